Context: an optimization exercise on an open-source flow, tuned for small area and a short achievable clock period. The choices shown serve that exercise and are no tape-out recipe. Only simulation tests tie the RTL to the original design; equivalence was not proved. Order is by start time. A run may have started before the one above it ended, and the first run may already hold edits. Some runs may be left out. An edit can pass the tests and still lose a function that they never use. The flow treats the clock pin as an ideal source, which a real chip does not have.

==> design.v <==
module wwvb_decoder (
    input  wire [63:0] bitseq,
    input  wire [6:0]  bit_len,
    input  wire signed [7:0] tz,
    output wire        incomplete,    
    output wire        invalid,       
    output wire        malformed,     
    output wire [7:0]  raw_minute,
    output wire [7:0]  raw_hour,
    output wire [10:0] raw_doy,
    output wire [7:0]  raw_yy,
    output wire [1:0]  raw_dst,
    output wire        raw_leap,
    output wire [15:0] year,
    output reg  [3:0]  month,
    output reg  [4:0]  day,
    output wire [2:0]  wday,
    output wire [4:0]  local_hour
);
    reg [63:0] elem;
    integer i;
    always @* begin
        for (i = 0; i < 64; i = i + 1)
            elem[i] = (i < bit_len) ? bitseq[i] : 1'b0;
    end
    wire [3:0] min_t  = {elem[0],  elem[1],  elem[2],  elem[3]};
    wire [3:0] min_u  = {elem[5],  elem[6],  elem[7],  elem[8]};
    wire [3:0] hr_t   = {elem[10], elem[11], elem[12], elem[13]};
    wire [3:0] hr_u   = {elem[15], elem[16], elem[17], elem[18]};
    wire [3:0] doy_h  = {elem[20], elem[21], elem[22], elem[23]};
    wire [3:0] doy_t  = {elem[25], elem[26], elem[27], elem[28]};
    wire [3:0] doy_u  = {elem[30], elem[31], elem[32], elem[33]};
    wire [3:0] yr_t   = {elem[45], elem[46], elem[47], elem[48]};
    wire [3:0] yr_u   = {elem[50], elem[51], elem[52], elem[53]};
    assign raw_leap   = elem[56];
    assign raw_dst    = {elem[57], elem[58]};
    assign raw_minute = min_t * 8'd10 + min_u;
    assign raw_hour   = hr_t * 8'd10 + hr_u;
    assign raw_doy    = doy_h * 11'd100 + doy_t * 11'd10 + doy_u;
    assign raw_yy     = yr_t * 8'd10 + yr_u;
    assign year = 16'd2000 + raw_yy;
    assign incomplete = (bit_len < 7'd40);
    assign invalid    = (raw_minute > 8'd59) || (raw_hour > 8'd23) ||
                        (raw_doy < 11'd1) || (raw_doy > 11'd366);
    wire leap_year = ((year % 16'd4) == 16'd0) &&
                     (((year % 16'd100) != 16'd0) || ((year % 16'd400) == 16'd0));
    function [4:0] days_in_month;
        input [3:0] m;
        input       leap;
        begin
            case (m)
                4'd2:                         days_in_month = leap ? 5'd29 : 5'd28;
                4'd4, 4'd6, 4'd9, 4'd11:      days_in_month = 5'd30;
                default:                      days_in_month = 5'd31;
            endcase
        end
    endfunction
    reg [10:0] r;
    reg        found;
    integer    k;
    always @* begin
        r     = raw_doy;
        found = 1'b0;
        month = 4'd1;
        day   = 5'd1;
        for (k = 1; k <= 12; k = k + 1) begin
            if (!found) begin
                if (r <= {6'd0, days_in_month(k[3:0], leap_year)}) begin
                    month = k[3:0];
                    day   = r[4:0];
                    found = 1'b1;
                end else begin
                    r = r - {6'd0, days_in_month(k[3:0], leap_year)};
                end
            end
        end
    end
    assign malformed = !found || (raw_doy < 11'd1);
    wire        jan_feb = (month < 4'd3);
    wire [15:0] z_year  = jan_feb ? year - 16'd1 : year;
    wire [4:0]  z_month = jan_feb ? month + 4'd12 : {1'b0, month};
    wire [15:0] z_k     = z_year % 16'd100;
    wire [15:0] z_j     = z_year / 16'd100;
    wire [15:0] z_sum   = day + (16'd13 * (z_month + 16'd1)) / 16'd5 +
                          z_k + z_k / 16'd4 + z_j / 16'd4 + 16'd5 * z_j;
    wire [15:0] z_h     = z_sum % 16'd7;
    wire [15:0] z_wd    = (z_h + 16'd5) % 16'd7;
    assign wday = z_wd[2:0];
    wwvb_local_hour u_lh (
        .utc_hour (raw_hour[4:0]),
        .tz       (tz),
        .dst      (raw_dst),
        .hour     (local_hour)
    );
endmodule
module wwvb_local_hour (
    input  wire [4:0]        utc_hour,
    input  wire signed [7:0] tz,
    input  wire [1:0]        dst,
    output wire [4:0]        hour
);
    wire signed [9:0] sum = $signed({5'd0, utc_hour}) + tz;
    wire signed [9:0] rem = sum % 10'sd24;
    wire signed [9:0] l0  = (rem < 0) ? rem + 10'sd24 : rem;
    wire        [4:0] l1  = l0[4:0];
    assign hour = (dst == 2'd2) ? ((l1 == 5'd23) ? 5'd0 : l1 + 5'd1) : l1;
endmodule
module wwvb_core #(
    parameter signed [7:0] TZ_INIT = -8'sd5
) (
    input  wire        clk,
    input  wire        rst,
    input  wire        edge_valid,
    input  wire        edge_dir,         
    input  wire [31:0] edge_ts,          
    input  wire        bus_valid,
    input  wire        bus_we,
    input  wire [3:0]  bus_addr,
    input  wire [31:0] bus_wdata,
    output wire        bus_ready,
    output reg         bus_rvalid,
    output reg  [31:0] bus_rdata,
    output reg         rtc_wr,
    output wire [15:0] rtc_year,
    output wire [3:0]  rtc_month,
    output wire [4:0]  rtc_day,
    output wire [2:0]  rtc_wday,
    output wire [4:0]  rtc_hour,
    output wire [5:0]  rtc_minute,
    output wire [5:0]  rtc_second,
    output wire [9:0]  rtc_subsec,
    output reg         evt_valid,
    output wire [2:0]  evt_code
);
    localparam [2:0] RES_NONE = 3'd0, RES_OK = 3'd1, RES_INCOMPLETE = 3'd2,
                     RES_INVALID = 3'd3, RES_MALFORMED = 3'd4;
    reg [31:0] last_edge_time;
    reg        have_edge;
    reg [63:0] bitseq;
    reg [6:0]  bit_len;
    reg [5:0]  sec_cnt;
    reg signed [7:0] tz;
    reg [15:0] clk_year;
    reg [3:0]  clk_month;
    reg [4:0]  clk_day;
    reg [2:0]  clk_wday;
    reg [4:0]  clk_hour;
    reg [5:0]  clk_minute;
    reg [1:0]  clk_dst;
    reg [4:0]  utc_hour;
    reg        synced;
    reg [2:0]  result;
    reg [7:0]  raw_minute_r;
    reg [7:0]  raw_hour_r;
    reg [10:0] raw_doy_r;
    reg [7:0]  raw_yy_r;
    reg [1:0]  raw_dst_r;
    reg        raw_leap_r;
    reg [31:0] snap_date;
    assign bus_ready = !rst && !edge_valid;
    wire do_edge = !rst && edge_valid;
    wire do_fall = do_edge && !edge_dir;
    wire do_bus  = !rst && !edge_valid && bus_valid;
    wire do_rd   = do_bus && !bus_we;
    wire do_wr   = do_bus && bus_we;
    wire [31:0] duration = edge_ts - last_edge_time;
    wire is_bit0 = (duration >= 32'd750) && (duration <= 32'd850);
    wire is_bit1 = (duration >= 32'd450) && (duration <= 32'd550);
    wire is_mark = (duration >= 32'd150) && (duration <= 32'd250);
    wire classify   = do_fall && have_edge;
    wire append_bit = classify && (is_bit0 || is_bit1);
    wire marker     = classify && is_mark;
    wire frame_done = marker && (sec_cnt == 6'd59);
    wire        dec_incomplete, dec_invalid, dec_malformed;
    wire [7:0]  dec_raw_minute, dec_raw_hour, dec_raw_yy;
    wire [10:0] dec_raw_doy;
    wire [1:0]  dec_raw_dst;
    wire        dec_raw_leap;
    wire [15:0] dec_year;
    wire [3:0]  dec_month;
    wire [4:0]  dec_day;
    wire [2:0]  dec_wday;
    wire [4:0]  dec_local_hour;
    wwvb_decoder u_dec (
        .bitseq     (bitseq),
        .bit_len    (bit_len),
        .tz         (tz),
        .incomplete (dec_incomplete),
        .invalid    (dec_invalid),
        .malformed  (dec_malformed),
        .raw_minute (dec_raw_minute),
        .raw_hour   (dec_raw_hour),
        .raw_doy    (dec_raw_doy),
        .raw_yy     (dec_raw_yy),
        .raw_dst    (dec_raw_dst),
        .raw_leap   (dec_raw_leap),
        .year       (dec_year),
        .month      (dec_month),
        .day        (dec_day),
        .wday       (dec_wday),
        .local_hour (dec_local_hour)
    );
    reg [2:0] dec_result;
    always @* begin
        if (dec_incomplete)      dec_result = RES_INCOMPLETE;
        else if (dec_invalid)    dec_result = RES_INVALID;
        else if (dec_malformed)  dec_result = RES_MALFORMED;
        else                     dec_result = RES_OK;
    end
    wire decode_ok = frame_done && (dec_result == RES_OK);
    wire               wr_tz  = do_wr && (bus_addr == 4'h2);
    wire signed [7:0]  new_tz = bus_wdata[7:0];
    wire [4:0]         reconf_hour;
    wwvb_local_hour u_reconf (
        .utc_hour (utc_hour),
        .tz       (new_tz),
        .dst      (clk_dst),
        .hour     (reconf_hour)
    );
    wire [31:0] date_word = {4'b0, clk_wday, clk_day, clk_month, clk_year};
    reg [31:0] rd_value;
    always @* begin
        case (bus_addr)
            4'h0: rd_value = {synced, 5'b0, clk_dst, 3'b0, utc_hour, 3'b0, clk_hour, 2'b0, clk_minute};
            4'h1: rd_value = snap_date;
            4'h2: rd_value = {{24{tz[7]}}, tz};
            4'h3: rd_value = {7'b0, have_edge, 5'b0, result, 1'b0, bit_len, 2'b0, sec_cnt};
            4'h4: rd_value = {3'b0, raw_leap_r, 2'b0, raw_dst_r, raw_yy_r, raw_hour_r, raw_minute_r};
            4'h5: rd_value = {21'b0, raw_doy_r};
            4'h6: rd_value = bitseq[31:0];
            4'h7: rd_value = bitseq[63:32];
            4'h8: rd_value = 32'hFFFF_FFFB;    
            4'h9: rd_value = 32'hFFFF_FFFA;    
            4'hA: rd_value = 32'hFFFF_FFF9;    
            4'hB: rd_value = 32'hFFFF_FFF8;    
            4'hC: rd_value = 32'hFFFF_FFF7;    
            4'hD: rd_value = 32'hFFFF_FFF6;    
            4'hE: rd_value = last_edge_time;
            default: rd_value = 32'h0;
        endcase
    end
    always @(posedge clk) begin
        if (rst) begin
            last_edge_time <= 32'd0;
            have_edge      <= 1'b0;
            bitseq         <= 64'd0;
            bit_len        <= 7'd0;
            sec_cnt        <= 6'd0;
            tz             <= TZ_INIT;
            clk_year       <= 16'd2000;
            clk_month      <= 4'd1;
            clk_day        <= 5'd1;
            clk_wday       <= 3'd5;
            clk_hour       <= 5'd0;
            clk_minute     <= 6'd0;
            clk_dst        <= 2'd0;
            utc_hour       <= 5'd0;
            synced         <= 1'b0;
            result         <= RES_NONE;
            raw_minute_r   <= 8'd0;
            raw_hour_r     <= 8'd0;
            raw_doy_r      <= 11'd0;
            raw_yy_r       <= 8'd0;
            raw_dst_r      <= 2'd0;
            raw_leap_r     <= 1'b0;
            snap_date      <= 32'h0A11_07D0;
            bus_rvalid     <= 1'b0;
            bus_rdata      <= 32'd0;
            rtc_wr         <= 1'b0;
            evt_valid      <= 1'b0;
        end else begin
            bus_rvalid <= do_rd;
            rtc_wr     <= decode_ok || (wr_tz && synced);
            evt_valid  <= frame_done;
            if (do_rd) begin
                bus_rdata <= rd_value;
                if (bus_addr == 4'h0)
                    snap_date <= date_word;
            end
            if (do_edge) begin
                last_edge_time <= edge_ts;
                have_edge      <= 1'b1;
            end
            if (append_bit) begin
                if (bit_len < 7'd64)
                    bitseq[bit_len[5:0]] <= is_bit1;
                if (bit_len < 7'd127)
                    bit_len <= bit_len + 7'd1;
            end
            if (marker)
                sec_cnt <= sec_cnt + 6'd1;
            if (frame_done) begin
                bitseq  <= 64'd0;
                bit_len <= 7'd0;
                sec_cnt <= 6'd0;
                result  <= dec_result;
                if (!dec_incomplete) begin
                    raw_minute_r <= dec_raw_minute;
                    raw_hour_r   <= dec_raw_hour;
                    raw_doy_r    <= dec_raw_doy;
                    raw_yy_r     <= dec_raw_yy;
                    raw_dst_r    <= dec_raw_dst;
                    raw_leap_r   <= dec_raw_leap;
                end
                if (decode_ok) begin
                    clk_year   <= dec_year;
                    clk_month  <= dec_month;
                    clk_day    <= dec_day;
                    clk_wday   <= dec_wday;
                    clk_hour   <= dec_local_hour;
                    clk_minute <= dec_raw_minute[5:0];
                    clk_dst    <= dec_raw_dst;
                    utc_hour   <= dec_raw_hour[4:0];
                    synced     <= 1'b1;
                end
            end
            if (wr_tz) begin
                tz <= new_tz;
                if (synced)
                    clk_hour <= reconf_hour;
            end
        end
    end
    assign rtc_year   = clk_year;
    assign rtc_month  = clk_month;
    assign rtc_day    = clk_day;
    assign rtc_wday   = clk_wday;
    assign rtc_hour   = clk_hour;
    assign rtc_minute = clk_minute;
    assign rtc_second = 6'd0;
    assign rtc_subsec = 10'd0;
    assign evt_code   = result;
endmodule
==> run.sh <==
#!/bin/bash
# synth_recipe.tcl (not shown) runs the flow's synth.tcl, then flattens the netlist and writes it again
# the make line also repeats each setting of config.mk as NAME=value (left out here)
make -C /OpenROAD-flow-scripts/flow DESIGN_CONFIG=/design/flow/config.mk WORK_HOME=/design/flow/orfs CLKGATE_MAP_FILE= SYNTH_SCRIPT=/design/flow/synth_recipe.tcl finish
==> config.mk <==
export PLATFORM = sky130hd
export DESIGN_NAME = wwvb_core
export DESIGN_NICKNAME = wwvb_core
export VERILOG_FILES = /design/flow/design.v
export SDC_FILE = /design/flow/constraint.sdc
export NUM_CORES = 4
export LEC_CHECK = 0
export CAP_MARGIN = 20
export CORE_MARGIN = 2
export CORE_UTILIZATION = 40
export SLEW_MARGIN = 20
==> constraint.sdc <==
create_clock -name core_clock -period 45.0 [get_ports {clk}]
set_input_delay 9.0000 -clock core_clock [delete_from_list [all_inputs] [get_ports {clk}]]
set_output_delay 9.0000 -clock core_clock [all_outputs]
set_load 0.01 [all_outputs]
==> results of run 1 <==
cells in the mapped netlist, types with 32 or more instances:
cell and count:
inv_1 246, mux2i_1 122, nand3_1 102, nand2_1 422, dfxtp_1 259, a22oi_1 46
o21ai_0 194, a21o_1 42, a211oi_1 36, a31oi_1 46, xnor2_1 133, xor2_1 59
a221oi_1 34, fa_1 60, and2_1 43, nor2_1 389, nand2b_1 37, a21boi_0 33
ha_1 182, clkbuf_1 119, o21a_1 47, o211ai_1 43, nor2b_1 34, nor3_1 108
a21oi_1 320, or3_1 32, and3_1 38
sequential cells by signal, indices dropped and copies added, names as in the netlist, 2 cells and up:
| signal | count |
|---|---|
| clk_day | 5 |
| raw_yy_r | 8 |
| clk_dst | 2 |
| tz | 8 |
| clk_year | 11 |
| clk_month | 4 |
| sec_cnt | 6 |
| clk_minute | 6 |
| last_edge_time | 32 |
| raw_dst_r | 2 |
| bitseq | 64 |
| raw_minute_r | 8 |
| result | 3 |
| utc_hour | 5 |
| bus_rdata | 32 |
| raw_doy_r | 11 |
| bit_len | 7 |
| snap_date | 23 |
| raw_hour_r | 8 |
| clk_wday | 3 |
| clk_hour | 5 |
what timing repair did:
item / in CTS / in global routing
resized for setup: 0 / 27
setup endpoints to repair: 0 / 3
setup buffers: 0 / 12
final cells by class:
cell class,instances,area (sq um),area share
timing repair buffer,305,2590,0.0805
multi-input combinational,3130,21300,0.663
clock buffer,40,870,0.0270
inverter,247,927,0.0288
clock inverter,13,100,0.00311
antenna,2,5.00,0.000155
tap,931,1160,0.0362
sequential,259,5190,0.161
per-stage QoR:
| step | std cells | area (sq um) | setup slack (ns) | utilization | setup TNS [ns] |
|---|---|---|---|---|---|
| after floorplan | 3818 | 28100 | 3.47 | - | 0 |
| after global placement | 4860 | 31000 | 2.22 | 0.450 | 0 |
| after detailed placement | 4860 | 31000 | 2.16 | 0.450 | 0 |
| after CTS | 4913 | 32000 | 1.91 | 0.464 | 0 |
| after global routing | 4925 | 32200 | -0.0138 | 0.467 | -0.0138 |
| final | 4927 | 32200 | 3.72 | 0.467 | 0 |
worst register-to-register path, delay by kind of cell (launching register included):
kind | cells | cell delay, ns
multiplexers | 6 | 1.30
AND/OR/NAND/NOR | 58 | 11.05
flip-flops | 1 | 0.30
adder cells (fa/ha/maj) | 30 | 8.92
buffers and inverters | 30 | 3.59
AO/OA/AOI/OAI | 75 | 14.44
XOR/XNOR | 9 | 1.58
placed cells by master, fill, tap and decap left out, types with 31 or more instances in the layout:
cell type          n
a211oi_1          36
a21boi_0          32
a21o_1            42
a21oi_1          317
a221oi_1          34
a22oi_1           45
a31oi_1           46
and2_1            43
and3_1            38
buf_4            183
clkbuf_16         31
clkdlybuf4s50_1  121
conb_1            40
dfxtp_1          257
fa_1              60
ha_1             178
inv_1            246
mux2i_1          121
nand2_1          421
nand2b_1          36
nand3_1          102
nor2_1           384
nor2b_1           34
nor3_1           104
o211ai_1          43
o21a_1            47
o21ai_0          193
or3_1             32
xnor2_1          132
xor2_1            59
cells by family (layout without fill, tap and decap cells):
logic type / after synthesis / after routing
xor+xnor: 194 / 194
fa+ha+maj: 253 / 253
other cells: 2 / 42
simple gates: 1365 / 1365
flops: 259 / 259
buf+inv: 429 / 605
mux: 135 / 135
compound gates: 1143 / 1143
layer usage:
layer | track usage | routed length, microns | vias to the layer above
li1 | - | - | 14000
met1 | 0.350 | 42500 | 13500
met2 | 0.415 | 42400 | 1048
met3 | 0.0332 | 7010 | 158
met4 | 0.0733 | 2900 | 0
met5 | 0 | 0 | -
worst paths after layout:
check | start | endpoint | cells past startpoint
worst max-delay path | bit_len[0]$_SDFFE_PP0P_ | clk_wday[1]$_SDFFE_PP0P_ | 208
worst min-delay path | raw_hour_r[0]$_SDFFE_PP0P_ | raw_hour_r[0]$_SDFFE_PP0P_ | 2
worst min register to register | raw_hour_r[0]$_SDFFE_PP0P_ | raw_hour_r[0]$_SDFFE_PP0P_ | 2
worst max register to register | bit_len[0]$_SDFFE_PP0P_ | clk_wday[1]$_SDFFE_PP0P_ | 208
==> metrics.md, run 1 <==
| Metric | Value |
|---|---|
| Final slew viol count | 0 |
| Clock buffer depth | 3 |
| Grt ovf | 0 |
| FP Rows | 96 |
| Initial core utilization | 0.406 |
| Hold Path Class | reg2reg |
| DRC | 0 |
| F_max | 24.2 MHz |
| Worst path max stage delay | 0.59 ns |
| Worst-Margin Slew | 1.12 ns |
| H-tree depth | 1 |
| Hold Buf Count CTS | 0 |
| Detailed Place HPWL | 73.2 mm |
| Tmin final | 41.28 ns |
| Yosys warns | 2 |
| Yosys top cell area share | 0.185 |
| Top FF cell, synth | dfxtp_1 |
| Initial antenna violation count | 0 |
| Die height | 268 microns |
| CP Data Required Time | 45.45 ns |
| Clk pin slew, worst setup/hold paths | 0.06 ns |
| Setup crit end kind | flip-flop |
| Final hold violation count | 0 |
| First-pass GRT wire length | 147 mm |
| Initial DRC count | 2779 |
| Crit-path max FO | 17 |
| Area Growth Syn to Fin | 15.1% |
| Num ports | 168 |
| Cell mode on critical path | inv_1 |
| Seq cells post-synth | 259 |
| CP bufs+invs | 30 |
| CP Class | reg2reg |
| Post-synthesis cell count | 3780 |
| Final worst-path cycle share | 0.917 |
| EDFF count, synth | 0 |
| Relative slew slack | 0.248 |
| Ys async rst share | 0 |
| DR pass1 iterations | 6 |
| Worst-Skew Late Latency | 0.59 ns |
| Fillers | 7047 |
| TritonCTS Buffers | 31 |
| Layout cell share with drive strength beyond 1 | 0.0971 |
| Die W | 268 microns |
| Ranking of synthesized cells by area | dfxtp_1 19%, ha_1 8.1%, a21oi_1 5.7%, nand2_1 5.7%, nor2_1 5.2% |
| Hold slack | 0.451 ns |
| Worst Setup Start Kind | flip-flop |
| Synth Cell Area | 28000 sq um |
| Outcome | timing/DRC/antenna clean |
| Port buffer count | 123 |
| Vias per cell | 5.84 |
| Core footprint | 68900 sq um |
| Die Area | 72100 sq um |
| TritonCTS clock tree | done |
| Max-Cap Viols | 0 |
| Setup violations, final | 0 |
| Yosys cell types | 126 |
| Largest area contributor in the netlist | dfxtp_1 |
| Main combinational cell family by area after synthesis | compound AO/OA/AOI/OAI gates |
| Post-synthesis mux area share | 0.0489 |
| Post-synthesis simple-gate area fraction | 0.232 |
| Complex-gate fraction of the synthesized area | 0.281 |
| Root buf cell | clkbuf_16 |
| Crit path max-delay family | compound AO/OA/AOI/OAI gates |
| Slowest-stage cell, CP | or4_4 |
| Number of global-route vias before repair | 26200 |
| Via count | 28800 |
| Gpl congestion | 0.993 |
| Post-synthesis adder-cell area fraction | 0.128 |
| Antenna Violating Nets Remaining | 0 |
| Nets | 4290 |
| Drt total wl | 94.8 mm |
| Crit path arrival time | 41.73 ns |
| Syn Area/Cell | 7.40 sq um |
| XOR/XNOR Fraction of Synth Area | 0.0613 |
| GRT Overall Usage | 0.254 |
| Clock Skews | 0.00938 ns |
| Internal reg-to-reg setup slack | 3.72 ns |
| Largest net degree at the start of global routing | 81 |
| Seq/Total Area, Yosys | 0.185 |
| WL/cell | 19.2 microns |
| Clock tree sinks | 259 |
Power of run 1 is not shown: the default activity estimate is doubtful for this run.
==> run 2: changes to the inputs <==
==> design.v (replaced) <==
module wwvb_decoder (
    input  wire [63:0] bitseq,
    input  wire [6:0]  bit_len,
    output wire        incomplete,    
    output wire        invalid,       
    output wire        malformed,     
    output wire [7:0]  raw_minute,
    output wire [7:0]  raw_hour,
    output wire [10:0] raw_doy,
    output wire [7:0]  raw_yy,
    output wire [1:0]  raw_dst,
    output wire        raw_leap
);
    wire [63:0] elem = bitseq;
    wire [3:0] min_t  = {elem[0],  elem[1],  elem[2],  elem[3]};
    wire [3:0] min_u  = {elem[5],  elem[6],  elem[7],  elem[8]};
    wire [3:0] hr_t   = {elem[10], elem[11], elem[12], elem[13]};
    wire [3:0] hr_u   = {elem[15], elem[16], elem[17], elem[18]};
    wire [3:0] doy_h  = {elem[20], elem[21], elem[22], elem[23]};
    wire [3:0] doy_t  = {elem[25], elem[26], elem[27], elem[28]};
    wire [3:0] doy_u  = {elem[30], elem[31], elem[32], elem[33]};
    wire [3:0] yr_t   = {elem[45], elem[46], elem[47], elem[48]};
    wire [3:0] yr_u   = {elem[50], elem[51], elem[52], elem[53]};
    assign raw_leap   = elem[56];
    assign raw_dst    = {elem[57], elem[58]};
    assign raw_minute = {min_t, 3'b0} + {min_t, 1'b0} + min_u;
    assign raw_hour   = {hr_t, 3'b0} + {hr_t, 1'b0} + hr_u;
    assign raw_doy    = {doy_h, 6'b0} + {doy_h, 5'b0} + {doy_h, 2'b0} +
                        {doy_t, 3'b0} + {doy_t, 1'b0} + doy_u;
    assign raw_yy     = {yr_t, 3'b0} + {yr_t, 1'b0} + yr_u;
    wire leap_year = (raw_yy[1:0] == 2'd0) && (raw_yy != 8'd100);
    assign incomplete = (bit_len < 7'd40);
    assign invalid    = (raw_minute > 8'd59) || (raw_hour > 8'd23) ||
                        (raw_doy == 11'd0) || (raw_doy > 11'd366);
    assign malformed  = (raw_doy == 11'd366) && !leap_year;
endmodule
module wwvb_calendar (
    input  wire [7:0]  yy,
    input  wire [8:0]  doy,
    output wire [15:0] year,
    output reg  [3:0]  month,
    output wire [4:0]  day,
    output wire [2:0]  wday
);
    assign year = 16'd2000 + {8'd0, yy};
    wire leap = (yy[1:0] == 2'd0) && (yy != 8'd100);
    wire [8:0] l = {8'd0, leap};
    reg  [8:0] prior;
    always @* begin
        if      (doy > 9'd334 + l) begin month = 4'd12; prior = 9'd334 + l; end
        else if (doy > 9'd304 + l) begin month = 4'd11; prior = 9'd304 + l; end
        else if (doy > 9'd273 + l) begin month = 4'd10; prior = 9'd273 + l; end
        else if (doy > 9'd243 + l) begin month = 4'd9;  prior = 9'd243 + l; end
        else if (doy > 9'd212 + l) begin month = 4'd8;  prior = 9'd212 + l; end
        else if (doy > 9'd181 + l) begin month = 4'd7;  prior = 9'd181 + l; end
        else if (doy > 9'd151 + l) begin month = 4'd6;  prior = 9'd151 + l; end
        else if (doy > 9'd120 + l) begin month = 4'd5;  prior = 9'd120 + l; end
        else if (doy > 9'd90  + l) begin month = 4'd4;  prior = 9'd90  + l; end
        else if (doy > 9'd59  + l) begin month = 4'd3;  prior = 9'd59  + l; end
        else if (doy > 9'd31)      begin month = 4'd2;  prior = 9'd31;      end
        else                       begin month = 4'd1;  prior = 9'd0;       end
    end
    wire [8:0] dd = doy - prior;
    assign day = dd[4:0];
    wire       past_2100 = (yy > 8'd100);
    wire [8:0] ylead = {1'b0, yy} + {3'b0, (yy + 8'd3) >> 2} - {8'd0, past_2100};
    wire [9:0] tot   = {1'b0, ylead} + {1'b0, doy} + 10'd4;
    wire [4:0] f1 = {3'b0, tot[9]} + tot[8:6] + tot[5:3] + tot[2:0];
    wire [3:0] f2 = {2'b0, f1[4:3]} + f1[2:0];
    wire [3:0] f3 = {3'b0, f2[3]} + f2[2:0];
    assign wday = (f3[2:0] == 3'd7) ? 3'd0 : f3[2:0];
endmodule
module wwvb_local_hour (
    input  wire [4:0]        utc_hour,
    input  wire signed [7:0] tz,
    input  wire [1:0]        dst,
    output wire [4:0]        hour
);
    wire [8:0] s  = {4'd0, utc_hour} + {tz[7], tz} + 9'd144 + {8'd0, dst == 2'd2};
    wire [5:0] q  = s[8:3];
    reg  [1:0] m3;
    always @* begin
        case (q)
            6'd0,  6'd3,  6'd6,  6'd9,  6'd12, 6'd15, 6'd18,
            6'd21, 6'd24, 6'd27, 6'd30, 6'd33, 6'd36: m3 = 2'd0;
            6'd1,  6'd4,  6'd7,  6'd10, 6'd13, 6'd16, 6'd19,
            6'd22, 6'd25, 6'd28, 6'd31, 6'd34:        m3 = 2'd1;
            default:                                  m3 = 2'd2;
        endcase
    end
    assign hour = {m3, s[2:0]};
endmodule
module wwvb_core #(
    parameter signed [7:0] TZ_INIT = -8'sd5
) (
    input  wire        clk,
    input  wire        rst,
    input  wire        edge_valid,
    input  wire        edge_dir,         
    input  wire [31:0] edge_ts,          
    input  wire        bus_valid,
    input  wire        bus_we,
    input  wire [3:0]  bus_addr,
    input  wire [31:0] bus_wdata,
    output wire        bus_ready,
    output reg         bus_rvalid,
    output reg  [31:0] bus_rdata,
    output reg         rtc_wr,
    output wire [15:0] rtc_year,
    output wire [3:0]  rtc_month,
    output wire [4:0]  rtc_day,
    output wire [2:0]  rtc_wday,
    output wire [4:0]  rtc_hour,
    output wire [5:0]  rtc_minute,
    output wire [5:0]  rtc_second,
    output wire [9:0]  rtc_subsec,
    output reg         evt_valid,
    output wire [2:0]  evt_code
);
    localparam [2:0] RES_NONE = 3'd0, RES_OK = 3'd1, RES_INCOMPLETE = 3'd2,
                     RES_INVALID = 3'd3, RES_MALFORMED = 3'd4;
    reg [31:0] last_edge_time;
    reg        have_edge;
    reg [63:0] bitseq;
    reg [6:0]  bit_len;
    reg [5:0]  sec_cnt;
    reg signed [7:0] tz;
    reg [7:0]  clk_yy;           
    reg [8:0]  clk_doy;          
    reg [5:0]  clk_minute;
    reg [1:0]  clk_dst;
    reg [4:0]  utc_hour;
    reg        synced;
    reg [2:0]  result;
    reg [7:0]  raw_minute_r;
    reg [7:0]  raw_hour_r;
    reg [10:0] raw_doy_r;
    reg [7:0]  raw_yy_r;
    reg [1:0]  raw_dst_r;
    reg        raw_leap_r;
    reg [7:0]  snap_yy;          
    reg [8:0]  snap_doy;
    reg [3:0]  rd_addr;
    assign bus_ready = !rst && !edge_valid;
    wire do_edge = !rst && edge_valid;
    wire do_fall = do_edge && !edge_dir;
    wire do_bus  = !rst && !edge_valid && bus_valid;
    wire do_rd   = do_bus && !bus_we;
    wire do_wr   = do_bus && bus_we;
    wire [31:0] duration = edge_ts - last_edge_time;
    wire is_bit0 = (duration >= 32'd750) && (duration <= 32'd850);
    wire is_bit1 = (duration >= 32'd450) && (duration <= 32'd550);
    wire is_mark = (duration >= 32'd150) && (duration <= 32'd250);
    wire classify   = do_fall && have_edge;
    wire append_bit = classify && (is_bit0 || is_bit1);
    wire marker     = classify && is_mark;
    wire frame_done = marker && (sec_cnt == 6'd59);
    wire        dec_incomplete, dec_invalid, dec_malformed;
    wire [7:0]  dec_raw_minute, dec_raw_hour, dec_raw_yy;
    wire [10:0] dec_raw_doy;
    wire [1:0]  dec_raw_dst;
    wire        dec_raw_leap;
    wwvb_decoder u_dec (
        .bitseq     (bitseq),
        .bit_len    (bit_len),
        .incomplete (dec_incomplete),
        .invalid    (dec_invalid),
        .malformed  (dec_malformed),
        .raw_minute (dec_raw_minute),
        .raw_hour   (dec_raw_hour),
        .raw_doy    (dec_raw_doy),
        .raw_yy     (dec_raw_yy),
        .raw_dst    (dec_raw_dst),
        .raw_leap   (dec_raw_leap)
    );
    reg [2:0] dec_result;
    always @* begin
        if (dec_incomplete)      dec_result = RES_INCOMPLETE;
        else if (dec_invalid)    dec_result = RES_INVALID;
        else if (dec_malformed)  dec_result = RES_MALFORMED;
        else                     dec_result = RES_OK;
    end
    wire decode_ok = frame_done && (dec_result == RES_OK);
    wire wr_tz = do_wr && (bus_addr == 4'h2);
    wire        rd_snap = bus_rvalid && (rd_addr == 4'h1);
    wire [15:0] cal_year;
    wire [3:0]  cal_month;
    wire [4:0]  cal_day;
    wire [2:0]  cal_wday;
    wwvb_calendar u_cal (
        .yy    (rd_snap ? snap_yy  : clk_yy),
        .doy   (rd_snap ? snap_doy : clk_doy),
        .year  (cal_year),
        .month (cal_month),
        .day   (cal_day),
        .wday  (cal_wday)
    );
    wire [4:0] local_hour;
    wwvb_local_hour u_lh (
        .utc_hour (utc_hour),
        .tz       (tz),
        .dst      (clk_dst),
        .hour     (local_hour)
    );
    wire [4:0] clk_hour = synced ? local_hour : 5'd0;
    always @* begin
        case (rd_addr)
            4'h0: bus_rdata = {synced, 5'b0, clk_dst, 3'b0, utc_hour, 3'b0, clk_hour, 2'b0, clk_minute};
            4'h1: bus_rdata = {4'b0, cal_wday, cal_day, cal_month, cal_year};
            4'h2: bus_rdata = {{24{tz[7]}}, tz};
            4'h3: bus_rdata = {7'b0, have_edge, 5'b0, result, 1'b0, bit_len, 2'b0, sec_cnt};
            4'h4: bus_rdata = {3'b0, raw_leap_r, 2'b0, raw_dst_r, raw_yy_r, raw_hour_r, raw_minute_r};
            4'h5: bus_rdata = {21'b0, raw_doy_r};
            4'h6: bus_rdata = bitseq[31:0];
            4'h7: bus_rdata = bitseq[63:32];
            4'h8: bus_rdata = 32'hFFFF_FFFB;    
            4'h9: bus_rdata = 32'hFFFF_FFFA;    
            4'hA: bus_rdata = 32'hFFFF_FFF9;    
            4'hB: bus_rdata = 32'hFFFF_FFF8;    
            4'hC: bus_rdata = 32'hFFFF_FFF7;    
            4'hD: bus_rdata = 32'hFFFF_FFF6;    
            4'hE: bus_rdata = last_edge_time;
            default: bus_rdata = 32'h0;
        endcase
    end
    always @(posedge clk)
        rd_addr <= bus_addr;
    always @(posedge clk) begin
        if (rst) begin
            last_edge_time <= 32'd0;
            have_edge      <= 1'b0;
            bitseq         <= 64'd0;
            bit_len        <= 7'd0;
            sec_cnt        <= 6'd0;
            tz             <= TZ_INIT;
            clk_yy         <= 8'd0;
            clk_doy        <= 9'd1;
            clk_minute     <= 6'd0;
            clk_dst        <= 2'd0;
            utc_hour       <= 5'd0;
            synced         <= 1'b0;
            result         <= RES_NONE;
            raw_minute_r   <= 8'd0;
            raw_hour_r     <= 8'd0;
            raw_doy_r      <= 11'd0;
            raw_yy_r       <= 8'd0;
            raw_dst_r      <= 2'd0;
            raw_leap_r     <= 1'b0;
            snap_yy        <= 8'd0;
            snap_doy       <= 9'd1;
            bus_rvalid     <= 1'b0;
            rtc_wr         <= 1'b0;
            evt_valid      <= 1'b0;
        end else begin
            bus_rvalid <= do_rd;
            rtc_wr     <= decode_ok || (wr_tz && synced);
            evt_valid  <= frame_done;
            if (do_rd && bus_addr == 4'h0) begin
                snap_yy  <= clk_yy;
                snap_doy <= clk_doy;
            end
            if (do_edge) begin
                last_edge_time <= edge_ts;
                have_edge      <= 1'b1;
            end
            if (append_bit) begin
                if (!bit_len[6] && is_bit1)
                    bitseq[bit_len[5:0]] <= 1'b1;
                if (bit_len != 7'd127)
                    bit_len <= bit_len + 7'd1;
            end
            if (marker)
                sec_cnt <= sec_cnt + 6'd1;
            if (frame_done) begin
                bitseq  <= 64'd0;
                bit_len <= 7'd0;
                sec_cnt <= 6'd0;
                result  <= dec_result;
                if (!dec_incomplete) begin
                    raw_minute_r <= dec_raw_minute;
                    raw_hour_r   <= dec_raw_hour;
                    raw_doy_r    <= dec_raw_doy;
                    raw_yy_r     <= dec_raw_yy;
                    raw_dst_r    <= dec_raw_dst;
                    raw_leap_r   <= dec_raw_leap;
                end
                if (decode_ok) begin
                    clk_yy     <= dec_raw_yy;
                    clk_doy    <= dec_raw_doy[8:0];
                    clk_minute <= dec_raw_minute[5:0];
                    clk_dst    <= dec_raw_dst;
                    utc_hour   <= dec_raw_hour[4:0];
                    synced     <= 1'b1;
                end
            end
            if (wr_tz)
                tz <= bus_wdata[7:0];
        end
    end
    assign rtc_year   = cal_year;
    assign rtc_month  = cal_month;
    assign rtc_day    = cal_day;
    assign rtc_wday   = cal_wday;
    assign rtc_hour   = clk_hour;
    assign rtc_minute = clk_minute;
    assign rtc_second = 6'd0;
    assign rtc_subsec = 10'd0;
    assign evt_code   = result;
endmodule
==> run 2 against run 1 <==
Net effect: synthesized cell count shrank 49%; flip-flop and latch count shrank 45; clock skew rose by 0.0013 ns; hold slack gained 0.0026 ns; cell area down 43%; worst setup slack better by 21 ns; critical path type is now reg2out; largest cell class unchanged.
==> metrics.md, run 2 <==
| Metric | Value |
|---|---|
| Outcome | timing/DRC/antenna clean |
| Worst path max stage delay | 0.92 ns (+0.33 ns) |
| Routed wl met2 | 24.8 mm (-42%) |
| Synth cell count leaders | 241 x nor2_1, 214 x dfxtp_1, 138 x ha_1, 133 x nand2_1, 132 x mux2i_1 |
| Util after Layout | 0.471 (+0.00431) |
| DRC | 0 (unchanged) |
| Crit path max-delay family | adder cells |
| Grt ovf | 0 (unchanged) |
| Slowest-stage cell, CP | dfxtp_1 |
| FP Rows | 72 (-25%) |
| Hold Path Class | reg2reg |
| Dpl ws | 24.99 ns (+22.82 ns) |
| GRT Overall Usage | 0.271 (+0.0171) |
| Post-synthesis cell count | 1941 (-49%) |
| # resized after CTS | 0 (unchanged) |
| Largest net degree at the start of global routing | 78 (-3.7%) |
| Area Growth Syn to Fin | 15.7% |
| Root buf cell | clkbuf_16 |
| Final slew viol count | 0 (unchanged) |
| Hold Buf Count CTS | 0 (unchanged) |
| Clock buffer depth | 3 (unchanged) |
| Detailed Place HPWL | 43.5 mm (-41%) |
| Top FF cell, synth | dfxtp_1 |
| Worst Setup Start Kind | flip-flop |
| Commonest non-fill, non-tap cell in the layout | nor2_1 |
| Core footprint | 38800 sq um (-44%) |
| Ranking of synthesized cells by area | dfxtp_1 27%, ha_1 11%, mux2i_1 8.4%, nor2_1 5.7%, a21oi_1 4.1% |
| Via count | 15200 (-47%) |
| First-pass GRT wire length | 86.5 mm (-41%) |
| Max-Cap Viols | 0 (unchanged) |
| Port buffer count | 123 (unchanged) |
| Setup violations, final | 0 (unchanged) |
| Drt total wl | 56.6 mm (-40%) |
| Number of global-route vias before repair | 14300 (-45%) |
| H-tree depth | 1 (unchanged) |
| CP Data Required Time | 36.00 ns (-9.45 ns) |
| Antenna Violating Nets Remaining | 0 (unchanged) |
| CP bufs+invs | 6 (-80%) |
| Routed met3 length | 4.65 mm (-34%) |
| Largest area contributor in the netlist | dfxtp_1 |
| Cell mode on critical path | ha_1 |
| Tmin final | 20.62 ns (-20.66 ns) |
| Die height | 203 microns (-24%) |
| F_max | 48.5 MHz (+100%) |
| Yosys cell types | 75 (-40%) |
| Biggest registers after layout | bitseq (64), last_edge_time (32), raw_doy_r (11) |
| Gpl congestion | 0.945 (-4.9%) |
| Synth Cell Area | 15800 sq um (-43%) |
| Final hold violation count | 0 (unchanged) |
| Clk pin slew, worst setup/hold paths | 0.06 ns (about the same) |
| Commonest cells after routing, fill and taps aside | 239 x nor2_1, 214 x dfxtp_1, 138 x ha_1 |
| Initial DRC count | 1351 (-51%) |
| TritonCTS Buffers | 25 (-19%) |
| CP Class | reg2out |
| RSZ-0062 raised after global routing | false |
| Crit-path max FO | 23 (+6) |
| Worst-Skew Late Latency | 0.54 ns (-0.05 ns) |
| Worst-Margin Slew | 1.02 ns (-0.102 ns) |
| Count leader, synth | nor2_1 |
| M1 wire length | 25.6 mm (-40%) |
| Setup crit end kind | output pin |
| Num ports | 168 (unchanged) |
| Max layer used | met4 |
| Initial antenna violation count | 0 (unchanged) |
| Ys async rst share | 0 (unchanged) |
| Crit path arrival time | 11.62 ns (-30.11 ns) |
| Post-CTS Setup Inserts | 0 (unchanged) |
| Seq cells post-synth | 214 (-17%) |
| Clock Skews | 0.0107 ns (+0.00131 ns) |
| Relative slew slack | 0.299 (+0.0508) |
| Yosys top cell area share | 0.271 (+0.0855) |
| Final worst-path cycle share | 0.458 (-0.459) |
| Syn Area/Cell | 8.15 sq um (+10%) |
| Setup TNS | 0 ns (unchanged) |
| Worst Setup Slack, final | 24.38 ns (+20.66 ns) |
| Layout cell share with drive strength beyond 1 | 0.0502 (-0.0469) |
| Top reg by flops | bitseq |
| Clock tree sinks | 214 (-17%) |
| Yosys warns | 3 (+1) |
| Nets | 2251 (-48%) |
| Die W | 203 microns (-24%) |
| TritonCTS clock tree | done |
| Initial core utilization | 0.407 (+0.00169) |
| Seq/Total Area, Yosys | 0.271 (+0.0855) |
| Largest register FFs | 64 (unchanged) |
| Die Area | 41200 sq um (-43%) |
| DR pass1 iterations | 6 (unchanged) |
| WL/cell | 22.2 microns (+15%) |
| Vias per cell | 5.95 (+1.9%) |
| EDFF count, synth | 0 (unchanged) |
==> run 2: changes by cell type after synthesis, sizes merged, moves of 77 or more <==
cell / change
nand2: -290
a21oi: -193
nor2: -148
o21ai: -138
inv: -117
nor3: -88
xnor2: -77
==> run 2: final timing paths <==
path / slack [ns] / startpoint / end / depth (start not counted)
worst max-delay path: 24.38 / rd_addr[1]$_DFF_P_ / bus_rdata[27] / 43
worst min-delay path: 0.45 / snap_doy[2]$_SDFFE_PP0P_ / snap_doy[2]$_SDFFE_PP0P_ / 2
worst max register to register: 39.70 / bitseq[22]$_SDFFE_PP0P_ / utc_hour[2]$_SDFFE_PP0P_ / 15
worst min register to register: 0.45 / snap_doy[2]$_SDFFE_PP0P_ / snap_doy[2]$_SDFFE_PP0P_ / 2
==> run 2: metrics by stage <==
stage	instances	hold WS, ns	cell area [sq um]
6_report	2549	0.453	18300
5_1_grt	2548	0.474	18300
4_1_cts	2548	0.455	18300
3_5_place_dp	2506	0.446	17500
3_3_place_gp	2505	0.441	17500
2_1_floorplan	1960	0.436	15900
==> run 2: final cells by class <==
type	instances	area [sq um]
antenna	1	2.50
clock buffer	32	712
clock inverter	10	90.1
fill	3840	20500
inverter	132	495
multi-input combinational	1493	10600
sequential	214	4280
tap	518	648
timing repair buffer	149	1420
==> run 2: kinds of logic (layout without fill, tap and decap cells) <==
family          after synthesis  in the layout  synth area share
simple gates                587            587             0.174
xor+xnor                     79             79            0.0437
compound gates              510            510             0.220
flops                       214            214             0.271
buf+inv                     253            323            0.0656
other cells                   1             21          0.000237
fa+ha+maj                   162            162             0.140
mux                         135            135            0.0857
==> run 2: worst min-delay path, stage by stage, from the launching register on <==
cell and delay (ns):
dfxtp_1 0.31, nand2_1 0.05, a21oi_1 0.05
==> run 2: routing by layer <==
metal	global-route usage	vias to the layer above
met1	0.382	7301
met3	0.0518	72
met2	0.424	615
met5	0	-
met4	0.0730	0
li1	-	7185
Power of run 2 is not shown: the default activity estimate is doubtful for this run.
==> run 3: changes to the inputs <==
--- a/design.v
+++ b/design.v
@@ -1 +1,17 @@
+module wwvb_add11 (
+    input  wire [10:0] a,
+    input  wire [10:0] b,
+    input  wire        cin,
+    output reg  [10:0] s
+);
+    reg c;
+    integer i;
+    always @* begin
+        c = cin;
+        for (i = 0; i < 11; i = i + 1) begin
+            s[i] = a[i] ^ b[i] ^ c;
+            c    = (a[i] & b[i]) | (c & (a[i] ^ b[i]));
+        end
+    end
+endmodule
 module wwvb_decoder (
@@ -23,9 +39,20 @@
     wire [3:0] yr_u   = {elem[50], elem[51], elem[52], elem[53]};
-    assign raw_leap   = elem[56];
-    assign raw_dst    = {elem[57], elem[58]};
-    assign raw_minute = {min_t, 3'b0} + {min_t, 1'b0} + min_u;
-    assign raw_hour   = {hr_t, 3'b0} + {hr_t, 1'b0} + hr_u;
-    assign raw_doy    = {doy_h, 6'b0} + {doy_h, 5'b0} + {doy_h, 2'b0} +
-                        {doy_t, 3'b0} + {doy_t, 1'b0} + doy_u;
-    assign raw_yy     = {yr_t, 3'b0} + {yr_t, 1'b0} + yr_u;
+    assign raw_leap = elem[56];
+    assign raw_dst  = {elem[57], elem[58]};
+    wire [10:0] mi_a, hr_a, yy_a, dy_a, dy_b, dy_c, dy_d;
+    wwvb_add11 u_mi0 (.a({6'd0, min_t, 1'b0}), .b({7'd0, min_u}), .cin(1'b0), .s(mi_a));
+    wwvb_add11 u_mi1 (.a({4'd0, min_t, 3'b0}), .b(mi_a), .cin(1'b0), .s(raw_minute_w));
+    wwvb_add11 u_hr0 (.a({6'd0, hr_t, 1'b0}),  .b({7'd0, hr_u}),  .cin(1'b0), .s(hr_a));
+    wwvb_add11 u_hr1 (.a({4'd0, hr_t, 3'b0}),  .b(hr_a), .cin(1'b0), .s(raw_hour_w));
+    wwvb_add11 u_yy0 (.a({6'd0, yr_t, 1'b0}),  .b({7'd0, yr_u}),  .cin(1'b0), .s(yy_a));
+    wwvb_add11 u_yy1 (.a({4'd0, yr_t, 3'b0}),  .b(yy_a), .cin(1'b0), .s(raw_yy_w));
+    wwvb_add11 u_dy0 (.a({6'd0, doy_h, 1'b0}), .b({7'd0, doy_t}), .cin(1'b0), .s(dy_a));
+    wwvb_add11 u_dy1 (.a({4'd0, doy_h, 3'b0}), .b(dy_a), .cin(1'b0), .s(dy_b));
+    wwvb_add11 u_dy2 (.a({dy_b[9:0], 1'b0}),   .b({7'd0, doy_u}), .cin(1'b0), .s(dy_c));
+    wwvb_add11 u_dy3 (.a({dy_b[7:0], 3'b0}),   .b(dy_c), .cin(1'b0), .s(dy_d));
+    wire [10:0] raw_minute_w, raw_hour_w, raw_yy_w;
+    assign raw_minute = raw_minute_w[7:0];
+    assign raw_hour   = raw_hour_w[7:0];
+    assign raw_yy     = raw_yy_w[7:0];
+    assign raw_doy    = dy_d;
     wire leap_year = (raw_yy[1:0] == 2'd0) && (raw_yy != 8'd100);
@@ -39,3 +66,2 @@
     input  wire [8:0]  doy,
-    output wire [15:0] year,
     output reg  [3:0]  month,
@@ -44,29 +70,45 @@
 );
-    assign year = 16'd2000 + {8'd0, yy};
     wire leap = (yy[1:0] == 2'd0) && (yy != 8'd100);
-    wire [8:0] l = {8'd0, leap};
-    reg  [8:0] prior;
+    wire t2  = doy > 9'd31;
+    wire t3  = leap ? doy > 9'd60  : doy > 9'd59;
+    wire t4  = leap ? doy > 9'd91  : doy > 9'd90;
+    wire t5  = leap ? doy > 9'd121 : doy > 9'd120;
+    wire t6  = leap ? doy > 9'd152 : doy > 9'd151;
+    wire t7  = leap ? doy > 9'd182 : doy > 9'd181;
+    wire t8  = leap ? doy > 9'd213 : doy > 9'd212;
+    wire t9  = leap ? doy > 9'd244 : doy > 9'd243;
+    wire t10 = leap ? doy > 9'd274 : doy > 9'd273;
+    wire t11 = leap ? doy > 9'd305 : doy > 9'd304;
+    wire t12 = leap ? doy > 9'd335 : doy > 9'd334;
+    reg [4:0] k;
     always @* begin
-        if      (doy > 9'd334 + l) begin month = 4'd12; prior = 9'd334 + l; end
-        else if (doy > 9'd304 + l) begin month = 4'd11; prior = 9'd304 + l; end
-        else if (doy > 9'd273 + l) begin month = 4'd10; prior = 9'd273 + l; end
-        else if (doy > 9'd243 + l) begin month = 4'd9;  prior = 9'd243 + l; end
-        else if (doy > 9'd212 + l) begin month = 4'd8;  prior = 9'd212 + l; end
-        else if (doy > 9'd181 + l) begin month = 4'd7;  prior = 9'd181 + l; end
-        else if (doy > 9'd151 + l) begin month = 4'd6;  prior = 9'd151 + l; end
-        else if (doy > 9'd120 + l) begin month = 4'd5;  prior = 9'd120 + l; end
-        else if (doy > 9'd90  + l) begin month = 4'd4;  prior = 9'd90  + l; end
-        else if (doy > 9'd59  + l) begin month = 4'd3;  prior = 9'd59  + l; end
-        else if (doy > 9'd31)      begin month = 4'd2;  prior = 9'd31;      end
-        else                       begin month = 4'd1;  prior = 9'd0;       end
+        if      (t12) begin month = 4'd12; k = 5'd18 - {4'd0, leap}; end   
+        else if (t11) begin month = 4'd11; k = 5'd16 - {4'd0, leap}; end   
+        else if (t10) begin month = 4'd10; k = 5'd15 - {4'd0, leap}; end   
+        else if (t9)  begin month = 4'd9;  k = 5'd13 - {4'd0, leap}; end   
+        else if (t8)  begin month = 4'd8;  k = 5'd12 - {4'd0, leap}; end   
+        else if (t7)  begin month = 4'd7;  k = 5'd11 - {4'd0, leap}; end   
+        else if (t6)  begin month = 4'd6;  k = 5'd9  - {4'd0, leap}; end   
+        else if (t5)  begin month = 4'd5;  k = 5'd8  - {4'd0, leap}; end   
+        else if (t4)  begin month = 4'd4;  k = 5'd6  - {4'd0, leap}; end   
+        else if (t3)  begin month = 4'd3;  k = 5'd5  - {4'd0, leap}; end   
+        else if (t2)  begin month = 4'd2;  k = 5'd1;                  end   
+        else          begin month = 4'd1;  k = 5'd0;                  end
     end
-    wire [8:0] dd = doy - prior;
-    assign day = dd[4:0];
-    wire       past_2100 = (yy > 8'd100);
-    wire [8:0] ylead = {1'b0, yy} + {3'b0, (yy + 8'd3) >> 2} - {8'd0, past_2100};
-    wire [9:0] tot   = {1'b0, ylead} + {1'b0, doy} + 10'd4;
-    wire [4:0] f1 = {3'b0, tot[9]} + tot[8:6] + tot[5:3] + tot[2:0];
-    wire [3:0] f2 = {2'b0, f1[4:3]} + f1[2:0];
-    wire [3:0] f3 = {3'b0, f2[3]} + f2[2:0];
-    assign wday = (f3[2:0] == 3'd7) ? 3'd0 : f3[2:0];
+    wire [10:0] dsum;
+    wwvb_add11 u_day (.a({6'd0, doy[4:0]}), .b({6'd0, k}), .cin(1'b0), .s(dsum));
+    assign day = dsum[4:0];
+    wire [5:0]  q = yy[7:2];
+    wire [1:0]  r = yy[1:0];
+    wire        past_2100 = (yy > 8'd100);
+    wire [10:0] w5q, wa, wb;
+    wwvb_add11 u_w0 (.a({3'd0, q, 2'd0}), .b({5'd0, q}), .cin(r != 2'd0), .s(w5q));
+    wwvb_add11 u_w1 (.a(w5q), .b({9'd0, r} + 11'd3), .cin(!past_2100), .s(wa));
+    wwvb_add11 u_w2 (.a(wa), .b({2'd0, doy}), .cin(1'b0), .s(wb));
+    wire [10:0] f1, f2, f3;
+    wwvb_add11 u_f1a (.a({8'd0, wb[2:0]}), .b({8'd0, wb[5:3]}), .cin(1'b0), .s(f1));
+    wwvb_add11 u_f1b (.a(f1), .b({8'd0, wb[8:6]}), .cin(wb[9]), .s(f2));
+    wire [3:0]  g1 = {2'd0, f2[4:3]} + {1'b0, f2[2:0]};
+    wire [2:0]  g2 = g1[2:0] + {2'd0, g1[3]};
+    assign wday = (g2 == 3'd7) ? 3'd0 : g2;
 endmodule
@@ -78,4 +120,6 @@
 );
-    wire [8:0] s  = {4'd0, utc_hour} + {tz[7], tz} + 9'd144 + {8'd0, dst == 2'd2};
-    wire [5:0] q  = s[8:3];
+    wire [10:0] s0, s;
+    wwvb_add11 u_s0 (.a({6'd0, utc_hour}), .b({3'd0, ~tz[7], tz[6:0]}), .cin(dst == 2'd2), .s(s0));
+    wwvb_add11 u_s1 (.a(s0), .b(11'd16), .cin(1'b0), .s(s));
+    wire [5:0] q = s[8:3];
     reg  [1:0] m3;
@@ -92,2 +136,19 @@
 endmodule
+module wwvb_year (
+    input  wire [7:0]  yy,
+    output wire [15:0] year
+);
+    reg [7:0] yhi;
+    always @* begin
+        case (yy[7:4])
+            4'd0:  yhi = 8'h7D;  4'd1:  yhi = 8'h7E;  4'd2:  yhi = 8'h7F;
+            4'd3:  yhi = 8'h80;  4'd4:  yhi = 8'h81;  4'd5:  yhi = 8'h82;
+            4'd6:  yhi = 8'h83;  4'd7:  yhi = 8'h84;  4'd8:  yhi = 8'h85;
+            4'd9:  yhi = 8'h86;  4'd10: yhi = 8'h87;  4'd11: yhi = 8'h88;
+            4'd12: yhi = 8'h89;  4'd13: yhi = 8'h8A;  4'd14: yhi = 8'h8B;
+            default: yhi = 8'h8C;
+        endcase
+    end
+    assign year = {4'd0, yhi, yy[3:0]};
+endmodule
 module wwvb_core #(
@@ -128,3 +189,5 @@
     reg [7:0]  clk_yy;           
-    reg [8:0]  clk_doy;          
+    reg [3:0]  clk_month;
+    reg [4:0]  clk_day;
+    reg [2:0]  clk_wday;
     reg [5:0]  clk_minute;
@@ -141,3 +204,5 @@
     reg [7:0]  snap_yy;          
-    reg [8:0]  snap_doy;
+    reg [3:0]  snap_month;
+    reg [4:0]  snap_day;
+    reg [2:0]  snap_wday;
     reg [3:0]  rd_addr;
@@ -149,6 +214,19 @@
     wire do_wr   = do_bus && bus_we;
-    wire [31:0] duration = edge_ts - last_edge_time;
-    wire is_bit0 = (duration >= 32'd750) && (duration <= 32'd850);
-    wire is_bit1 = (duration >= 32'd450) && (duration <= 32'd550);
-    wire is_mark = (duration >= 32'd150) && (duration <= 32'd250);
+    reg [9:0] dur;
+    reg       dc;
+    integer   i;
+    always @* begin
+        dc = 1'b1;
+        for (i = 0; i < 10; i = i + 1) begin
+            dur[i] = edge_ts[i] ^ ~last_edge_time[i] ^ dc;
+            dc     = (edge_ts[i] & ~last_edge_time[i]) | (dc & (edge_ts[i] ^ ~last_edge_time[i]));
+        end
+    end
+    wire [21:0] hi_a = edge_ts[31:10];
+    wire [21:0] hi_b = ~last_edge_time[31:10];
+    wire [21:0] hi_c = {hi_a[20:0] | hi_b[20:0], dc};
+    wire dur_short = ~|(hi_a ^ hi_b ^ hi_c);
+    wire is_bit0 = dur_short && (dur >= 10'd750) && (dur <= 10'd850);
+    wire is_bit1 = dur_short && (dur >= 10'd450) && (dur <= 10'd550);
+    wire is_mark = dur_short && (dur >= 10'd150) && (dur <= 10'd250);
     wire classify   = do_fall && have_edge;
@@ -157,2 +235,17 @@
     wire frame_done = marker && (sec_cnt == 6'd59);
+    reg [6:0] bit_len_inc;
+    reg [5:0] sec_cnt_inc;
+    reg       ic;
+    always @* begin
+        ic = 1'b1;
+        for (i = 0; i < 7; i = i + 1) begin
+            bit_len_inc[i] = bit_len[i] ^ ic;
+            ic = ic & bit_len[i];
+        end
+        ic = 1'b1;
+        for (i = 0; i < 6; i = i + 1) begin
+            sec_cnt_inc[i] = sec_cnt[i] ^ ic;
+            ic = ic & sec_cnt[i];
+        end
+    end
     wire        dec_incomplete, dec_invalid, dec_malformed;
@@ -184,15 +277,15 @@
     wire wr_tz = do_wr && (bus_addr == 4'h2);
-    wire        rd_snap = bus_rvalid && (rd_addr == 4'h1);
-    wire [15:0] cal_year;
-    wire [3:0]  cal_month;
-    wire [4:0]  cal_day;
-    wire [2:0]  cal_wday;
+    wire [3:0]  dec_month;
+    wire [4:0]  dec_day;
+    wire [2:0]  dec_wday;
     wwvb_calendar u_cal (
-        .yy    (rd_snap ? snap_yy  : clk_yy),
-        .doy   (rd_snap ? snap_doy : clk_doy),
-        .year  (cal_year),
-        .month (cal_month),
-        .day   (cal_day),
-        .wday  (cal_wday)
+        .yy    (dec_raw_yy),
+        .doy   (dec_raw_doy[8:0]),
+        .month (dec_month),
+        .day   (dec_day),
+        .wday  (dec_wday)
     );
+    wire [15:0] clk_year, snap_year;
+    wwvb_year u_cy (.yy(clk_yy),  .year(clk_year));
+    wwvb_year u_sy (.yy(snap_yy), .year(snap_year));
     wire [4:0] local_hour;
@@ -208,3 +301,3 @@
             4'h0: bus_rdata = {synced, 5'b0, clk_dst, 3'b0, utc_hour, 3'b0, clk_hour, 2'b0, clk_minute};
-            4'h1: bus_rdata = {4'b0, cal_wday, cal_day, cal_month, cal_year};
+            4'h1: bus_rdata = {4'b0, snap_wday, snap_day, snap_month, snap_year};
             4'h2: bus_rdata = {{24{tz[7]}}, tz};
@@ -236,3 +329,5 @@
             clk_yy         <= 8'd0;
-            clk_doy        <= 9'd1;
+            clk_month      <= 4'd1;
+            clk_day        <= 5'd1;
+            clk_wday       <= 3'd5;
             clk_minute     <= 6'd0;
@@ -249,3 +344,5 @@
             snap_yy        <= 8'd0;
-            snap_doy       <= 9'd1;
+            snap_month     <= 4'd1;
+            snap_day       <= 5'd1;
+            snap_wday      <= 3'd5;
             bus_rvalid     <= 1'b0;
@@ -259,3 +356,5 @@
                 snap_yy  <= clk_yy;
-                snap_doy <= clk_doy;
+                snap_month <= clk_month;
+                snap_day   <= clk_day;
+                snap_wday  <= clk_wday;
             end
@@ -269,6 +368,6 @@
                 if (bit_len != 7'd127)
-                    bit_len <= bit_len + 7'd1;
+                    bit_len <= bit_len_inc;
             end
             if (marker)
-                sec_cnt <= sec_cnt + 6'd1;
+                sec_cnt <= sec_cnt_inc;
             if (frame_done) begin
@@ -288,3 +387,5 @@
                     clk_yy     <= dec_raw_yy;
-                    clk_doy    <= dec_raw_doy[8:0];
+                    clk_month  <= dec_month;
+                    clk_day    <= dec_day;
+                    clk_wday   <= dec_wday;
                     clk_minute <= dec_raw_minute[5:0];
@@ -299,6 +400,6 @@
     end
-    assign rtc_year   = cal_year;
-    assign rtc_month  = cal_month;
-    assign rtc_day    = cal_day;
-    assign rtc_wday   = cal_wday;
+    assign rtc_year   = clk_year;
+    assign rtc_month  = clk_month;
+    assign rtc_day    = clk_day;
+    assign rtc_wday   = clk_wday;
     assign rtc_hour   = clk_hour;
==> run 3 against run 2 <==
Net effect: critical path depth shrank 40; area after synthesis down 11%; flip-flop and latch count is 18 higher; count of clock-buffer cells in the layout increased by 6; via count down 16%; routed wire length decreased by 13%; hold slack worse by 0.0013 ns; worst setup slack better by 1.3 ns; cell area decreased by 10%; highest routed layer unchanged.
==> metrics.md, run 3 <==
| Metric | Value |
|---|---|
| RSZ-0062 raised after global routing | false |
| WL/cell | 22.0 microns (-0.80%) |
| GR peak layer | met2 |
| M1 GR Usage | 0.371 (-0.0113) |
| CP Data Required Time | 36.00 ns (about the same) |
| Root buf cell | clkbuf_16 |
| Die height | 192 microns (-5.5%) |
| Final hold violation count | 0 (unchanged) |
| Post-synthesis simple-gate area fraction | 0.183 (+0.00847) |
| Vias per cell | 5.72 (-4.0%) |
| Num ports | 168 (unchanged) |
| Largest net degree at the start of global routing | 72 (-7.7%) |
| Antenna Violating Nets Remaining | 0 (unchanged) |
| N_diodes | 0 (-1) |
| Yosys warns | 5 (+2) |
| DR pass1 iterations | 7 (+1) |
| Worst-Skew Late Latency | 0.54 ns (about the same) |
| Commonest cells after routing, fill and taps aside | 232 x dfxtp_1, 188 x nand2_1, 181 x nor2_1 |
| Tmin final | 19.34 ns (-1.28 ns) |
| Largest area contributor in the netlist | dfxtp_1 |
| Port buffer count | 123 (unchanged) |
| Relative slew slack | 0.202 (-0.0967) |
| Die W | 192 microns (-5.5%) |
| Post-synthesis adder-cell area fraction | 0.175 (+0.0352) |
| Post-CTS Setup Inserts | 0 (unchanged) |
| Setup TNS | 0 ns (unchanged) |
| Initial core utilization | 0.407 (about the same) |
| Layout cell share with drive strength beyond 1 | 0.0486 (-0.00163) |
| Syn Area/Cell | 8.41 sq um (+3.1%) |
| Die Area | 36800 sq um (-11%) |
| Outcome | timing/DRC/antenna clean |
| Final worst-path cycle share | 0.430 (-0.0285) |
| TritonCTS clock tree | done |
| Top reg by flops | bitseq |
| Detailed Place HPWL | 36.5 mm (-16%) |
| Clock Skews | 0.0128 ns (+0.00208 ns) |
| Crit path arrival time | 10.34 ns (-1.28 ns) |
| Clock tree sinks | 232 (+8.4%) |
| CP cell instances | buf_4, nor2_1, clkdlybuf4s50_1 |
| Number of global-route vias before repair | 12000 (-16%) |
| First-pass GRT wire length | 74.1 mm (-14%) |
| F_max | 51.7 MHz (+6.6%) |
| CP Class | in2out |
| Ys async rst share | 0 (unchanged) |
| Initial antenna violation count | 0 (unchanged) |
| Seq cells post-synth | 232 (+8.4%) |
| Post-route cell area | 16500 sq um (-10%) |
| Util after Layout | 0.476 (+0.00431) |
| H-tree depth | 1 (unchanged) |
| Hold Path Class | reg2reg |
| GRT Overall Usage | 0.267 (-0.00414) |
| Core footprint | 34600 sq um (-11%) |
| # resized after CTS | 0 (unchanged) |
| Yosys cell types | 78 (+4.0%) |
| Worst-Margin Slew | 1.20 ns (+0.174 ns) |
| Gpl congestion | 0.930 (-1.5%) |
| XOR/XNOR Fraction of Synth Area | 0.0242 (-0.0195) |
| Worst path max stage delay | 0.60 ns (-0.32 ns) |
| Via count | 12700 (-16%) |
| Setup violations, final | 0 (unchanged) |
| Drt total wl | 49.0 mm (-13%) |
| Setup crit end kind | output pin |
| Final slew viol count | 0 (unchanged) |
| Commonest non-fill, non-tap cell in the layout | dfxtp_1 |
| Post-synthesis mux area share | 0.0425 (-0.0432) |
| Grt ovf | 0 (unchanged) |
| Largest register FFs | 64 (unchanged) |
| Met3 usage | 0.0396 (-0.0122) |
| Biggest registers after layout | bitseq (64), last_edge_time (32), raw_doy_r (11) |
| Post-DP Area | 15600 sq um (-11%) |
| Slowest-stage cell, CP | buf_4 |
| Crit-path max FO | 69 (+200%) |
| Synth Cell Area | 14100 sq um (-11%) |
| Internal reg-to-reg setup slack | 34.76 ns (-4.94 ns) |
| Ranking of synthesized cells by area | dfxtp_1 33%, fa_1 9.2%, ha_1 8.2%, a21oi_1 5.8%, nand2_1 5.0% |
| Seq/Total Area, Yosys | 0.329 (+0.0585) |
| Crit path max-delay family | buffers and inverters |
| Nets | 1982 (-12%) |
| Max-Cap Viols | 0 (unchanged) |
| Main combinational cell family by area after synthesis | simple AND/OR/NAND/NOR gates |
| Top FF cell, synth | dfxtp_1 |
| Clock buffer depth | 3 (unchanged) |
| EDFF count, synth | 0 (unchanged) |
| Complex-gate fraction of the synthesized area | 0.164 (-0.0565) |
| Initial DRC count | 1319 (-2.4%) |
| Worst Setup Start Kind | primary input |
| CP bufs+invs | 2 (-4) |
| Area Growth Syn to Fin | 16.7% |
| Yosys top cell area share | 0.329 (+0.0585) |
| DRC | 0 (unchanged) |
| Count leader, synth | dfxtp_1 |
| Post-synthesis cell count | 1678 (-14%) |
| Synth cell count leaders | 232 x dfxtp_1, 188 x nand2_1, 184 x nor2_1, 163 x a21oi_1, 157 x inv_1 |
| Clk pin slew, worst setup/hold paths | 0.06 ns (about the same) |
| Hold Buf Count CTS | 0 (unchanged) |
| M2 GR Usage | 0.429 (+0.00591) |
| TritonCTS Buffers | 26 (+4.0%) |
| FP Rows | 68 (-5.6%) |
## run 3: cell count changes after synthesis, sizes merged, moves of 45 or more
| cell | previous run | this run |
|---|---|---|
| nand2 | 133 | 188 |
| nor2 | 241 | 184 |
| mux2i | 132 | 52 |
| o21ai | 75 | 23 |
| ha | 138 | 93 |
| a41oi | 52 | 1 |
## run 3: final cells by class
type | count | area (sq um)
repair buffers | 144 | 1380
multi-input cells | 1188 | 8410
fillers | 3401 | 18200
well taps | 455 | 569
inverters | 158 | 593
clock buffers | 38 | 747
clock inverters | 9 | 120
flip-flops and latches | 232 | 4640
## run 3: worst reg2reg max path, delay by kind of cell (launching register included)
family / cells / cell delay [ns]
buffers and inverters: 10 / 0.63
adders and majority gates: 24 / 7.81
xor gates and xnor gates: 3 / 0.48
and+or+nand+nor: 5 / 0.59
DFF: 1 / 0.36
AOI/OAI and AO/OA: 2 / 0.21
## run 3: path summary, 6_finish.rpt
kind,from,to,depth (start not counted)
setup / recovery,rst,bus_ready,3
hold / removal,raw_doy_r[7]$_SDFFE_PP0P_,raw_doy_r[7]$_SDFFE_PP0P_,2
setup reg to reg,bitseq[48]$_SDFFE_PP0P_,clk_wday[0]$_SDFFE_PP1P_,44
hold reg to reg,raw_doy_r[7]$_SDFFE_PP0P_,raw_doy_r[7]$_SDFFE_PP0P_,2
## run 3: cells by family after synthesis
logic type / Yosys count
compound gates: 357
xor+xnor: 39
fa+ha+maj: 158
buf+inv: 277
flops: 232
mux: 58
other cells: 1
simple gates: 556
## run 3: routing by layer
metal  wire length, microns  part of all wire  vias to the layer above
li1                       -                 -                     5867
met1                  21000              0.43                     6198
met2                  22400              0.46                      568
met3                   4270             0.087                       82
met4                   1410             0.029                        0
met5                      0                 0                        -
## run 3: metrics by stage
stage / setup WS (ns) / std cells / hold WS [ns]
global placement: 25.64 / 2177 / 0.437
global route: 25.57 / 2224 / 0.469
detailed placement: 25.66 / 2177 / 0.444
CTS: 25.66 / 2224 / 0.451
finish: 25.66 / 2224 / 0.452
floorplan: 26.61 / 1697 / 0.429
Power of run 3 is not shown: the default activity estimate is doubtful for this run.
==> run 4: changes to the inputs <==
--- a/config.mk
+++ b/config.mk
@@ -9,3 +9,4 @@
 export CORE_MARGIN = 2
-export CORE_UTILIZATION = 40
+export CORE_UTILIZATION = 65
+export PLACE_DENSITY = 0.75
 export SLEW_MARGIN = 20
==> run 4 against run 3 <==
Net effect: register-to-register slack barely moved; still clean on timing, DRC and antenna; utilization grew 29 points; sequential share of layout area increased by 0.32 points; clock skew grew 0.0040 ns; first-iteration DRC count grew 4.4%; largest cell class unchanged; flip-flop and latch count did not move; synthesized cell count is the same; critical path type unchanged; die area fell by 38%.
==> metrics.md, run 4 <==
| Metric | Value |
|---|---|
| Outcome | timing/DRC/antenna clean |
| Post-synthesis cell count | 1678 (unchanged) |
| Relative slew slack | 0.277 (+0.0754) |
| Gpl congestion | 0.985 (+5.9%) |
| Commonest cells after routing, fill and taps aside | 232 x dfxtp_1, 188 x nand2_1, 182 x nor2_1 |
| # resized after CTS | 0 (unchanged) |
| Drt total wl | 45.9 mm (-6.3%) |
| Via count | 13000 (+2.3%) |
| Crit path arrival time | 10.21 ns (-0.13 ns) |
| Clock Skews | 0.0168 ns (+0.00401 ns) |
| DR pass1 iterations | 6 (-1) |
| Largest register FFs | 64 (unchanged) |
| Grt ovf | 0 (unchanged) |
| DRC | 0 (unchanged) |
| TritonCTS Buffers | 25 (-3.8%) |
| Synth Cell Area | 14100 sq um (unchanged) |
| Final hold violation count | 0 (unchanged) |
| Biggest registers after layout | bitseq (64), last_edge_time (32), raw_doy_r (11) |
| Max-Cap Viols | 0 (unchanged) |
| Die height | 151 microns (-21%) |
| Vias per cell | 6.36 (+11%) |
| Yosys warns | 5 (unchanged) |
| EDFF count, synth | 0 (unchanged) |
| Layout cell share with drive strength beyond 1 | 0.0526 (+0.00399) |
| CP Data Required Time | 36.00 ns (about the same) |
| Top reg by flops | bitseq |
| Worst-Margin Slew | 1.08 ns (-0.113 ns) |
| Setup TNS | 0 ns (unchanged) |
| Top FF cell, synth | dfxtp_1 |
| Die W | 151 microns (-21%) |
| Initial antenna violation count | 2 (+2) |
| Initial core utilization | 0.667 (+0.259) |
| RSZ-0062 raised after global routing | false |
| Post-CTS Setup Inserts | 0 (unchanged) |
| First-pass GRT wire length | 69.4 mm (-6.4%) |
| Area Growth Syn to Fin | 15.4% |
| F_max | 52.0 MHz (+0.64%) |
| Initial DRC count | 1377 (+4.4%) |
| Yosys cell types | 78 (unchanged) |
| Clk pin slew, worst setup/hold paths | 0.06 ns (about the same) |
| Ranking of synthesized cells by area | dfxtp_1 33%, fa_1 9.2%, ha_1 8.2%, a21oi_1 5.8%, nand2_1 5.0% |
| FP Rows | 53 (-22%) |
| Commonest non-fill, non-tap cell in the layout | dfxtp_1 |
| Die Area | 22900 sq um (-38%) |
| GRT Overall Usage | 0.400 (+0.133) |
| Slowest-stage cell, CP | clkdlybuf4s50_1 |
| Syn Area/Cell | 8.41 sq um (unchanged) |
| Root buf cell | clkbuf_16 |
| Number of global-route vias before repair | 12100 (+0.73%) |
| CP bufs+invs | 3 (+1) |
| Final worst-path cycle share | 0.427 (-0.00274) |
| Detailed Place HPWL | 33.1 mm (-9.1%) |
| Setup crit end kind | output pin |
| Nets | 1982 (unchanged) |
| Core footprint | 21200 sq um (-39%) |
| WL/cell | 22.5 microns (+2.0%) |
| Crit path max-delay family | buffers and inverters |
| TritonCTS clock tree | done |
| Crit-path max FO | 35 (-49%) |
| Largest net degree at the start of global routing | 90 (+25%) |
| Synth cell count leaders | 232 x dfxtp_1, 188 x nand2_1, 184 x nor2_1, 163 x a21oi_1, 157 x inv_1 |
| CP cell instances | buf_2, buf_4, nor2_1, clkdlybuf4s50_1 |
| Ys async rst share | 0 (unchanged) |
| Seq/Total Area, Yosys | 0.329 (unchanged) |
| Seq cells post-synth | 232 (unchanged) |
| Num ports | 168 (unchanged) |
| H-tree depth | 1 (unchanged) |
| Tmin final | 19.21 ns (-0.123 ns) |
| Clock tree sinks | 232 (unchanged) |
| Final slew viol count | 0 (unchanged) |
| Antenna Violating Nets Remaining | 0 (unchanged) |
| Largest area contributor in the netlist | dfxtp_1 |
| Hold Buf Count CTS | 0 (unchanged) |
| Clock buffer depth | 3 (unchanged) |
| Yosys top cell area share | 0.329 (unchanged) |
| Count leader, synth | dfxtp_1 |
| Port buffer count | 123 (unchanged) |
| CP Class | in2out |
| Setup violations, final | 0 (unchanged) |
| Worst path max stage delay | 0.51 ns (-0.09 ns) |
| Worst-Skew Late Latency | 0.54 ns (about the same) |
| Worst Setup Start Kind | primary input |
| Hold Path Class | reg2reg |
[run 4: layout make-up]
| class | count | area (sq um) |
|---|---|---|
| Antenna cell | 1 | 2.50 |
| Clock buffer | 28 | 667 |
| Multi-Input combinational cell | 1188 | 8420 |
| Sequential cell | 232 | 4640 |
| Tap cell | 275 | 344 |
| Clock inverter | 17 | 220 |
| Inverter | 158 | 593 |
| Fill cell | 1571 | 4870 |
| Timing Repair Buffer | 145 | 1390 |
[run 4: worst reg2reg max path: cells and delay by family (launching register included)]
| kind | cells | cell delay, ns |
|---|---|---|
| AOI/OAI and AO/OA | 3 | 0.26 |
| xor gates and xnor gates | 3 | 0.47 |
| adders and majority gates | 24 | 7.85 |
| buffers and inverters | 10 | 0.67 |
| DFF | 1 | 0.36 |
| and+or+nand+nor | 4 | 0.48 |
[run 4: logic make-up after synthesis]
group / synth area share
other cells: 0.000266
fa+ha+maj: 0.175
compound gates: 0.164
buf+inv: 0.0827
xor+xnor: 0.0242
mux: 0.0425
flops: 0.329
simple gates: 0.183
[run 4: metal layers]
metal | up-vias | share of wire | GRT usage | routed length, microns
met5 | - | 0.00072 | 0 | 33
met4 | 4 | 0.055 | 0.194 | 2520
met3 | 163 | 0.13 | 0.0964 | 6090
met2 | 873 | 0.43 | 0.607 | 19900
met1 | 6113 | 0.38 | 0.537 | 17500
li1 | 5851 | - | - | -
[run 4: worst paths after layout]
check                                               start                        end  slack, ns  cells past startpoint
worst max-delay path                           edge_valid                  bus_ready      25.79                      4
worst min-delay path            raw_dst_r[0]$_SDFFE_PP0P_  raw_dst_r[0]$_SDFFE_PP0P_       0.45                      2
worst max register to register    bitseq[48]$_SDFFE_PP0P_   clk_wday[1]$_SDFFE_PP0P_      34.75                     44
worst min register to register  raw_dst_r[0]$_SDFFE_PP0P_  raw_dst_r[0]$_SDFFE_PP0P_       0.45                      2
[run 4: metrics by stage]
step                hold WS, ns  instances  setup WS [ns]  area, sq um   util
floorplan                 0.429       1697          26.61        14200      -
global placement          0.436       1997          25.79        15400  0.727
detailed placement        0.446       1997          25.78        15400  0.727
CTS                       0.452       2042          25.78        16300  0.769
global route              0.470       2043          25.70        16300  0.770
finish                    0.453       2044          25.79        16300  0.770
Power of run 4 is not shown: the default activity estimate is doubtful for this run.
==> run 5: changes to the inputs <==
==> flow/run.sh (new file) <==
#!/bin/bash
# The standard ORFS layout (standard.sh), with two changes to how the
# layout is made: the port buffers are buf_1 cells instead of the larger
# delay-buffer cells buffer_ports picks on its own, and the clock tree is
# built from clkbuf_4 cells without dummy loads. The full make output goes
# to standard.log here; ORFS keeps each step's log under orfs/logs.
set -euo pipefail
export BUFFER_PORTS_ARGS="-buffer_cell sky130_fd_sc_hd__buf_1"
export CTS_ARGS="-sink_clustering_enable -repair_clock_nets -dont_use_dummy_load -buf_list sky130_fd_sc_hd__clkbuf_4"
bash standard.sh > standard.log 2>&1
==> standard.sh (new file) <==
#!/bin/bash
# synth_recipe.tcl (not shown) runs the flow's synth.tcl, then flattens the netlist and writes it again
# the make line also repeats each setting of config.mk as NAME=value (left out here)
make -C /OpenROAD-flow-scripts/flow DESIGN_CONFIG=/design/flow/config.mk WORK_HOME=/design/flow/orfs CLKGATE_MAP_FILE= SYNTH_SCRIPT=/design/flow/synth_recipe.tcl "${@:-finish}"
--- a/config.mk
+++ b/config.mk
@@ -9,4 +9,3 @@
 export CORE_MARGIN = 2
-export CORE_UTILIZATION = 65
-export PLACE_DENSITY = 0.75
+export CORE_UTILIZATION = 40
 export SLEW_MARGIN = 20
removed: run.sh
==> run 5 against run 4 <==
Net effect: still clean; critical path depth fell by 1; clock skew up 0.049 ns; worst setup slack improved by 0.21 ns; utilization down 33 points; fmax up 1.1%; sequential share of layout area up 1.7 points; cell area fell by 5.7%; hold slack barely moved; non-clock buffer count is 2 lower; largest cell class unchanged; highest routed layer unchanged.
==> metrics.md, run 5 <==
| Metric | Value |
|---|---|
| Outcome | timing/DRC/antenna clean |
| R2R depth | 44 (unchanged) |
| Synth cell count leaders | 232 x dfxtp_1, 188 x nand2_1, 184 x nor2_1, 163 x a21oi_1, 157 x inv_1 |
| Hold slack | 0.453 ns (+0.000333 ns) |
| Biggest registers after layout | bitseq (64), last_edge_time (32), raw_doy_r (11) |
| Clk pin slew, worst setup/hold paths | 0.05 ns (about the same) |
| Crit path launch | rst |
| Commonest cells after routing, fill and taps aside | 232 x dfxtp_1, 188 x nand2_1, 181 x nor2_1 |
| Detailed Place HPWL | 36.1 mm (+8.9%) |
| Die W | 192 microns (+27%) |
| Port buffer count | 123 (unchanged) |
| Worst path max stage delay | 0.40 ns (-0.11 ns) |
| Final hold violation count | 0 (unchanged) |
| CP Class | in2out |
| Worst-Margin Slew | 1.15 ns (+0.0684 ns) |
| Worst Hold Depth | 2 (unchanged) |
| Num ports | 168 (unchanged) |
| Tmin final | 19.00 ns (-0.214 ns) |
| Worst-Skew Late Latency | 0.68 ns (+0.14 ns) |
| Grt ovf | 0 (unchanged) |
| Yosys top cell area share | 0.329 (unchanged) |
| Die height | 192 microns (+27%) |
| Post-synthesis cell count | 1678 (unchanged) |
| Area Growth Syn to Fin | 8.90% |
| CP bufs+invs | 2 (-1) |
| Final slew viol count | 0 (unchanged) |
| Yosys warns | 5 (unchanged) |
| Ranking of synthesized cells by area | dfxtp_1 33%, fa_1 9.2%, ha_1 8.2%, a21oi_1 5.8%, nand2_1 5.0% |
| Largest net degree at the start of global routing | 85 (-5.6%) |
| Worst Setup Start Kind | primary input |
| CP Data Required Time | 36.00 ns (about the same) |
| F_max | 52.6 MHz (+1.1%) |
| Min-delay src | raw_hour_r[0]$_SDFFE_PP0P_ |
| Yosys cell types | 78 (unchanged) |
| Largest register FFs | 64 (unchanged) |
| Number of global-route vias before repair | 12200 (+1.3%) |
| Reg2reg end | clk_wday[1]$_SDFFE_PP0P_ |
| Final worst-path cycle share | 0.422 (-0.00475) |
| Crit path arrival time | 10.00 ns (-0.21 ns) |
| Slowest-stage cell, CP | nor2_1 |
| Count leader, synth | dfxtp_1 |
| H-tree depth | 3 (+2) |
| TritonCTS Buffers | 68 (+170%) |
| Initial core utilization | 0.407 (-0.259) |
| Syn Area/Cell | 8.41 sq um (unchanged) |
| CP cell instances | clkbuf_4, nor2_1, buf_1 |
| Synth Cell Area | 14100 sq um (unchanged) |
| Drt total wl | 48.4 mm (+5.3%) |
| Via count | 12800 (-1.8%) |
| # resized after CTS | 0 (unchanged) |
| Ys async rst share | 0 (unchanged) |
| DRC | 0 (unchanged) |
| First-pass GRT wire length | 72.6 mm (+4.6%) |
| Layout cell share with drive strength beyond 1 | 0.0637 (+0.0111) |
| WHS Endpoint | raw_hour_r[0]$_SDFFE_PP0P_ |
| Hold Path Class | reg2reg |
| Clock buffer depth | 3 (unchanged) |
| Vias per cell | 5.69 (-11%) |
| DR pass1 iterations | 6 (unchanged) |
| Antenna Violating Nets Remaining | 0 (unchanged) |
| Multi-input gate area | 8420 sq um (about the same) |
| RSZ-0062 raised after global routing | false |
| R2r startpoint | bitseq[48]$_SDFFE_PP0P_ |
| GRT Overall Usage | 0.264 (-0.136) |
| Relative slew slack | 0.228 (-0.0498) |
| Hold Buf Count CTS | 0 (unchanged) |
| Largest area contributor in the netlist | dfxtp_1 |
| Seq/Total Area, Yosys | 0.329 (unchanged) |
| Commonest non-fill, non-tap cell in the layout | dfxtp_1 |
| Gpl congestion | 0.946 (-4.0%) |
| Seq cells post-synth | 232 (unchanged) |
| Die Area | 36800 sq um (+61%) |
| Internal reg-to-reg setup slack | 34.76 ns (about the same) |
| TritonCTS clock tree | done |
| Setup TNS | 0 ns (unchanged) |
| Post-route cell area | 15400 sq um (-5.7%) |
| FF/Latch Area | 4640 sq um (unchanged) |
| Post-CTS Setup Inserts | 0 (unchanged) |
| Setup violations, final | 0 (unchanged) |
| Clock tree sinks | 232 (unchanged) |
| Fillers | 3540 (+130%) |
| Post-DP Area | 14800 sq um (-3.5%) |
| Initial antenna violation count | 2 (unchanged) |
| Top FF cell, synth | dfxtp_1 |
| Top reg by flops | bitseq |
| Crit path max-delay family | buffers and inverters |
| Max-Cap Viols | 0 (unchanged) |
| Core footprint | 34600 sq um (+64%) |
| WL/cell | 21.5 microns (-4.2%) |
| Initial DRC count | 1303 (-5.4%) |
| FP Rows | 68 (+28%) |
| EDFF count, synth | 0 (unchanged) |
| Root buf cell | clkbuf_4 |
| Crit-path max FO | 50 (+43%) |
| Nets | 2023 (+2.1%) |
| Clock Skews | 0.0659 ns (+0.0491 ns) |
| Setup crit end kind | output pin |
-- run 5: cell count changes in the layout (fill, tap and decap cells not counted), moves of 3 or more --
cell | before | now
buf_4 | 23 | 20
clkdlybuf4s50_1 | 121 | 0
clkinv_2 | 9 | 0
clkbuf_4 | 0 | 69
clkbuf_8 | 3 | 0
buf_1 | 0 | 121
clkbuf_16 | 25 | 0
bufinv_16 | 5 | 0
-- run 5: metal layers --
layer,GRT usage,part of all wire
met3,0.0804,0.10
met5,0,0.00023
met4,0.106,0.035
met1,0.347,0.42
met2,0.403,0.44
-- run 5: stage by stage --
stage / instances / setup WS, ns / utilization
finish: 2245 / 26.00 / 0.444
detailed placement: 2176 / 25.98 / 0.428
floorplan: 1697 / 26.61 / -
global route: 2245 / 25.98 / 0.444
global placement: 2175 / 25.98 / 0.428
CTS: 2244 / 25.99 / 0.443
-- run 5: worst min-delay path, delay by kind of cell, from the launching register on --
kind / cells / cell delay [ns]
and+or+nand+nor: 1 / 0.05
DFF: 1 / 0.30
AOI/OAI and AO/OA: 1 / 0.05
-- run 5: worst max-delay path by stage --
stage	endpoint	slack, ns	cells after the start
after floorplan	bus_ready	26.61	2
after global placement	bus_ready	25.98	3
after detailed placement	bus_ready	25.98	3
after CTS	bus_ready	25.99	3
after global routing	bus_ready	25.98	3
final	bus_ready	26.00	3
-- run 5: cell families after synthesis --
kind of cell,after synthesis,share of synthesized area
simple gates,556,0.183
compound gates,357,0.164
buf+inv,277,0.0827
flops,232,0.329
fa+ha+maj,158,0.175
mux,58,0.0425
xor+xnor,39,0.0242
other cells,1,0.000266
-- run 5: final cells by class --
class,count,area share
multi-input combinational,1188,0.548
antenna,1,0.000163
clock buffer,68,0.0332
sequential,232,0.302
inverter,158,0.0386
timing repair buffer,143,0.0402
tap,455,0.0371
Power of run 5 is not shown: the default activity estimate is doubtful for this run.
==> run 6: changes to the inputs <==
--- a/design.v
+++ b/design.v
@@ -71,44 +71,83 @@
     wire leap = (yy[1:0] == 2'd0) && (yy != 8'd100);
-    wire t2  = doy > 9'd31;
-    wire t3  = leap ? doy > 9'd60  : doy > 9'd59;
-    wire t4  = leap ? doy > 9'd91  : doy > 9'd90;
-    wire t5  = leap ? doy > 9'd121 : doy > 9'd120;
-    wire t6  = leap ? doy > 9'd152 : doy > 9'd151;
-    wire t7  = leap ? doy > 9'd182 : doy > 9'd181;
-    wire t8  = leap ? doy > 9'd213 : doy > 9'd212;
-    wire t9  = leap ? doy > 9'd244 : doy > 9'd243;
-    wire t10 = leap ? doy > 9'd274 : doy > 9'd273;
-    wire t11 = leap ? doy > 9'd305 : doy > 9'd304;
-    wire t12 = leap ? doy > 9'd335 : doy > 9'd334;
-    reg [4:0] k;
+    wire [3:0] c  = doy[8:5];
+    wire [4:0] lo = doy[4:0];
+    reg  [9:0] lo_t;             
     always @* begin
-        if      (t12) begin month = 4'd12; k = 5'd18 - {4'd0, leap}; end   
-        else if (t11) begin month = 4'd11; k = 5'd16 - {4'd0, leap}; end   
-        else if (t10) begin month = 4'd10; k = 5'd15 - {4'd0, leap}; end   
-        else if (t9)  begin month = 4'd9;  k = 5'd13 - {4'd0, leap}; end   
-        else if (t8)  begin month = 4'd8;  k = 5'd12 - {4'd0, leap}; end   
-        else if (t7)  begin month = 4'd7;  k = 5'd11 - {4'd0, leap}; end   
-        else if (t6)  begin month = 4'd6;  k = 5'd9  - {4'd0, leap}; end   
-        else if (t5)  begin month = 4'd5;  k = 5'd8  - {4'd0, leap}; end   
-        else if (t4)  begin month = 4'd4;  k = 5'd6  - {4'd0, leap}; end   
-        else if (t3)  begin month = 4'd3;  k = 5'd5  - {4'd0, leap}; end   
-        else if (t2)  begin month = 4'd2;  k = 5'd1;                  end   
-        else          begin month = 4'd1;  k = 5'd0;                  end
+        case (c)
+            4'd0: lo_t = {5'd31, 5'd31};
+            4'd1: lo_t = {5'd27, 5'd28};
+            4'd2: lo_t = {5'd26, 5'd27};
+            4'd3: lo_t = {5'd24, 5'd25};
+            4'd4: lo_t = {5'd23, 5'd24};
+            4'd5: lo_t = {5'd21, 5'd22};
+            4'd6: lo_t = {5'd20, 5'd21};
+            4'd7: lo_t = {5'd19, 5'd20};
+            4'd8: lo_t = {5'd17, 5'd18};
+            4'd9: lo_t = {5'd16, 5'd17};
+            4'd10: lo_t = {5'd14, 5'd15};
+            4'd11: lo_t = {5'd13, 5'd14};
+            default: lo_t = {5'd31, 5'd31};
+        endcase
+    end
+    wire [4:0] thr = leap ? lo_t[4:0] : lo_t[9:5];
+    reg gt;
+    integer i;
+    always @* begin
+        gt = 1'b0;
+        for (i = 0; i < 5; i = i + 1)
+            gt = (lo[i] & ~thr[i]) | (~(lo[i] ^ thr[i]) & gt);
     end
+    wire [10:0] mi;              
+    wwvb_add11 u_mi (.a({7'd0, c}), .b(11'd0), .cin(gt), .s(mi));
+    always @* month = mi[3:0] + 4'd1;
+    reg  [9:0] kk;               
+    always @* begin
+        case (mi[3:0])
+            4'd0: kk = {5'd0, 5'd0};
+            4'd1: kk = {5'd1, 5'd1};
+            4'd2: kk = {5'd5, 5'd4};
+            4'd3: kk = {5'd6, 5'd5};
+            4'd4: kk = {5'd8, 5'd7};
+            4'd5: kk = {5'd9, 5'd8};
+            4'd6: kk = {5'd11, 5'd10};
+            4'd7: kk = {5'd12, 5'd11};
+            4'd8: kk = {5'd13, 5'd12};
+            4'd9: kk = {5'd15, 5'd14};
+            4'd10: kk = {5'd16, 5'd15};
+            4'd11: kk = {5'd18, 5'd17};
+            default: kk = {5'd0, 5'd0};
+        endcase
+    end
+    wire [4:0]  k = leap ? kk[4:0] : kk[9:5];
     wire [10:0] dsum;
-    wwvb_add11 u_day (.a({6'd0, doy[4:0]}), .b({6'd0, k}), .cin(1'b0), .s(dsum));
+    wwvb_add11 u_day (.a({6'd0, lo}), .b({6'd0, k}), .cin(1'b0), .s(dsum));
     assign day = dsum[4:0];
-    wire [5:0]  q = yy[7:2];
-    wire [1:0]  r = yy[1:0];
-    wire        past_2100 = (yy > 8'd100);
-    wire [10:0] w5q, wa, wb;
-    wwvb_add11 u_w0 (.a({3'd0, q, 2'd0}), .b({5'd0, q}), .cin(r != 2'd0), .s(w5q));
-    wwvb_add11 u_w1 (.a(w5q), .b({9'd0, r} + 11'd3), .cin(!past_2100), .s(wa));
-    wwvb_add11 u_w2 (.a(wa), .b({2'd0, doy}), .cin(1'b0), .s(wb));
-    wire [10:0] f1, f2, f3;
-    wwvb_add11 u_f1a (.a({8'd0, wb[2:0]}), .b({8'd0, wb[5:3]}), .cin(1'b0), .s(f1));
-    wwvb_add11 u_f1b (.a(f1), .b({8'd0, wb[8:6]}), .cin(wb[9]), .s(f2));
-    wire [3:0]  g1 = {2'd0, f2[4:3]} + {1'b0, f2[2:0]};
-    wire [2:0]  g2 = g1[2:0] + {2'd0, g1[3]};
-    assign wday = (g2 == 3'd7) ? 3'd0 : g2;
+    function [2:0] m7x5;         
+        input [2:0] x;
+        case (x)
+            3'd0: m7x5 = 3'd0;  3'd1: m7x5 = 3'd5;  3'd2: m7x5 = 3'd3;
+            3'd3: m7x5 = 3'd1;  3'd4: m7x5 = 3'd6;  3'd5: m7x5 = 3'd4;
+            3'd6: m7x5 = 3'd2;  default: m7x5 = 3'd0;
+        endcase
+    endfunction
+    wire       past_2100 = (yy > 8'd100);
+    reg  [2:0] e;                
+    always @* begin
+        case ({yy[1:0], past_2100})
+            3'b00_0: e = 3'd4;  3'b00_1: e = 3'd3;
+            3'b01_0: e = 3'd6;  3'b01_1: e = 3'd5;
+            3'b10_0: e = 3'd0;  3'b10_1: e = 3'd6;
+            3'b11_0: e = 3'd1;  default: e = 3'd0;
+        endcase
+    end
+    wire [10:0] s1, s2, s3, s4, s5;
+    wwvb_add11 u_w1 (.a({8'd0, m7x5(yy[7:5])}), .b({8'd0, m7x5(yy[4:2])}), .cin(1'b0), .s(s1));
+    wwvb_add11 u_w2 (.a({8'd0, doy[8:6]}), .b({8'd0, doy[5:3]}), .cin(1'b0), .s(s2));
+    wwvb_add11 u_w3 (.a({8'd0, doy[2:0]}), .b({8'd0, e}), .cin(1'b0), .s(s3));
+    wwvb_add11 u_w4 (.a(s1), .b(s2), .cin(1'b0), .s(s4));
+    wwvb_add11 u_w5 (.a(s4), .b(s3), .cin(1'b0), .s(s5));
+    wire [10:0] g1, g2;
+    wwvb_add11 u_g1 (.a({8'd0, s5[5:3]}), .b({8'd0, s5[2:0]}), .cin(1'b0), .s(g1));
+    wwvb_add11 u_g2 (.a({8'd0, g1[2:0]}), .b(11'd0), .cin(g1[3]), .s(g2));
+    assign wday = (g2[2:0] == 3'd7) ? 3'd0 : g2[2:0];
 endmodule
@@ -140,14 +179,5 @@
 );
-    reg [7:0] yhi;
-    always @* begin
-        case (yy[7:4])
-            4'd0:  yhi = 8'h7D;  4'd1:  yhi = 8'h7E;  4'd2:  yhi = 8'h7F;
-            4'd3:  yhi = 8'h80;  4'd4:  yhi = 8'h81;  4'd5:  yhi = 8'h82;
-            4'd6:  yhi = 8'h83;  4'd7:  yhi = 8'h84;  4'd8:  yhi = 8'h85;
-            4'd9:  yhi = 8'h86;  4'd10: yhi = 8'h87;  4'd11: yhi = 8'h88;
-            4'd12: yhi = 8'h89;  4'd13: yhi = 8'h8A;  4'd14: yhi = 8'h8B;
-            default: yhi = 8'h8C;
-        endcase
-    end
-    assign year = {4'd0, yhi, yy[3:0]};
+    wire [10:0] yhi;
+    wwvb_add11 u_hi (.a({7'd0, yy[7:4]}), .b(11'h07D), .cin(1'b0), .s(yhi));
+    assign year = {4'd0, yhi[7:0], yy[3:0]};
 endmodule
==> flow/run.sh (replaced) <==
#!/bin/bash
# The standard ORFS layout (standard.sh), with two changes to how the
# layout is made: the port buffers are buf_2 cells instead of the larger
# delay-buffer cells buffer_ports picks on its own, and the clock tree is
# built from clkbuf_8 cells without dummy loads. The full make output goes
# to standard.log here; ORFS keeps each step's log under orfs/logs.
set -euo pipefail
export BUFFER_PORTS_ARGS="-buffer_cell sky130_fd_sc_hd__buf_2"
export CTS_ARGS="-sink_clustering_enable -repair_clock_nets -dont_use_dummy_load -buf_list sky130_fd_sc_hd__clkbuf_8"
bash standard.sh > standard.log 2>&1
==> run 6 against run 5 <==
Net effect: flip-flop and latch count fell by 12; fmax rose by 0.25%; critical path type unchanged; cell area rose by 0.26%; sequential share of layout area fell by 1.6 points; utilization rose by 0.23 points; critical path depth rose by 1; die area fell by 0.46%; area after synthesis fell by 0.47%.
==> metrics.md, run 6 <==
| Metric | Value |
|---|---|
| Tmin final | 18.95 ns (-0.0466 ns) |
| Clock Skews | 0.0333 ns (-0.0326 ns) |
| Initial core utilization | 0.406 (-0.000916) |
| Worst-Skew Late Latency | 0.56 ns (-0.12 ns) |
| Initial DRC count | 1136 (-13%) |
| Seq/Total Area, Yosys | 0.314 (-0.0156) |
| Crit-path max FO | 35 (-30%) |
| Via count | 12400 (-2.6%) |
| Ys async rst share | 0 (unchanged) |
| Port buffer count | 123 (unchanged) |
| Syn Area/Cell | 8.67 sq um (+3.2%) |
| DRC | 0 (unchanged) |
| Worst-Margin Slew | 1.07 ns (-0.0816 ns) |
| FP Rows | 68 (unchanged) |
| WL/cell | 21.9 microns (+1.6%) |
| Yosys cell types | 80 (+2.6%) |
| Commonest non-fill, non-tap cell in the layout | dfxtp_1 |
| Max-Cap Viols | 0 (unchanged) |
| Hold Path Class | reg2reg |
| EDFF count, synth | 0 (unchanged) |
| Dpl ws | 26.01 ns (+0.0232 ns) |
| Drt total wl | 47.0 mm (-2.9%) |
| Worst Setup Slack, final | 26.05 ns (+0.0466 ns) |
| Commonest cells after routing, fill and taps aside | 220 x dfxtp_1, 162 x nor2_1, 144 x inv_1 |
| Grt ovf | 0 (unchanged) |
| Area Growth Syn to Fin | 9.70% |
| Relative slew slack | 0.284 (+0.0563) |
| TritonCTS Buffers | 40 (-41%) |
| Num ports | 168 (unchanged) |
| Biggest registers after layout | bitseq (64), last_edge_time (32), raw_doy_r (11) |
| Core footprint | 34500 sq um (-0.25%) |
| Setup TNS | 0 ns (unchanged) |
| Seq cells post-synth | 220 (-5.2%) |
| Final slew viol count | 0 (unchanged) |
| Setup violations, final | 0 (unchanged) |
| Post-CTS Setup Inserts | 0 (unchanged) |
| Layout cell share with drive strength beyond 1 | 0.125 (+0.0611) |
| GRT Overall Usage | 0.257 (-0.00706) |
| Largest net degree at the start of global routing | 85 (unchanged) |
| N_diodes | 0 (-1) |
| CP Data Required Time | 36.00 ns (about the same) |
| Clock tree sinks | 220 (-5.2%) |
| Final hold violation count | 0 (unchanged) |
| DR pass1 iterations | 6 (unchanged) |
| Vias per cell | 5.80 (+2.0%) |
| # resized after CTS | 0 (unchanged) |
| Synth cell count leaders | 220 x dfxtp_1, 165 x nor2_1, 144 x inv_1, 111 x nand2_1, 110 x ha_1 |
| Count leader, synth | dfxtp_1 |
| TritonCTS clock tree | done |
| Nets | 1932 (-4.5%) |
| First-pass GRT wire length | 71.1 mm (-2.1%) |
| Gpl congestion | 0.918 (-2.9%) |
| Top reg by flops | bitseq |
| Largest register FFs | 64 (unchanged) |
| Detailed Place HPWL | 34.4 mm (-4.7%) |
| Yosys top cell area share | 0.314 (-0.0156) |
| Setup crit end kind | output pin |
| Clk pin slew, worst setup/hold paths | 0.04 ns (about the same) |
| Yosys warns | 4 (-1) |
| Initial antenna violation count | 1 (-1) |
| Root buf cell | clkbuf_8 |
| Clock buffer depth | 3 (unchanged) |
| Worst Setup Start Kind | primary input |
| Largest area contributor in the netlist | dfxtp_1 |
| Number of global-route vias before repair | 11900 (-2.6%) |
| CP Class | in2out |
| F_max | 52.8 MHz (+0.25%) |
| Hold Buf Count CTS | 0 (unchanged) |
| Die height | 191 microns (-0.23%) |
| Crit path arrival time | 9.95 ns (-0.05 ns) |
| Top FF cell, synth | dfxtp_1 |
| Post-synthesis cell count | 1619 (-3.5%) |
| H-tree depth | 2 (-1) |
| Final worst-path cycle share | 0.421 (-0.00104) |
| Fillers | 3483 (-1.6%) |
| Synth Cell Area | 14000 sq um (-0.47%) |
| Outcome | timing/DRC/antenna clean |
| Ranking of synthesized cells by area | dfxtp_1 31%, ha_1 9.8%, fa_1 8.0%, mux2i_1 5.1%, nor2_1 4.4% |
| RSZ-0062 raised after global routing | false |
| Die W | 191 microns (-0.23%) |
| Die Area | 36600 sq um (-0.46%) |
| Antenna Violating Nets Remaining | 0 (unchanged) |
==> run 6: cell types whose count changed in the layout (fill, tap and decap cells not counted), moves of 19 or more <==
cell,before,now
clkbuf_4,69,0
mux2i_1,52,72
o21ai_0,22,41
nand2_1,188,111
buf_1,121,0
nor2_1,181,162
a21oi_1,163,86
o21a_1,6,57
clkbuf_8,0,40
buf_2,0,122
==> run 6: stage by stage <==
step / cells / utilization / area [sq um] / hold WS [ns]
floorplan: 1638 / - / 14100 / 0.432
global placement: 2105 / 0.430 / 14800 / 0.443
detailed placement: 2105 / 0.430 / 14800 / 0.449
CTS: 2145 / 0.446 / 15400 / 0.458
global route: 2145 / 0.446 / 15400 / 0.480
finish: 2145 / 0.446 / 15400 / 0.456
==> run 6: area by class of cell <==
| class | count | area (sq um) | share of cell area |
|---|---|---|---|
| Multi-Input combinational cell | 1144 | 8580 | 0.557 |
| Sequential cell | 220 | 4400 | 0.286 |
| Timing Repair Buffer | 141 | 753 | 0.0489 |
| Tap cell | 455 | 569 | 0.0370 |
| Clock buffer | 40 | 551 | 0.0357 |
| Inverter | 145 | 544 | 0.0353 |
==> run 6: worst max-delay path, stage by stage <==
cell	delay, ns
buf_2	0.08
buf_4	0.49
nor2_1	0.18
buf_2	0.18
==> run 6: cells by family after synthesis <==
kind of cell | after synthesis | synth area share
buffers and inverters | 274 | 0.0849
and+or+nand+nor | 461 | 0.156
adders and majority gates | 166 | 0.178
DFF | 220 | 0.314
other | 1 | 0.000267
AOI/OAI and AO/OA | 385 | 0.190
muxes | 74 | 0.0529
xor gates and xnor gates | 38 | 0.0237
==> run 6: path summary, 6_finish.rpt <==
kind         cells after the start                      from                        to  slack, ns
max                              4                edge_valid                 bus_ready      26.05
min                              2  snap_day[2]$_SDFFE_PP0P_  snap_day[2]$_SDFFE_PP0P_       0.46
max reg2reg                     36   bitseq[23]$_SDFFE_PP0P_   clk_day[4]$_SDFFE_PP0P_      35.21
min reg2reg                      2  snap_day[2]$_SDFFE_PP0P_  snap_day[2]$_SDFFE_PP0P_       0.46
==> run 6: metal layers <==
layer	global-route usage	vias to the layer above	routed length, microns
met5	0	-	7
met4	0.0858	2	1460
met3	0.0477	84	3970
met2	0.418	499	21800
met1	0.341	6074	19700
li1	-	5776	-
Power of run 6 is not shown: the default activity estimate is doubtful for this run.
==> run 7: changes to the inputs <==
==> flow/run.sh (replaced) <==
#!/bin/bash
# The standard ORFS layout (standard.sh), with two changes to how the
# layout is made: the port buffers are buf_1 cells instead of the larger
# delay-buffer cells buffer_ports picks on its own, and the clock tree is
# built from clkbuf_4 cells in clusters of up to 10 flip-flops without dummy loads. The full make output goes
# to standard.log here; ORFS keeps each step's log under orfs/logs.
set -euo pipefail
export BUFFER_PORTS_ARGS="-buffer_cell sky130_fd_sc_hd__buf_1"
export CTS_ARGS="-sink_clustering_enable -repair_clock_nets -dont_use_dummy_load -buf_list sky130_fd_sc_hd__clkbuf_4 -sink_clustering_size 10 -sink_clustering_max_diameter 40"
bash standard.sh > standard.log 2>&1
==> run 7 against run 6 <==
Net effect: still clean on timing, DRC and antenna; routed wire length fell by 0.59%; fmax rose by 0.11%; hold slack got worse by 0.0062 ns; via count rose by 0.18%; largest cell class unchanged.
==> metrics.md, run 7 <==
| Metric | Value |
|---|---|
| Outcome | timing/DRC/antenna clean |
| Root buf cell | clkbuf_4 |
| Crit path arrival time | 9.93 ns (-0.02 ns) |
| Clock Skews | 0.0996 ns (+0.0663 ns) |
| Top reg by flops | bitseq |
| Worst Setup Start Kind | primary input |
| Setup crit end kind | output pin |
| Hold slack | 0.450 ns (-0.00619 ns) |
| Hold Path Class | reg2reg |
| # resized after CTS | 0 (unchanged) |
| Detailed Place HPWL | 33.9 mm (-1.5%) |
| Tmin final | 18.93 ns (-0.0214 ns) |
| Worst path max stage delay | 0.49 ns (about the same) |
| Largest register FFs | 64 (unchanged) |
| Die height | 191 microns (unchanged) |
| Commonest cells after routing, fill and taps aside | 220 x dfxtp_1, 163 x nor2_1, 144 x inv_1 |
| M2 GR Usage | 0.418 (-0.000555) |
| Multi-input gate area | 8580 sq um (about the same) |
| Port buffer count | 123 (unchanged) |
| Die W | 191 microns (unchanged) |
| Post-route cell area | 15000 sq um (-2.7%) |
| Fillers | 3492 (+0.26%) |
| Grt ovf | 0 (unchanged) |
| Slowest-stage cell, CP | buf_4 |
| Initial antenna violation count | 1 (unchanged) |
| Synth Cell Area | 14000 sq um (unchanged) |
| Setup TNS | 0 ns (unchanged) |
| DR pass1 iterations | 5 (-1) |
| Area Growth Syn to Fin | 6.76% |
| FF/Latch Area | 4400 sq um (unchanged) |
| H-tree depth | 2 (unchanged) |
| Crit-path max FO | 35 (unchanged) |
| Layout cell share with drive strength beyond 1 | 0.0509 (-0.0739) |
| CP Class | in2out |
| Post-DP Area | 14700 sq um (-0.99%) |
| Yosys warns | 4 (unchanged) |
| Vias per cell | 5.81 (+0.22%) |
| Via count | 12500 (+0.18%) |
| Drt total wl | 46.7 mm (-0.59%) |
| Yosys cell types | 80 (unchanged) |
| Synth cell count leaders | 220 x dfxtp_1, 165 x nor2_1, 144 x inv_1, 111 x nand2_1, 110 x ha_1 |
| Seq cells post-synth | 220 (unchanged) |
| Post-synthesis cell count | 1619 (unchanged) |
| Final hold violation count | 0 (unchanged) |
| EDFF count, synth | 0 (unchanged) |
| Core footprint | 34500 sq um (unchanged) |
| Antenna Violating Nets Remaining | 0 (unchanged) |
| Worst-Skew Late Latency | 0.72 ns (+0.16 ns) |
| GR peak layer | met2 |
| Final worst-path cycle share | 0.421 (-0.000476) |
| Initial core utilization | 0.406 (unchanged) |
| Yosys top cell area share | 0.314 (unchanged) |
| F_max | 52.8 MHz (+0.11%) |
| Final slew viol count | 0 (unchanged) |
| Final Non-Filler Cells | 2144 (-0.047%) |
| Largest net degree at the start of global routing | 85 (unchanged) |
| Ranking of synthesized cells by area | dfxtp_1 31%, ha_1 9.8%, fa_1 8.0%, mux2i_1 5.1%, nor2_1 4.4% |
| DRC | 0 (unchanged) |
| Number of global-route vias before repair | 12000 (+0.40%) |
| CP Data Required Time | 36.00 ns (about the same) |
| FP Rows | 68 (unchanged) |
| Max-Cap Viols | 0 (unchanged) |
| Die Area | 36600 sq um (unchanged) |
| Nets | 1930 (-0.10%) |
| Syn Area/Cell | 8.67 sq um (unchanged) |
| First-pass GRT wire length | 71.2 mm (+0.24%) |
| Placed insts | 2105 (unchanged) |
| TritonCTS Buffers | 38 (-5.0%) |
| Clock tree sinks | 220 (unchanged) |
| Top FF cell, synth | dfxtp_1 |
| Met3 usage | 0.0415 (-0.00624) |
| Commonest non-fill, non-tap cell in the layout | dfxtp_1 |
| Hold Buf Count CTS | 0 (unchanged) |
| Clk pin slew, worst setup/hold paths | 0.10 ns (+0.06 ns) |
| GRT Overall Usage | 0.255 (-0.00166) |
| Relative slew slack | 0.321 (+0.0372) |
| RSZ-0062 raised after global routing | false |
| TritonCTS clock tree | done |
| Clock buffer depth | 3 (unchanged) |
| Worst-Margin Slew | 1.02 ns (-0.0553 ns) |
| Biggest registers after layout | bitseq (64), last_edge_time (32), raw_doy_r (11) |
| M1 GR Usage | 0.334 (-0.00704) |
| Largest area contributor in the netlist | dfxtp_1 |
| Gpl congestion | 0.927 (+0.95%) |
| Initial DRC count | 1298 (+14%) |
| CP cell instances | clkbuf_2, buf_4, nor2_1, buf_1 |
| Ys async rst share | 0 (unchanged) |
| WL/cell | 21.8 microns (-0.54%) |
| Num ports | 168 (unchanged) |
| Setup violations, final | 0 (unchanged) |
| Seq/Total Area, Yosys | 0.314 (unchanged) |
| Post-CTS Setup Inserts | 0 (unchanged) |
| Count leader, synth | dfxtp_1 |
[run 7: cell counts after synthesis]
Identical to the previous run, type by type.
[run 7: kinds of logic (layout without fill, tap and decap cells)]
family / count (synthesis) / in the layout / synth area share
and+or+nand+nor: 461 / 461 / 0.156
muxes: 74 / 74 / 0.0529
other: 1 / 21 / 0.000267
xor gates and xnor gates: 38 / 38 / 0.0237
AOI/OAI and AO/OA: 385 / 385 / 0.190
buffers and inverters: 274 / 324 / 0.0849
adders and majority gates: 166 / 166 / 0.178
DFF: 220 / 220 / 0.314
[run 7: path summary, 6_finish.rpt]
check                          startpoint  depth (start not counted)  slack [ns]                 endpoint
setup / recovery               edge_valid                          4       26.07                bus_ready
hold / removal     clk_yy[6]$_SDFFE_PP0P_                          2        0.45  snap_yy[6]$_SDFFE_PP0P_
setup reg to reg  bitseq[23]$_SDFFE_PP0P_                         36       35.01  clk_day[4]$_SDFFE_PP0P_
hold reg to reg    clk_yy[6]$_SDFFE_PP0P_                          2        0.45  snap_yy[6]$_SDFFE_PP0P_
[run 7: per-layer routing]
metal,routed length [microns],vias up
li1,-,5803
met1,19700,6022
met2,21600,539
met3,3610,93
met4,1750,0
met5,0,-
[run 7: through the flow]
stage / util / setup WS (ns)
global route: 0.434 / 25.98
floorplan: - / 26.59
detailed placement: 0.426 / 26.03
CTS: 0.434 / 26.03
global placement: 0.426 / 26.03
finish: 0.434 / 26.07
[run 7: area by class of cell]
| cell class | count | share of cell area |
|---|---|---|
| Clock buffer | 38 | 0.0190 |
| Sequential cell | 220 | 0.294 |
| Timing Repair Buffer | 141 | 0.0402 |
| Antenna cell | 1 | 0.000167 |
| Tap cell | 455 | 0.0380 |
| Multi-Input combinational cell | 1144 | 0.572 |
| Inverter | 145 | 0.0363 |
[run 7: critical path: cells and delay by family]
family	cells	cell delay, ns
AND/OR/NAND/NOR	1	0.19
buffers and inverters	3	0.73
Power of run 7 is not shown: the default activity estimate is doubtful for this run.
==> run 8: changes to the inputs <==
==> flow/run.sh (replaced) <==
#!/bin/bash
# The standard ORFS layout (standard.sh), with these changes to how the
# layout is made:
#  - synthesis maps the logic with an area-oriented ABC recipe
#    (flow/abc_map.script) in place of ORFS's delay-oriented one; it runs
#    from a copy of ORFS's scripts folder that differs only in that file,
#    so the registers and every other step are the standard ones;
#  - the port buffers are buf_1 cells instead of the larger delay-buffer
#    cells buffer_ports picks on its own;
#  - the clock tree is built from small clock buffers without dummy loads.
# The full make output goes to standard.log here; ORFS keeps each step's
# log under orfs/logs.
set -euo pipefail
rm -rf scripts_abc
cp -r "$FLOW_HOME/scripts" scripts_abc
cp flow/abc_map.script scripts_abc/abc_speed.script
export SCRIPTS_DIR="$PWD/scripts_abc"
export BUFFER_PORTS_ARGS="-buffer_cell sky130_fd_sc_hd__buf_1"
export CTS_ARGS="-sink_clustering_enable -repair_clock_nets -dont_use_dummy_load -buf_list sky130_fd_sc_hd__clkbuf_4"
bash standard.sh > standard.log 2>&1
==> flow/abc_map.script (new file) <==
strash
&get -n
&st
&syn2
&dch
&nf -a -R 1000
&st
&syn2
&dch
&nf -a -R 1000
&st
&syn2
&dch
&nf -a -R 1000
&put
topo
stime -c
==> run 8 against run 7 <==
Net effect: sequential share of layout area rose by 1.8 points; critical path depth fell by 1; routed wire length fell by 8.5%; via count fell by 5.6%; clock skew fell by 0.031 ns; register-to-register slack improved by 0.28 ns; utilization rose by 1.8 points; worst setup slack improved by 0.22 ns; still clean; synthesized cell count fell by 8.3%; non-clock buffer count fell by 4; die area fell by 9.7%.
==> metrics.md, run 8 <==
| Metric | Value |
|---|---|
| Yosys cell types | 53 (-34%) |
| Number of global-route vias before repair | 11300 (-5.6%) |
| Synth Cell Area | 12700 sq um (-9.9%) |
| Nets | 1916 (-0.73%) |
| Drt total wl | 42.7 mm (-8.5%) |
| Setup crit end kind | output pin |
| Core footprint | 31300 sq um (-9.4%) |
| Worst-Margin Slew | 1.18 ns (+0.162 ns) |
| Largest net degree at the start of global routing | 88 (+3.5%) |
| Synth cell count leaders | 272 x nor2_1, 220 x dfxtp_1, 142 x clkinv_1, 113 x a21oi_1, 110 x ha_1 |
| Relative slew slack | 0.209 (-0.112) |
| Post-CTS Setup Inserts | 0 (unchanged) |
| Util after Layout | 0.452 (+0.0177) |
| Crit path arrival time | 9.71 ns (-0.22 ns) |
| Initial DRC count | 1239 (-4.5%) |
| FP Rows | 65 (-4.4%) |
| Worst Setup Start Kind | primary input |
| Top reg by flops | bitseq |
| Grt ovf | 0 (unchanged) |
| Syn Area/Cell | 8.52 sq um (-1.7%) |
| Initial antenna violation count | 1 (unchanged) |
| Tmin final | 18.71 ns (-0.224 ns) |
| Final hold violation count | 0 (unchanged) |
| Initial core utilization | 0.404 (-0.00237) |
| Port buffer count | 123 (unchanged) |
| DRC | 0 (unchanged) |
| Vias per cell | 5.66 (-2.6%) |
| Setup violations, final | 0 (unchanged) |
| Hold Buf Count CTS | 0 (unchanged) |
| Die Area | 33100 sq um (-9.7%) |
| Die W | 182 microns (-5.0%) |
| EDFF count, synth | 0 (unchanged) |
| Max-Cap Viols | 0 (unchanged) |
| Commonest non-fill, non-tap cell in the layout | nor2_1 |
| Ys async rst share | 0 (unchanged) |
| Seq cells post-synth | 220 (unchanged) |
| Biggest registers after layout | bitseq (64), last_edge_time (32), raw_doy_r (11) |
| Final worst-path cycle share | 0.416 (-0.00499) |
| Layout cell share with drive strength beyond 1 | 0.0532 (+0.00222) |
| Setup TNS | 0 ns (unchanged) |
| Worst-Skew Late Latency | 0.75 ns (+0.03 ns) |
| Die height | 182 microns (-5.0%) |
| Commonest cells after routing, fill and taps aside | 269 x nor2_1, 220 x dfxtp_1, 142 x clkinv_1 |
| Crit-path max FO | 23 (-34%) |
| WL/cell | 20.6 microns (-5.6%) |
| CP Data Required Time | 36.00 ns (about the same) |
| Ranking of synthesized cells by area | dfxtp_1 35%, ha_1 11%, fa_1 8.9%, nor2_1 8.1%, a21oi_1 4.5% |
| Via count | 11800 (-5.6%) |
| Seq/Total Area, Yosys | 0.348 (+0.0344) |
| CP Class | in2out |
| Largest area contributor in the netlist | dfxtp_1 |
| Yosys top cell area share | 0.348 (+0.0344) |
| TritonCTS clock tree | done |
| F_max | 53.5 MHz (+1.2%) |
| Gpl congestion | 0.909 (-1.9%) |
| TritonCTS Buffers | 60 (+58%) |
| Area Growth Syn to Fin | 11.8% |
| Clock tree sinks | 220 (unchanged) |
| RSZ-0062 raised after global routing | false |
| Antenna Violating Nets Remaining | 0 (unchanged) |
| Final slew viol count | 0 (unchanged) |
| GRT Overall Usage | 0.258 (+0.00284) |
| H-tree depth | 2 (unchanged) |
| Post-synthesis cell count | 1484 (-8.3%) |
| First-pass GRT wire length | 65.7 mm (-7.8%) |
| DR pass1 iterations | 7 (+2) |
| Clk pin slew, worst setup/hold paths | 0.05 ns (-0.05 ns) |
| # resized after CTS | 0 (unchanged) |
| Count leader, synth | nor2_1 |
| Largest register FFs | 64 (unchanged) |
| Clock Skews | 0.0690 ns (-0.0307 ns) |
| Num ports | 168 (unchanged) |
| Yosys warns | 4 (unchanged) |
| Hold Path Class | reg2reg |
| Root buf cell | clkbuf_4 |
| Top FF cell, synth | dfxtp_1 |
| Clock buffer depth | 3 (unchanged) |
| Detailed Place HPWL | 31.3 mm (-7.8%) |
| Outcome | timing/DRC/antenna clean |
==> run 8: layout make-up <==
class                           instances  area (sq um)
Inverter                              142           533
Fill cell                            3175         17200
Clock buffer                           60           450
Timing Repair Buffer                  137           571
Antenna cell                            1          2.50
Sequential cell                       220          4400
Tap cell                              402           503
Multi-Input combinational cell       1115          7670
==> run 8: per-stage QoR <==
step,cells,hold slack [ns],instance area [sq um],setup WS [ns]
finish,2077,0.464,14100,26.29
global route,2077,0.485,14100,26.29
CTS,2076,0.469,14100,26.31
detailed placement,2016,0.454,13700,26.32
global placement,2016,0.447,13700,26.32
floorplan,1503,0.424,12700,25.86
==> run 8: metal layers <==
metal  global-route usage  routed length (microns)  vias to the layer above
met3               0.0475                     3750                       97
met2                0.416                    19400                      549
met5                    0                        0                        -
met4                0.110                     1670                        0
met1                0.339                    17900                     5563
li1                     -                        -                     5547
==> run 8: cell families after synthesis <==
kind of cell	Yosys count	synth area share
and+or+nand+nor	563	0.197
AOI/OAI and AO/OA	324	0.170
DFF	220	0.348
buffers and inverters	168	0.0576
adders and majority gates	166	0.197
xor gates and xnor gates	36	0.0249
muxes	6	0.00475
other	1	0.000296
==> run 8: final timing paths <==
| path | start | endpoint | slack [ns] | cells past startpoint |
|---|---|---|---|---|
| hold reg to reg | bitseq[55]$_SDFFE_PP0P_ | bitseq[55]$_SDFFE_PP0P_ | 0.46 | 2 |
| setup reg to reg | bitseq[23]$_SDFFE_PP0P_ | clk_day[4]$_SDFFE_PP0P_ | 35.29 | 40 |
| setup / recovery | rst | bus_ready | 26.29 | 3 |
| hold / removal | bitseq[55]$_SDFFE_PP0P_ | bitseq[55]$_SDFFE_PP0P_ | 0.46 | 2 |
==> run 8: critical path: stages <==
cell      delay [ns]
clkbuf_4        0.27
nor2_4          0.22
buf_1           0.19
Power of run 8 is not shown: the default activity estimate is doubtful for this run.
==> run 9: changes to the inputs <==
--- a/flow/run.sh
+++ b/flow/run.sh
@@ -18,3 +18,3 @@
 export BUFFER_PORTS_ARGS="-buffer_cell sky130_fd_sc_hd__buf_1"
-export CTS_ARGS="-sink_clustering_enable -repair_clock_nets -dont_use_dummy_load -buf_list sky130_fd_sc_hd__clkbuf_4"
+export CTS_ARGS="-sink_clustering_enable -repair_clock_nets -dont_use_dummy_load -buf_list sky130_fd_sc_hd__clkbuf_4 -sink_clustering_size 8 -sink_clustering_max_diameter 40"
 bash standard.sh > standard.log 2>&1
==> run 9 against run 8 <==
Net effect: critical path depth unchanged; largest cell class unchanged; worst setup slack gained 0.0017 ns; sequential share of layout area is 0.33 points higher; first-iteration DRC count grew 10%; die area unchanged; highest routed layer is now met5.
==> metrics.md, run 9 <==
| Metric | Value |
|---|---|
| RSZ-0062 raised after global routing | false |
| Initial core utilization | 0.404 (unchanged) |
| Hold slack | 0.475 ns (+0.0105 ns) |
| Drt total wl | 42.4 mm (-0.65%) |
| Die Area | 33100 sq um (unchanged) |
| Relative slew slack | 0.223 (+0.0140) |
| Area Growth Syn to Fin | 10.6% |
| Top reg by flops | bitseq |
| Yosys top cell area share | 0.348 (unchanged) |
| Number of global-route vias before repair | 11100 (-1.8%) |
| Antenna Violating Nets Remaining | 0 (unchanged) |
| Detailed Place HPWL | 31.3 mm (unchanged) |
| Gpl congestion | 0.909 (unchanged) |
| Core footprint | 31300 sq um (unchanged) |
| Outcome | timing/DRC/antenna clean |
| Crit path arrival time | 9.71 ns (about the same) |
| Clock tree sinks | 220 (unchanged) |
| Seq cells post-synth | 220 (unchanged) |
| Synth Cell Area | 12700 sq um (unchanged) |
| Seq/Total Area, Yosys | 0.348 (unchanged) |
| Port buffer count | 123 (unchanged) |
| FF/Latch Area | 4400 sq um (unchanged) |
| Grt ovf | 0 (unchanged) |
| Clock Skews | 0.0502 ns (-0.0188 ns) |
| Worst-Skew Late Latency | 0.68 ns (-0.07 ns) |
| Root buf cell | clkbuf_4 |
| Clock buffer depth | 3 (unchanged) |
| First-pass GRT wire length | 65.1 mm (-0.93%) |
| Worst path max stage delay | 0.27 ns (about the same) |
| Tmin final | 18.71 ns (-0.00170 ns) |
| TritonCTS clock tree | done |
| Final worst-path cycle share | 0.416 (about the same) |
| Ranking of synthesized cells by area | dfxtp_1 35%, ha_1 11%, fa_1 8.9%, nor2_1 8.1%, a21oi_1 4.5% |
| Top FF cell, synth | dfxtp_1 |
| Syn Area/Cell | 8.52 sq um (unchanged) |
| Slowest-stage cell, CP | clkbuf_4 |
| Nets | 1897 (-0.99%) |
| Max-Cap Viols | 0 (unchanged) |
| # resized after CTS | 0 (unchanged) |
| Internal reg-to-reg setup slack | 35.23 ns (-0.06 ns) |
| Crit-path max FO | 23 (unchanged) |
| Largest net degree at the start of global routing | 88 (unchanged) |
| Post-synthesis cell count | 1484 (unchanged) |
| Worst Setup Start Kind | primary input |
| Yosys warns | 4 (unchanged) |
| Die height | 182 microns (unchanged) |
| Final slew viol count | 0 (unchanged) |
| Setup violations, final | 0 (unchanged) |
| GRT Overall Usage | 0.255 (-0.00233) |
| Fillers | 3199 (+0.76%) |
| Initial antenna violation count | 2 (+1) |
| Ys async rst share | 0 (unchanged) |
| F_max | 53.5 MHz (about the same) |
| Worst-Margin Slew | 1.16 ns (-0.0208 ns) |
| Num ports | 168 (unchanged) |
| Count leader, synth | nor2_1 |
| Initial DRC count | 1366 (+10%) |
| TritonCTS Buffers | 41 (-32%) |
| Layout cell share with drive strength beyond 1 | 0.0417 (-0.0115) |
| Largest area contributor in the netlist | dfxtp_1 |
| Setup TNS | 0 ns (unchanged) |
| Setup crit end kind | output pin |
| FP Rows | 65 (unchanged) |
| Post-CTS Setup Inserts | 0 (unchanged) |
| DRC | 0 (unchanged) |
| CP cell instances | clkbuf_4, nor2_4, buf_1 |
| Commonest cells after routing, fill and taps aside | 269 x nor2_1, 220 x dfxtp_1, 142 x clkinv_1 |
| CP Class | in2out |
| Via count | 11700 (-0.74%) |
| Die W | 182 microns (unchanged) |
| Final hold violation count | 0 (unchanged) |
| Hold Path Class | reg2reg |
| Hold Buf Count CTS | 0 (unchanged) |
| Vias per cell | 5.67 (+0.18%) |
| WL/cell | 20.6 microns (+0.27%) |
| Clk pin slew, worst setup/hold paths | 0.08 ns (+0.03 ns) |
| Commonest non-fill, non-tap cell in the layout | nor2_1 |
| Biggest registers after layout | bitseq (64), last_edge_time (32), raw_doy_r (11) |
| Synth cell count leaders | 272 x nor2_1, 220 x dfxtp_1, 142 x clkinv_1, 113 x a21oi_1, 110 x ha_1 |
| Largest register FFs | 64 (unchanged) |
| H-tree depth | 2 (unchanged) |
| Yosys cell types | 53 (unchanged) |
| Util after Layout | 0.447 (-0.00472) |
| CP Data Required Time | 36.00 ns (about the same) |
| Multi-input gate area | 7670 sq um (about the same) |
| DR pass1 iterations | 6 (-1) |
| EDFF count, synth | 0 (unchanged) |
run 9: layout make-up:
| type | count | area share |
|---|---|---|
| Inverter | 142 | 0.0381 |
| Antenna cell | 1 | 0.000179 |
| Tap cell | 402 | 0.0360 |
| Timing Repair Buffer | 137 | 0.0408 |
| Multi-Input combinational cell | 1115 | 0.548 |
| Clock buffer | 41 | 0.0220 |
| Sequential cell | 220 | 0.315 |
run 9: final timing paths:
check	end	cells after the start	startpoint
max	bus_ready	3	rst
min	snap_yy[7]$_SDFFE_PP0P_	2	snap_yy[7]$_SDFFE_PP0P_
max reg2reg	clk_day[4]$_SDFFE_PP0P_	40	bitseq[23]$_SDFFE_PP0P_
min reg2reg	snap_yy[7]$_SDFFE_PP0P_	2	snap_yy[7]$_SDFFE_PP0P_
run 9: kinds of logic (layout without fill, tap and decap cells):
group / Yosys count / in the layout / share of synthesized area
and+or+nand+nor: 563 / 563 / 0.197
xor gates and xnor gates: 36 / 36 / 0.0249
other: 1 / 21 / 0.000296
muxes: 6 / 6 / 0.00475
AOI/OAI and AO/OA: 324 / 324 / 0.170
buffers and inverters: 168 / 320 / 0.0576
DFF: 220 / 220 / 0.348
adders and majority gates: 166 / 166 / 0.197
run 9: stage by stage:
| step | setup slack (ns) | area [sq um] | std cells |
|---|---|---|---|
| floorplan | 25.86 | 12700 | 1503 |
| detailed placement | 26.32 | 13700 | 2016 |
| global route | 26.29 | 14000 | 2058 |
| finish | 26.29 | 14000 | 2058 |
| CTS | 26.31 | 14000 | 2057 |
| global placement | 26.32 | 13700 | 2016 |
run 9: metal layers:
| metal | up-vias | wire [microns] | track usage |
|---|---|---|---|
| li1 | 5512 | - | - |
| met1 | 5556 | 18200 | 0.344 |
| met2 | 511 | 19100 | 0.410 |
| met3 | 88 | 3460 | 0.0393 |
| met4 | 2 | 1690 | 0.103 |
| met5 | - | 13 | 0 |
run 9: worst max-delay path: cells and delay by family:
family / cells / cell delay (ns)
buf+inv: 2 / 0.46
simple gates: 1 / 0.22
Power of run 9 is not shown: the default activity estimate is doubtful for this run.
==> run 10: changes to the inputs <==
--- a/flow/run.sh
+++ b/flow/run.sh
@@ -9,3 +9,5 @@
 #    cells buffer_ports picks on its own;
-#  - the clock tree is built from small clock buffers without dummy loads.
+#  - the clock tree is built from small clock buffers without dummy loads;
+#  - timing repair aims for 27 ns of setup slack, which in this design only
+#    the combinational bus_ready path (input to output) falls short of.
 # The full make output goes to standard.log here; ORFS keeps each step's
@@ -19,2 +21,3 @@
 export CTS_ARGS="-sink_clustering_enable -repair_clock_nets -dont_use_dummy_load -buf_list sky130_fd_sc_hd__clkbuf_4 -sink_clustering_size 8 -sink_clustering_max_diameter 40"
+export SETUP_SLACK_MARGIN=27
 bash standard.sh > standard.log 2>&1
==> run 10 against run 9 <==
Net effect: still clean on timing, DRC and antenna; non-clock buffer count increased by 2; final cell count up 0.15%; flip-flop and latch count stayed put; largest cell class unchanged.
==> metrics.md, run 10 <==
| Metric | Value |
|---|---|
| Outcome | timing/DRC/antenna clean |
| Yosys cell types | 53 (unchanged) |
| Max-Cap Viols | 0 (unchanged) |
| Top FF cell, synth | dfxtp_1 |
| Ranking of synthesized cells by area | dfxtp_1 35%, ha_1 11%, fa_1 8.9%, nor2_1 8.1%, a21oi_1 4.5% |
| Largest area contributor in the netlist | dfxtp_1 |
| Crit-path max FO | 2 (-91%) |
| Seq/Total Area, Yosys | 0.348 (unchanged) |
| CP Class | in2out |
| Port buffer count | 123 (unchanged) |
| Final worst-path cycle share | 0.410 (-0.00590) |
| Clock buffer depth | 3 (unchanged) |
| Ys async rst share | 0 (unchanged) |
| DR pass1 iterations | 7 (+1) |
| Vias per cell | 5.69 (+0.40%) |
| CP Data Required Time | 36.00 ns (about the same) |
| Clk pin slew, worst setup/hold paths | 0.05 ns (-0.03 ns) |
| Commonest cells after routing, fill and taps aside | 269 x nor2_1, 220 x dfxtp_1, 142 x clkinv_1 |
| Clock Skews | 0.150 ns (+0.100 ns) |
| Setup TNS | 0 ns (unchanged) |
| Nets | 1900 (+0.16%) |
| Setup crit end kind | output pin |
| Grt ovf | 0 (unchanged) |
| First-pass GRT wire length | 65.3 mm (+0.41%) |
| Worst path max stage delay | 0.17 ns (-0.10 ns) |
| Seq cells post-synth | 220 (unchanged) |
| RSZ-0062 raised after global routing | true |
| Via count | 11700 (+0.55%) |
| FP Rows | 65 (unchanged) |
| Largest net degree at the start of global routing | 78 (-11%) |
| Largest register FFs | 64 (unchanged) |
| Die Area | 33100 sq um (unchanged) |
| Slowest-stage cell, CP | nor2_4 |
| Tmin final | 18.44 ns (-0.265 ns) |
| Fillers | 3182 (-0.53%) |
| Biggest registers after layout | bitseq (64), last_edge_time (32), raw_doy_r (11) |
| Num ports | 168 (unchanged) |
| Hold slack | 0.469 ns (-0.00514 ns) |
| Relative slew slack | 0.227 (+0.00373) |
| Root buf cell | clkbuf_4 |
| Initial antenna violation count | 2 (unchanged) |
| H-tree depth | 2 (unchanged) |
| Post-CTS Setup Inserts | 0 (unchanged) |
| Antenna Violating Nets Remaining | 0 (unchanged) |
| Yosys warns | 4 (unchanged) |
| Crit path arrival time | 9.44 ns (-0.27 ns) |
| Post-route cell area | 14100 sq um (+0.53%) |
| Yosys top cell area share | 0.348 (unchanged) |
| GRT Overall Usage | 0.258 (+0.00272) |
| Core footprint | 31300 sq um (unchanged) |
| Layout cell share with drive strength beyond 1 | 0.0446 (+0.00294) |
| Die height | 182 microns (unchanged) |
| Post-synthesis cell count | 1484 (unchanged) |
| Worst Setup Start Kind | primary input |
| Commonest non-fill, non-tap cell in the layout | nor2_1 |
| Syn Area/Cell | 8.52 sq um (unchanged) |
| Hold Path Class | reg2reg |
| Top reg by flops | bitseq |
| DRC | 0 (unchanged) |
| F_max | 54.2 MHz (+1.4%) |
| Initial core utilization | 0.404 (unchanged) |
| TritonCTS clock tree | done |
| Gpl congestion | 0.919 (+1.1%) |
| Worst-Skew Late Latency | 0.73 ns (+0.05 ns) |
| Area Growth Syn to Fin | 11.2% |
| Setup violations, final | 0 (unchanged) |
| Clock tree sinks | 220 (unchanged) |
| CP cell instances | clkbuf_16, nor2_4, buf_6 |
| Drt total wl | 42.8 mm (+0.79%) |
| Detailed Place HPWL | 31.2 mm (about the same) |
| TritonCTS Buffers | 42 (+2.4%) |
| EDFF count, synth | 0 (unchanged) |
| Die W | 182 microns (unchanged) |
| Hold Buf Count CTS | 0 (unchanged) |
| Synth cell count leaders | 272 x nor2_1, 220 x dfxtp_1, 142 x clkinv_1, 113 x a21oi_1, 110 x ha_1 |
| Final slew viol count | 0 (unchanged) |
| Worst-Margin Slew | 1.15 ns (-0.00556 ns) |
| WL/cell | 20.8 microns (+0.64%) |
| Initial DRC count | 1381 (+1.1%) |
| Util after Layout | 0.449 (+0.00236) |
| Number of global-route vias before repair | 11000 (-0.55%) |
| Count leader, synth | nor2_1 |
| Post-DP Area | 13700 sq um (+0.11%) |
| Final hold violation count | 0 (unchanged) |
| Synth Cell Area | 12700 sq um (unchanged) |
[run 10: cell counts after synthesis]
No cell type changed its count.
[run 10: cell type report]
type                    count  area, sq um  share of cell area
clock buffers              42          315              0.0224
diodes                      1         2.50            0.000178
repair buffers            139          638              0.0454
multi-input cells        1115         7670               0.545
flip-flops and latches    220         4400               0.313
inverters                 142          533              0.0379
well taps                 402          503              0.0358
[run 10: logic make-up after synthesis]
group,Yosys count,share of synthesized area
AO/OA/AOI/OAI,324,0.170
XOR/XNOR,36,0.0249
adder cells (fa/ha/maj),166,0.197
buffers and inverters,168,0.0576
flip-flops,220,0.348
multiplexers,6,0.00475
other,1,0.000296
AND/OR/NAND/NOR,563,0.197
[run 10: worst paths after layout]
| path | start | to | slack, ns | cells past startpoint |
|---|---|---|---|---|
| setup reg to reg | bitseq[23]$_SDFFE_PP0P_ | clk_day[4]$_SDFFE_PP0P_ | 35.24 | 42 |
| hold / removal | clk_yy[6]$_SDFFE_PP0P_ | clk_yy[6]$_SDFFE_PP0P_ | 0.47 | 2 |
| hold reg to reg | clk_yy[6]$_SDFFE_PP0P_ | clk_yy[6]$_SDFFE_PP0P_ | 0.47 | 2 |
| setup / recovery | rst | bus_ready | 26.56 | 3 |
[run 10: per-layer routing]
metal | share of wire | vias to the layer above | GRT usage
li1 | - | 5531 | -
met1 | 0.42 | 5561 | 0.346
met2 | 0.45 | 530 | 0.411
met3 | 0.083 | 111 | 0.0413
met4 | 0.042 | 0 | 0.115
met5 | 0 | - | 0
[run 10: repair_timing]
item | 4_1_cts | 5_1_grt
resized for setup | 5 | 3
pin swaps | 1 | 1
endpoints found under the setup margin | 1 | 1
[run 10: through the flow]
| stage | cells | setup WS [ns] |
|---|---|---|
| after CTS | 2059 | 26.53 |
| after global routing | 2061 | 26.55 |
| after floorplan | 1503 | 26.56 |
| after detailed placement | 2017 | 26.47 |
| after global placement | 2017 | 26.48 |
| final | 2061 | 26.56 |
[run 10: worst max-delay path: cells and delay by family]
family / cells / cell delay [ns]
buffers and inverters: 2 / 0.26
and+or+nand+nor: 1 / 0.17
Power of run 10 is not shown: the default activity estimate is doubtful for this run.
==> run 11: changes to the inputs <==
--- a/design.v
+++ b/design.v
@@ -159,5 +159,4 @@
 );
-    wire [10:0] s0, s;
-    wwvb_add11 u_s0 (.a({6'd0, utc_hour}), .b({3'd0, ~tz[7], tz[6:0]}), .cin(dst == 2'd2), .s(s0));
-    wwvb_add11 u_s1 (.a(s0), .b(11'd16), .cin(1'b0), .s(s));
+    wire [10:0] s;
+    wwvb_add11 u_s0 (.a({6'd0, utc_hour}), .b({3'd0, ~tz[7], tz[6:0]}), .cin(dst == 2'd2), .s(s));
     wire [5:0] q = s[8:3];
@@ -166,7 +165,9 @@
         case (q)
-            6'd0,  6'd3,  6'd6,  6'd9,  6'd12, 6'd15, 6'd18,
-            6'd21, 6'd24, 6'd27, 6'd30, 6'd33, 6'd36: m3 = 2'd0;
-            6'd1,  6'd4,  6'd7,  6'd10, 6'd13, 6'd16, 6'd19,
-            6'd22, 6'd25, 6'd28, 6'd31, 6'd34:        m3 = 2'd1;
-            default:                                  m3 = 2'd2;
+            6'd1, 6'd4, 6'd7, 6'd10, 6'd13, 6'd16, 6'd19, 6'd22,
+            6'd25, 6'd28, 6'd31, 6'd34, 6'd37, 6'd40, 6'd43, 6'd46,
+            6'd49, 6'd52, 6'd55, 6'd58, 6'd61: m3 = 2'd0;
+            6'd2, 6'd5, 6'd8, 6'd11, 6'd14, 6'd17, 6'd20, 6'd23,
+            6'd26, 6'd29, 6'd32, 6'd35, 6'd38, 6'd41, 6'd44, 6'd47,
+            6'd50, 6'd53, 6'd56, 6'd59, 6'd62: m3 = 2'd1;
+            default: m3 = 2'd2;
         endcase
@@ -233,2 +234,3 @@
     reg        raw_leap_r;
+    reg        raw_valid;        
     reg [7:0]  snap_yy;          
@@ -334,4 +336,4 @@
             4'h3: bus_rdata = {7'b0, have_edge, 5'b0, result, 1'b0, bit_len, 2'b0, sec_cnt};
-            4'h4: bus_rdata = {3'b0, raw_leap_r, 2'b0, raw_dst_r, raw_yy_r, raw_hour_r, raw_minute_r};
-            4'h5: bus_rdata = {21'b0, raw_doy_r};
+            4'h4: bus_rdata = raw_valid ? {3'b0, raw_leap_r, 2'b0, raw_dst_r, raw_yy_r, raw_hour_r, raw_minute_r} : 32'd0;
+            4'h5: bus_rdata = raw_valid ? {21'b0, raw_doy_r} : 32'd0;
             4'h6: bus_rdata = bitseq[31:0];
@@ -344,3 +346,3 @@
             4'hD: bus_rdata = 32'hFFFF_FFF6;    
-            4'hE: bus_rdata = last_edge_time;
+            4'hE: bus_rdata = have_edge ? last_edge_time : 32'd0;
             default: bus_rdata = 32'h0;
@@ -348,7 +350,19 @@
     end
-    always @(posedge clk)
+    always @(posedge clk) begin
         rd_addr <= bus_addr;
+        if (do_edge)
+            last_edge_time <= edge_ts;
+    end
+    always @(posedge clk) begin
+        if (!rst && frame_done && !dec_incomplete) begin
+            raw_minute_r <= dec_raw_minute;
+            raw_hour_r   <= dec_raw_hour;
+            raw_doy_r    <= dec_raw_doy;
+            raw_yy_r     <= dec_raw_yy;
+            raw_dst_r    <= dec_raw_dst;
+            raw_leap_r   <= dec_raw_leap;
+        end
+    end
     always @(posedge clk) begin
         if (rst) begin
-            last_edge_time <= 32'd0;
             have_edge      <= 1'b0;
@@ -367,8 +381,3 @@
             result         <= RES_NONE;
-            raw_minute_r   <= 8'd0;
-            raw_hour_r     <= 8'd0;
-            raw_doy_r      <= 11'd0;
-            raw_yy_r       <= 8'd0;
-            raw_dst_r      <= 2'd0;
-            raw_leap_r     <= 1'b0;
+            raw_valid      <= 1'b0;
             snap_yy        <= 8'd0;
@@ -390,6 +399,4 @@
             end
-            if (do_edge) begin
-                last_edge_time <= edge_ts;
-                have_edge      <= 1'b1;
-            end
+            if (do_edge)
+                have_edge <= 1'b1;
             if (append_bit) begin
@@ -407,10 +414,4 @@
                 result  <= dec_result;
-                if (!dec_incomplete) begin
-                    raw_minute_r <= dec_raw_minute;
-                    raw_hour_r   <= dec_raw_hour;
-                    raw_doy_r    <= dec_raw_doy;
-                    raw_yy_r     <= dec_raw_yy;
-                    raw_dst_r    <= dec_raw_dst;
-                    raw_leap_r   <= dec_raw_leap;
-                end
+                if (!dec_incomplete)
+                    raw_valid <= 1'b1;
                 if (decode_ok) begin
--- a/flow/run.sh
+++ b/flow/run.sh
@@ -20,3 +20,3 @@
 export BUFFER_PORTS_ARGS="-buffer_cell sky130_fd_sc_hd__buf_1"
-export CTS_ARGS="-sink_clustering_enable -repair_clock_nets -dont_use_dummy_load -buf_list sky130_fd_sc_hd__clkbuf_4 -sink_clustering_size 8 -sink_clustering_max_diameter 40"
+export CTS_ARGS="-sink_clustering_enable -repair_clock_nets -dont_use_dummy_load -buf_list sky130_fd_sc_hd__clkbuf_8 -sink_clustering_size 16 -sink_clustering_max_diameter 40"
 export SETUP_SLACK_MARGIN=27
==> run 11 against run 10 <==
Net effect: still clean; worst setup slack improved by 0.13 ns; die area decreased by 0.15%; final cell count decreased by 6.9%; largest cell class unchanged.
==> metrics.md, run 11 <==
| Metric | Value |
|---|---|
| Post-DP Area | 13700 sq um (-0.22%) |
| Drt total wl | 40.8 mm (-4.5%) |
| Area Growth Syn to Fin | 12.5% |
| R2R depth | 42 (unchanged) |
| Seq/Total Area, Yosys | 0.406 (+0.0576) |
| CP Data Required Time | 36.00 ns (about the same) |
| Max layer used | met4 |
| Setup crit end kind | output pin |
| Nets | 1753 (-7.7%) |
| Seq cells post-synth | 221 (+0.45%) |
| Yosys cell types | 53 (unchanged) |
| Initial DRC count | 1269 (-8.1%) |
| Count leader, synth | nor2_1 |
| Hold slack | 0.453 ns (-0.0160 ns) |
| Setup TNS | 0 ns (unchanged) |
| Clk pin slew, worst setup/hold paths | 0.05 ns (about the same) |
| TritonCTS Buffers | 36 (-14%) |
| Final worst-path cycle share | 0.407 (-0.00279) |
| Die height | 182 microns (about the same) |
| Port buffer count | 123 (unchanged) |
| Max-Cap Viols | 0 (unchanged) |
| Num ports | 168 (unchanged) |
| Layout cell share with drive strength beyond 1 | 0.0461 (+0.00151) |
| M1 wire length | 17.4 mm (-3.3%) |
| FP Rows | 65 (unchanged) |
| Biggest registers after layout | bitseq (64), last_edge_time (32), raw_doy_r (11) |
| Top FF cell, synth | dfxtp_1 |
| DRC | 0 (unchanged) |
| Worst-Margin Slew | 1.05 ns (-0.0988 ns) |
| H-tree depth | 2 (unchanged) |
| Worst Hold Depth | 2 (unchanged) |
| Final slew viol count | 0 (unchanged) |
| Post-route cell area | 14200 sq um (+0.99%) |
| Largest area contributor in the netlist | dfxtp_1 |
| Die Area | 33000 sq um (-0.15%) |
| R2r startpoint | bitseq[23]$_SDFFE_PP0P_ |
| Clock tree sinks | 221 (+0.45%) |
| GRT Overall Usage | 0.250 (-0.00828) |
| Post-synthesis cell count | 1346 (-9.3%) |
| RSZ-0062 raised after global routing | true |
| Crit-path max FO | 2 (unchanged) |
| Largest register FFs | 64 (unchanged) |
| Die W | 182 microns (about the same) |
| TritonCTS clock tree | done |
| Yosys warns | 4 (unchanged) |
| Largest net degree at the start of global routing | 74 (-5.1%) |
| Crit path launch | edge_valid |
| Commonest cells after routing, fill and taps aside | 208 x nor2_1, 151 x dfxtp_1, 149 x clkinv_1 |
| Clock buffer depth | 3 (unchanged) |
| Routed met3 length | 2.94 mm (-17%) |
| N_diodes | 0 (-1) |
| Ys async rst share | 0 (unchanged) |
| Worst-Skew Late Latency | 0.56 ns (-0.17 ns) |
| Initial antenna violation count | 0 (-2) |
| Final hold violation count | 0 (unchanged) |
| Reg2reg end | clk_day[4]$_SDFFE_PP0P_ |
| Outcome | timing/DRC/antenna clean |
| WL/cell | 21.3 microns (+2.5%) |
| Synth Cell Area | 12600 sq um (-0.16%) |
| WHS Endpoint | clk_wday[0]$_SDFFE_PP1P_ |
| Number of global-route vias before repair | 10600 (-4.2%) |
| Crit path arrival time | 9.31 ns (-0.13 ns) |
| Tmin final | 18.31 ns (-0.125 ns) |
| Clock Skews | 0.0697 ns (-0.0808 ns) |
| Vias per cell | 5.61 (-1.4%) |
| Core footprint | 31300 sq um (unchanged) |
| Internal reg-to-reg setup slack | 34.72 ns (-0.52 ns) |
| EDFF count, synth | 70 (+70) |
| Worst Setup Start Kind | primary input |
| Commonest non-fill, non-tap cell in the layout | nor2_1 |
| DR pass1 iterations | 6 (-1) |
| F_max | 54.6 MHz (+0.68%) |
| Via count | 10800 (-8.2%) |
| Min-delay src | clk_wday[0]$_SDFFE_PP1P_ |
| Grt ovf | 0 (unchanged) |
| Hold Path Class | reg2reg |
| Syn Area/Cell | 9.38 sq um (+10%) |
| Detailed Place HPWL | 30.3 mm (-3.0%) |
| Top reg by flops | bitseq |
| Setup violations, final | 0 (unchanged) |
| Root buf cell | clkbuf_8 |
| Synth cell count leaders | 210 x nor2_1, 151 x dfxtp_1, 149 x clkinv_1, 121 x a21oi_1, 105 x ha_1 |
| Gpl congestion | 0.918 (about the same) |
| Ranking of synthesized cells by area | dfxtp_1 24%, edfxtp_1 17%, ha_1 10%, fa_1 8.7%, nor2_1 6.2% |
| Relative slew slack | 0.297 (+0.0702) |
| Routed wl met2 | 19.3 mm (-0.46%) |
| Initial core utilization | 0.403 (-0.000639) |
| First-pass GRT wire length | 62.9 mm (-3.7%) |
| CP Class | in2out |
| Antenna Violating Nets Remaining | 0 (unchanged) |
| Yosys top cell area share | 0.239 (-0.109) |
[run 11: changes by cell type after synthesis, moves of 9 or more]
cell / delta
nand3_1: -24
nor3_1: -25
o21ai_0: -20
a221oi_1: +10
xor2_1: -9
a211oi_1: -20
and3_1: +11
nor2_1: -62
edfxtp_1: +70
and2_0: -9
dfxtp_1: -69
[run 11: through the flow]
stage	setup WS (ns)	util	cells
final	26.69	0.454	1919
after global placement	26.55	0.436	1881
after CTS	26.67	0.452	1917
after detailed placement	26.55	0.436	1881
after global routing	26.66	0.454	1919
after floorplan	26.89	-	1365
[run 11: logic make-up (layout without fill, tap and decap cells)]
| family | after synthesis | in the layout | synth area share |
|---|---|---|---|
| compound gates | 290 | 290 | 0.151 |
| flops | 221 | 221 | 0.406 |
| fa+ha+maj | 160 | 160 | 0.191 |
| other cells | 1 | 20 | 0.000297 |
| buf+inv | 175 | 327 | 0.0597 |
| simple gates | 455 | 455 | 0.160 |
| xor+xnor | 32 | 32 | 0.0222 |
| mux | 12 | 12 | 0.00971 |
[run 11: metal layers]
| layer | vias to the layer above | global-route usage |
|---|---|---|
| met5 | - | 0 |
| met3 | 77 | 0.0367 |
| met2 | 443 | 0.411 |
| met4 | 0 | 0.0800 |
| li1 | 5079 | - |
| met1 | 5174 | 0.340 |
[run 11: worst max path at each step]
stage	cells after the start	slack, ns	to
final	3	26.69	bus_ready
after global routing	3	26.66	bus_ready
after CTS	3	26.67	bus_ready
after detailed placement	3	26.55	bus_ready
after global placement	3	26.55	bus_ready
after floorplan	1	26.89	bus_ready
[run 11: timing repair]
action | in CTS | in global routing
setup buffers | 0 | 1
hold buffers | 0 | 0
resized for setup | 5 | 3
pin swaps | 1 | 1
cloned | 0 | 0
endpoints found under the setup margin | 1 | 1
[run 11: final cells by class]
cell class                 instances  area (sq um)
fill                            3093         17100
sequential                       221          5120
tap                              402           503
multi-input combinational        969          6870
timing repair buffer             142           647
inverter                         149           559
clock buffer                      36           495
[run 11: critical path: stages]
cell    delay (ns)
buf_8         0.10
nor2_4        0.11
buf_6         0.11
Power of run 11 is not shown: the default activity estimate is doubtful for this run.
==> run 12: changes to the inputs <==
--- a/flow/run.sh
+++ b/flow/run.sh
@@ -20,3 +20,3 @@
 export BUFFER_PORTS_ARGS="-buffer_cell sky130_fd_sc_hd__buf_1"
-export CTS_ARGS="-sink_clustering_enable -repair_clock_nets -dont_use_dummy_load -buf_list sky130_fd_sc_hd__clkbuf_8 -sink_clustering_size 16 -sink_clustering_max_diameter 40"
+export CTS_ARGS="-sink_clustering_enable -repair_clock_nets -dont_use_dummy_load -buf_list sky130_fd_sc_hd__clkbuf_4 -sink_clustering_size 8 -sink_clustering_max_diameter 40"
 export SETUP_SLACK_MARGIN=27
==> run 12 against run 11 <==
Net effect: still clean on timing, DRC and antenna; utilization shrank 0.59 points; cell area shrank 1.3%; synthesized cell count is the same; sequential share of layout area grew 0.48 points; critical path depth is the same; non-clock buffer count grew 1; count of clock-buffer cells in the layout grew 4; routed wire length grew 0.13%; first-iteration DRC count shrank 15%.
==> metrics.md, run 12 <==
| Metric | Value |
|---|---|
| Setup TNS | 0 ns (unchanged) |
| Num ports | 168 (unchanged) |
| Hold slack | 0.460 ns (+0.00694 ns) |
| Antenna Violating Nets Remaining | 0 (unchanged) |
| CP Data Required Time | 36.00 ns (about the same) |
| Worst-Margin Slew | 1.05 ns (-0.00663 ns) |
| Util after Layout | 0.448 (-0.00591) |
| Top FF cell, synth | dfxtp_1 |
| Multi-input gate area | 6870 sq um (unchanged) |
| RSZ-0062 raised after global routing | true |
| TritonCTS clock tree | done |
| TritonCTS Buffers | 40 (+11%) |
| Clock buffer depth | 3 (unchanged) |
| Root buf cell | clkbuf_4 |
| Worst-Skew Late Latency | 0.67 ns (+0.11 ns) |
| Number of global-route vias before repair | 10600 (+0.17%) |
| Biggest registers after layout | bitseq (64), last_edge_time (32), raw_doy_r (11) |
| Final hold violation count | 0 (unchanged) |
| Core footprint | 31300 sq um (unchanged) |
| Die W | 182 microns (unchanged) |
| Worst path max stage delay | 0.11 ns (about the same) |
| Post-DP Area | 13700 sq um (unchanged) |
| Outcome | timing/DRC/antenna clean |
| Yosys warns | 4 (unchanged) |
| Detailed Place HPWL | 30.3 mm (unchanged) |
| DRC | 0 (unchanged) |
| Crit path arrival time | 9.32 ns (about the same) |
| WL/cell | 21.2 microns (-0.18%) |
| Relative slew slack | 0.301 (+0.00443) |
| Crit-path max FO | 2 (unchanged) |
| DR pass1 iterations | 7 (+1) |
| H-tree depth | 2 (unchanged) |
| Count leader, synth | nor2_1 |
| Top reg by flops | bitseq |
| Port buffer count | 123 (unchanged) |
| Clock tree sinks | 221 (unchanged) |
| Yosys cell types | 53 (unchanged) |
| Synth cell count leaders | 210 x nor2_1, 151 x dfxtp_1, 149 x clkinv_1, 121 x a21oi_1, 105 x ha_1 |
| Slowest-stage cell, CP | nor2_4 |
| Synth Cell Area | 12600 sq um (unchanged) |
| Hold Path Class | reg2reg |
| CP Class | in2out |
| Hold Buf Count CTS | 0 (unchanged) |
| Grt ovf | 0 (unchanged) |
| Initial DRC count | 1079 (-15%) |
| Initial core utilization | 0.403 (unchanged) |
| Nets | 1758 (+0.29%) |
| Clock Skews | 0.0479 ns (-0.0218 ns) |
| Tmin final | 18.32 ns (+0.00530 ns) |
| Seq/Total Area, Yosys | 0.406 (unchanged) |
| CP cell instances | buf_8, nor2_4, buf_6 |
| FF/Latch Area | 5120 sq um (unchanged) |
| Seq cells post-synth | 221 (unchanged) |
| F_max | 54.6 MHz (about the same) |
| Yosys top cell area share | 0.239 (unchanged) |
| FP Rows | 65 (unchanged) |
| Die Area | 33000 sq um (unchanged) |
| Drt total wl | 40.9 mm (+0.13%) |
| Layout cell share with drive strength beyond 1 | 0.0493 (+0.00313) |
| Setup crit end kind | output pin |
| Max-Cap Viols | 0 (unchanged) |
| Clk pin slew, worst setup/hold paths | 0.08 ns (+0.03 ns) |
| Post-route cell area | 14000 sq um (-1.3%) |
| Post-synthesis cell count | 1346 (unchanged) |
| Commonest cells after routing, fill and taps aside | 208 x nor2_1, 151 x dfxtp_1, 149 x clkinv_1 |
| Worst Setup Start Kind | primary input |
| Setup violations, final | 0 (unchanged) |
| Syn Area/Cell | 9.38 sq um (unchanged) |
| Largest area contributor in the netlist | dfxtp_1 |
| Largest register FFs | 64 (unchanged) |
| Largest net degree at the start of global routing | 74 (unchanged) |
| EDFF count, synth | 70 (unchanged) |
| First-pass GRT wire length | 63.2 mm (+0.41%) |
| Commonest non-fill, non-tap cell in the layout | nor2_1 |
| Fillers | 3105 (+0.39%) |
| Crit path max-delay family | buffers and inverters |
| Ranking of synthesized cells by area | dfxtp_1 24%, edfxtp_1 17%, ha_1 10%, fa_1 8.7%, nor2_1 6.2% |
| Initial antenna violation count | 1 (+1) |
| Final worst-path cycle share | 0.407 (about the same) |
| Ys async rst share | 0 (unchanged) |
| GRT Overall Usage | 0.251 (+0.000780) |
| Gpl congestion | 0.918 (unchanged) |
| Area Growth Syn to Fin | 11.0% |
| Vias per cell | 5.65 (+0.60%) |
| Via count | 10900 (+0.91%) |
| Die height | 182 microns (unchanged) |
| Final slew viol count | 0 (unchanged) |
| CP bufs+invs | 2 (unchanged) |
run 12: cell types whose count changed in the layout (fill, tap and decap cells not counted):
| cell | delta |
|---|---|
| buf_4 | +1 |
| clkbuf_8 | -36 |
| clkbuf_4 | +40 |
| diode_2 | +1 |
run 12: path summary, 6_finish.rpt:
path                            start  slack (ns)  depth (start not counted)                        to
min reg2reg  clk_wday[0]$_SDFFE_PP1P_        0.46                          2  clk_wday[0]$_SDFFE_PP1P_
min          clk_wday[0]$_SDFFE_PP1P_        0.46                          2  clk_wday[0]$_SDFFE_PP1P_
max                        edge_valid       26.68                          3                 bus_ready
max reg2reg   bitseq[23]$_SDFFE_PP0P_       34.71                         42   clk_day[4]$_SDFFE_PP0P_
run 12: final cells by class:
class / count / area share
Multi-Input combinational cell: 969 / 0.490
Antenna cell: 1 / 0.000179
Inverter: 149 / 0.0399
Tap cell: 402 / 0.0359
Sequential cell: 221 / 0.366
Timing Repair Buffer: 143 / 0.0467
Clock buffer: 40 / 0.0214
run 12: tightest hold or removal path: cells and delay by family (launching register included):
kind	cells	cell delay, ns
simple gates	2	0.09
flops	1	0.33
run 12: logic make-up (layout without fill, tap and decap cells):
group	after synthesis	count (layout)	share of synthesized area
AOI/OAI and AO/OA	290	290	0.151
xor gates and xnor gates	32	32	0.0222
adders and majority gates	160	160	0.191
buffers and inverters	175	332	0.0597
DFF	221	221	0.406
muxes	12	12	0.00971
other	1	21	0.000297
and+or+nand+nor	455	455	0.160
run 12: routing by layer:
layer	track usage	wire length, microns	vias up
li1	-	-	5101
met1	0.342	17500	5223
met2	0.407	19100	468
met3	0.0395	3010	79
met4	0.0833	1280	0
met5	0	0	-
run 12: what timing repair did:
item	in CTS	in global routing
setup buffers	0	2
gates cloned	0	0
pin swaps	1	1
setup endpoints to repair	1	1
gates resized for setup	5	3
run 12: stage by stage:
step           setup WS (ns)  instances
4_1_cts                26.67       1921
5_1_grt                26.67       1925
6_report               26.68       1925
2_1_floorplan          26.89       1365
3_5_place_dp           26.55       1881
3_3_place_gp           26.55       1881
Power of run 12 is not shown: the default activity estimate is doubtful for this run.
==> run 13: changes to the inputs <==
--- a/config.mk
+++ b/config.mk
@@ -7,5 +7,5 @@
 export LEC_CHECK = 0
-export CAP_MARGIN = 20
+export CAP_MARGIN = 0
 export CORE_MARGIN = 2
 export CORE_UTILIZATION = 40
-export SLEW_MARGIN = 20
+export SLEW_MARGIN = 0
==> run 13 against run 12 <==
Net effect: hold slack lost 0.0027 ns; area after synthesis is the same; highest routed layer unchanged; still clean; critical path depth is the same; flip-flop and latch count is the same; routed wire length is essentially flat; critical path type unchanged; sequential share of layout area grew 0.052 points; non-clock buffer count shrank 1.
==> metrics.md, run 13 <==
| Metric | Value |
|---|---|
| Outcome | timing/DRC/antenna clean |
| Nets | 1757 (-0.057%) |
| Gpl congestion | 0.918 (unchanged) |
| Worst Setup Start Kind | primary input |
| Clock tree sinks | 221 (unchanged) |
| Largest area contributor in the netlist | dfxtp_1 |
| Worst-Skew Late Latency | 0.68 ns (about the same) |
| Number of global-route vias before repair | 10600 (unchanged) |
| Final slew viol count | 0 (unchanged) |
| CP bufs+invs | 2 (unchanged) |
| WL/cell | 21.2 microns (about the same) |
| Crit-path max FO | 2 (unchanged) |
| CP Class | in2out |
| Ys async rst share | 0 (unchanged) |
| Top FF cell, synth | dfxtp_1 |
| Via count | 10900 (+0.23%) |
| Setup violations, final | 0 (unchanged) |
| Synth cell count leaders | 210 x nor2_1, 151 x dfxtp_1, 149 x clkinv_1, 121 x a21oi_1, 105 x ha_1 |
| Detailed Place HPWL | 30.3 mm (unchanged) |
| Die height | 182 microns (unchanged) |
| Synth Cell Area | 12600 sq um (unchanged) |
| Count leader, synth | nor2_1 |
| CP cell instances | buf_8, nor2_4, buf_6 |
| Port buffer count | 123 (unchanged) |
| Hold Path Class | reg2reg |
| Initial core utilization | 0.403 (unchanged) |
| Crit path max-delay family | buffers and inverters |
| Antenna Violating Nets Remaining | 0 (unchanged) |
| Worst path max stage delay | 0.11 ns (about the same) |
| Clock Skews | 0.0574 ns (+0.00946 ns) |
| Relative slew slack | 0.277 (-0.0239) |
| Seq/Total Area, Yosys | 0.406 (unchanged) |
| Yosys top cell area share | 0.239 (unchanged) |
| Die W | 182 microns (unchanged) |
| Largest net degree at the start of global routing | 74 (unchanged) |
| TritonCTS clock tree | done |
| Clock buffer depth | 3 (unchanged) |
| Yosys warns | 4 (unchanged) |
| Num ports | 168 (unchanged) |
| EDFF count, synth | 70 (unchanged) |
| Setup crit end kind | output pin |
| Biggest registers after layout | bitseq (64), last_edge_time (32), raw_doy_r (11) |
| Max-Cap Viols | 0 (unchanged) |
| Slowest-stage cell, CP | nor2_4 |
| Area Growth Syn to Fin | 10.8% |
| Vias per cell | 5.66 (+0.28%) |
| F_max | 54.6 MHz (about the same) |
| Core footprint | 31300 sq um (unchanged) |
| GRT Overall Usage | 0.251 (unchanged) |
| Initial antenna violation count | 1 (unchanged) |
| First-pass GRT wire length | 63.2 mm (unchanged) |
| Seq cells post-synth | 221 (unchanged) |
| Drt total wl | 40.9 mm (about the same) |
| CP Data Required Time | 36.00 ns (about the same) |
| TritonCTS Buffers | 40 (unchanged) |
| Grt ovf | 0 (unchanged) |
| Final hold violation count | 0 (unchanged) |
| Setup TNS | 0 ns (unchanged) |
| Commonest non-fill, non-tap cell in the layout | nor2_1 |
| Initial DRC count | 1122 (+4.0%) |
| Worst-Margin Slew | 1.08 ns (+0.0382 ns) |
| Layout cell share with drive strength beyond 1 | 0.0487 (-0.000625) |
| RSZ-0062 raised after global routing | true |
| Commonest cells after routing, fill and taps aside | 208 x nor2_1, 151 x dfxtp_1, 149 x clkinv_1 |
| Tmin final | 18.32 ns (-0.000300 ns) |
| Post-synthesis cell count | 1346 (unchanged) |
| Die Area | 33000 sq um (unchanged) |
| Yosys cell types | 53 (unchanged) |
| FP Rows | 65 (unchanged) |
| H-tree depth | 2 (unchanged) |
| Largest register FFs | 64 (unchanged) |
| Clk pin slew, worst setup/hold paths | 0.08 ns (about the same) |
| Root buf cell | clkbuf_4 |
| Final worst-path cycle share | 0.407 (about the same) |
| DRC | 0 (unchanged) |
| Hold Buf Count CTS | 0 (unchanged) |
| Ranking of synthesized cells by area | dfxtp_1 24%, edfxtp_1 17%, ha_1 10%, fa_1 8.7%, nor2_1 6.2% |
| Syn Area/Cell | 9.38 sq um (unchanged) |
| Crit path arrival time | 9.32 ns (about the same) |
| Fillers | 3109 (+0.13%) |
| DR pass1 iterations | 6 (-1) |
| Top reg by flops | bitseq |
[run 13: cell counts after synthesis]
Identical to the previous run, type by type.
[run 13: worst reg2reg max path: cells and delay by family (launching register included)]
family	cells	cell delay (ns)
AND/OR/NAND/NOR	5	0.54
adder cells (fa/ha/maj)	18	6.21
flip-flops	1	0.36
buffers and inverters	6	0.74
XOR/XNOR	3	0.92
AO/OA/AOI/OAI	10	1.39
[run 13: metal layers]
| layer | GRT usage | share of wire |
|---|---|---|
| met5 | 0 | 0 |
| met2 | 0.407 | 0.47 |
| met4 | 0.0833 | 0.029 |
| met1 | 0.342 | 0.43 |
| met3 | 0.0395 | 0.075 |
[run 13: metrics by stage]
step	cells	util	area (sq um)	setup slack [ns]	hold WS [ns]
after floorplan	1365	-	12700	26.89	0.414
after global placement	1881	0.436	13700	26.55	0.447
after detailed placement	1881	0.436	13700	26.55	0.447
after CTS	1921	0.446	14000	26.67	0.462
after global routing	1924	0.447	14000	26.67	0.489
final	1924	0.447	14000	26.68	0.458
[run 13: logic make-up after synthesis]
logic type      after synthesis  synth area share
compound gates              290             0.151
flops                       221             0.406
simple gates                455             0.160
mux                          12           0.00971
xor+xnor                     32            0.0222
other cells                   1          0.000297
fa+ha+maj                   160             0.191
buf+inv                     175            0.0597
[run 13: layout make-up]
cell class	instances	area, sq um	area share
clock buffers	40	300	0.0215
diodes	1	2.50	0.000179
inverters	149	559	0.0400
well taps	402	503	0.0359
multi-input cells	969	6870	0.491
repair buffers	142	634	0.0453
flip-flops and latches	221	5120	0.366
[run 13: final timing paths]
check	cells past startpoint	slack, ns	endpoint	start
worst min register to register	2	0.46	clk_wday[0]$_SDFFE_PP1P_	clk_wday[0]$_SDFFE_PP1P_
worst max-delay path	3	26.68	bus_ready	edge_valid
worst max register to register	42	34.70	clk_day[4]$_SDFFE_PP0P_	bitseq[23]$_SDFFE_PP0P_
worst min-delay path	2	0.46	clk_wday[0]$_SDFFE_PP1P_	clk_wday[0]$_SDFFE_PP1P_
[run 13: what timing repair did]
| action | 4_1_cts | 5_1_grt |
|---|---|---|
| endpoints found under the setup margin | 1 | 1 |
| pin swaps | 1 | 1 |
| resized for setup | 5 | 3 |
| gates cloned | 0 | 0 |
| setup buffers | 0 | 2 |
Power of run 13 is not shown: the default activity estimate is doubtful for this run.
==> run 14: changes to the inputs <==
--- a/config.mk
+++ b/config.mk
@@ -7,5 +7,5 @@
 export LEC_CHECK = 0
-export CAP_MARGIN = 0
+export CAP_MARGIN = 20
 export CORE_MARGIN = 2
-export CORE_UTILIZATION = 40
-export SLEW_MARGIN = 0
+export CORE_UTILIZATION = 60
+export SLEW_MARGIN = 20
==> run 14 against run 13 <==
Net effect: fmax decreased by 0.62%; flip-flop and latch count unchanged; non-clock buffer count increased by 4; count of clock-buffer cells in the layout decreased by 2; largest cell class unchanged; sequential share of layout area increased by 0.19 points; cell area decreased by 0.53%; first-iteration DRC count increased by 2.1%; synthesized cell count unchanged; worst setup slack got worse by 0.11 ns.
==> metrics.md, run 14 <==
| Metric | Value |
|---|---|
| Outcome | timing/DRC/antenna clean |
| Largest register FFs | 64 (unchanged) |
| Final slew viol count | 0 (unchanged) |
| Yosys top cell area share | 0.239 (unchanged) |
| FF/Latch Area | 5120 sq um (unchanged) |
| Fillers | 1795 (-42%) |
| GRT Overall Usage | 0.346 (+0.0955) |
| Post-synthesis simple-gate area fraction | 0.160 (unchanged) |
| Clock tree sinks | 221 (unchanged) |
| Final hold violation count | 0 (unchanged) |
| Max-Cap Viols | 0 (unchanged) |
| Clock buffer depth | 3 (unchanged) |
| Final worst-path cycle share | 0.410 (+0.00254) |
| Cell mode on critical path | buf_12 |
| EDFF count, synth | 70 (unchanged) |
| Worst-Skew Late Latency | 0.67 ns (about the same) |
| DRC | 0 (unchanged) |
| Multi-input gate area | 6890 sq um (+0.18%) |
| Largest net degree at the start of global routing | 74 (unchanged) |
| Complex-gate fraction of the synthesized area | 0.151 (unchanged) |
| H-tree depth | 2 (unchanged) |
| Ranking of synthesized cells by area | dfxtp_1 24%, edfxtp_1 17%, ha_1 10%, fa_1 8.7%, nor2_1 6.2% |
| Hold slack | 0.455 ns (-0.00227 ns) |
| Setup TNS | 0 ns (unchanged) |
| Syn Area/Cell | 9.38 sq um (unchanged) |
| Top reg by flops | bitseq |
| CP Data Required Time | 36.00 ns (about the same) |
| Port buffer count | 123 (unchanged) |
| Setup crit end kind | output pin |
| Post-synthesis mux area share | 0.00971 (unchanged) |
| Worst path max stage delay | 0.12 ns (about the same) |
| Count leader, synth | nor2_1 |
| Core footprint | 20800 sq um (-33%) |
| Die height | 149 microns (-18%) |
| Commonest non-fill, non-tap cell in the layout | nor2_1 |
| Antenna Violating Nets Remaining | 0 (unchanged) |
| CP Class | in2out |
| Clock Skews | 0.0756 ns (+0.0183 ns) |
| Seq/Total Area, Yosys | 0.406 (unchanged) |
| Area Growth Syn to Fin | 10.2% |
| Clk pin slew, worst setup/hold paths | 0.06 ns (-0.02 ns) |
| Drt total wl | 38.5 mm (-5.9%) |
| Commonest cells after routing, fill and taps aside | 208 x nor2_1, 151 x dfxtp_1, 149 x clkinv_1 |
| CP cell instances | buf_12, buf_12, nor2_4, buf_6 |
| Via count | 11000 (+0.87%) |
| Crit-path max FO | 2 (unchanged) |
| Root buf cell | clkbuf_4 |
| Vias per cell | 6.11 (+7.9%) |
| Worst Setup Start Kind | primary input |
| Gpl congestion | 0.968 (+5.4%) |
| Initial DRC count | 1146 (+2.1%) |
| Initial antenna violation count | 1 (unchanged) |
| Biggest registers after layout | bitseq (64), last_edge_time (32), raw_doy_r (11) |
| Post-synthesis adder-cell area fraction | 0.191 (unchanged) |
| Synth cell count leaders | 210 x nor2_1, 151 x dfxtp_1, 149 x clkinv_1, 121 x a21oi_1, 105 x ha_1 |
| TritonCTS Buffers | 38 (-5.0%) |
| TritonCTS clock tree | done |
| Initial core utilization | 0.607 (+0.203) |
| Post-synthesis cell count | 1346 (unchanged) |
| RSZ-0062 raised after global routing | true |
| Tmin final | 18.43 ns (+0.114 ns) |
| Slowest-stage cell, CP | buf_12 |
| Yosys cell types | 53 (unchanged) |
| Detailed Place HPWL | 27.8 mm (-8.2%) |
| First-pass GRT wire length | 58.3 mm (-7.8%) |
| DR pass1 iterations | 7 (+1) |
| Grt ovf | 0 (unchanged) |
| Nets | 1759 (+0.11%) |
| Hold Path Class | reg2reg |
| Main combinational cell family by area after synthesis | adder cells |
| Crit path arrival time | 9.43 ns (+0.11 ns) |
| Worst-Margin Slew | 1.07 ns (-0.0146 ns) |
| Yosys warns | 4 (unchanged) |
| F_max | 54.2 MHz (-0.62%) |
| Seq cells post-synth | 221 (unchanged) |
| Ys async rst share | 0 (unchanged) |
| XOR/XNOR Fraction of Synth Area | 0.0222 (unchanged) |
| Die Area | 22200 sq um (-33%) |
| Relative slew slack | 0.282 (+0.00441) |
| Number of global-route vias before repair | 10200 (-3.4%) |
| Hold Buf Count CTS | 0 (unchanged) |
| WL/cell | 21.4 microns (+0.68%) |
| Setup violations, final | 0 (unchanged) |
| Die W | 149 microns (-18%) |
| Layout cell share with drive strength beyond 1 | 0.0499 (+0.00125) |
| FP Rows | 53 (-18%) |
| Top FF cell, synth | dfxtp_1 |
| Largest area contributor in the netlist | dfxtp_1 |
| Synth Cell Area | 12600 sq um (unchanged) |
| Num ports | 168 (unchanged) |
==> run 14: cell types whose count changed in the layout (fill, tap and decap cells not counted), sizes merged <==
cell,delta
clkbuf,-1
buf,+1
bufbuf,+2
==> run 14: repair_timing <==
item | in CTS | in global routing
setup buffers | 1 | 3
pin swaps | 0 | 1
gates resized for setup | 7 | 3
endpoints found under the hold margin | 0 | 0
setup endpoints to repair | 1 | 1
cloned | 2 | 0
==> run 14: worst max-delay path, delay by kind of cell <==
kind / cells / cell delay (ns)
buf+inv: 3 / 0.33
simple gates: 1 / 0.10
==> run 14: final cells by class <==
| type | count | share of cell area |
|---|---|---|
| Multi-Input combinational cell | 969 | 0.495 |
| Sequential cell | 221 | 0.368 |
| Timing Repair Buffer | 146 | 0.0518 |
| Inverter | 149 | 0.0402 |
| Tap cell | 275 | 0.0247 |
| Clock buffer | 38 | 0.0205 |
| Antenna cell | 1 | 0.000180 |
==> run 14: metal layers <==
| metal | up-vias | part of all wire | GRT usage |
|---|---|---|---|
| li1 | 5104 | - | - |
| met1 | 5224 | 0.41 | 0.481 |
| met2 | 582 | 0.46 | 0.545 |
| met3 | 81 | 0.099 | 0.0667 |
| met4 | 0 | 0.031 | 0.121 |
| met5 | - | 0 | 0 |
==> run 14: through the flow <==
stage                     area, sq um  setup WS (ns)  utilization  std cells
after floorplan                 12700          26.89            -       1365
after global placement          13500          26.11        0.648       1754
after detailed placement        13500          26.11        0.649       1754
after CTS                       13900          26.54        0.667       1795
after global routing            13900          26.56        0.669       1799
final                           13900          26.57        0.669       1799
==> run 14: cell families (layout without fill, tap and decap cells) <==
logic type | count (synthesis) | count (layout)
xor gates and xnor gates | 32 | 32
buffers and inverters | 175 | 333
other | 1 | 21
DFF | 221 | 221
AOI/OAI and AO/OA | 290 | 290
adders and majority gates | 160 | 160
and+or+nand+nor | 455 | 455
muxes | 12 | 12
==> run 14: path summary, 6_finish.rpt <==
kind	to	slack, ns	start	depth (start not counted)
worst max-delay path	bus_ready	26.57	rst	4
worst min-delay path	clk_wday[0]$_SDFFE_PP1P_	0.46	clk_wday[0]$_SDFFE_PP1P_	2
worst max register to register	clk_day[4]$_SDFFE_PP0P_	34.70	bitseq[23]$_SDFFE_PP0P_	42
worst min register to register	clk_wday[0]$_SDFFE_PP1P_	0.46	clk_wday[0]$_SDFFE_PP1P_	2
Power of run 14 is not shown: the default activity estimate is doubtful for this run.
==> run 15: changes to the inputs <==
--- a/flow/run.sh
+++ b/flow/run.sh
@@ -7,2 +7,5 @@
 #    so the registers and every other step are the standard ones;
+#  - half-adder cells are left out (added to DONT_USE_CELLS): Yosys's
+#    extract_fa then maps only full adders, and the half adders it would
+#    have made, with the inverters around them, are left to ABC;
 #  - the port buffers are buf_1 cells instead of the larger delay-buffer
@@ -19,2 +22,3 @@
 export SCRIPTS_DIR="$PWD/scripts_abc"
+export DONT_USE_CELLS="sky130_fd_sc_hd__ha_1 sky130_fd_sc_hd__ha_2 sky130_fd_sc_hd__ha_4"
 export BUFFER_PORTS_ARGS="-buffer_cell sky130_fd_sc_hd__buf_1"
==> flow/abc_map.script (replaced) <==
strash
&get -n
&st
&syn2
&dch
&nf -a -p -R 1000 -F 8 -A 8 -C 32
&st
&syn2
&dch
&nf -a -p -R 1000 -F 8 -A 8 -C 32
&st
&syn2
&dch
&nf -a -p -R 1000 -F 8 -A 8 -C 32
&put
topo
stime -c
--- a/config.mk
+++ b/config.mk
@@ -9,3 +9,3 @@
 export CORE_MARGIN = 2
-export CORE_UTILIZATION = 60
+export CORE_UTILIZATION = 40
 export SLEW_MARGIN = 20
==> run 15 against run 14 <==
Net effect: still clean; register-to-register slack improved by 0.04 ns; die area grew 48%; area after synthesis shrank 0.17%; fmax increased by 0.63%; utilization fell by 22 points; count of clock-buffer cells in the layout is 5 higher; final cell count increased by 6.7%.
==> metrics.md, run 15 <==
| Metric | Value |
|---|---|
| F_max | 54.6 MHz (+0.63%) |
| Via count | 10900 (-0.84%) |
| Nets | 1752 (-0.40%) |
| Largest area contributor in the netlist | dfxtp_1 |
| Largest register FFs | 64 (unchanged) |
| Post-synthesis cell count | 1334 (-0.89%) |
| Die W | 182 microns (+22%) |
| Detailed Place HPWL | 30.1 mm (+8.1%) |
| Ranking of synthesized cells by area | dfxtp_1 24%, edfxtp_1 17%, ha_1 10%, fa_1 8.7%, nor2_1 6.0% |
| Final hold violation count | 0 (unchanged) |
| Max-Cap Viols | 0 (unchanged) |
| RSZ-0062 raised after global routing | true |
| Seq/Total Area, Yosys | 0.406 (+0.000684) |
| Num ports | 168 (unchanged) |
| Post-synthesis adder-cell area fraction | 0.192 (+0.000322) |
| Relative slew slack | 0.201 (-0.0806) |
| TritonCTS clock tree | done |
| Count leader, synth | nor2_1 |
| Root buf cell | clkbuf_4 |
| Layout cell share with drive strength beyond 1 | 0.0515 (+0.00155) |
| Yosys warns | 4 (unchanged) |
| Fillers | 3113 (+73%) |
| Die height | 182 microns (+22%) |
| Commonest cells after routing, fill and taps aside | 199 x nor2_1, 151 x dfxtp_1, 146 x clkinv_1 |
| Drt total wl | 40.2 mm (+4.4%) |
| Number of global-route vias before repair | 10400 (+2.1%) |
| XOR/XNOR Fraction of Synth Area | 0.0215 (-0.000657) |
| CP cell instances | buf_8, nor2_4, buf_6 |
| Main combinational cell family by area after synthesis | adder cells |
| Core footprint | 31300 sq um (+50%) |
| Top reg by flops | bitseq |
| Worst path max stage delay | 0.11 ns (about the same) |
| Clock Skews | 0.0546 ns (-0.0210 ns) |
| Crit path arrival time | 9.32 ns (-0.11 ns) |
| Setup crit end kind | output pin |
| WL/cell | 20.9 microns (-2.1%) |
| Largest net degree at the start of global routing | 49 (-34%) |
| Final slew viol count | 0 (unchanged) |
| Outcome | timing/DRC/antenna clean |
| Final worst-path cycle share | 0.407 (-0.00255) |
| H-tree depth | 2 (unchanged) |
| Setup violations, final | 0 (unchanged) |
| Initial DRC count | 1118 (-2.4%) |
| Worst Setup Start Kind | primary input |
| Ys async rst share | 0 (unchanged) |
| DRC | 0 (unchanged) |
| Synth cell count leaders | 202 x nor2_1, 151 x dfxtp_1, 146 x clkinv_1, 114 x a21oi_1, 105 x ha_1 |
| Top FF cell, synth | dfxtp_1 |
| Setup TNS | 0 ns (unchanged) |
| Post-synthesis mux area share | 0.0113 (+0.00160) |
| Clock buffer depth | 3 (unchanged) |
| Antenna Violating Nets Remaining | 0 (unchanged) |
| Area Growth Syn to Fin | 11.2% |
| Worst-Skew Late Latency | 0.65 ns (-0.02 ns) |
| DR pass1 iterations | 6 (-1) |
| Initial core utilization | 0.403 (-0.204) |
| Grt ovf | 0 (unchanged) |
| Die Area | 33000 sq um (+48%) |
| CP Data Required Time | 36.00 ns (about the same) |
| EDFF count, synth | 70 (unchanged) |
| Worst-Margin Slew | 1.18 ns (+0.114 ns) |
| Complex-gate fraction of the synthesized area | 0.151 (-0.000440) |
| Port buffer count | 123 (unchanged) |
| Synth Cell Area | 12600 sq um (-0.17%) |
| Syn Area/Cell | 9.45 sq um (+0.73%) |
| TritonCTS Buffers | 43 (+13%) |
| Hold Path Class | reg2reg |
| Yosys top cell area share | 0.240 (+0.000404) |
| GRT Overall Usage | 0.244 (-0.102) |
| Vias per cell | 5.68 (-7.0%) |
| Post-synthesis simple-gate area fraction | 0.159 (-0.000722) |
| First-pass GRT wire length | 61.4 mm (+5.4%) |
| Crit-path max FO | 2 (unchanged) |
| Commonest non-fill, non-tap cell in the layout | nor2_1 |
| Biggest registers after layout | bitseq (64), last_edge_time (32), raw_doy_r (11) |
| Slowest-stage cell, CP | nor2_4 |
| CP Class | in2out |
| Clock tree sinks | 221 (unchanged) |
| Initial antenna violation count | 1 (unchanged) |
| Gpl congestion | 0.935 (-3.4%) |
| Clk pin slew, worst setup/hold paths | 0.08 ns (+0.02 ns) |
| FP Rows | 65 (+23%) |
| Seq cells post-synth | 221 (unchanged) |
| Yosys cell types | 59 (+11%) |
| Tmin final | 18.32 ns (-0.115 ns) |
run 15: final cells by class:
type | count | area (sq um) | share of cell area
antenna | 1 | 2.50 | 0.000178
clock buffer | 43 | 323 | 0.0230
tap | 402 | 503 | 0.0359
timing repair buffer | 146 | 664 | 0.0474
inverter | 146 | 548 | 0.0391
sequential | 221 | 5120 | 0.366
multi-input combinational | 960 | 6860 | 0.489
run 15: routing by layer:
| layer | wire length [microns] | GRT usage |
|---|---|---|
| met2 | 18500 | 0.390 |
| met5 | 0 | 0 |
| met1 | 17200 | 0.332 |
| met4 | 1420 | 0.0956 |
| met3 | 3050 | 0.0377 |
run 15: final timing paths:
| kind | startpoint | end | slack (ns) | cells past startpoint |
|---|---|---|---|---|
| setup reg to reg | bitseq[23]$_SDFFE_PP0P_ | clk_day[4]$_SDFFE_PP0P_ | 34.74 | 40 |
| setup / recovery | edge_valid | bus_ready | 26.68 | 3 |
| hold / removal | snap_day[0]$_SDFFE_PP1P_ | snap_day[0]$_SDFFE_PP1P_ | 0.46 | 2 |
| hold reg to reg | snap_day[0]$_SDFFE_PP1P_ | snap_day[0]$_SDFFE_PP1P_ | 0.46 | 2 |
run 15: logic make-up (layout without fill, tap and decap cells):
family                   count (synthesis)  after routing
flip-flops                             221            221
adder cells (fa/ha/maj)                160            160
AO/OA/AOI/OAI                          290            290
other                                    1             21
XOR/XNOR                                31             31
buffers and inverters                  172            335
multiplexers                            14             14
AND/OR/NAND/NOR                        445            445
run 15: timing repair:
item / 4_1_cts / 5_1_grt
pin swaps: 1 / 1
hold buffers: 0 / 0
resized for setup: 4 / 4
endpoints found under the setup margin: 1 / 1
setup buffers: 1 / 1
run 15: worst max-delay path: cells and delay by family:
kind	cells	cell delay, ns
buffers and inverters	2	0.21
AND/OR/NAND/NOR	1	0.11
run 15: stage by stage:
stage	util	setup WS (ns)	cells	instance area, sq um	hold slack, ns
floorplan	-	26.89	1353	12700	0.414
global placement	0.436	26.57	1873	13700	0.442
detailed placement	0.436	26.57	1873	13700	0.448
CTS	0.447	26.67	1917	14000	0.459
global route	0.448	26.67	1919	14000	0.483
finish	0.448	26.68	1919	14000	0.459
Power of run 15 is not shown: the default activity estimate is doubtful for this run.
==> run 16: changes to the inputs <==
--- a/flow/run.sh
+++ b/flow/run.sh
@@ -22,3 +22,2 @@
 export SCRIPTS_DIR="$PWD/scripts_abc"
-export DONT_USE_CELLS="sky130_fd_sc_hd__ha_1 sky130_fd_sc_hd__ha_2 sky130_fd_sc_hd__ha_4"
 export BUFFER_PORTS_ARGS="-buffer_cell sky130_fd_sc_hd__buf_1"
@@ -26,2 +25,7 @@
 export SETUP_SLACK_MARGIN=27
-bash standard.sh > standard.log 2>&1
+# The platform's DONT_USE_CELLS and the half adders, on the make command
+# line (ORFS unsets variables from the environment between its steps).
+DONT_USE=$(make -C "$FLOW_HOME" DESIGN_CONFIG="$PWD/config.mk" WORK_HOME="$PWD/orfs" \
+  print-DONT_USE_CELLS 2> print_dont_use.log | sed -n 's/^DONT_USE_CELLS: //p')
+[[ -n "$DONT_USE" ]]
+bash standard.sh "DONT_USE_CELLS=$DONT_USE sky130_fd_sc_hd__ha_1 sky130_fd_sc_hd__ha_2 sky130_fd_sc_hd__ha_4" finish > standard.log 2>&1
==> run 16 against run 15 <==
Net effect: still clean; hold slack lost 0.0042 ns; worst setup slack worse by 0.11 ns; fmax is 0.62% lower; register-to-register slack better by 0.62 ns; clock skew rose by 0.010 ns.
==> metrics.md, run 16 <==
| Metric | Value |
|---|---|
| Worst-Skew Late Latency | 0.68 ns (+0.03 ns) |
| H-tree depth | 2 (unchanged) |
| Final slew viol count | 0 (unchanged) |
| Worst path max stage delay | 0.12 ns (about the same) |
| Top FF cell, synth | dfxtp_1 |
| Largest net degree at the start of global routing | 78 (+59%) |
| F_max | 54.2 MHz (-0.62%) |
| Relative slew slack | 0.277 (+0.0757) |
| Hold Path Class | reg2reg |
| WL/cell | 21.5 microns (+2.6%) |
| Crit-path max FO | 2 (unchanged) |
| Yosys top cell area share | 0.256 (+0.0160) |
| Hold slack | 0.455 ns (-0.00423 ns) |
| Number of global-route vias before repair | 10100 (-3.0%) |
| Yosys cell types | 57 (-3.4%) |
| Setup violations, final | 0 (unchanged) |
| Root buf cell | clkbuf_4 |
| Num ports | 168 (unchanged) |
| Final hold violation count | 0 (unchanged) |
| EDFF count, synth | 70 (unchanged) |
| Worst Hold Depth | 2 (unchanged) |
| Seq cells post-synth | 221 (unchanged) |
| Biggest registers after layout | bitseq (64), last_edge_time (32), raw_doy_r (11) |
| TritonCTS clock tree | done |
| Largest register FFs | 64 (unchanged) |
| GRT Overall Usage | 0.262 (+0.0178) |
| RSZ-0062 raised after global routing | true |
| Nets | 1619 (-7.6%) |
| Post-synthesis cell count | 1307 (-2.0%) |
| Via count | 10900 (-0.38%) |
| Initial antenna violation count | 1 (unchanged) |
| Detailed Place HPWL | 29.0 mm (-3.5%) |
| Outcome | timing/DRC/antenna clean |
| Setup TNS | 0 ns (unchanged) |
| Min-delay src | snap_day[0]$_SDFFE_PP1P_ |
| Commonest non-fill, non-tap cell in the layout | nor2_1 |
| Gpl congestion | 0.915 (-2.1%) |
| Reg2reg end | clk_day[4]$_SDFFE_PP0P_ |
| Antenna Violating Nets Remaining | 0 (unchanged) |
| Worst Setup Start Kind | primary input |
| Synth Cell Area | 11800 sq um (-6.3%) |
| Commonest cells after routing, fill and taps aside | 210 x nor2_1, 151 x dfxtp_1, 125 x a21oi_1 |
| Crit path launch | rst |
| CP Data Required Time | 36.00 ns (about the same) |
| Ranking of synthesized cells by area | dfxtp_1 26%, edfxtp_1 18%, fa_1 9.3%, nor2_1 6.8%, a21oi_1 5.3% |
| Largest area contributor in the netlist | dfxtp_1 |
| DRC | 0 (unchanged) |
| DR pass1 iterations | 7 (+1) |
| Setup crit end kind | output pin |
| R2R depth | 30 (-25%) |
| Clock tree sinks | 221 (unchanged) |
| CP bufs+invs | 3 (+1) |
| Drt total wl | 40.2 mm (+0.16%) |
| Clock Skews | 0.0647 ns (+0.0101 ns) |
| Ys async rst share | 0 (unchanged) |
| Layout cell share with drive strength beyond 1 | 0.0551 (+0.00366) |
| Final worst-path cycle share | 0.410 (+0.00255) |
| Clock buffer depth | 3 (unchanged) |
| Count leader, synth | nor2_1 |
| Clk pin slew, worst setup/hold paths | 0.08 ns (about the same) |
| Area Growth Syn to Fin | 12.5% |
| Slowest-stage cell, CP | clkbuf_16 |
| Initial core utilization | 0.408 (+0.00574) |
| TritonCTS Buffers | 41 (-4.7%) |
| Internal reg-to-reg setup slack | 35.36 ns (+0.62 ns) |
| Core footprint | 28900 sq um (-7.6%) |
| Grt ovf | 0 (unchanged) |
| Yosys warns | 4 (unchanged) |
| First-pass GRT wire length | 61.7 mm (+0.49%) |
| Crit path arrival time | 9.43 ns (+0.11 ns) |
| Synth cell count leaders | 214 x nor2_1, 151 x dfxtp_1, 126 x a21oi_1, 100 x nand2_1, 98 x clkinv_1 |
| Port buffer count | 123 (unchanged) |
| WHS Endpoint | snap_day[0]$_SDFFE_PP1P_ |
| R2r startpoint | bitseq[22]$_SDFFE_PP0P_ |
| Hold Buf Count CTS | 0 (unchanged) |
| Die W | 176 microns (-3.1%) |
| Max-Cap Viols | 0 (unchanged) |
| CP Class | in2out |
| Die height | 176 microns (-3.1%) |
| Crit path max-delay family | buffers and inverters |
| CP cell instances | clkbuf_16, buf_12, nor2_4, buf_6 |
| Seq/Total Area, Yosys | 0.434 (+0.0272) |
| Die Area | 30900 sq um (-6.1%) |
| Worst-Margin Slew | 1.08 ns (-0.0991 ns) |
| Top reg by flops | bitseq |
| Vias per cell | 5.79 (+2.0%) |
| Initial DRC count | 1385 (+24%) |
| Syn Area/Cell | 9.04 sq um (-4.3%) |
| Tmin final | 18.43 ns (+0.115 ns) |
| FP Rows | 62 (-4.6%) |
## run 16: repair_timing
action,CTS,global route
gates cloned,2,0
pin swaps,1,1
endpoints found under the setup margin,1,1
setup buffers,2,1
gates resized for setup,8,0
## run 16: layout make-up
class                      instances  area [sq um]
antenna                            2          5.00
clock buffer                      41           308
fill                            2874         15600
inverter                          98           368
multi-input combinational        981          6280
sequential                       221          5120
tap                              384           480
timing repair buffer             147           733
## run 16: tightest hold or removal path, stage by stage (launching register included)
cell	delay [ns]
dfxtp_1	0.32
nand2_1	0.05
nand2_1	0.04
## run 16: routing by layer
layer  track usage  routed length (microns)  vias to the layer above
li1              -                        -                     5035
met2         0.416                    18600                      519
met1         0.368                    17500                     5229
met5             0                        0                        -
met3        0.0411                     3140                       75
met4        0.0768                      968                        0
## run 16: worst max path at each step
stage / end / cells after the start
after floorplan: bus_ready / 1
after global placement: bus_ready / 4
after CTS: bus_ready / 4
after global routing: bus_ready / 4
final: bus_ready / 4
after detailed placement: bus_ready / 4
## run 16: metrics by stage
stage / cell area [sq um] / util / std cells / setup WS, ns
after global placement: 12800 / 0.444 / 1826 / 26.18
after detailed placement: 12900 / 0.444 / 1826 / 26.18
after global routing: 13300 / 0.460 / 1874 / 26.55
after CTS: 13300 / 0.459 / 1871 / 26.55
final: 13300 / 0.460 / 1874 / 26.57
after floorplan: 11900 / - / 1326 / 26.89
## run 16: cells by family (layout without fill, tap and decap cells)
family / count (synthesis) / after routing / share of synthesized area
AOI/OAI and AO/OA: 326 / 326 / 0.176
buffers and inverters: 124 / 286 / 0.0476
other: 1 / 22 / 0.000317
muxes: 6 / 6 / 0.00508
adders and majority gates: 57 / 57 / 0.0949
DFF: 221 / 221 / 0.434
xor gates and xnor gates: 53 / 53 / 0.0393
and+or+nand+nor: 519 / 519 / 0.203
Power of run 16 is not shown: the default activity estimate is doubtful for this run.
==> run 17: changes to the inputs <==
--- a/design.v
+++ b/design.v
@@ -99,20 +99,32 @@
     end
-    wire [10:0] mi;              
-    wwvb_add11 u_mi (.a({7'd0, c}), .b(11'd0), .cin(gt), .s(mi));
-    always @* month = mi[3:0] + 4'd1;
+    wire [10:0] mo;
+    wwvb_add11 u_mo (.a({7'd0, c}), .b({10'd0, 1'b1}), .cin(gt), .s(mo));
+    always @* month = mo[3:0];
     reg  [9:0] kk;               
     always @* begin
-        case (mi[3:0])
-            4'd0: kk = {5'd0, 5'd0};
-            4'd1: kk = {5'd1, 5'd1};
-            4'd2: kk = {5'd5, 5'd4};
-            4'd3: kk = {5'd6, 5'd5};
-            4'd4: kk = {5'd8, 5'd7};
-            4'd5: kk = {5'd9, 5'd8};
-            4'd6: kk = {5'd11, 5'd10};
-            4'd7: kk = {5'd12, 5'd11};
-            4'd8: kk = {5'd13, 5'd12};
-            4'd9: kk = {5'd15, 5'd14};
-            4'd10: kk = {5'd16, 5'd15};
-            4'd11: kk = {5'd18, 5'd17};
+        case ({c, gt})
+            {4'd0, 1'b0}: kk = {5'd0, 5'd0};
+            {4'd0, 1'b1}: kk = {5'd1, 5'd1};
+            {4'd1, 1'b0}: kk = {5'd1, 5'd1};
+            {4'd1, 1'b1}: kk = {5'd5, 5'd4};
+            {4'd2, 1'b0}: kk = {5'd5, 5'd4};
+            {4'd2, 1'b1}: kk = {5'd6, 5'd5};
+            {4'd3, 1'b0}: kk = {5'd6, 5'd5};
+            {4'd3, 1'b1}: kk = {5'd8, 5'd7};
+            {4'd4, 1'b0}: kk = {5'd8, 5'd7};
+            {4'd4, 1'b1}: kk = {5'd9, 5'd8};
+            {4'd5, 1'b0}: kk = {5'd9, 5'd8};
+            {4'd5, 1'b1}: kk = {5'd11, 5'd10};
+            {4'd6, 1'b0}: kk = {5'd11, 5'd10};
+            {4'd6, 1'b1}: kk = {5'd12, 5'd11};
+            {4'd7, 1'b0}: kk = {5'd12, 5'd11};
+            {4'd7, 1'b1}: kk = {5'd13, 5'd12};
+            {4'd8, 1'b0}: kk = {5'd13, 5'd12};
+            {4'd8, 1'b1}: kk = {5'd15, 5'd14};
+            {4'd9, 1'b0}: kk = {5'd15, 5'd14};
+            {4'd9, 1'b1}: kk = {5'd16, 5'd15};
+            {4'd10, 1'b0}: kk = {5'd16, 5'd15};
+            {4'd10, 1'b1}: kk = {5'd18, 5'd17};
+            {4'd11, 1'b0}: kk = {5'd18, 5'd17};
+            {4'd11, 1'b1}: kk = {5'd18, 5'd17};
             default: kk = {5'd0, 5'd0};
==> run 17 against run 16 <==
Net effect: die area is 1.5% lower; routed wire length is 0.72% lower; critical path depth stayed put; area after synthesis is 1.5% lower; largest cell class unchanged; register-to-register slack better by 0.37 ns; non-clock buffer count is 6 higher.
==> metrics.md, run 17 <==
| Metric | Value |
|---|---|
| WL/cell | 21.7 microns (+1.1%) |
| Tmin final | 18.43 ns (-0.00320 ns) |
| Drt total wl | 39.9 mm (-0.72%) |
| Setup crit end kind | output pin |
| Core footprint | 28700 sq um (-0.80%) |
| Largest area contributor in the netlist | dfxtp_1 |
| Outcome | timing/DRC/antenna clean |
| Final hold violation count | 0 (unchanged) |
| F_max | 54.3 MHz (about the same) |
| Commonest non-fill, non-tap cell in the layout | nor2_1 |
| Clock tree sinks | 221 (unchanged) |
| Syn Area/Cell | 9.17 sq um (+1.4%) |
| RSZ-0062 raised after global routing | true |
| Clk pin slew, worst setup/hold paths | 0.09 ns (about the same) |
| Nets | 1587 (-2.0%) |
| Crit path max-delay family | buffers and inverters |
| Clock Skews | 0.0861 ns (+0.0214 ns) |
| Clock buffer depth | 3 (unchanged) |
| Layout cell share with drive strength beyond 1 | 0.0584 (+0.00327) |
| Routed met3 length | 3.96 mm (+26%) |
| Slowest-stage cell, CP | clkbuf_16 |
| Num ports | 168 (unchanged) |
| Yosys top cell area share | 0.260 (+0.00390) |
| Vias per cell | 5.84 (+0.78%) |
| Die height | 175 microns (-0.74%) |
| Final worst-path cycle share | 0.410 (about the same) |
| Final slew viol count | 0 (unchanged) |
| FP Rows | 62 (unchanged) |
| Yosys cell types | 57 (unchanged) |
| Detailed Place HPWL | 28.8 mm (-0.62%) |
| Initial core utilization | 0.406 (-0.00288) |
| CP cell instances | clkbuf_16, buf_12, nor2_4, buf_6 |
| Worst Setup Start Kind | primary input |
| Via count | 10800 (-0.99%) |
| TritonCTS Buffers | 40 (-2.4%) |
| Complex-gate fraction of the synthesized area | 0.177 (+0.00139) |
| Antenna Violating Nets Remaining | 0 (unchanged) |
| Die Area | 30500 sq um (-1.5%) |
| Max-Cap Viols | 0 (unchanged) |
| Ys async rst share | 0 (unchanged) |
| Largest net degree at the start of global routing | 78 (unchanged) |
| Max layer used | met4 |
| Root buf cell | clkbuf_4 |
| DRC | 0 (unchanged) |
| Post-synthesis cell count | 1270 (-2.8%) |
| Hold Path Class | reg2reg |
| Seq/Total Area, Yosys | 0.440 (+0.00662) |
| XOR/XNOR Fraction of Synth Area | 0.0361 (-0.00316) |
| Setup violations, final | 0 (unchanged) |
| Synth cell count leaders | 223 x nor2_1, 151 x dfxtp_1, 113 x a21oi_1, 97 x clkinv_1, 85 x nand2_1 |
| DR pass1 iterations | 8 (+1) |
| M1 wire length | 16.7 mm (-4.4%) |
| Top FF cell, synth | dfxtp_1 |
| Seq cells post-synth | 221 (unchanged) |
| Initial antenna violation count | 1 (unchanged) |
| Count leader, synth | nor2_1 |
| Area Growth Syn to Fin | 12.9% |
| TritonCTS clock tree | done |
| Setup TNS | 0 ns (unchanged) |
| CP Class | in2out |
| Synth Cell Area | 11600 sq um (-1.5%) |
| First-pass GRT wire length | 60.5 mm (-1.9%) |
| Die W | 175 microns (-0.74%) |
| Post-synthesis simple-gate area fraction | 0.197 (-0.00603) |
| Worst path max stage delay | 0.12 ns (about the same) |
| Main combinational cell family by area after synthesis | simple AND/OR/NAND/NOR gates |
| Grt ovf | 0 (unchanged) |
| CP bufs+invs | 3 (unchanged) |
| Port buffer count | 123 (unchanged) |
| Largest register FFs | 64 (unchanged) |
| Commonest cells after routing, fill and taps aside | 221 x nor2_1, 151 x dfxtp_1, 121 x buf_1 |
| Worst-Skew Late Latency | 0.66 ns (-0.02 ns) |
| Gpl congestion | 0.955 (+4.3%) |
| Top reg by flops | bitseq |
| Yosys warns | 4 (unchanged) |
| CP Data Required Time | 36.00 ns (about the same) |
| Biggest registers after layout | bitseq (64), last_edge_time (32), raw_doy_r (11) |
| H-tree depth | 2 (unchanged) |
| Initial DRC count | 1567 (+13%) |
| EDFF count, synth | 70 (unchanged) |
| Ranking of synthesized cells by area | dfxtp_1 26%, edfxtp_1 18%, fa_1 9.5%, nor2_1 7.2%, a21oi_1 4.9% |
| Crit-path max FO | 2 (unchanged) |
| Post-synthesis adder-cell area fraction | 0.0963 (+0.00145) |
| Number of global-route vias before repair | 10100 (-0.44%) |
| GRT Overall Usage | 0.261 (-0.000822) |
| Post-synthesis mux area share | 0.00441 (-0.000675) |
| Relative slew slack | 0.291 (+0.0137) |
| Internal reg-to-reg setup slack | 35.73 ns (+0.37 ns) |
| Worst-Margin Slew | 1.06 ns (-0.0280 ns) |
| Crit path arrival time | 9.43 ns (about the same) |
| Routed wl met2 | 17.7 mm (-5.2%) |
-- run 17: area by class of cell --
type | instances | area [sq um]
diodes | 1 | 2.50
fillers | 2858 | 15600
clock buffers | 40 | 300
flip-flops and latches | 221 | 5120
multi-input cells | 945 | 6090
inverters | 97 | 364
repair buffers | 153 | 778
well taps | 384 | 480
-- run 17: through the flow --
stage	std cells	util	setup WS, ns	instance area (sq um)	hold WS [ns]
detailed placement	1795	0.443	26.06	12700	0.448
CTS	1840	0.457	26.55	13100	0.448
floorplan	1289	-	26.88	11700	0.414
finish	1841	0.458	26.57	13100	0.454
global placement	1795	0.443	26.07	12700	0.441
global route	1841	0.458	26.55	13100	0.485
-- run 17: cells by family after synthesis --
kind of cell	count (synthesis)
AOI/OAI and AO/OA	310
muxes	5
and+or+nand+nor	505
xor gates and xnor gates	48
adders and majority gates	57
DFF	221
buffers and inverters	123
other	1
-- run 17: path summary, 6_finish.rpt --
path | startpoint | endpoint | cells past startpoint
worst min-delay path | snap_wday[2]$_SDFFE_PP1P_ | snap_wday[2]$_SDFFE_PP1P_ | 2
worst max-delay path | rst | bus_ready | 4
worst min register to register | snap_wday[2]$_SDFFE_PP1P_ | snap_wday[2]$_SDFFE_PP1P_ | 2
worst max register to register | last_edge_time[0]$_DFFE_PP_ | clk_day[4]$_SDFFE_PP0P_ | 30
-- run 17: metal layers --
metal	track usage	vias up
met5	0	-
met4	0.100	0
met3	0.0457	96
met2	0.399	561
met1	0.369	5171
li1	-	4922
-- run 17: repair_timing --
item / in CTS / in global routing
hold buffers: 0 / 0
pin swaps: 1 / 1
cloned: 2 / 0
gates resized for setup: 8 / 1
endpoints found under the setup margin: 1 / 7
setup buffers: 3 / 0
-- run 17: worst min-delay path, stage by stage (launching register included) --
cell and delay [ns]:
dfxtp_1 0.32, nand2_1 0.05, nand2_1 0.04
Power of run 17 is not shown: the default activity estimate is doubtful for this run.
==> run 18: changes to the inputs <==
--- a/flow/run.sh
+++ b/flow/run.sh
@@ -13,2 +13,4 @@
 #  - the clock tree is built from small clock buffers without dummy loads;
+#  - the constant outputs share one tie cell (SKIP_REPAIR_TIE_FANOUT)
+#    instead of one tie cell each;
 #  - timing repair aims for 27 ns of setup slack, which in this design only
@@ -30,2 +32,3 @@
 [[ -n "$DONT_USE" ]]
-bash standard.sh "DONT_USE_CELLS=$DONT_USE sky130_fd_sc_hd__ha_1 sky130_fd_sc_hd__ha_2 sky130_fd_sc_hd__ha_4" finish > standard.log 2>&1
+bash standard.sh "DONT_USE_CELLS=$DONT_USE sky130_fd_sc_hd__ha_1 sky130_fd_sc_hd__ha_2 sky130_fd_sc_hd__ha_4" \
+  SKIP_REPAIR_TIE_FANOUT=1 finish > standard.log 2>&1
==> run 18 against run 17 <==
Net effect: area after synthesis stayed put; die area did not move; critical path type unchanged; synthesized cell count unchanged; still clean; highest routed layer unchanged; fmax about the same; global-route usage grew 0.072 points; utilization shrank 0.14 points.
==> metrics.md, run 18 <==
| Metric | Value |
|---|---|
| Die height | 175 microns (unchanged) |
| Synth Cell Area | 11600 sq um (unchanged) |
| Seq/Total Area, Yosys | 0.440 (unchanged) |
| Largest area contributor in the netlist | dfxtp_1 |
| Crit-path max FO | 2 (unchanged) |
| Reg2reg end | clk_day[4]$_SDFFE_PP0P_ |
| WL/cell | 21.9 microns (+1.2%) |
| Fillers | 2862 (+0.14%) |
| Final worst-path cycle share | 0.410 (about the same) |
| Clock buffer depth | 3 (unchanged) |
| GRT Overall Usage | 0.261 (+0.000716) |
| Grt ovf | 0 (unchanged) |
| Initial core utilization | 0.406 (unchanged) |
| Largest net degree at the start of global routing | 78 (unchanged) |
| R2R depth | 30 (unchanged) |
| Max-Cap Viols | 0 (unchanged) |
| Largest register FFs | 64 (unchanged) |
| Initial DRC count | 1284 (-18%) |
| CP Class | in2out |
| First-pass GRT wire length | 60.7 mm (+0.37%) |
| Final hold violation count | 0 (unchanged) |
| Final slew viol count | 0 (unchanged) |
| Port buffer count | 123 (unchanged) |
| Count leader, synth | nor2_1 |
| Clk pin slew, worst setup/hold paths | 0.09 ns (about the same) |
| FP Rows | 62 (unchanged) |
| Die Area | 30500 sq um (unchanged) |
| Hold Path Class | reg2reg |
| TritonCTS clock tree | done |
| Seq cells post-synth | 221 (unchanged) |
| Yosys warns | 4 (unchanged) |
| Detailed Place HPWL | 28.9 mm (about the same) |
| Complex-gate fraction of the synthesized area | 0.177 (unchanged) |
| H-tree depth | 2 (unchanged) |
| Hold Buf Count CTS | 0 (unchanged) |
| Worst-Margin Slew | 1.16 ns (+0.105 ns) |
| Yosys cell types | 57 (unchanged) |
| Num ports | 168 (unchanged) |
| Core footprint | 28700 sq um (unchanged) |
| Post-synthesis simple-gate area fraction | 0.197 (unchanged) |
| Via count | 10600 (-0.99%) |
| Commonest cells after routing, fill and taps aside | 221 x nor2_1, 151 x dfxtp_1, 121 x buf_1 |
| Ys async rst share | 0 (unchanged) |
| Antenna Violating Nets Remaining | 0 (unchanged) |
| Clock Skews | 0.0955 ns (+0.00946 ns) |
| Biggest registers after layout | bitseq (64), last_edge_time (32), raw_doy_r (11) |
| Outcome | timing/DRC/antenna clean |
| Drt total wl | 40.1 mm (+0.36%) |
| Synth cell count leaders | 223 x nor2_1, 151 x dfxtp_1, 113 x a21oi_1, 97 x clkinv_1, 85 x nand2_1 |
| Post-synthesis cell count | 1270 (unchanged) |
| CP Data Required Time | 36.00 ns (about the same) |
| F_max | 54.2 MHz (about the same) |
| DR pass1 iterations | 9 (+1) |
| Clock tree sinks | 221 (unchanged) |
| Syn Area/Cell | 9.17 sq um (unchanged) |
| Top reg by flops | bitseq |
| FF/Latch Area | 5120 sq um (unchanged) |
| Post-synthesis adder-cell area fraction | 0.0963 (unchanged) |
| Post-synthesis mux area share | 0.00441 (unchanged) |
| Nets | 1572 (-0.95%) |
| Worst Hold Depth | 2 (unchanged) |
| Initial antenna violation count | 2 (+1) |
| Setup TNS | 0 ns (unchanged) |
| Root buf cell | clkbuf_4 |
| TritonCTS Buffers | 41 (+2.5%) |
| RSZ-0062 raised after global routing | true |
| Tmin final | 18.45 ns (+0.0155 ns) |
| Relative slew slack | 0.220 (-0.0704) |
| Area Growth Syn to Fin | 12.5% |
| DRC | 0 (unchanged) |
| Setup crit end kind | output pin |
| Worst-Skew Late Latency | 0.66 ns (about the same) |
| XOR/XNOR Fraction of Synth Area | 0.0361 (unchanged) |
| Die W | 175 microns (unchanged) |
| Worst Setup Start Kind | primary input |
| WHS Endpoint | snap_wday[2]$_SDFFE_PP1P_ |
| Layout cell share with drive strength beyond 1 | 0.0618 (+0.00338) |
| Vias per cell | 5.83 (-0.17%) |
| Internal reg-to-reg setup slack | 35.52 ns (-0.21 ns) |
| Yosys top cell area share | 0.260 (unchanged) |
| Gpl congestion | 0.964 (+0.98%) |
| Ranking of synthesized cells by area | dfxtp_1 26%, edfxtp_1 18%, fa_1 9.5%, nor2_1 7.2%, a21oi_1 4.9% |
| EDFF count, synth | 70 (unchanged) |
| Setup violations, final | 0 (unchanged) |
| Top FF cell, synth | dfxtp_1 |
| Number of global-route vias before repair | 10100 (-0.29%) |
| Main combinational cell family by area after synthesis | simple AND/OR/NAND/NOR gates |
| Multi-input gate area | 6020 sq um (-1.2%) |
| Crit path launch | rst |
| R2r startpoint | last_edge_time[0]$_DFFE_PP_ |
| Commonest non-fill, non-tap cell in the layout | nor2_1 |
| Crit path arrival time | 9.45 ns (+0.02 ns) |
| Min-delay src | snap_wday[2]$_SDFFE_PP1P_ |
[run 18: kinds of logic after synthesis]
family / count (synthesis)
xor+xnor: 48
simple gates: 505
compound gates: 310
flops: 221
other cells: 1
buf+inv: 123
fa+ha+maj: 57
mux: 5
[run 18: through the flow]
step                      setup slack [ns]  hold slack, ns  instance area [sq um]  utilization  cells
after CTS                            26.55           0.448                  13100        0.456   1825
after global routing                 26.54           0.482                  13100        0.456   1826
after detailed placement             26.07           0.435                  12600        0.440   1775
after global placement               26.08           0.431                  12600        0.440   1775
final                                26.55           0.445                  13100        0.456   1826
after floorplan                      26.88           0.414                  11600            -   1270
[run 18: timing repair]
item	CTS	global route
hold endpoints to repair	0	0
setup buffers	7	0
gates resized for setup	8	1
setup endpoints to repair	1	5
gates cloned	2	0
pin swaps	1	1
[run 18: per-layer routing]
metal,part of all wire,global-route usage
met1,0.42,0.369
met2,0.44,0.402
met3,0.096,0.0444
met4,0.041,0.103
met5,0,0
[run 18: critical path, cell delays in order]
cell and delay (ns):
clkbuf_16 0.12, buf_12 0.12, nor2_4 0.09, buf_6 0.11
[run 18: worst max path at each step]
stage | to | slack, ns
finish | bus_ready | 26.55
global route | bus_ready | 26.54
CTS | bus_ready | 26.55
detailed placement | bus_ready | 26.07
global placement | bus_ready | 26.08
floorplan | bus_ready | 26.88
[run 18: cell type report]
class,count,share of cell area
Sequential cell,221,0.391
Multi-Input combinational cell,926,0.459
Antenna cell,1,0.000191
Timing Repair Buffer,156,0.0611
Inverter,97,0.0278
Tap cell,384,0.0367
Clock buffer,41,0.0235
Power of run 18 is not shown: the default activity estimate is doubtful for this run.
==> run 19: changes to the inputs <==
--- a/flow/run.sh
+++ b/flow/run.sh
@@ -25,3 +25,3 @@
 export BUFFER_PORTS_ARGS="-buffer_cell sky130_fd_sc_hd__buf_1"
-export CTS_ARGS="-sink_clustering_enable -repair_clock_nets -dont_use_dummy_load -buf_list sky130_fd_sc_hd__clkbuf_4 -sink_clustering_size 8 -sink_clustering_max_diameter 40"
+export CTS_ARGS="-sink_clustering_enable -repair_clock_nets -dont_use_dummy_load -buf_list sky130_fd_sc_hd__clkbuf_4 -sink_clustering_size 10 -sink_clustering_max_diameter 35"
 export SETUP_SLACK_MARGIN=27
==> run 19 against run 18 <==
Net effect: clock skew rose by 0.028 ns; hold slack worse by 0.0019 ns; fmax is essentially flat.
==> metrics.md, run 19 <==
| Metric | Value |
|---|---|
| Tmin final | 18.43 ns (-0.0135 ns) |
| Final hold violation count | 0 (unchanged) |
| Yosys top cell area share | 0.260 (unchanged) |
| Syn Area/Cell | 9.17 sq um (unchanged) |
| Setup violations, final | 0 (unchanged) |
| Area Growth Syn to Fin | 12.9% |
| Worst path max stage delay | 0.12 ns (about the same) |
| Largest net degree at the start of global routing | 78 (unchanged) |
| Drt total wl | 40.0 mm (-0.18%) |
| Die W | 175 microns (unchanged) |
| Worst Hold Depth | 2 (unchanged) |
| WL/cell | 21.8 microns (-0.51%) |
| Gpl congestion | 0.964 (unchanged) |
| Placed insts | 1775 (unchanged) |
| Commonest non-fill, non-tap cell in the layout | nor2_1 |
| Grt ovf | 0 (unchanged) |
| CP cell instances | clkbuf_16, buf_12, nor2_4, buf_6 |
| Final Non-Filler Cells | 1832 (+0.33%) |
| Initial antenna violation count | 3 (+1) |
| Setup TNS | 0 ns (unchanged) |
| Final worst-path cycle share | 0.410 (about the same) |
| Root buf cell | clkbuf_4 |
| Max-Cap Viols | 0 (unchanged) |
| Setup crit end kind | output pin |
| R2R depth | 30 (unchanged) |
| Outcome | timing/DRC/antenna clean |
| EDFF count, synth | 70 (unchanged) |
| Worst-Skew Late Latency | 0.70 ns (+0.04 ns) |
| Critical Path Stages | 4 (unchanged) |
| Num ports | 168 (unchanged) |
| Top reg by flops | bitseq |
| FP Rows | 62 (unchanged) |
| TritonCTS Buffers | 44 (+7.3%) |
| Clock Skews | 0.124 ns (+0.0285 ns) |
| Worst Setup Start Kind | primary input |
| Hold Path Class | reg2reg |
| Worst-Margin Slew | 1.15 ns (-0.0134 ns) |
| Die height | 175 microns (unchanged) |
| Initial core utilization | 0.406 (unchanged) |
| CP Data Required Time | 36.00 ns (about the same) |
| Max layer used | met4 |
| Number of global-route vias before repair | 10100 (+0.31%) |
| TritonCTS clock tree | done |
| CP bufs+invs | 3 (unchanged) |
| DRC | 0 (unchanged) |
| Crit path max-delay family | buffers and inverters |
| Post-synthesis cell count | 1270 (unchanged) |
| Die Area | 30500 sq um (unchanged) |
| Largest area contributor in the netlist | dfxtp_1 |
| Via count | 10700 (+0.33%) |
| H-tree depth | 2 (unchanged) |
| Fillers | 2858 (-0.14%) |
| Worst Setup Slack, final | 26.57 ns (+0.0135 ns) |
| Crit path launch | rst |
| Clock tree sinks | 221 (unchanged) |
| Min-delay src | snap_wday[2]$_SDFFE_PP1P_ |
| Crit-path max FO | 2 (unchanged) |
| Routed met3 length | 4.03 mm (+4.5%) |
| Seq/Total Area, Yosys | 0.440 (unchanged) |
| R2r startpoint | last_edge_time[0]$_DFFE_PP_ |
| Detailed Place HPWL | 28.9 mm (unchanged) |
| Synth Cell Area | 11600 sq um (unchanged) |
| Initial DRC count | 1200 (-6.5%) |
| Yosys warns | 4 (unchanged) |
| CP Class | in2out |
| Dpl ws | 26.07 ns (unchanged) |
| Clock buffer depth | 3 (unchanged) |
| Top FF cell, synth | dfxtp_1 |
| Routed wl met2 | 17.8 mm (+0.28%) |
| Count leader, synth | nor2_1 |
| Nets | 1577 (+0.32%) |
| Yosys cell types | 57 (unchanged) |
| Antenna Violating Nets Remaining | 0 (unchanged) |
| Commonest cells after routing, fill and taps aside | 221 x nor2_1, 151 x dfxtp_1, 121 x buf_1 |
| Final slew viol count | 0 (unchanged) |
| Slowest-stage cell, CP | clkbuf_16 |
| RSZ-0062 raised after global routing | true |
| Layout cell share with drive strength beyond 1 | 0.0650 (+0.00324) |
| Clk pin slew, worst setup/hold paths | 0.08 ns (about the same) |
| Vias per cell | 5.83 (about the same) |
| DR pass1 iterations | 7 (-2) |
| Util after Layout | 0.458 (+0.00140) |
| First-pass GRT wire length | 60.6 mm (-0.19%) |
| Biggest registers after layout | bitseq (64), last_edge_time (32), raw_doy_r (11) |
| Core footprint | 28700 sq um (unchanged) |
| Seq cells post-synth | 221 (unchanged) |
| GRT Overall Usage | 0.260 (-0.000938) |
| Relative slew slack | 0.229 (+0.00897) |
| Synth cell count leaders | 223 x nor2_1, 151 x dfxtp_1, 113 x a21oi_1, 97 x clkinv_1, 85 x nand2_1 |
| M1 wire length | 16.5 mm (-1.5%) |
| Ys async rst share | 0 (unchanged) |
| Ranking of synthesized cells by area | dfxtp_1 26%, edfxtp_1 18%, fa_1 9.5%, nor2_1 7.2%, a21oi_1 4.9% |
| Port buffer count | 123 (unchanged) |
| F_max | 54.2 MHz (about the same) |
| Crit path arrival time | 9.43 ns (-0.02 ns) |
| Largest register FFs | 64 (unchanged) |
==> run 19: cell count changes in the layout (fill, tap and decap cells not counted), sizes merged <==
| cell | before | now |
|---|---|---|
| buf | 153 | 155 |
| diode | 1 | 2 |
| clkbuf | 42 | 45 |
==> run 19: layer usage <==
| metal | vias up | global-route usage |
|---|---|---|
| li1 | 4928 | - |
| met1 | 5104 | 0.364 |
| met2 | 551 | 0.402 |
| met3 | 96 | 0.0479 |
| met4 | 0 | 0.102 |
| met5 | - | 0 |
==> run 19: tightest hold or removal path, delay by kind of cell, from the launching register on <==
kind	cells	cell delay, ns
DFF	1	0.32
and+or+nand+nor	2	0.09
==> run 19: cells by family (layout without fill, tap and decap cells) <==
family          Yosys count  count (layout)  share of synthesized area
flops                   221             221                      0.440
fa+ha+maj                57              57                     0.0963
buf+inv                 123             299                     0.0480
other cells               1               3                   0.000322
xor+xnor                 48              48                     0.0361
simple gates            505             505                      0.197
compound gates          310             310                      0.177
mux                       5               5                    0.00441
==> run 19: layout make-up <==
cell class              instances  area, sq um  share of cell area
inverters                      97          364              0.0277
well taps                     384          480              0.0366
clock buffers                  44          330              0.0251
multi-input cells             926         6020               0.458
diodes                          2         5.00            0.000381
flip-flops and latches        221         5120               0.390
repair buffers                158          816              0.0621
==> run 19: timing repair <==
item | 4_1_cts | 5_1_grt
pin swaps | 1 | 1
endpoints found under the setup margin | 1 | 6
gates resized for setup | 8 | 1
hold buffers | 0 | 0
gates cloned | 2 | 0
setup buffers | 8 | 1
endpoints found under the hold margin | 0 | 0
==> run 19: worst paths after layout <==
check / end / slack, ns
max: bus_ready / 26.57
min: snap_wday[2]$_SDFFE_PP1P_ / 0.44
max reg2reg: clk_day[4]$_SDFFE_PP0P_ / 35.60
min reg2reg: snap_wday[2]$_SDFFE_PP1P_ / 0.44
==> run 19: per-stage QoR <==
stage                     hold WS (ns)  cell area [sq um]
final                            0.443              13100
after global routing             0.476              13100
after CTS                        0.446              13100
after detailed placement         0.435              12600
after global placement           0.431              12600
after floorplan                  0.414              11600
Power of run 19 is not shown: the default activity estimate is doubtful for this run.
==> run 20: changes to the inputs <==
--- a/flow/run.sh
+++ b/flow/run.sh
@@ -25,3 +25,3 @@
 export BUFFER_PORTS_ARGS="-buffer_cell sky130_fd_sc_hd__buf_1"
-export CTS_ARGS="-sink_clustering_enable -repair_clock_nets -dont_use_dummy_load -buf_list sky130_fd_sc_hd__clkbuf_4 -sink_clustering_size 10 -sink_clustering_max_diameter 35"
+export CTS_ARGS="-sink_clustering_enable -repair_clock_nets -dont_use_dummy_load -buf_list {sky130_fd_sc_hd__clkbuf_4 sky130_fd_sc_hd__clkbuf_8} -sink_clustering_size 12 -sink_clustering_max_diameter 40"
 export SETUP_SLACK_MARGIN=27
==> run 20 against run 19 <==
Net effect: clock skew fell by 0.051 ns; critical path depth did not move; count of clock-buffer cells in the layout fell by 8; register-to-register slack got worse by 0.04 ns; first-iteration DRC count rose by 4.2%; utilization rose by 0.58 points; routed wire length rose by 0.23%; fmax barely moved; non-clock buffer count did not move; global-route usage rose by 0.066 points; largest cell class unchanged; highest routed layer unchanged.
==> metrics.md, run 20 <==
| Metric | Value |
|---|---|
| Clock Skews | 0.0732 ns (-0.0508 ns) |
| Area Growth Syn to Fin | 14.3% |
| FP Rows | 62 (unchanged) |
| DR pass1 iterations | 7 (unchanged) |
| Top FF cell, synth | dfxtp_1 |
| Clk pin slew, worst setup/hold paths | 0.08 ns (about the same) |
| Clock tree sinks | 221 (unchanged) |
| Root buf cell | clkbuf_8 |
| Largest net degree at the start of global routing | 78 (unchanged) |
| Setup violations, final | 0 (unchanged) |
| Syn Area/Cell | 9.17 sq um (unchanged) |
| Num ports | 168 (unchanged) |
| Ranking of synthesized cells by area | dfxtp_1 26%, edfxtp_1 18%, fa_1 9.5%, nor2_1 7.2%, a21oi_1 4.9% |
| Layout cell share with drive strength beyond 1 | 0.0598 (-0.00520) |
| R2R depth | 30 (unchanged) |
| Port buffer count | 123 (unchanged) |
| Crit path max-delay family | buffers and inverters |
| Die W | 175 microns (unchanged) |
| Seq/Total Area, Yosys | 0.440 (unchanged) |
| Initial core utilization | 0.406 (unchanged) |
| WHS Endpoint | snap_wday[2]$_SDFFE_PP1P_ |
| Setup TNS | 0 ns (unchanged) |
| Largest area contributor in the netlist | dfxtp_1 |
| Final worst-path cycle share | 0.410 (about the same) |
| Setup crit end kind | output pin |
| Via count | 10600 (-0.66%) |
| Die Area | 30500 sq um (unchanged) |
| Worst path max stage delay | 0.12 ns (about the same) |
| Crit path arrival time | 9.43 ns (about the same) |
| Grt ovf | 0 (unchanged) |
| Gpl congestion | 0.964 (unchanged) |
| Placed insts | 1775 (unchanged) |
| Min-delay src | snap_wday[2]$_SDFFE_PP1P_ |
| Largest register FFs | 64 (unchanged) |
| Nets | 1569 (-0.51%) |
| Multi-input gate area | 6020 sq um (+0.12%) |
| Vias per cell | 5.82 (-0.12%) |
| Top reg by flops | bitseq |
| R2r startpoint | last_edge_time[0]$_DFFE_PP_ |
| DRC | 0 (unchanged) |
| Yosys warns | 4 (unchanged) |
| Post-synthesis cell count | 1270 (unchanged) |
| Commonest cells after routing, fill and taps aside | 221 x nor2_1, 151 x dfxtp_1, 121 x buf_1 |
| Post-route cell area | 13300 sq um (+1.3%) |
| Commonest non-fill, non-tap cell in the layout | nor2_1 |
| Core footprint | 28700 sq um (unchanged) |
| EDFF count, synth | 70 (unchanged) |
| Post-DP Area | 12600 sq um (unchanged) |
| WL/cell | 22.0 microns (+0.78%) |
| Synth Cell Area | 11600 sq um (unchanged) |
| Worst-Skew Late Latency | 0.54 ns (-0.16 ns) |
| Internal reg-to-reg setup slack | 35.56 ns (-0.04 ns) |
| Detailed Place HPWL | 28.9 mm (unchanged) |
| Outcome | timing/DRC/antenna clean |
| Final hold violation count | 0 (unchanged) |
| Hold Path Class | reg2reg |
| F_max | 54.3 MHz (about the same) |
| Yosys top cell area share | 0.260 (unchanged) |
| N_diodes | 0 (-2) |
| Die height | 175 microns (unchanged) |
| TritonCTS clock tree | done |
| Tmin final | 18.43 ns (-0.00120 ns) |
| Number of global-route vias before repair | 10000 (-0.42%) |
| H-tree depth | 2 (unchanged) |
| First-pass GRT wire length | 60.3 mm (-0.47%) |
| Slowest-stage cell, CP | clkbuf_16 |
| Count leader, synth | nor2_1 |
| Clock buffer depth | 3 (unchanged) |
| Initial DRC count | 1250 (+4.2%) |
| CP Class | in2out |
| Final Non-Filler Cells | 1822 (-0.55%) |
| Final slew viol count | 0 (unchanged) |
| Initial antenna violation count | 0 (-3) |
| Yosys cell types | 57 (unchanged) |
| FF/Latch Area | 5120 sq um (unchanged) |
| Reg2reg end | clk_day[4]$_SDFFE_PP0P_ |
| Biggest registers after layout | bitseq (64), last_edge_time (32), raw_doy_r (11) |
| Worst-Margin Slew | 1.08 ns (-0.0625 ns) |
| RSZ-0062 raised after global routing | true |
| CP Data Required Time | 36.00 ns (about the same) |
| CP cell instances | clkbuf_16, buf_12, nor2_4, buf_6 |
| Ys async rst share | 0 (unchanged) |
| Seq cells post-synth | 221 (unchanged) |
| Max-Cap Viols | 0 (unchanged) |
| TritonCTS Buffers | 36 (-18%) |
| Crit-path max FO | 2 (unchanged) |
| Fillers | 2815 (-1.5%) |
| Relative slew slack | 0.271 (+0.0420) |
| Worst Setup Start Kind | primary input |
| Synth cell count leaders | 223 x nor2_1, 151 x dfxtp_1, 113 x a21oi_1, 97 x clkinv_1, 85 x nand2_1 |
| Worst Hold Depth | 2 (unchanged) |
| CP bufs+invs | 3 (unchanged) |
| Antenna Violating Nets Remaining | 0 (unchanged) |
| Drt total wl | 40.1 mm (+0.23%) |
| GRT Overall Usage | 0.261 (+0.000657) |
==> run 20: cell counts after synthesis <==
No cell type changed its count.
==> run 20: stage by stage <==
| step | hold slack (ns) | setup WS, ns | util |
|---|---|---|---|
| 2_1_floorplan | 0.414 | 26.88 | - |
| 3_3_place_gp | 0.431 | 26.08 | 0.440 |
| 3_5_place_dp | 0.435 | 26.07 | 0.440 |
| 4_1_cts | 0.446 | 26.55 | 0.463 |
| 5_1_grt | 0.489 | 26.55 | 0.464 |
| 6_report | 0.444 | 26.57 | 0.464 |
==> run 20: kinds of logic after synthesis <==
kind of cell,Yosys count,synth area share
buf+inv,123,0.0480
fa+ha+maj,57,0.0963
flops,221,0.440
other cells,1,0.000322
mux,5,0.00441
xor+xnor,48,0.0361
compound gates,310,0.177
simple gates,505,0.197
==> run 20: what timing repair did <==
action | 4_1_cts | 5_1_grt
hold endpoints to repair | 0 | 0
setup endpoints to repair | 1 | 25
hold buffers | 0 | 0
resized for setup | 8 | 2
gates cloned | 2 | 0
pin swaps | 1 | 1
setup buffers | 8 | 1
==> run 20: tightest hold or removal path, delay by kind of cell (launching register included) <==
family / cells / cell delay (ns)
DFF: 1 / 0.32
and+or+nand+nor: 2 / 0.09
==> run 20: routing by layer <==
metal,wire [microns],share of wire,track usage,vias up
met1,16500,0.41,0.355,5033
li1,-,-,-,4898
met3,4350,0.11,0.0664,102
met2,17400,0.43,0.391,575
met4,1930,0.048,0.122,0
met5,0,0,0,-
==> run 20: area by class of cell <==
cell class / instances / share of cell area
Multi-Input combinational cell: 926 / 0.453
Timing Repair Buffer: 158 / 0.0613
Tap cell: 384 / 0.0361
Clock buffer: 36 / 0.0372
Inverter: 97 / 0.0274
Sequential cell: 221 / 0.385
==> run 20: worst max-delay path by stage <==
stage | start | endpoint | slack (ns) | cells past startpoint
final | rst | bus_ready | 26.57 | 4
after CTS | rst | bus_ready | 26.55 | 4
after detailed placement | rst | bus_ready | 26.07 | 4
after floorplan | edge_valid | bus_ready | 26.88 | 1
after global placement | rst | bus_ready | 26.08 | 4
after global routing | rst | bus_ready | 26.55 | 4
Power of run 20 is not shown: the default activity estimate is doubtful for this run.
==> run 21: changes to the inputs <==
--- a/flow/run.sh
+++ b/flow/run.sh
@@ -15,2 +15,5 @@
 #    instead of one tie cell each;
+#  - after clock tree synthesis, flow/eco.tcl moves the inputs of
+#    bus_ready's gate off a repeater buffer onto the input port buffer's
+#    net (same signals; see the script);
 #  - timing repair aims for 27 ns of setup slack, which in this design only
@@ -25,3 +28,3 @@
 export BUFFER_PORTS_ARGS="-buffer_cell sky130_fd_sc_hd__buf_1"
-export CTS_ARGS="-sink_clustering_enable -repair_clock_nets -dont_use_dummy_load -buf_list {sky130_fd_sc_hd__clkbuf_4 sky130_fd_sc_hd__clkbuf_8} -sink_clustering_size 12 -sink_clustering_max_diameter 40"
+export CTS_ARGS="-sink_clustering_enable -repair_clock_nets -dont_use_dummy_load -buf_list sky130_fd_sc_hd__clkbuf_4 -sink_clustering_size 8 -sink_clustering_max_diameter 40"
 export SETUP_SLACK_MARGIN=27
@@ -32,3 +35,7 @@
 [[ -n "$DONT_USE" ]]
-bash standard.sh "DONT_USE_CELLS=$DONT_USE sky130_fd_sc_hd__ha_1 sky130_fd_sc_hd__ha_2 sky130_fd_sc_hd__ha_4" \
-  SKIP_REPAIR_TIE_FANOUT=1 finish > standard.log 2>&1
+ARGS=("DONT_USE_CELLS=$DONT_USE sky130_fd_sc_hd__ha_1 sky130_fd_sc_hd__ha_2 sky130_fd_sc_hd__ha_4"
+  SKIP_REPAIR_TIE_FANOUT=1)
+bash standard.sh "${ARGS[@]}" cts > standard.log 2>&1
+ECO_ODB="$PWD/orfs/results/$FLOW_PLATFORM/wwvb_core/base/4_cts.odb" \
+  openroad -no_init -exit flow/eco.tcl > eco.log 2>&1
+bash standard.sh "${ARGS[@]}" finish >> standard.log 2>&1
==> flow/eco.tcl (new file) <==
# Shortens the combinational bus_ready path after clock tree synthesis.
# Placement's repair_design hangs most of the rst (and edge_valid) input
# port buffer's loads behind another buffer, and bus_ready's gate may land
# among them. This moves each input of the gate that drives bus_ready's
# output buffer from such a second buffer back to the net of the input port
# buffer it repeats (same signal), if the second buffer keeps other loads.
# No cell is added, removed or moved.
read_db $::env(ECO_ODB)
set block [ord::get_db_block]

proc driver {net} {
  foreach it [$net getITerms] {
    if {[$it isOutputSignal]} { return $it }
  }
  return ""
}
proc input_net {inst} {
  foreach it [$inst getITerms] {
    if {[$it isInputSignal] && [$it getNet] ne "NULL" && [$it getNet] ne ""} { return [$it getNet] }
  }
  return ""
}
proc is_buffer {inst} {
  return [regexp {__(buf|clkbuf)_[0-9]+$} [[$inst getMaster] getName]]
}

set bt [$block findBTerm bus_ready]
set obuf [[driver [$bt getNet]] getInst]
set gate [[driver [input_net $obuf]] getInst]
puts "ECO: bus_ready output buffer [$obuf getName], gate [$gate getName] ([[$gate getMaster] getName])"
foreach it [$gate getITerms] {
  if {![$it isInputSignal]} { continue }
  set n2 [$it getNet]
  if {$n2 eq "NULL" || $n2 eq ""} { continue }
  set d2 [driver $n2]
  if {$d2 eq ""} { continue }
  set b2 [$d2 getInst]
  if {![is_buffer $b2]} { continue }
  set n3 [input_net $b2]
  if {$n3 eq ""} { continue }
  set d3 [driver $n3]
  if {$d3 eq ""} { continue }
  if {![is_buffer [$d3 getInst]]} { continue }
  set loads 0
  foreach jt [$n2 getITerms] { if {[$jt isInputSignal]} { incr loads } }
  if {$loads < 2} { continue }
  $it disconnect
  $it connect $n3
  puts "ECO: [$gate getName]/[[$it getMTerm] getName] moved from [$n2 getName] ([$b2 getName]) to [$n3 getName]"
}
write_db $::env(ECO_ODB)
==> run 21 against run 20 <==
Net effect: routed wire length hardly changed; critical endpoint unchanged; non-clock buffer count decreased by 1; final cell count up 0.27%; still clean; sequential share of layout area rose by 0.57 points.
==> metrics.md, run 21 <==
| Metric | Value |
|---|---|
| Max layer used | met4 |
| Post-synthesis cell count | 1270 (unchanged) |
| Clk pin slew, worst setup/hold paths | 0.09 ns (about the same) |
| R2r startpoint | last_edge_time[0]$_DFFE_PP_ |
| Yosys top cell area share | 0.260 (unchanged) |
| Multi-input gate area | 6020 sq um (-0.12%) |
| Tmin final | 18.35 ns (-0.0868 ns) |
| CP Class | in2out |
| XOR/XNOR Fraction of Synth Area | 0.0361 (unchanged) |
| Final worst-path cycle share | 0.408 (-0.00193) |
| Seq cells post-synth | 221 (unchanged) |
| Synth cell count leaders | 223 x nor2_1, 151 x dfxtp_1, 113 x a21oi_1, 97 x clkinv_1, 85 x nand2_1 |
| Biggest registers after layout | bitseq (64), last_edge_time (32), raw_doy_r (11) |
| M1 wire length | 16.7 mm (+1.7%) |
| Setup violations, final | 0 (unchanged) |
| Root buf cell | clkbuf_4 |
| Routed wl met2 | 17.8 mm (+2.4%) |
| CP cell instances | clkbuf_16, nor2_4, buf_6 |
| Synth Cell Area | 11600 sq um (unchanged) |
| Initial antenna violation count | 2 (+2) |
| Drt total wl | 40.1 mm (about the same) |
| TritonCTS Buffers | 41 (+14%) |
| Layout cell share with drive strength beyond 1 | 0.0631 (+0.00330) |
| Ranking of synthesized cells by area | dfxtp_1 26%, edfxtp_1 18%, fa_1 9.5%, nor2_1 7.2%, a21oi_1 4.9% |
| Clock tree sinks | 221 (unchanged) |
| CP Data Required Time | 36.00 ns (about the same) |
| Main combinational cell family by area after synthesis | simple AND/OR/NAND/NOR gates |
| Relative slew slack | 0.214 (-0.0575) |
| Largest register FFs | 64 (unchanged) |
| Gpl congestion | 0.964 (unchanged) |
| Slowest-stage cell, CP | clkbuf_16 |
| Crit path arrival time | 9.35 ns (-0.08 ns) |
| Routed met3 length | 3.96 mm (-9.1%) |
| Syn Area/Cell | 9.17 sq um (unchanged) |
| Yosys warns | 4 (unchanged) |
| Port buffer count | 123 (unchanged) |
| F_max | 54.5 MHz (+0.47%) |
| Crit path max-delay family | buffers and inverters |
| Worst-Skew Late Latency | 0.66 ns (+0.12 ns) |
| Final hold violation count | 0 (unchanged) |
| Die W | 175 microns (unchanged) |
| Count leader, synth | nor2_1 |
| Worst Setup Start Kind | primary input |
| Clock Skews | 0.0863 ns (+0.0130 ns) |
| Setup crit end kind | output pin |
| Dpl ws | 26.07 ns (unchanged) |
| FF/Latch Area | 5120 sq um (unchanged) |
| Top FF cell, synth | dfxtp_1 |
| Commonest cells after routing, fill and taps aside | 221 x nor2_1, 151 x dfxtp_1, 120 x buf_1 |
| Via count | 10600 (+0.17%) |
| Vias per cell | 5.82 (-0.10%) |
| H-tree depth | 2 (unchanged) |
| Die Area | 30500 sq um (unchanged) |
| Final slew viol count | 0 (unchanged) |
| Yosys cell types | 57 (unchanged) |
| Commonest non-fill, non-tap cell in the layout | nor2_1 |
| DR pass1 iterations | 12 (+5) |
| Ys async rst share | 0 (unchanged) |
| WL/cell | 22.0 microns (-0.21%) |
| Area Growth Syn to Fin | 12.6% |
| Antenna Violating Nets Remaining | 0 (unchanged) |
| Setup TNS | 0 ns (unchanged) |
| RSZ-0062 raised after global routing | true |
| Grt ovf | 0 (unchanged) |
| Nets | 1573 (+0.25%) |
| Post-synthesis mux area share | 0.00441 (unchanged) |
| WHS Endpoint | snap_wday[2]$_SDFFE_PP1P_ |
| Max-Cap Viols | 0 (unchanged) |
| Hold Buf Count CTS | 0 (unchanged) |
| CP bufs+invs | 2 (-1) |
| FP Rows | 62 (unchanged) |
| Clock buffer depth | 3 (unchanged) |
| Worst Setup Slack, final | 26.65 ns (+0.0868 ns) |
| Initial DRC count | 1249 (-0.080%) |
| Number of global-route vias before repair | 10100 (+0.21%) |
| Post-synthesis adder-cell area fraction | 0.0963 (unchanged) |
| Reg2reg end | clk_day[4]$_SDFFE_PP0P_ |
| Complex-gate fraction of the synthesized area | 0.177 (unchanged) |
| Worst Hold Depth | 2 (unchanged) |
| Worst-Margin Slew | 1.17 ns (+0.0856 ns) |
| Largest area contributor in the netlist | dfxtp_1 |
| Initial core utilization | 0.406 (unchanged) |
| EDFF count, synth | 70 (unchanged) |
| GRT Overall Usage | 0.261 (+0.000328) |
| Seq/Total Area, Yosys | 0.440 (unchanged) |
| Crit-path max FO | 3 (+1) |
| Min-delay src | snap_wday[2]$_SDFFE_PP1P_ |
| Hold Path Class | reg2reg |
| R2R depth | 30 (unchanged) |
| Worst path max stage delay | 0.13 ns (about the same) |
| DRC | 0 (unchanged) |
| Detailed Place HPWL | 28.9 mm (unchanged) |
| Util after Layout | 0.457 (-0.00671) |
| Fillers | 2861 (+1.6%) |
| Top reg by flops | bitseq |
| Core footprint | 28700 sq um (unchanged) |
| First-pass GRT wire length | 60.8 mm (+0.75%) |
| Outcome | timing/DRC/antenna clean |
| Die height | 175 microns (unchanged) |
| Internal reg-to-reg setup slack | 35.49 ns (-0.07 ns) |
| Num ports | 168 (unchanged) |
| Post-synthesis simple-gate area fraction | 0.197 (unchanged) |
| TritonCTS clock tree | done |
| Largest net degree at the start of global routing | 78 (unchanged) |
[run 21: timing repair]
item | CTS | global route
cloned | 2 | 0
pin swaps | 1 | 1
setup endpoints to repair | 1 | 5
resized for setup | 8 | 5
setup buffers | 7 | 1
[run 21: final cells by class]
class | count | area share
antenna | 1 | 0.000191
inverter | 97 | 0.0278
tap | 384 | 0.0366
sequential | 221 | 0.391
multi-input combinational | 926 | 0.459
clock buffer | 41 | 0.0235
timing repair buffer | 157 | 0.0622
[run 21: kinds of logic (layout without fill, tap and decap cells)]
| kind of cell | Yosys count | in the layout |
|---|---|---|
| compound gates | 310 | 310 |
| xor+xnor | 48 | 48 |
| fa+ha+maj | 57 | 57 |
| buf+inv | 123 | 295 |
| flops | 221 | 221 |
| mux | 5 | 5 |
| other cells | 1 | 2 |
| simple gates | 505 | 505 |
[run 21: stage by stage]
| stage | hold WS, ns | std cells | cell area (sq um) |
|---|---|---|---|
| after floorplan | 0.414 | 1270 | 11600 |
| after global placement | 0.431 | 1775 | 12600 |
| after detailed placement | 0.435 | 1775 | 12600 |
| after CTS | 0.448 | 1825 | 13100 |
| after global routing | 0.482 | 1827 | 13100 |
| final | 0.448 | 1827 | 13100 |
[run 21: how the worst max path moves through the flow]
stage                     cells past startpoint         to  startpoint
after global routing                          3  bus_ready         rst
after CTS                                     4  bus_ready         rst
final                                         3  bus_ready         rst
after global placement                        4  bus_ready         rst
after floorplan                               1  bus_ready  edge_valid
after detailed placement                      4  bus_ready         rst
[run 21: metal layers]
metal / global-route usage / vias up
met5: 0 / -
met4: 0.102 / 0
met3: 0.0440 / 100
met2: 0.402 / 544
met1: 0.369 / 5061
li1: - / 4921
[run 21: worst reg2reg max path: cells and delay by family, from the launching register on]
family,cells,cell delay (ns)
adder cells (fa/ha/maj),9,3.16
AO/OA/AOI/OAI,6,1.88
AND/OR/NAND/NOR,9,2.65
XOR/XNOR,1,0.14
buffers and inverters,5,1.12
flip-flops,1,0.39
Power of run 21 is not shown: the default activity estimate is doubtful for this run.
==> run 22: changes to the inputs <==
--- a/config.mk
+++ b/config.mk
@@ -10,2 +10,3 @@
 export CORE_UTILIZATION = 40
+export GPL_TIMING_DRIVEN = 0
 export SLEW_MARGIN = 20
==> run 22 against run 21 <==
Net effect: count of clock-buffer cells in the layout unchanged; first-iteration DRC count grew 20%; global-route usage down 0.79 points; worst setup slack better by 0.023 ns; cell area up 2.3%; final cell count rose by 1.3%; non-clock buffer count grew 24; die area did not move; utilization rose by 1.1 points; via count rose by 0.92%; area after synthesis unchanged; synthesized cell count stayed put.
==> metrics.md, run 22 <==
| Metric | Value |
|---|---|
| Final worst-path cycle share | 0.407 (-0.000511) |
| Area Growth Syn to Fin | 15.3% |
| Top FF cell, synth | dfxtp_1 |
| Ys async rst share | 0 (unchanged) |
| FF/Latch Area | 5120 sq um (unchanged) |
| DR pass1 iterations | 9 (-3) |
| Seq/Total Area, Yosys | 0.440 (unchanged) |
| F_max | 54.6 MHz (+0.13%) |
| Clock buffer depth | 3 (unchanged) |
| CP Class | in2out |
| Via count | 10700 (+0.92%) |
| EDFF count, synth | 70 (unchanged) |
| Drt total wl | 39.3 mm (-2.1%) |
| CP cell instances | buf_8, nor2_4, buf_6 |
| CP Data Required Time | 36.00 ns (about the same) |
| Setup violations, final | 0 (unchanged) |
| Biggest registers after layout | bitseq (64), last_edge_time (32), raw_doy_r (11) |
| Gpl congestion | 0.957 (-0.76%) |
| Hold Buf Count CTS | 0 (unchanged) |
| Relative slew slack | 0.229 (+0.0152) |
| TritonCTS clock tree | done |
| FP Rows | 62 (unchanged) |
| Slowest-stage cell, CP | nor2_4 |
| Hold Path Class | reg2reg |
| Largest net degree at the start of global routing | 64 (-18%) |
| Post-route cell area | 13400 sq um (+2.3%) |
| Vias per cell | 5.79 (-0.39%) |
| Final slew viol count | 0 (unchanged) |
| Num ports | 168 (unchanged) |
| GRT Overall Usage | 0.254 (-0.00787) |
| Final hold violation count | 0 (unchanged) |
| Worst Setup Start Kind | primary input |
| Worst-Margin Slew | 1.15 ns (-0.0221 ns) |
| TritonCTS Buffers | 41 (unchanged) |
| H-tree depth | 2 (unchanged) |
| Syn Area/Cell | 9.17 sq um (unchanged) |
| Util after Layout | 0.467 (+0.0106) |
| Clk pin slew, worst setup/hold paths | 0.09 ns (about the same) |
| Largest register FFs | 64 (unchanged) |
| Hold slack | 0.453 ns (+0.00593 ns) |
| Die W | 175 microns (unchanged) |
| Seq cells post-synth | 221 (unchanged) |
| Outcome | timing/DRC/antenna clean |
| Crit path arrival time | 9.32 ns (-0.03 ns) |
| Yosys warns | 4 (unchanged) |
| Max-Cap Viols | 0 (unchanged) |
| Commonest cells after routing, fill and taps aside | 221 x nor2_1, 151 x dfxtp_1, 120 x buf_1 |
| Setup TNS | 0 ns (unchanged) |
| RSZ-0062 raised after global routing | true |
| Die height | 175 microns (unchanged) |
| Yosys cell types | 57 (unchanged) |
| Ranking of synthesized cells by area | dfxtp_1 26%, edfxtp_1 18%, fa_1 9.5%, nor2_1 7.2%, a21oi_1 4.9% |
| Worst path max stage delay | 0.11 ns (-0.02 ns) |
| Antenna Violating Nets Remaining | 0 (unchanged) |
| CP bufs+invs | 2 (unchanged) |
| Initial antenna violation count | 1 (-1) |
| Synth cell count leaders | 223 x nor2_1, 151 x dfxtp_1, 113 x a21oi_1, 97 x clkinv_1, 85 x nand2_1 |
| Clock tree sinks | 221 (unchanged) |
| Crit path max-delay family | buffers and inverters |
| Commonest non-fill, non-tap cell in the layout | nor2_1 |
| Multi-input gate area | 6070 sq um (+0.91%) |
| Count leader, synth | nor2_1 |
| Die Area | 30500 sq um (unchanged) |
| Synth Cell Area | 11600 sq um (unchanged) |
| WL/cell | 21.2 microns (-3.4%) |
| Layout cell share with drive strength beyond 1 | 0.0846 (+0.0215) |
| Detailed Place HPWL | 29.7 mm (+3.0%) |
| DRC | 0 (unchanged) |
| Post-DP Area | 13000 sq um (+2.7%) |
| Worst-Skew Late Latency | 0.66 ns (about the same) |
| Initial core utilization | 0.406 (unchanged) |
| Clock Skews | 0.0876 ns (+0.00138 ns) |
| Root buf cell | clkbuf_4 |
| Port buffer count | 123 (unchanged) |
| Yosys top cell area share | 0.260 (unchanged) |
| Number of global-route vias before repair | 9945 (-1.1%) |
| Post-synthesis cell count | 1270 (unchanged) |
| Initial DRC count | 1497 (+20%) |
| Largest area contributor in the netlist | dfxtp_1 |
| Tmin final | 18.32 ns (-0.0230 ns) |
| Core footprint | 28700 sq um (unchanged) |
| Fillers | 2797 (-2.2%) |
| Nets | 1597 (+1.5%) |
| Setup crit end kind | output pin |
| First-pass GRT wire length | 59.2 mm (-2.6%) |
| Crit-path max FO | 3 (unchanged) |
| Grt ovf | 0 (unchanged) |
| Top reg by flops | bitseq |
run 22: stage by stage:
stage / setup WS, ns / std cells
6_report: 26.68 / 1851
5_1_grt: 26.66 / 1851
4_1_cts: 26.57 / 1849
3_5_place_dp: 26.40 / 1800
3_3_place_gp: 24.23 / 1777
2_1_floorplan: 26.88 / 1270
run 22: cells by family (layout without fill, tap and decap cells):
logic type / count (synthesis) / count (layout) / synth area share
mux: 5 / 5 / 0.00441
simple gates: 505 / 505 / 0.197
compound gates: 310 / 310 / 0.177
other cells: 1 / 2 / 0.000322
buf+inv: 123 / 319 / 0.0480
fa+ha+maj: 57 / 57 / 0.0963
flops: 221 / 221 / 0.440
xor+xnor: 48 / 48 / 0.0361
run 22: metal layers:
layer	up-vias	GRT usage	share of wire
met2	575	0.386	0.44
met3	87	0.0474	0.10
met5	-	0	0
met1	5109	0.357	0.42
met4	0	0.101	0.039
li1	4953	-	-
run 22: area by class of cell:
cell class,count,share of cell area
timing repair buffer,155,0.0648
antenna,1,0.000186
multi-input combinational,926,0.453
inverter,97,0.0272
sequential,221,0.382
tap,384,0.0358
buffer,26,0.0145
clock buffer,41,0.0229
run 22: path summary, 6_finish.rpt:
kind / startpoint / endpoint / slack [ns] / cells past startpoint
max reg2reg: last_edge_time[0]$_DFFE_PP_ / clk_wday[0]$_SDFFE_PP1P_ / 35.64 / 28
min reg2reg: bitseq[58]$_SDFFE_PP0P_ / raw_dst_r[0]$_DFFE_PP_ / 0.45 / 0
max: edge_valid / bus_ready / 26.68 / 3
min: bitseq[58]$_SDFFE_PP0P_ / raw_dst_r[0]$_DFFE_PP_ / 0.45 / 0
run 22: repair_timing:
action                                  in CTS  in global routing
endpoints found under the setup margin       1                  4
gates resized for setup                      6                  6
gates cloned                                 1                  0
setup buffers                                7                  1
pin swaps                                    1                  1
Power of run 22 is not shown: the default activity estimate is doubtful for this run.
==> run 23: changes to the inputs <==
--- a/config.mk
+++ b/config.mk
@@ -10,3 +10,3 @@
 export CORE_UTILIZATION = 40
-export GPL_TIMING_DRIVEN = 0
+export PLACE_DENSITY = 0.75
 export SLEW_MARGIN = 20
==> run 23 against run 22 <==
Net effect: flip-flop and latch count did not move; fmax fell by 0.13%; register-to-register slack got worse by 0.04 ns; via count rose by 1.7%; global-route usage fell by 0.65 points; non-clock buffer count fell by 21; critical endpoint unchanged.
==> metrics.md, run 23 <==
| Metric | Value |
|---|---|
| Ranking of synthesized cells by area | dfxtp_1 26%, edfxtp_1 18%, fa_1 9.5%, nor2_1 7.2%, a21oi_1 4.9% |
| Yosys warns | 4 (unchanged) |
| Antenna Violating Nets Remaining | 0 (unchanged) |
| Die Area | 30500 sq um (unchanged) |
| Yosys cell types | 57 (unchanged) |
| Largest register FFs | 64 (unchanged) |
| Slowest-stage cell, CP | clkbuf_16 |
| Setup TNS | 0 ns (unchanged) |
| DR pass1 iterations | 9 (unchanged) |
| Root buf cell | clkbuf_4 |
| Commonest non-fill, non-tap cell in the layout | nor2_1 |
| Post-synthesis simple-gate area fraction | 0.197 (unchanged) |
| FP Rows | 62 (unchanged) |
| DRC | 0 (unchanged) |
| Clock Skews | 0.104 ns (+0.0163 ns) |
| Largest net degree at the start of global routing | 74 (+16%) |
| Setup violations, final | 0 (unchanged) |
| Nets | 1571 (-1.6%) |
| Yosys top cell area share | 0.260 (unchanged) |
| Grt ovf | 0 (unchanged) |
| Post-synthesis adder-cell area fraction | 0.0963 (unchanged) |
| Relative slew slack | 0.373 (+0.144) |
| Area Growth Syn to Fin | 12.0% |
| R2R depth | 30 (+7.1%) |
| Dpl ws | 26.58 ns (+0.184 ns) |
| Vias per cell | 5.97 (+3.1%) |
| CP Data Required Time | 36.00 ns (about the same) |
| Count leader, synth | nor2_1 |
| First-pass GRT wire length | 58.1 mm (-1.9%) |
| Detailed Place HPWL | 28.0 mm (-5.8%) |
| H-tree depth | 2 (unchanged) |
| Tmin final | 18.35 ns (+0.0234 ns) |
| Largest area contributor in the netlist | dfxtp_1 |
| WHS Endpoint | snap_wday[0]$_SDFFE_PP1P_ |
| Layout cell share with drive strength beyond 1 | 0.0618 (-0.0228) |
| Gpl congestion | 0.943 (-1.5%) |
| EDFF count, synth | 70 (unchanged) |
| Main combinational cell family by area after synthesis | simple AND/OR/NAND/NOR gates |
| Post-synthesis mux area share | 0.00441 (unchanged) |
| Post-synthesis cell count | 1270 (unchanged) |
| Worst-Skew Late Latency | 0.68 ns (+0.02 ns) |
| Reg2reg end | clk_day[4]$_SDFFE_PP0P_ |
| Synth cell count leaders | 223 x nor2_1, 151 x dfxtp_1, 113 x a21oi_1, 97 x clkinv_1, 85 x nand2_1 |
| Worst-Margin Slew | 0.933 ns (-0.216 ns) |
| Syn Area/Cell | 9.17 sq um (unchanged) |
| XOR/XNOR Fraction of Synth Area | 0.0361 (unchanged) |
| Initial DRC count | 1484 (-0.87%) |
| GRT Overall Usage | 0.247 (-0.00646) |
| F_max | 54.5 MHz (-0.13%) |
| Clock tree sinks | 221 (unchanged) |
| Crit path max-delay family | buffers and inverters |
| Die W | 175 microns (unchanged) |
| Ys async rst share | 0 (unchanged) |
| WL/cell | 21.1 microns (-0.32%) |
| Clk pin slew, worst setup/hold paths | 0.08 ns (about the same) |
| Fillers | 2727 (-2.5%) |
| Seq cells post-synth | 221 (unchanged) |
| Max-Cap Viols | 0 (unchanged) |
| Setup crit end kind | output pin |
| Port buffer count | 123 (unchanged) |
| Core footprint | 28700 sq um (unchanged) |
| Worst Setup Start Kind | primary input |
| Biggest registers after layout | bitseq (64), last_edge_time (32), raw_doy_r (11) |
| CP bufs+invs | 2 (unchanged) |
| Commonest cells after routing, fill and taps aside | 221 x nor2_1, 151 x dfxtp_1, 120 x buf_1 |
| Outcome | timing/DRC/antenna clean |
| Number of global-route vias before repair | 10100 (+1.4%) |
| Worst Hold Depth | 2 (+2) |
| Min-delay src | snap_wday[0]$_SDFFE_PP1P_ |
| Hold Path Class | reg2reg |
| RSZ-0062 raised after global routing | true |
| Initial antenna violation count | 1 (unchanged) |
| Synth Cell Area | 11600 sq um (unchanged) |
| Critical Path Stages | 3 (unchanged) |
| Crit-path max FO | 2 (-1) |
| Final worst-path cycle share | 0.408 (+0.000520) |
| Num ports | 168 (unchanged) |
| Drt total wl | 38.6 mm (-1.7%) |
| Top FF cell, synth | dfxtp_1 |
| Internal reg-to-reg setup slack | 35.60 ns (-0.04 ns) |
| Clock buffer depth | 3 (unchanged) |
| Final slew viol count | 0 (unchanged) |
| Complex-gate fraction of the synthesized area | 0.177 (unchanged) |
| Top reg by flops | bitseq |
| TritonCTS clock tree | done |
| TritonCTS Buffers | 36 (-12%) |
| R2r startpoint | last_edge_time[0]$_DFFE_PP_ |
| Initial core utilization | 0.406 (unchanged) |
| Hold Buf Count CTS | 0 (unchanged) |
| Via count | 10900 (+1.7%) |
| Worst Setup Slack, final | 26.65 ns (-0.0234 ns) |
| CP Class | in2out |
| Seq/Total Area, Yosys | 0.440 (unchanged) |
| Final hold violation count | 0 (unchanged) |
| Worst path max stage delay | 0.13 ns (+0.02 ns) |
| Crit path arrival time | 9.35 ns (+0.03 ns) |
| Die height | 175 microns (unchanged) |
| CP cell instances | clkbuf_16, nor2_4, buf_6 |
==> run 23: cell counts after synthesis <==
No cell type changed its count.
==> run 23: cell families after synthesis <==
kind of cell | count (synthesis)
AO/OA/AOI/OAI | 310
XOR/XNOR | 48
adder cells (fa/ha/maj) | 57
buffers and inverters | 123
flip-flops | 221
multiplexers | 5
other | 1
AND/OR/NAND/NOR | 505
==> run 23: layer usage <==
layer | GRT usage | share of wire | up-vias
met4 | 0.123 | 0.055 | 0
met1 | 0.333 | 0.38 | 5144
met2 | 0.383 | 0.44 | 731
met3 | 0.0463 | 0.12 | 122
li1 | - | - | 4906
met5 | 0 | 0 | -
==> run 23: through the flow <==
step	utilization	hold slack, ns	instance area, sq um	instances
finish	0.454	0.466	13000	1825
global route	0.454	0.489	13000	1825
CTS	0.453	0.468	13000	1823
detailed placement	0.440	0.447	12600	1777
global placement	0.440	0.446	12600	1777
floorplan	-	0.414	11600	1270
==> run 23: final cells by class <==
| type | count | area (sq um) | area share |
|---|---|---|---|
| inverters | 97 | 364 | 0.0279 |
| clock buffers | 36 | 270 | 0.0207 |
| flip-flops and latches | 221 | 5120 | 0.393 |
| repair buffers | 160 | 776 | 0.0595 |
| well taps | 384 | 480 | 0.0369 |
| multi-input cells | 926 | 6020 | 0.462 |
| diodes | 1 | 2.50 | 0.000192 |
==> run 23: what timing repair did <==
action / CTS / global route
setup buffers: 10 / 1
pin swaps: 1 / 1
endpoints found under the setup margin: 1 / 2
gates resized for setup: 5 / 5
==> run 23: worst max-delay path by stage <==
stage	start	end	slack, ns
final	rst	bus_ready	26.65
after global routing	rst	bus_ready	26.64
after CTS	rst	bus_ready	26.66
after detailed placement	rst	bus_ready	26.58
after global placement	rst	bus_ready	26.59
after floorplan	edge_valid	bus_ready	26.88
==> run 23: worst reg2reg max path: cells and delay by family, from the launching register on <==
family	cells	cell delay, ns
XOR/XNOR	1	0.14
flip-flops	1	0.40
AO/OA/AOI/OAI	6	1.80
AND/OR/NAND/NOR	9	2.48
adder cells (fa/ha/maj)	9	3.19
buffers and inverters	5	1.18
Power of run 23 is not shown: the default activity estimate is doubtful for this run.
==> run 24: changes to the inputs <==
--- a/config.mk
+++ b/config.mk
@@ -10,3 +10,3 @@
 export CORE_UTILIZATION = 40
-export PLACE_DENSITY = 0.75
+export PLACE_DENSITY = 0.5
 export SLEW_MARGIN = 20
==> run 24 against run 23 <==
Net effect: utilization decreased by 0.14 points; via count decreased by 4.1%; routed wire length increased by 6.4%; critical path depth unchanged; final cell count decreased by 0.33%; global-route usage increased by 1.8 points; hold slack got worse by 0.022 ns; still clean; worst setup slack improved by 0.0032 ns; sequential share of layout area increased by 0.12 points; synthesized cell count unchanged; die area unchanged.
==> metrics.md, run 24 <==
| Metric | Value |
|---|---|
| Outcome | timing/DRC/antenna clean |
| Num ports | 168 (unchanged) |
| Internal reg-to-reg setup slack | 35.61 ns (about the same) |
| CP Data Required Time | 36.00 ns (about the same) |
| Gpl congestion | 0.935 (-0.81%) |
| Synth cell count leaders | 223 x nor2_1, 151 x dfxtp_1, 113 x a21oi_1, 97 x clkinv_1, 85 x nand2_1 |
| Final slew viol count | 0 (unchanged) |
| Yosys warns | 4 (unchanged) |
| Drt total wl | 41.1 mm (+6.4%) |
| Root buf cell | clkbuf_4 |
| Yosys cell types | 57 (unchanged) |
| Tmin final | 18.34 ns (-0.00320 ns) |
| Clk pin slew, worst setup/hold paths | 0.08 ns (about the same) |
| Setup crit end kind | output pin |
| FP Rows | 62 (unchanged) |
| Routed wl met2 | 17.7 mm (+4.2%) |
| Final hold violation count | 0 (unchanged) |
| Number of global-route vias before repair | 9688 (-3.9%) |
| CP Class | in2out |
| F_max | 54.5 MHz (about the same) |
| Largest register FFs | 64 (unchanged) |
| Yosys top cell area share | 0.260 (unchanged) |
| Commonest non-fill, non-tap cell in the layout | nor2_1 |
| FF/Latch Area | 5120 sq um (unchanged) |
| Hold Path Class | reg2reg |
| Detailed Place HPWL | 30.1 mm (+7.4%) |
| Top FF cell, synth | dfxtp_1 |
| Worst-Margin Slew | 0.966 ns (+0.0332 ns) |
| Setup TNS | 0 ns (unchanged) |
| Routed met3 length | 3.19 mm (-33%) |
| DRC | 0 (unchanged) |
| M1 wire length | 19.3 mm (+31%) |
| Antenna Violating Nets Remaining | 0 (unchanged) |
| Grt ovf | 0 (unchanged) |
| Syn Area/Cell | 9.17 sq um (unchanged) |
| GRT Overall Usage | 0.265 (+0.0183) |
| Largest net degree at the start of global routing | 70 (-5.4%) |
| TritonCTS clock tree | done |
| Max layer used | met4 |
| Final worst-path cycle share | 0.408 (about the same) |
| Post-synthesis cell count | 1270 (unchanged) |
| Initial core utilization | 0.406 (unchanged) |
| Ranking of synthesized cells by area | dfxtp_1 26%, edfxtp_1 18%, fa_1 9.5%, nor2_1 7.2%, a21oi_1 4.9% |
| Area Growth Syn to Fin | 11.7% |
| Count leader, synth | nor2_1 |
| Die W | 175 microns (unchanged) |
| RSZ-0062 raised after global routing | true |
| Crit-path max FO | 2 (unchanged) |
| First-pass GRT wire length | 60.9 mm (+4.9%) |
| Biggest registers after layout | bitseq (64), last_edge_time (32), raw_doy_r (11) |
| WL/cell | 22.6 microns (+6.8%) |
| H-tree depth | 2 (unchanged) |
| Core footprint | 28700 sq um (unchanged) |
| Crit path arrival time | 9.34 ns (about the same) |
| Worst-Skew Late Latency | 0.65 ns (-0.03 ns) |
| Clock tree sinks | 221 (unchanged) |
| Relative slew slack | 0.351 (-0.0223) |
| Worst Setup Start Kind | primary input |
| Die Area | 30500 sq um (unchanged) |
| Port buffer count | 123 (unchanged) |
| DR pass1 iterations | 7 (-2) |
| Commonest cells after routing, fill and taps aside | 221 x nor2_1, 151 x dfxtp_1, 120 x buf_1 |
| Max-Cap Viols | 0 (unchanged) |
| Seq cells post-synth | 221 (unchanged) |
| Clock buffer depth | 3 (unchanged) |
| Setup violations, final | 0 (unchanged) |
| Multi-input gate area | 6020 sq um (+0.10%) |
| Seq/Total Area, Yosys | 0.440 (unchanged) |
| TritonCTS Buffers | 41 (+14%) |
| Vias per cell | 5.75 (-3.8%) |
| Layout cell share with drive strength beyond 1 | 0.0593 (-0.00253) |
| Fillers | 2939 (+7.8%) |
| Top reg by flops | bitseq |
| Nets | 1565 (-0.38%) |
| Synth Cell Area | 11600 sq um (unchanged) |
| Largest area contributor in the netlist | dfxtp_1 |
| Ys async rst share | 0 (unchanged) |
| Clock Skews | 0.0576 ns (-0.0464 ns) |
| Initial antenna violation count | 1 (unchanged) |
| Die height | 175 microns (unchanged) |
| Initial DRC count | 1200 (-19%) |
| Via count | 10500 (-4.1%) |
| EDFF count, synth | 70 (unchanged) |
## run 24: worst max-delay path, stage by stage
cell and delay, ns:
clkbuf_16 0.13, nor2_4 0.10, buf_6 0.12
## run 24: per-stage QoR
step	area (sq um)	utilization	instances	worst slack (ns)	hold slack [ns]
finish	13000	0.453	1819	26.66	0.443
global route	13000	0.453	1819	26.64	0.458
CTS	13000	0.452	1817	26.66	0.443
detailed placement	12600	0.440	1774	26.58	0.433
global placement	12600	0.440	1774	26.58	0.426
floorplan	11600	-	1270	26.88	0.414
## run 24: layout make-up
class	count	area share
multi-input combinational	926	0.464
sequential	221	0.394
timing repair buffer	149	0.0533
tap	384	0.0370
inverter	97	0.0280
clock buffer	41	0.0237
antenna	1	0.000193
## run 24: path summary, 6_finish.rpt
path / startpoint / endpoint / cells past startpoint
max reg2reg: bitseq[27]$_SDFFE_PP0P_ / clk_day[4]$_SDFFE_PP0P_ / 34
max: rst / bus_ready / 3
min: snap_wday[2]$_SDFFE_PP1P_ / snap_wday[2]$_SDFFE_PP1P_ / 2
min reg2reg: snap_wday[2]$_SDFFE_PP1P_ / snap_wday[2]$_SDFFE_PP1P_ / 2
## run 24: cells by family (layout without fill, tap and decap cells)
kind of cell | after synthesis | count (layout) | share of synthesized area
adders and majority gates | 57 | 57 | 0.0963
AOI/OAI and AO/OA | 310 | 310 | 0.177
buffers and inverters | 123 | 287 | 0.0480
and+or+nand+nor | 505 | 505 | 0.197
muxes | 5 | 5 | 0.00441
DFF | 221 | 221 | 0.440
xor gates and xnor gates | 48 | 48 | 0.0361
other | 1 | 2 | 0.000322
## run 24: per-layer routing
metal,vias up,GRT usage
met5,-,0
met4,0,0.0639
li1,4907,-
met3,63,0.0318
met1,5037,0.406
met2,450,0.399
## run 24: timing repair
item                                    4_1_cts  5_1_grt
pin swaps                                     1        1
hold buffers                                  0        0
endpoints found under the setup margin        1        1
setup buffers                                 2        1
resized for setup                             6        2
Power of run 24 is not shown: the default activity estimate is doubtful for this run.
==> run 25: changes to the inputs <==
--- a/config.mk
+++ b/config.mk
@@ -10,3 +10,3 @@
 export CORE_UTILIZATION = 40
-export PLACE_DENSITY = 0.5
+export PLACE_DENSITY = 0.42
 export SLEW_MARGIN = 20
==> run 25 against run 24 <==
Net effect: cell area is 0.17% higher; largest cell class unchanged; via count increased by 0.36%; final cell count increased by 0.11%.
==> metrics.md, run 25 <==
| Metric | Value |
|---|---|
| Outcome | timing/DRC/antenna clean |
| Post-route cell area | 13000 sq um (+0.17%) |
| Synth cell count leaders | 223 x nor2_1, 151 x dfxtp_1, 113 x a21oi_1, 97 x clkinv_1, 85 x nand2_1 |
| Gpl congestion | 0.890 (-4.8%) |
| Nets | 1567 (+0.13%) |
| Die Area | 30500 sq um (unchanged) |
| TritonCTS clock tree | done |
| Crit path arrival time | 9.32 ns (-0.02 ns) |
| GRT Overall Usage | 0.278 (+0.0126) |
| Final slew viol count | 0 (unchanged) |
| Grt ovf | 0 (unchanged) |
| Commonest cells after routing, fill and taps aside | 221 x nor2_1, 151 x dfxtp_1, 120 x buf_1 |
| Clock tree sinks | 221 (unchanged) |
| Post-synthesis cell count | 1270 (unchanged) |
| Hold Path Class | reg2reg |
| Seq/Total Area, Yosys | 0.440 (unchanged) |
| Setup crit end kind | output pin |
| Max-Cap Viols | 0 (unchanged) |
| Crit-path max FO | 2 (unchanged) |
| Area Growth Syn to Fin | 11.8% |
| Ys async rst share | 0 (unchanged) |
| Die W | 175 microns (unchanged) |
| Largest net degree at the start of global routing | 78 (+11%) |
| RSZ-0062 raised after global routing | true |
| Clk pin slew, worst setup/hold paths | 0.08 ns (about the same) |
| Antenna Violating Nets Remaining | 0 (unchanged) |
| Detailed Place HPWL | 30.7 mm (+1.9%) |
| Initial DRC count | 1167 (-2.8%) |
| Top FF cell, synth | dfxtp_1 |
| Relative slew slack | 0.127 (-0.224) |
| Biggest registers after layout | bitseq (64), last_edge_time (32), raw_doy_r (11) |
| Layout cell share with drive strength beyond 1 | 0.0606 (+0.00131) |
| R2r startpoint | last_edge_time[0]$_DFFE_PP_ |
| First-pass GRT wire length | 63.3 mm (+4.0%) |
| Commonest non-fill, non-tap cell in the layout | nor2_1 |
| Vias per cell | 5.76 (+0.25%) |
| Tmin final | 18.32 ns (-0.0236 ns) |
| Worst-Skew Late Latency | 0.73 ns (+0.08 ns) |
| Synth Cell Area | 11600 sq um (unchanged) |
| FP Rows | 62 (unchanged) |
| Largest area contributor in the netlist | dfxtp_1 |
| Drt total wl | 42.6 mm (+3.8%) |
| Setup TNS | 0 ns (unchanged) |
| WL/cell | 23.4 microns (+3.7%) |
| Worst Hold Depth | 2 (unchanged) |
| Clock Skews | 0.0927 ns (+0.0351 ns) |
| Num ports | 168 (unchanged) |
| Worst Setup Start Kind | primary input |
| TritonCTS Buffers | 44 (+7.3%) |
| Yosys cell types | 57 (unchanged) |
| DRC | 0 (unchanged) |
| Post-DP Area | 12600 sq um (about the same) |
| DR pass1 iterations | 6 (-1) |
| Initial antenna violation count | 2 (+1) |
| R2R depth | 28 (-18%) |
| Syn Area/Cell | 9.17 sq um (unchanged) |
| H-tree depth | 2 (unchanged) |
| Setup violations, final | 0 (unchanged) |
| Clock buffer depth | 3 (unchanged) |
| CP Data Required Time | 36.00 ns (about the same) |
| Min-delay src | snap_wday[2]$_SDFFE_PP1P_ |
| F_max | 54.6 MHz (+0.13%) |
| CP Class | in2out |
| EDFF count, synth | 70 (unchanged) |
| Ranking of synthesized cells by area | dfxtp_1 26%, edfxtp_1 18%, fa_1 9.5%, nor2_1 7.2%, a21oi_1 4.9% |
| Yosys top cell area share | 0.260 (unchanged) |
| Number of global-route vias before repair | 9926 (+2.5%) |
| Initial core utilization | 0.406 (unchanged) |
| Port buffer count | 123 (unchanged) |
| Die height | 175 microns (unchanged) |
| Top reg by flops | bitseq |
| Yosys warns | 4 (unchanged) |
| Hold slack | 0.443 ns (-0.000163 ns) |
| Root buf cell | clkbuf_4 |
| Final worst-path cycle share | 0.407 (-0.000524) |
| Final hold violation count | 0 (unchanged) |
| Core footprint | 28700 sq um (unchanged) |
| Largest register FFs | 64 (unchanged) |
| Count leader, synth | nor2_1 |
| Seq cells post-synth | 221 (unchanged) |
| Worst-Margin Slew | 1.31 ns (+0.341 ns) |
| Via count | 10500 (+0.36%) |
| Crit path launch | rst |
## run 25: changes by cell type in the layout (fill, tap and decap cells not counted), sizes merged
cell | before | now
clkbuf | 42 | 45
nor2b | 20 | 22
buf | 148 | 145
## run 25: cell families (layout without fill, tap and decap cells)
family | count (synthesis) | after routing | share of synthesized area
XOR/XNOR | 48 | 48 | 0.0361
AO/OA/AOI/OAI | 310 | 310 | 0.177
flip-flops | 221 | 221 | 0.440
other | 1 | 2 | 0.000322
AND/OR/NAND/NOR | 505 | 507 | 0.197
buffers and inverters | 123 | 287 | 0.0480
multiplexers | 5 | 5 | 0.00441
adder cells (fa/ha/maj) | 57 | 57 | 0.0963
## run 25: layout make-up
class | count | area [sq um]
fill | 2930 | 15700
tap | 384 | 480
sequential | 221 | 5120
timing repair buffer | 146 | 671
clock buffer | 44 | 330
antenna | 1 | 2.50
multi-input combinational | 928 | 6050
inverter | 97 | 364
## run 25: layer usage
metal / share of wire / routed length (microns) / track usage / up-vias
met5: 0 / 0 / 0 / -
met4: 0.021 / 913 / 0.0722 / 0
met3: 0.069 / 2930 / 0.0409 / 60
met2: 0.43 / 18200 / 0.411 / 389
met1: 0.48 / 20600 / 0.424 / 5144
li1: - / - / - / 4902
## run 25: worst max-delay path, cell delays in order
cell       delay (ns)
clkbuf_16        0.13
nor2_4           0.08
buf_6            0.11
## run 25: timing repair
item,in CTS,in global routing
setup endpoints to repair,2,26
setup buffers,2,0
gates resized for setup,6,3
gates cloned,1,1
pin swaps,1,1
hold buffers,0,0
## run 25: stage by stage
step / setup slack, ns / cells / util
floorplan: 26.88 / 1270 / -
detailed placement: 26.21 / 1772 / 0.439
global route: 26.66 / 1821 / 0.454
global placement: 26.24 / 1772 / 0.439
CTS: 26.66 / 1819 / 0.453
finish: 26.68 / 1821 / 0.454
## run 25: final timing paths
kind	end	slack [ns]
min reg2reg	snap_wday[2]$_SDFFE_PP1P_	0.44
min	snap_wday[2]$_SDFFE_PP1P_	0.44
max	bus_ready	26.68
max reg2reg	utc_hour[3]$_SDFFE_PP0P_	35.47
Power of run 25 is not shown: the default activity estimate is doubtful for this run.

[afterwards: timing with drivers on the ports]
No port has a modelled driver above. Below, the same layouts with a new extraction and two added sets of constraints.
Step 1 assumes that a clkbuf_16 drives the clock port and a buf_2 every other input.
Step 2, shift: input delay + t, output delay - t, t = (earliest + latest rising clock arrival at the registers) / 2. This alone moves slack from input paths to output paths.
Slacks: no drivers / after step 1 / after step 2; pairs: no drivers / after step 1.
run	t, ns	slack for setup (ns)	latest minus earliest clock arrival (ns)	worst data-port slew with drivers (ns)	pins driven straight from the clock port
run 1	0.643	3.719 / 3.718 / 3.718	0.009 / 0.009	0.06	1
run 2	0.582	24.382 / 24.332 / 24.914	0.011 / 0.010	0.04	1
run 3	0.589	25.663 / 25.631 / 25.631	0.014 / 0.013	0.05	1
run 4	0.577	25.786 / 25.765 / 25.765	0.017 / 0.017	0.04	1
run 5	0.696	26.000 / 25.974 / 25.974	0.066 / 0.066	0.05	1
run 6	0.585	26.047 / 26.023 / 26.023	0.033 / 0.034	0.04	1
run 7	0.721	26.068 / 26.041 / 26.041	0.099 / 0.100	0.04	1
run 8	0.754	26.293 / 26.270 / 26.270	0.071 / 0.071	0.05	1
run 9	0.703	26.294 / 26.272 / 26.272	0.050 / 0.051	0.05	1
run 10	0.696	26.560 / 26.519 / 26.519	0.151 / 0.151	0.05	1
run 11	0.571	26.685 / 26.647 / 26.647	0.069 / 0.070	0.05	1
run 12	0.697	26.680 / 26.633 / 26.633	0.048 / 0.048	0.06	1
run 13	0.699	26.680 / 26.634 / 26.634	0.058 / 0.057	0.06	1
run 14	0.675	26.566 / 26.520 / 26.520	0.078 / 0.078	0.06	1
run 15	0.656	26.680 / 26.642 / 26.642	0.055 / 0.054	0.06	1
run 16	0.694	26.566 / 26.525 / 26.525	0.064 / 0.065	0.05	1
run 17	0.664	26.569 / 26.529 / 26.529	0.086 / 0.086	0.05	1
run 18	0.657	26.553 / 26.512 / 26.512	0.096 / 0.096	0.05	1
run 19	0.687	26.567 / 26.526 / 26.526	0.124 / 0.124	0.05	1
run 20	0.551	26.568 / 26.527 / 26.527	0.083 / 0.083	0.05	1
run 21	0.663	26.655 / 26.614 / 26.614	0.086 / 0.086	0.05	1
run 22	0.662	26.678 / 26.623 / 26.623	0.087 / 0.087	0.07	1
run 23	0.679	26.654 / 26.615 / 26.615	0.106 / 0.105	0.05	1
run 24	0.663	26.657 / 26.618 / 26.618	0.058 / 0.058	0.05	1
run 25	0.726	26.681 / 26.642 / 26.642	0.093 / 0.093	0.05	1
After both steps every run listed still meets setup and hold. For run 22, which loses most, drivers alone change the setup slack by -0.055 ns; drivers and shift together by -0.055 ns.
